From an optimization exercise on the open Yosys and OpenROAD flow, aimed at small area; shortcuts taken in it are not production practice.
RTL that was checked went through simulation tests only; none was proved equivalent to the original.
The runs stand in the order in which they began. Some may have run side by side, so a run need not build on the results above it, and the first need not be the original design.
Not every run is shown, and edits may drop behaviour that the tests do not exercise.
The RTL of runs 4 and 5 was laid out without a check of its function.
No driver is modelled on the clock port, so clocking that relies on it looks cheaper here than on a real chip.
Power is estimated from default activity; no workload was simulated.

<file path="flow/constraint.sdc">
create_clock -name core_clock -period 8.0 [get_ports {clk}]
set_input_delay 1.6000 -clock core_clock [delete_from_list [all_inputs] [get_ports {clk}]]
set_output_delay 1.6000 -clock core_clock [all_outputs]
set_load 0.01 [all_outputs]
</file>
<file path="flow/config.mk">
export PLATFORM = sky130hd
export DESIGN_NAME = hpf
export DESIGN_NICKNAME = hpf
export VERILOG_FILES = /design/flow/design.v
export SDC_FILE = /design/flow/constraint.sdc
export NUM_CORES = 4
export LEC_CHECK = 0
export CAP_MARGIN = 20
export CORE_MARGIN = 2
export CORE_UTILIZATION = 40
export SLEW_MARGIN = 20
</file>
<file path="flow/design.v">
module hpf (
    input  wire        clk,
    input  wire        rst,           
    input  wire        op_valid,
    output wire        op_ready,
    input  wire [3:0]  op_sel,
    input  wire [7:0]  op_cmd,        
    input  wire [7:0]  op_plen,       
    input  wire [8:0]  op_flen,       
    input  wire [15:0] op_alg,        
    input  wire        pl_valid,
    input  wire [7:0]  pl_data,
    output wire        pl_ready,
    output wire        tx_valid,
    output wire [7:0]  tx_data,
    input  wire        tx_ready,
    input  wire        rx_valid,
    input  wire        rx_timeout,
    input  wire [7:0]  rx_data,
    output wire        rx_ready,
    output reg         done,
    output wire        busy,
    output reg  [2:0]  session,
    output reg  [15:0] mode,
    output reg         mode_valid,
    output reg  [2:0]  res_kind,
    output reg         fb_valid,
    output reg  [8:0]  fb_len,
    output reg         info_valid,
    output reg  [7:0]  info_n,
    output reg  [15:0] info_pkt,
    output reg  [15:0] info_id,
    output reg  [7:0]  det_count,
    output reg  [3:0]  err_cause,
    output reg  [8:0]  err_len,
    output reg         close_strobe,
    output wire        det_valid,
    output wire [7:0]  det_kind,
    output wire [15:0] det_ax,
    output wire [15:0] det_ay,
    output wire [15:0] det_bx,
    output wire [15:0] det_by
);
    localparam [3:0] OP_OPEN = 4'h1, OP_SEND = 4'h2, OP_READ_FRAME = 4'h3,
                     OP_READ_RESP = 4'h4, OP_KNOCK = 4'h5, OP_SET_MODE = 4'h6,
                     OP_POLL = 4'h7, OP_CLOSE = 4'h8;
    localparam [2:0] SS_UNINIT = 3'd0, SS_CONN = 3'd1, SS_MODESET = 3'd2,
                     SS_POLLING = 3'd3, SS_CLOSED = 3'd4;
    localparam [2:0] RK_NONE = 3'd0, RK_DONE = 3'd1, RK_FRAME = 3'd2,
                     RK_ACK = 3'd3, RK_SINGLE = 3'd4, RK_DET = 3'd5;
    localparam [3:0] E_TIMEOUT = 4'd1, E_BAD_PREFIX = 4'd2, E_BAD_CSUM = 4'd3,
                     E_ACK_MISMATCH = 4'd4, E_UNKNOWN_CMD = 4'd5,
                     E_UNEXPECTED_CMD = 4'd8, E_BAD_STATE = 4'd9, E_CONTRACT = 4'd10;
    localparam [7:0] C_REQUEST = 8'h20, C_INFO = 8'h29, C_BLOCK = 8'h2A,
                     C_ARROW = 8'h2B, C_KNOCK = 8'h2C, C_SET_ALG = 8'h2D,
                     C_OK = 8'h2E;
    localparam [2:0] ST_IDLE = 3'd0, ST_ADMIT = 3'd1, ST_TX = 3'd2,
                     ST_RX = 3'd3, ST_CHECK = 3'd4;
    reg [2:0]  state;
    reg [3:0]  cur_op;
    reg [7:0]  arg_cmd;
    reg [7:0]  arg_plen;
    reg [8:0]  arg_flen;
    reg [15:0] arg_alg;
    reg [8:0]  tx_idx;
    reg [7:0]  tx_sum;
    reg [8:0]  rx_idx;
    reg [8:0]  rx_len;
    reg [7:0]  rx_sum;
    reg        rx_pfx_ok;
    reg        rx_sum_ok;
    reg [7:0]  fb [0:15];           
    reg        rsp_more;            
    reg [7:0]  remain;
    reg        adm_reserved;
    reg        adm_state_ok;
    reg        adm_args_ok;
    always @* begin
        adm_reserved = (cur_op == 4'h0) || (cur_op > OP_CLOSE);
        case (cur_op)
            OP_OPEN:      adm_state_ok = (session == SS_UNINIT);
            OP_POLL:      adm_state_ok = (session == SS_MODESET) || (session == SS_POLLING);
            default:      adm_state_ok = (session == SS_CONN) || (session == SS_MODESET) ||
                                         (session == SS_POLLING);
        endcase
        case (cur_op)
            OP_READ_FRAME: adm_args_ok = (arg_flen >= 9'd6) && (arg_flen <= 9'd261);
            OP_SET_MODE:   adm_args_ok = (arg_alg <= 16'd6);
            default:       adm_args_ok = 1'b1;
        endcase
    end
    reg  [7:0] tx_plen;
    reg  [7:0] tx_cmd;
    reg  [7:0] tx_byte;
    reg        tx_from_host;        
    wire [8:0] tx_last_idx = {1'b0, tx_plen} + 9'd5;
    always @* begin
        case (cur_op)
            OP_SEND:     begin tx_plen = arg_plen; tx_cmd = arg_cmd;   end
            OP_KNOCK:    begin tx_plen = 8'd0;     tx_cmd = C_KNOCK;   end
            OP_SET_MODE: begin tx_plen = 8'd2;     tx_cmd = C_SET_ALG; end
            default:     begin tx_plen = 8'd0;     tx_cmd = C_REQUEST; end
        endcase
        tx_from_host = 1'b0;
        if (tx_idx == 9'd0)
            tx_byte = 8'h55;
        else if (tx_idx == 9'd1)
            tx_byte = 8'hAA;
        else if (tx_idx == 9'd2)
            tx_byte = 8'h11;
        else if (tx_idx == 9'd3)
            tx_byte = tx_plen;
        else if (tx_idx == 9'd4)
            tx_byte = tx_cmd;
        else if (tx_idx == tx_last_idx)
            tx_byte = tx_sum;
        else if (cur_op == OP_SET_MODE)
            tx_byte = (tx_idx == 9'd5) ? arg_alg[7:0] : arg_alg[15:8];
        else begin
            tx_byte = pl_data;
            tx_from_host = 1'b1;
        end
    end
    assign tx_valid = (state == ST_TX) && (!tx_from_host || pl_valid);
    assign tx_data  = tx_byte;
    assign pl_ready = (state == ST_TX) && tx_from_host && tx_ready;
    wire   tx_fire  = tx_valid && tx_ready;
    assign rx_ready = (state == ST_RX);
    wire   rx_fire  = rx_valid && rx_ready;
    assign op_ready = (state == ST_IDLE);
    assign busy     = (state != ST_IDLE);
    wire [7:0] f_cmd     = fb[4];
    wire       is_ack    = (fb[3] == 8'h00) && (fb[4] == C_OK);
    wire       known_cmd = (f_cmd == C_REQUEST) || (f_cmd == C_INFO) || (f_cmd == C_BLOCK) ||
                           (f_cmd == C_ARROW) || (f_cmd == C_KNOCK) || (f_cmd == C_SET_ALG) ||
                           (f_cmd == C_OK);
    wire       det_cmd   = (f_cmd == C_BLOCK) || (f_cmd == C_ARROW);
    wire       frame_ok  = rx_pfx_ok && rx_sum_ok;
    assign det_valid = (state == ST_CHECK) && rsp_more && frame_ok && det_cmd;
    assign det_kind  = fb[4];
    assign det_ax    = {fb[6],  fb[5]};
    assign det_ay    = {fb[8],  fb[7]};
    assign det_bx    = {fb[10], fb[9]};
    assign det_by    = {fb[12], fb[11]};
    reg [7:0] pfx_byte;
    always @* begin
        case (rx_idx[1:0])
            2'd0:    pfx_byte = 8'h55;
            2'd1:    pfx_byte = 8'hAA;
            default: pfx_byte = 8'h11;
        endcase
    end
    always @(posedge clk) begin
        if (rst) begin
            state        <= ST_IDLE;
            done         <= 1'b0;
            session      <= SS_UNINIT;
            mode_valid   <= 1'b0;
            res_kind     <= RK_NONE;
            fb_valid     <= 1'b0;
            info_valid   <= 1'b0;
            det_count    <= 8'd0;
            err_cause    <= 4'd0;
            err_len      <= 9'd0;
            close_strobe <= 1'b0;
            tx_idx       <= 9'd0;
            tx_sum       <= 8'd0;
            rx_idx       <= 9'd0;
            rx_sum       <= 8'd0;
            rx_pfx_ok    <= 1'b0;
            rsp_more     <= 1'b0;
            remain       <= 8'd0;
        end else begin
            done         <= 1'b0;
            close_strobe <= 1'b0;
            case (state)
                ST_IDLE: begin
                    if (op_valid) begin
                        cur_op    <= op_sel;
                        arg_cmd   <= op_cmd;
                        arg_plen  <= op_plen;
                        arg_flen  <= op_flen;
                        arg_alg   <= op_alg;
                        res_kind  <= RK_NONE;
                        err_cause <= 4'd0;
                        err_len   <= 9'd0;
                        state     <= ST_ADMIT;
                    end
                end
                ST_ADMIT: begin
                    if (adm_reserved || !adm_state_ok || !adm_args_ok) begin
                        err_cause <= (adm_reserved || adm_state_ok) ? E_CONTRACT : E_BAD_STATE;
                        fb_valid  <= 1'b0;
                        det_count <= 8'd0;
                        state     <= ST_IDLE;
                        done      <= 1'b1;
                    end else begin
                        case (cur_op)
                            OP_OPEN: begin
                                session  <= SS_CONN;
                                res_kind <= RK_DONE;
                                state    <= ST_IDLE;
                                done     <= 1'b1;
                            end
                            OP_CLOSE: begin
                                session      <= SS_CLOSED;
                                close_strobe <= 1'b1;
                                res_kind     <= RK_DONE;
                                state        <= ST_IDLE;
                                done         <= 1'b1;
                            end
                            OP_READ_FRAME: begin
                                rx_len    <= arg_flen;
                                rx_idx    <= 9'd0;
                                rx_sum    <= 8'd0;
                                rx_pfx_ok <= 1'b1;
                                fb_valid  <= 1'b0;
                                state     <= ST_RX;
                            end
                            OP_READ_RESP: begin
                                det_count  <= 8'd0;
                                info_valid <= 1'b0;
                                remain     <= 8'd0;
                                rsp_more   <= 1'b0;
                                rx_len     <= 9'd16;
                                rx_idx     <= 9'd0;
                                rx_sum     <= 8'd0;
                                rx_pfx_ok  <= 1'b1;
                                fb_valid   <= 1'b0;
                                state      <= ST_RX;
                            end
                            default: begin   
                                if (cur_op == OP_POLL)
                                    session <= SS_POLLING;
                                tx_idx <= 9'd0;
                                tx_sum <= 8'd0;
                                state  <= ST_TX;
                            end
                        endcase
                    end
                end
                ST_TX: begin
                    if (tx_fire) begin
                        tx_sum <= tx_sum + tx_byte;
                        tx_idx <= tx_idx + 9'd1;
                        if (tx_idx == tx_last_idx) begin
                            case (cur_op)
                                OP_SEND: begin
                                    res_kind <= RK_DONE;
                                    state    <= ST_IDLE;
                                    done     <= 1'b1;
                                end
                                OP_POLL: begin
                                    det_count  <= 8'd0;
                                    info_valid <= 1'b0;
                                    remain     <= 8'd0;
                                    rsp_more   <= 1'b0;
                                    rx_len     <= 9'd16;
                                    rx_idx     <= 9'd0;
                                    rx_sum     <= 8'd0;
                                    rx_pfx_ok  <= 1'b1;
                                    fb_valid   <= 1'b0;
                                    state      <= ST_RX;
                                end
                                default: begin   
                                    rx_len    <= 9'd6;
                                    rx_idx    <= 9'd0;
                                    rx_sum    <= 8'd0;
                                    rx_pfx_ok <= 1'b1;
                                    fb_valid  <= 1'b0;
                                    state     <= ST_RX;
                                end
                            endcase
                        end
                    end
                end
                ST_RX: begin
                    if (rx_fire) begin
                        if (rx_timeout) begin
                            err_cause <= E_TIMEOUT;
                            err_len   <= 9'd0;
                            fb_valid  <= 1'b0;
                            det_count <= 8'd0;
                            remain    <= 8'd0;
                            rsp_more  <= 1'b0;
                            state     <= ST_IDLE;
                            done      <= 1'b1;
                        end else begin
                            if (rx_idx < 9'd16)
                                fb[rx_idx[3:0]] <= rx_data;
                            if (rx_idx <= 9'd2 && rx_data != pfx_byte)
                                rx_pfx_ok <= 1'b0;
                            rx_idx <= rx_idx + 9'd1;
                            if (rx_idx == rx_len - 9'd1) begin
                                rx_sum_ok <= (rx_data == rx_sum);
                                state     <= ST_CHECK;
                            end else begin
                                rx_sum <= rx_sum + rx_data;
                            end
                        end
                    end
                end
                ST_CHECK: begin
                    if (!frame_ok) begin
                        err_cause <= rx_pfx_ok ? E_BAD_CSUM : E_BAD_PREFIX;
                        err_len   <= rx_len;
                        fb_valid  <= 1'b0;
                        det_count <= 8'd0;
                        remain    <= 8'd0;
                        rsp_more  <= 1'b0;
                        state     <= ST_IDLE;
                        done      <= 1'b1;
                    end else begin
                        fb_valid <= 1'b1;
                        fb_len   <= rx_len;
                        case (cur_op)
                            OP_READ_FRAME: begin
                                res_kind <= RK_FRAME;
                                state    <= ST_IDLE;
                                done     <= 1'b1;
                            end
                            OP_KNOCK, OP_SET_MODE: begin
                                if (!is_ack) begin
                                    err_cause <= E_ACK_MISMATCH;
                                    err_len   <= 9'd6;
                                    fb_valid  <= 1'b0;
                                    det_count <= 8'd0;
                                end else begin
                                    if (cur_op == OP_SET_MODE) begin
                                        mode       <= arg_alg;
                                        mode_valid <= 1'b1;
                                        session    <= SS_MODESET;
                                    end
                                    res_kind <= RK_DONE;
                                end
                                state <= ST_IDLE;
                                done  <= 1'b1;
                            end
                            default: begin   
                                if (!rsp_more) begin
                                    if (f_cmd == C_OK) begin
                                        res_kind <= RK_ACK;
                                        state    <= ST_IDLE;
                                        done     <= 1'b1;
                                    end else if (f_cmd == C_INFO) begin
                                        info_n     <= fb[5];
                                        info_pkt   <= {fb[6], fb[5]};
                                        info_id    <= {fb[8], fb[7]};
                                        info_valid <= 1'b1;
                                        remain     <= fb[5];
                                        if (fb[5] == 8'd0) begin
                                            res_kind <= RK_DET;
                                            state    <= ST_IDLE;
                                            done     <= 1'b1;
                                        end else begin
                                            rsp_more  <= 1'b1;
                                            rx_idx    <= 9'd0;
                                            rx_sum    <= 8'd0;
                                            rx_pfx_ok <= 1'b1;
                                            fb_valid  <= 1'b0;
                                            state     <= ST_RX;
                                        end
                                    end else if (known_cmd) begin
                                        res_kind <= RK_SINGLE;
                                        state    <= ST_IDLE;
                                        done     <= 1'b1;
                                    end else begin
                                        err_cause <= E_UNKNOWN_CMD;
                                        err_len   <= 9'd16;
                                        fb_valid  <= 1'b0;
                                        det_count <= 8'd0;
                                        state     <= ST_IDLE;
                                        done      <= 1'b1;
                                    end
                                end else begin
                                    if (!det_cmd) begin
                                        err_cause <= known_cmd ? E_UNEXPECTED_CMD : E_UNKNOWN_CMD;
                                        err_len   <= 9'd16;
                                        fb_valid  <= 1'b0;
                                        det_count <= 8'd0;
                                        remain    <= 8'd0;
                                        rsp_more  <= 1'b0;
                                        state     <= ST_IDLE;
                                        done      <= 1'b1;
                                    end else begin
                                        det_count <= det_count + 8'd1;
                                        remain    <= remain - 8'd1;
                                        if (remain == 8'd1) begin
                                            rsp_more <= 1'b0;
                                            res_kind <= RK_DET;
                                            state    <= ST_IDLE;
                                            done     <= 1'b1;
                                        end else begin
                                            rx_idx    <= 9'd0;
                                            rx_sum    <= 8'd0;
                                            rx_pfx_ok <= 1'b1;
                                            fb_valid  <= 1'b0;
                                            state     <= ST_RX;
                                        end
                                    end
                                end
                            end
                        endcase
                    end
                end
                default: state <= ST_IDLE;
            endcase
        end
    end
endmodule
</file>
<file path="flow/run.sh">
#!/bin/bash
# synth_recipe.tcl (not shown) runs the flow's synth.tcl, then flattens the netlist and writes it again
# the make line also repeats each setting of config.mk as NAME=value (left out here)
make -C /OpenROAD-flow-scripts/flow DESIGN_CONFIG=/design/flow/config.mk WORK_HOME=/design/flow/orfs CLKGATE_MAP_FILE= SYNTH_SCRIPT=/design/flow/synth_recipe.tcl finish
</file>
==> results of run 1 <==
per-layer routing:
layer | up-vias | global-route usage (%) | wire length [um]
met5 | - | 0 | 0
met3 | 55 | 4.64 | 2380
met2 | 330 | 36.7 | 17400
li1 | 4592 | - | -
met4 | 0 | 4.98 | 741
met1 | 4702 | 27.5 | 15100
layout by cell type (no fill, tap or decap), types with 6 or more instances in the layout:
master                            count
sky130_fd_sc_hd__clkdlybuf4s50_1    249
sky130_fd_sc_hd__edfxtp_1           192
sky130_fd_sc_hd__nor2_1             119
sky130_fd_sc_hd__dfxtp_1             79
sky130_fd_sc_hd__a21oi_1             66
sky130_fd_sc_hd__nand2_1             63
sky130_fd_sc_hd__o21ai_0             52
sky130_fd_sc_hd__inv_1               31
sky130_fd_sc_hd__nor3_1              29
sky130_fd_sc_hd__clkbuf_16           29
sky130_fd_sc_hd__ha_1                28
sky130_fd_sc_hd__nand3_1             26
sky130_fd_sc_hd__a22oi_1             23
sky130_fd_sc_hd__xnor2_1             22
sky130_fd_sc_hd__xor2_1              22
sky130_fd_sc_hd__and3_1              21
sky130_fd_sc_hd__and2_1              18
sky130_fd_sc_hd__or3_1               17
sky130_fd_sc_hd__nor4_1              17
sky130_fd_sc_hd__a211oi_1            16
sky130_fd_sc_hd__mux2i_1             14
sky130_fd_sc_hd__a21o_1              12
sky130_fd_sc_hd__buf_4               11
sky130_fd_sc_hd__a31oi_1             10
sky130_fd_sc_hd__nand4_1              9
sky130_fd_sc_hd__clkbuf_1             9
sky130_fd_sc_hd__o32ai_1              8
sky130_fd_sc_hd__o31ai_1              7
sky130_fd_sc_hd__a21boi_0             7
sky130_fd_sc_hd__o211ai_1             7
sky130_fd_sc_hd__o21bai_1             7
sky130_fd_sc_hd__nand3b_1             7
sky130_fd_sc_hd__nor4b_1              7
sky130_fd_sc_hd__o2111ai_1            6
sky130_fd_sc_hd__or4_1                6
sky130_fd_sc_hd__nor3b_1              6
cells by family (layout without fill, tap and decap cells):
group / count (synthesis) / in the layout / share of synthesized area, %
buf+inv: 91 / 347 / 3.08
xor+xnor: 45 / 45 / 3.30
simple gates: 381 / 381 / 15.8
mux: 15 / 15 / 1.22
fa+ha+maj: 30 / 30 / 3.15
compound gates: 261 / 261 / 14.1
flops: 271 / 271 / 59.3
power breakdown:
| part | switching, mW | total, mW | leakage (nW) | internal, mW |
|---|---|---|---|---|
| clock network | 0.551 | 1.37 | 0.469 | 0.818 |
| logic | 0.451 | 0.768 | 2.79 | 0.318 |
| registers | 0.0923 | 1.69 | 2.38 | 1.59 |
| total | 1.09 | 3.82 | 5.64 | 2.73 |
registers in the layout, summed over array words and instances (netlist names), 8 cells and up:
name	flops
err_len	9
tx_sum	8
det_count	8
rx_idx	9
tx_idx	9
rx_len	9
arg_flen	9
rx_sum	8
info_id	16
fb_len	9
mode	16
fb	80
arg_plen	8
arg_cmd	8
info_pkt	9
remain	8
arg_alg	16
final cells by class:
type,count,area (sq um)
fillers,2635,14300
clock inverters,14,186
flip-flops and latches,271,7350
repair buffers,261,2580
clock buffers,40,787
well taps,396,495
multi-input cells,732,4680
inverters,32,120
stage by stage:
| stage | cells | setup slack, ps | instance area, sq um | hold slack [ps] |
|---|---|---|---|---|
| after floorplan | 1094 | 2400 | 12400 | 440 |
| after global placement | 1692 | 1900 | 15200 | 431 |
| after detailed placement | 1692 | 1850 | 15200 | 431 |
| after CTS | 1746 | 1240 | 16200 | 445 |
| after global routing | 1746 | 935 | 16200 | 446 |
| final | 1746 | 1260 | 16200 | 445 |
synthesized netlist by cell type (all sizes together) (6+ instances only):
cell,count
o2111ai,6
nand4,9
dfxtp,79
nand2,63
nor3b,6
xor2,22
nand3,26
nor3,30
buf,16
o21ai,52
and3,22
a21oi,66
ha,28
clkbuf,43
nor4b,8
inv,31
a21o,12
nand3b,7
a31oi,10
o32ai,8
mux2i,14
nor4,18
o21bai,8
xnor2,22
a211oi,16
edfxtp,192
nor2,119
a22oi,23
o211ai,7
a21boi,7
and2,20
or4,6
or3,17
o31ai,7
worst paths after layout:
| kind | cells past startpoint | endpoint | slack [ps] |
|---|---|---|---|
| setup / recovery | 15 | tx_data[1] | 1260 |
| hold / removal | 0 | info_id[0]$_DFFE_PP_ | 440 |
| setup reg to reg | 19 | tx_sum[7]$_SDFFE_PP0P_ | 2010 |
| hold reg to reg | 0 | info_id[0]$_DFFE_PP_ | 440 |
==> notes.md, run 1 <==
The tools report the total of warnings raised by yosys as 1. The largest single stage delay on the critical path is 620 ps. The floorplan step defined a core boundary enclosing 30500 sq um. The flow ran to the end and the layout has no timing, DRC or antenna violations.

The run gives 5.64 nW as the reported leakage power. Setup repair after global routing left no endpoint under its margin. The residual overflow from global routing was 0; the share of the yosys chip area belonging to registers was 59.3%. A synthesized cell averages 11.3 sq um. The number of global-route vias before repair came out at 9434. For the worst-skew pair, the clock arrives at the later sink with an insertion delay of 560 ps. Dividing the detail-routed wire length by the instance count gives 20.4 um. After clock tree synthesis, the clock-pin slew on the worst setup and hold paths is 60 ps. The clock arrives with 8.22 ps of skew. The tools report the number of antenna violations at the first check in global routing as 0. The number of max-cap violations is 0. The number of buffers on the longest clock path was 3; the synthesized instance count was 1094.

In this run, post-CTS repair resized a total of 0 instances. The die outline area was 32400 sq um. In the post-synthesis netlist, the biggest area contributors are sky130_fd_sc_hd__edfxtp_1 (47%), sky130_fd_sc_hd__dfxtp_1 (13%), sky130_fd_sc_hd__nor2_1 (3.6%), sky130_fd_sc_hd__ha_1 (2.8%), sky130_fd_sc_hd__a21oi_1 (2.7%). Data on the critical path arrives at its endpoint at 5140 ps. The detailed router finished its first iteration with 723 violations. The floorplan step set the die width to 180 um.

The starting density of the core was 40.6%. Across every metal layer, demand over resource in global routing totals 21.3%. The critical-path maximum fanout came out at 20.

Pin placement for this block handled 251 I/O pins. Global placer's final weighted congestion: 0.896. From synthesis to final layout, the design area changed by 30.8%. The maximum clock rate is 148 MHz.

The final core utilization was 53.1%; the overall routed net length was 35700 um. The critical path goes through nor4b_2 > buf_4 > and2_1 > ha_1 > o21ai_0 > xor3_1 > and4_1 > o32ai_1 > nor4_4 > buf_4 > a211oi_1 > a211o_1 > a32oi_1 > a32oi_1 > clkdlybuf4s50_1. At the worst endpoint, the required time is 6400 ps. At the end of the flow, the number of nets in the layout was 1425.

Entering global routing, the biggest net connects 46 pins. Headroom to the max-slew limit came out at 24.4%. Family of cells with the greatest summed delay on the critical path: compound AO/OA/AOI/OAI gates. The tools report the setup-violating endpoint count in the final report as 0.

The number of vias after detailed routing is 9679. Once the clock tree was built, the setup fixing pass inserted 0 buffers. Using the TritonRoute via totals, the vias-per-cell ratio works out to 5.54. The tools report the master cell of the clock root buffer as sky130_fd_sc_hd__clkbuf_16.

STA classifies the critical path startpoint as a flop. The first global-routing pass estimated 54800 um of wire. Number of flops mapped to enable cells by yosys: 192.

At the pin with the least slew margin, the transition time is 1130 ps. The tools report the final max-slew violation count as 0. Across the VDD grid, the largest voltage drop is 0.000174 V. The path class of the tightest hold or removal check is reg -> reg. The cell with the largest stage delay on the worst path was sky130_fd_sc_hd__clkdlybuf4s50_1. For the half-perimeter wire length after placement, the log shows 26000 um. Counting flops and latches in the post-synthesis netlist gives 271.

For the H-tree depth reported by CTS, the log shows 1. The biggest area contributor in the post-synthesis netlist is sky130_fd_sc_hd__edfxtp_1. The final number of hold-violating endpoints is 0, and the number of detailed-route iterations in the first pass is 7. Of all flip-flops after synthesis, the portion carrying an async set or reset was 0%.

Type of element capturing the critical path: a primary output. Of the post-synthesis cell area, the dominant cell type holds 46.6%. Startpoint of the worst register-to-register path: cur_op[0]$_DFFE_PP_.

TritonCTS built the clock tree. In this run the most critical hold path is launched from fb[7][0]$_DFFE_PP_. The logs give 12400 sq um for the synthesized cell area and 0 for the cts-stage hold buffer count. Counting every sink on the clock net gives 271.

The final worst-path cycle share is 84.3%. The run gives 0 as the number of remaining DRC errors. The total inserted antenna cells is 0. The power per cell area works out to 236 nW/um^2. Number of buffer and inverter instances along the worst setup path: 3. Among all flip-flop cells after synthesis, the most frequent one is sky130_fd_sc_hd__edfxtp_1. In this run the tool buffered the top-level ports with 250 buffer cells.

In this run the core area contains 64 standard-cell rows. The unique cell type count in the Yosys netlist came out at 74. The final total negative setup slack is 0 ps. The path type of the worst setup path is reg -> out. Power comes to 3.82 mW. In the final layout, the share of cells above drive strength 1 is 5.63%. Buffers inserted during clock tree synthesis total 29. Final critical-path required period: 6740 ps.

The count of nets left with antenna violations once routing finished came out at 0. In this run the vertical extent of the chip is 180 um. The timing startpoint of the critical path is cur_op[1]$_DFFE_PP_.
==> run 2, diff against run 1 <==
==> flow/design.v (replaced) <==
module hpf (
    input  wire        clk,
    input  wire        rst,           
    input  wire        op_valid,
    output wire        op_ready,
    input  wire [3:0]  op_sel,
    input  wire [7:0]  op_cmd,        
    input  wire [7:0]  op_plen,       
    input  wire [8:0]  op_flen,       
    input  wire [15:0] op_alg,        
    input  wire        pl_valid,
    input  wire [7:0]  pl_data,
    output wire        pl_ready,
    output wire        tx_valid,
    output wire [7:0]  tx_data,
    input  wire        tx_ready,
    input  wire        rx_valid,
    input  wire        rx_timeout,
    input  wire [7:0]  rx_data,
    output wire        rx_ready,
    output reg         done,
    output wire        busy,
    output reg  [2:0]  session,
    output wire [15:0] mode,
    output reg         mode_valid,
    output reg  [2:0]  res_kind,
    output reg         fb_valid,
    output wire [8:0]  fb_len,
    output reg         info_valid,
    output wire [7:0]  info_n,
    output reg  [15:0] info_pkt,
    output reg  [15:0] info_id,
    output reg  [7:0]  det_count,
    output reg  [3:0]  err_cause,
    output wire [8:0]  err_len,
    output wire        close_strobe,
    output wire        det_valid,
    output wire [7:0]  det_kind,
    output wire [15:0] det_ax,
    output wire [15:0] det_ay,
    output wire [15:0] det_bx,
    output wire [15:0] det_by
);
    localparam [3:0] OP_OPEN = 4'h1, OP_SEND = 4'h2, OP_READ_FRAME = 4'h3,
                     OP_READ_RESP = 4'h4, OP_KNOCK = 4'h5, OP_SET_MODE = 4'h6,
                     OP_POLL = 4'h7, OP_CLOSE = 4'h8;
    localparam [2:0] SS_UNINIT = 3'd0, SS_CONN = 3'd1, SS_MODESET = 3'd2,
                     SS_POLLING = 3'd3, SS_CLOSED = 3'd4;
    localparam [2:0] RK_NONE = 3'd0, RK_DONE = 3'd1, RK_FRAME = 3'd2,
                     RK_ACK = 3'd3, RK_SINGLE = 3'd4, RK_DET = 3'd5;
    localparam [3:0] E_TIMEOUT = 4'd1, E_BAD_PREFIX = 4'd2, E_BAD_CSUM = 4'd3,
                     E_ACK_MISMATCH = 4'd4, E_UNKNOWN_CMD = 4'd5,
                     E_UNEXPECTED_CMD = 4'd8, E_BAD_STATE = 4'd9, E_CONTRACT = 4'd10;
    localparam [2:0] K_FRAME = 3'd0, K_RESP = 3'd1, K_SEND = 3'd2, K_POLL = 3'd3,
                     K_KNOCK = 3'd4, K_SETMODE = 3'd5;
    reg        tx_ph;               
    reg        rx_ph;               
    reg [2:0]  kop;
    reg [2:0]  hp;                  
    reg [8:0]  idx;                 
    reg [7:0]  acc;                 
    reg [63:0] sd;                  
    reg [2:0]  mode_r;
    reg        pfx_ok;
    reg        len0;
    reg [2:0]  cls;                 
    wire [7:0] s_cmd  = sd[7:0];
    wire [7:0] s_plen = sd[15:8];
    wire [8:0] s_flen = sd[8:0];
    wire [2:0] s_alg  = sd[18:16];
    assign busy     = tx_ph | rx_ph;
    assign op_ready = ~busy;
    assign mode     = {13'd0, mode_r};
    assign fb_len   = idx;
    assign info_n   = info_pkt[7:0];
    assign err_len  = (err_cause == E_BAD_PREFIX || err_cause == E_BAD_CSUM ||
                       err_cause == E_ACK_MISMATCH || err_cause == E_UNKNOWN_CMD ||
                       err_cause == E_UNEXPECTED_CMD) ? idx : 9'd0;
    assign close_strobe = done & (session == SS_CLOSED) & (res_kind == RK_DONE);
    wire accept = op_valid & ~busy;
    wire sel_ok = (op_sel != 4'h0) && (op_sel <= OP_CLOSE);
    wire s_act  = (session == SS_CONN) || (session == SS_MODESET) || (session == SS_POLLING);
    reg  st_ok;
    always @* begin
        case (op_sel)
            OP_OPEN: st_ok = (session == SS_UNINIT);
            OP_POLL: st_ok = (session == SS_MODESET) || (session == SS_POLLING);
            default: st_ok = s_act;
        endcase
    end
    wire args_ok = (op_sel == OP_READ_FRAME) ? (op_flen >= 9'd6 && op_flen <= 9'd261) :
                   (op_sel == OP_SET_MODE)   ? (op_alg <= 16'd6) : 1'b1;
    wire adm_ok  = sel_ok & st_ok & args_ok;
    wire       tx_body = (hp == 3'd5);
    wire       pl_zero = (s_plen == 8'd0);
    wire       tx_last = tx_body & pl_zero;
    wire       tx_host = tx_body & ~pl_zero & (kop == K_SEND);
    reg  [7:0] tx_byte;
    always @* begin
        case (hp)
            3'd0:    tx_byte = 8'h55;
            3'd1:    tx_byte = 8'hAA;
            3'd2:    tx_byte = 8'h11;
            3'd3:    tx_byte = s_plen;
            3'd4:    tx_byte = s_cmd;
            default: tx_byte = pl_zero ? acc : (kop == K_SEND) ? pl_data :
                               {5'd0, s_alg & {3{s_plen[1]}}};
        endcase
    end
    assign tx_valid = tx_ph & (~tx_host | pl_valid);
    assign tx_data  = tx_byte;
    assign pl_ready = tx_ph & tx_host & tx_ready;
    wire   tx_fire  = tx_valid & tx_ready;
    assign rx_ready = rx_ph;
    wire   rx_fire  = rx_valid & rx_ph;
    wire   rx_byte  = rx_fire & ~rx_timeout;
    wire [8:0] idx_inc = idx + 9'd1;
    wire   is_resp  = (kop == K_RESP) || (kop == K_POLL);
    wire   is_ack   = (kop == K_KNOCK) || (kop == K_SETMODE);
    wire   rx_last  = (kop == K_FRAME) ? (idx_inc == s_flen) :
                      is_ack ? (idx[3:0] == 4'd5) : (idx[3:0] == 4'd15);
    wire   sum_ok   = (acc == rx_data);
    wire   frame_ok = pfx_ok & sum_ok;
    wire   c_det    = cls[2];
    wire   c_known  = (cls != 3'd0);
    wire   c_info   = (cls == 3'd2);
    wire   c_ok     = (cls == 3'd3);
    wire [7:0] dc_inc = det_count + 8'd1;
    wire   det_last = (dc_inc == info_n);
    wire   in_f     = (idx >= 9'd5) && (idx <= 9'd8);
    wire   in_d     = (idx >= 9'd5) && (idx <= 9'd12);
    reg [7:0] pfx_byte;
    always @* begin
        case (idx[1:0])
            2'd0:    pfx_byte = 8'h55;
            2'd1:    pfx_byte = 8'hAA;
            default: pfx_byte = 8'h11;
        endcase
    end
    reg [2:0] cls_in;
    always @* begin
        case (rx_data)
            8'h20, 8'h2C, 8'h2D: cls_in = 3'd1;
            8'h29:               cls_in = 3'd2;
            8'h2E:               cls_in = 3'd3;
            8'h2A:               cls_in = 3'd6;
            8'h2B:               cls_in = 3'd7;
            default:             cls_in = 3'd0;
        endcase
    end
    assign det_valid = rx_byte & rx_last & is_resp & info_valid & frame_ok & c_det;
    assign det_kind  = {7'b0010101, cls[0]};
    assign det_ax    = sd[15:0];
    assign det_ay    = sd[31:16];
    assign det_bx    = sd[47:32];
    assign det_by    = sd[63:48];
    always @(posedge clk) begin
        if (rst) begin
            tx_ph      <= 1'b0;
            rx_ph      <= 1'b0;
            done       <= 1'b0;
            session    <= SS_UNINIT;
            mode_valid <= 1'b0;
            res_kind   <= RK_NONE;
            err_cause  <= 4'd0;
            fb_valid   <= 1'b0;
            info_valid <= 1'b0;
            det_count  <= 8'd0;
        end else begin
            done <= 1'b0;
            if (accept) begin
                res_kind  <= RK_NONE;
                err_cause <= 4'd0;
                hp        <= 3'd0;
                acc       <= 8'd0;
                pfx_ok    <= 1'b1;
                if (op_sel != OP_OPEN && op_sel != OP_SEND && op_sel != OP_CLOSE)
                    idx <= 9'd0;
                if (!adm_ok) begin
                    err_cause <= (!sel_ok || st_ok) ? E_CONTRACT : E_BAD_STATE;
                    fb_valid  <= 1'b0;
                    det_count <= 8'd0;
                    done      <= 1'b1;
                end else begin
                    case (op_sel)
                        OP_OPEN: begin
                            session  <= SS_CONN;
                            res_kind <= RK_DONE;
                            done     <= 1'b1;
                        end
                        OP_CLOSE: begin
                            session  <= SS_CLOSED;
                            res_kind <= RK_DONE;
                            done     <= 1'b1;
                        end
                        OP_SEND: begin
                            kop        <= K_SEND;
                            sd[15:0]   <= {op_plen, op_cmd};
                            tx_ph      <= 1'b1;
                        end
                        OP_READ_FRAME: begin
                            kop        <= K_FRAME;
                            sd[8:0]    <= op_flen;
                            fb_valid   <= 1'b0;
                            rx_ph      <= 1'b1;
                        end
                        OP_READ_RESP: begin
                            kop        <= K_RESP;
                            fb_valid   <= 1'b0;
                            det_count  <= 8'd0;
                            info_valid <= 1'b0;
                            rx_ph      <= 1'b1;
                        end
                        OP_KNOCK: begin
                            kop        <= K_KNOCK;
                            sd[15:0]   <= {8'd0, 8'h2C};
                            fb_valid   <= 1'b0;
                            tx_ph      <= 1'b1;
                        end
                        OP_SET_MODE: begin
                            kop        <= K_SETMODE;
                            sd[18:0]   <= {op_alg[2:0], 8'd2, 8'h2D};
                            fb_valid   <= 1'b0;
                            tx_ph      <= 1'b1;
                        end
                        default: begin   
                            kop        <= K_POLL;
                            sd[15:0]   <= {8'd0, 8'h20};
                            fb_valid   <= 1'b0;
                            det_count  <= 8'd0;
                            info_valid <= 1'b0;
                            session    <= SS_POLLING;
                            tx_ph      <= 1'b1;
                        end
                    endcase
                end
            end
            if (tx_fire) begin
                acc <= acc + tx_byte;
                if (!tx_body)
                    hp <= hp + 3'd1;
                else if (!pl_zero)
                    sd[15:8] <= s_plen - 8'd1;
                else begin
                    acc   <= 8'd0;
                    tx_ph <= 1'b0;
                    if (kop == K_SEND) begin
                        res_kind <= RK_DONE;
                        done     <= 1'b1;
                    end else begin
                        rx_ph <= 1'b1;
                    end
                end
            end
            if (rx_fire) begin
                if (rx_timeout) begin
                    err_cause <= E_TIMEOUT;
                    fb_valid  <= 1'b0;
                    det_count <= 8'd0;
                    rx_ph     <= 1'b0;
                    done      <= 1'b1;
                end else begin
                    idx <= idx_inc;
                    acc <= acc + rx_data;
                    if (idx[8:2] == 7'd0 && idx[1:0] != 2'd3 && rx_data != pfx_byte)
                        pfx_ok <= 1'b0;
                    if (idx == 9'd3)
                        len0 <= (rx_data == 8'h00);
                    if (idx == 9'd4)
                        cls <= cls_in;
                    if (is_resp && !info_valid && in_f)
                        {info_id, info_pkt} <= {rx_data, info_id, info_pkt[15:8]};
                    if (is_resp && info_valid && in_d)
                        sd <= {rx_data, sd[63:8]};
                    if (rx_last) begin
                        acc      <= 8'd0;
                        pfx_ok   <= 1'b1;
                        rx_ph    <= 1'b0;
                        done     <= 1'b1;
                        fb_valid <= 1'b1;
                        if (!frame_ok) begin
                            err_cause <= pfx_ok ? E_BAD_CSUM : E_BAD_PREFIX;
                            fb_valid  <= 1'b0;
                            det_count <= 8'd0;
                        end else if (kop == K_FRAME) begin
                            res_kind <= RK_FRAME;
                        end else if (is_ack) begin
                            if (!(len0 && c_ok)) begin
                                err_cause <= E_ACK_MISMATCH;
                                fb_valid  <= 1'b0;
                                det_count <= 8'd0;
                            end else begin
                                if (kop == K_SETMODE) begin
                                    mode_r     <= s_alg;
                                    mode_valid <= 1'b1;
                                    session    <= SS_MODESET;
                                end
                                res_kind <= RK_DONE;
                            end
                        end else if (!info_valid) begin
                            if (c_ok) begin
                                res_kind <= RK_ACK;
                            end else if (c_info) begin
                                info_valid <= 1'b1;
                                if (info_n == 8'd0) begin
                                    res_kind <= RK_DET;
                                end else begin
                                    idx   <= 9'd0;
                                    rx_ph <= 1'b1;
                                    done  <= 1'b0;
                                end
                            end else if (c_known) begin
                                res_kind <= RK_SINGLE;
                            end else begin
                                err_cause <= E_UNKNOWN_CMD;
                                fb_valid  <= 1'b0;
                                det_count <= 8'd0;
                            end
                        end else begin
                            if (!c_det) begin
                                err_cause <= c_known ? E_UNEXPECTED_CMD : E_UNKNOWN_CMD;
                                fb_valid  <= 1'b0;
                                det_count <= 8'd0;
                            end else begin
                                det_count <= dc_inc;
                                if (det_last) begin
                                    res_kind <= RK_DET;
                                end else begin
                                    idx   <= 9'd0;
                                    rx_ph <= 1'b1;
                                    done  <= 1'b0;
                                end
                            end
                        end
                    end
                end
            end
        end
    end
endmodule
==> run 2 against run 1 <==
Critical path depth shrank 6; utilization is 0.53 points higher; power shrank 48%; sequential cell count down 120; die area shrank 26%; final area down 26%; count of clock-buffer cells in the layout fell by 23; non-clock buffer count down 24; worst setup slack improved by 88 ps; critical path type is now in -> out; highest routed layer unchanged.
==> notes.md, run 2 <==
The run finished with no timing, DRC or antenna violations. The number of top-level pins came out at 251 (unchanged). The logs give 43900 um (was 54800 um) for the first-pass GRT wire length and 21.1 ps (was 8.22 ps) for the final setup skew. Setup-violating endpoint count in the final report: 0 (unchanged). The proportion of synthesized flip-flops having asynchronous set or reset works out to 0% (unchanged).

The starting density of the core was 40.5% (was 40.6%); the count of cells resized by post-cts repair was 0 (unchanged). Net count of the finished layout: 1204 (was 1425). TritonCTS built the clock tree.

Most instantiated cells after synthesis: sky130_fd_sc_hd__edfxtp_1 (127), sky130_fd_sc_hd__nor2_1 (85), sky130_fd_sc_hd__nand2_1 (65), sky130_fd_sc_hd__a21oi_1 (48), sky130_fd_sc_hd__nand3_1 (44) (was sky130_fd_sc_hd__edfxtp_1 (192), sky130_fd_sc_hd__nor2_1 (119), sky130_fd_sc_hd__dfxtp_1 (79), sky130_fd_sc_hd__a21oi_1 (66), sky130_fd_sc_hd__nand2_1 (63)). The tools report the fraction of power consumed by sequential logic as 45.3% (was 44.1%). The number of antenna violations at the first check in global routing came out at 0 (unchanged). The tools report the kind of start point of the critical path as an input port (was a flop). The biggest area consumer among synthesized cells is sky130_fd_sc_hd__edfxtp_1 (unchanged). The primary flip-flop cell chosen by synthesis mapping was sky130_fd_sc_hd__edfxtp_1 (unchanged).

The global placer's final weighted congestion was 0.899 (was 0.896). Setup repair after global routing left no endpoint under its margin. Path type of the worst setup path: in -> out (was reg -> out).

The die width was 155 um (was 180 um). Final number of hold-violating endpoints: 0 (unchanged). The die extent in y is 155 um (was 180 um), and the synthesis-to-finish area growth is 32.4% (was 30.8%). Type of element capturing the critical path: a primary output (unchanged). The tools report the synthesized instance count as 908 (was 1094).

Source-to-sink clock delay at the later pin of the worst-skew pair: 440 ps (was 560 ps). The row count was 55 (was 64); the portion of synthesized cell area occupied by the leading cell type was 41.9% (was 46.6%). The tools report the synthesized cell area as 9110 sq um (was 12400 sq um).

The path class of the lowest-slack min-delay path is reg -> reg (unchanged). The number of flops mapped to enable cells by yosys was 127 (was 192). Final max-slew violation count: 0 (unchanged). The core footprint is 22500 sq um (was 30500 sq um), and the number of buffers created by CTS is 17 (was 29). The fraction of power consumed by the clock network is 40.7% (was 35.8%).

Most area-consuming cells after synthesis: sky130_fd_sc_hd__edfxtp_1 (42%), sky130_fd_sc_hd__dfxtp_1 (5.3%), sky130_fd_sc_hd__ha_1 (3.6%), sky130_fd_sc_hd__nor2_1 (3.5%), sky130_fd_sc_hd__xnor2_1 (2.9%) (was sky130_fd_sc_hd__edfxtp_1 (47%), sky130_fd_sc_hd__dfxtp_1 (13%), sky130_fd_sc_hd__nor2_1 (3.6%), sky130_fd_sc_hd__ha_1 (2.8%), sky130_fd_sc_hd__a21oi_1 (2.7%)). The number of filler cells placed in the layout came out at 2022 (was 2635). The critical-path maximum fanout works out to 10 (was 20).

The final critical-path required period was 6660 ps (was 6740 ps); the register cell area after layout was 4290 sq um (was 7350 sq um). Total of warnings raised by yosys: 1 (unchanged). For the overall fraction of global-route tracks in use, the log shows 23.8% (was 21.3%). The power share of the combinational group was 14.0% (was 20.1%). The run gives 4 (was 1) as the H-tree depth reported by CTS.

The most common cell after layout, fill and taps aside is sky130_fd_sc_hd__clkdlybuf4s50_1 (unchanged). Cts-stage hold buffer count: 0 (unchanged). The transition time at the pin with the least slew margin is 1040 ps (was 1130 ps), and the cell internal power dissipation is 1.42 mW (was 2.73 mW). The proportion of total power due to net switching came out at 28.5% (was 28.6%).

The maximum clock rate was 150 MHz (was 148 MHz); the detail-routed net length per standard cell was 20.7 um (was 20.4 um). The critical path data arrival time came out at 5060 ps (was 5140 ps). The number of buffers on the longest clock path came out at 2 (was 3). Most common cell in the synthesized netlist: sky130_fd_sc_hd__edfxtp_1 (unchanged). The net switching component of the power is 566 uW (was 1.09 mW). The worst vdd rail ir drop was 0.000137 V (was 0.000174 V).

The final antenna-violating net count was 0 (unchanged). The logs give 0 (unchanged) for the number of buffers inserted to repair setup after CTS and 7970 (was 9679) for the number of vias after detailed routing. The multi-input logic area was 4350 sq um (was 4680 sq um); the port buffer count was 230 (was 250). The residual overflow from global routing was 0 (unchanged). The tools report the die outline area as 24000 sq um (was 32400 sq um). The final core utilization was 53.6% (was 53.1%). The normalized max-slew margin was 30.3% (was 24.4%). The reported leakage power was 4.21 nW (was 5.64 nW). The number of max-cap violations came out at 0 (unchanged). The fraction of final layout cells with drive strength greater than 1 is 6.24% (was 5.63%).

The final total negative setup slack is 0 ps (unchanged). The clock slew at the register clock pins of the worst setup and hold paths was 70 ps (was 60 ps); the number of clock sinks was 151 (was 271). The final worst-path cycle share is 83.2% (was 84.3%), and the register bit count reported by yosys is 151 (was 271). The number of global-route vias before repair is 7356 (was 9434). The average cell area after synthesis is 10.0 sq um (was 11.3 sq um), and the number of DRC violations after detailed-routing iteration 0 is 747 (was 723).

The tools report the half-perimeter wire length after placement as 22000 um (was 26000 um). The post-detailed-route via-to-cell ratio was 5.66 (was 5.54); the required time reported for the critical path endpoint was 6400 ps (about the same). The power per cell area was 165 nW/um^2 (was 236 nW/um^2); the overall routed net length was 29100 um (was 35700 um). The logs give 5 (was 7) for the number of detailed-route iterations in the first pass and 0 (unchanged) for the number of remaining DRC errors.

Most used cells in the layout excluding fill and tap cells: sky130_fd_sc_hd__clkdlybuf4s50_1 (230), sky130_fd_sc_hd__edfxtp_1 (127), sky130_fd_sc_hd__nor2_1 (84), sky130_fd_sc_hd__nand2_1 (65), sky130_fd_sc_hd__a21oi_1 (48) (was sky130_fd_sc_hd__clkdlybuf4s50_1 (249), sky130_fd_sc_hd__edfxtp_1 (192), sky130_fd_sc_hd__nor2_1 (119), sky130_fd_sc_hd__dfxtp_1 (79), sky130_fd_sc_hd__a21oi_1 (66)). The tools report the largest net degree at the start of global routing as 46 (unchanged). Flip-flop count of the largest register after layout: 64 (was 80).

For the share of the yosys chip area belonging to registers, the log shows 47.1% (was 59.3%). Master cell of the clock root buffer: sky130_fd_sc_hd__clkbuf_16 (unchanged). For the unique cell type count in the Yosys netlist, the log shows 86 (was 74).
-- run 2: changes by cell type after synthesis, moves of 10 or more --
cell | before | now
sky130_fd_sc_hd__nand2b_1 | 4 | 17
sky130_fd_sc_hd__or3_1 | 17 | 7
sky130_fd_sc_hd__o21ai_0 | 52 | 38
sky130_fd_sc_hd__a22oi_1 | 23 | 11
sky130_fd_sc_hd__and3_1 | 22 | 12
sky130_fd_sc_hd__dfxtp_1 | 79 | 24
sky130_fd_sc_hd__buf_4 | 9 | 33
sky130_fd_sc_hd__clkbuf_1 | 42 | 24
sky130_fd_sc_hd__a221oi_1 | 3 | 16
sky130_fd_sc_hd__o21ai_1 | 0 | 11
sky130_fd_sc_hd__edfxtp_1 | 192 | 127
sky130_fd_sc_hd__a21oi_1 | 66 | 48
sky130_fd_sc_hd__nand3_1 | 26 | 44
sky130_fd_sc_hd__nor2_1 | 119 | 85
-- run 2: final timing paths --
| path | startpoint | endpoint | slack, ps | depth (start not counted) |
|---|---|---|---|---|
| max | rx_data[0] | det_valid | 1340 | 9 |
| max reg2reg | sd[8]$_DFFE_PN_ | acc[6]$_DFFE_PN_ | 3340 | 17 |
| min | info_pkt[13]$_DFFE_PP_ | info_pkt[5]$_DFFE_PP_ | 450 | 0 |
| min reg2reg | info_pkt[13]$_DFFE_PP_ | info_pkt[5]$_DFFE_PP_ | 450 | 0 |
-- run 2: metal layers --
| layer | vias to the layer above | wire length [um] | track usage [%] |
|---|---|---|---|
| li1 | 3746 | - | - |
| met1 | 3843 | 13300 | 34.4 |
| met2 | 344 | 13100 | 35.8 |
| met5 | - | 0 | 0 |
| met3 | 37 | 1960 | 4.60 |
| met4 | 0 | 760 | 8.07 |
-- run 2: area by class of cell --
cell class                      count  area share, %
Tap cell                          285           2.96
Multi-Input combinational cell    672           36.0
Sequential cell                   151           35.6
Clock inverter                     15           1.45
Clock buffer                       17           3.53
Antenna cell                        1         0.0207
Inverter                           29          0.902
Timing Repair Buffer              237           19.5
-- run 2: critical path: stages --
cell and delay (ps):
sky130_fd_sc_hd__clkdlybuf4s50_1 680, sky130_fd_sc_hd__ha_1 310, sky130_fd_sc_hd__nor4_1 280, sky130_fd_sc_hd__and3_1 290, sky130_fd_sc_hd__nand2_1 260, sky130_fd_sc_hd__nor2_1 530
sky130_fd_sc_hd__nand2b_1 190, sky130_fd_sc_hd__nor3_1 300, sky130_fd_sc_hd__clkdlybuf4s50_1 610
-- run 2: through the flow --
step | cell area (sq um) | setup slack, ps | instances | total power, mW | hold slack (ps)
final | 12100 | 1340 | 1407 | 1.99 | 450
after global routing | 12100 | 1070 | 1406 | 2.06 | 460
after CTS | 12100 | 1360 | 1406 | 2.00 | 451
after detailed placement | 11500 | 1370 | 1374 | 1.19 | 434
after global placement | 11500 | 1440 | 1374 | 1.19 | 430
after floorplan | 9180 | 1340 | 926 | 1.07 | 481
-- run 2: cell families after synthesis --
kind of cell,share of synthesized area [%]
and+or+nand+nor,20.7
AOI/OAI and AO/OA,16.0
DFF,47.1
buffers and inverters,6.07
xor gates and xnor gates,5.00
adders and majority gates,4.01
muxes,1.00
other,0.0824
-- run 2: power by group through the flow --
| stage | logic, mW | registers [mW] | clock network (mW) |
|---|---|---|---|
| 6_report | 0.279 | 0.902 | 0.809 |
| 5_1_grt | 0.305 | 0.904 | 0.855 |
| 4_1_cts | 0.278 | 0.900 | 0.821 |
| 3_5_place_dp | 0.275 | 0.918 | 0 |
| 3_3_place_gp | 0.274 | 0.917 | 0 |
| 2_1_floorplan | 0.172 | 0.901 | 0 |
==> run 3, diff against run 2 <==
==> flow/flow/run.sh (new file) <==
#!/bin/bash
# The standard layout with: an area-oriented ABC mapping in synthesis (flow/synth_override.tcl,
# registers unchanged), buf_1 port buffers, and a clock tree of smaller buffers.
set -euo pipefail
{ head -1 synth_recipe.tcl; cat flow/synth_override.tcl; tail -n +2 synth_recipe.tcl; } > my_synth.tcl
sed "s#synth_recipe.tcl#my_synth.tcl#" standard.sh > my_standard.sh
export BUFFER_PORTS_ARGS="-buffer_cell sky130_fd_sc_hd__buf_1"
export CTS_ARGS="${CTS_ARGS_OVERRIDE:--sink_clustering_enable -repair_clock_nets -buf_list sky130_fd_sc_hd__clkbuf_8 -root_buf sky130_fd_sc_hd__clkbuf_8 -dont_use_dummy_load}"
bash my_standard.sh > standard.log 2>&1
==> flow/flow/synth_override.tcl (new file) <==
# Technology mapping for area: ABC maps with an area-recovering script at the real clock
# period (ps), and adders are left to ABC (no Kogge-Stone carry map, no full-adder
# extraction). Registers, flattening and renaming are exactly the standard synthesis's.
set ::my_abc_script {+strash;&get,-n;&st;&dch,-f;&nf,-R,1000;&put}
proc abc {args} {
  set a {}
  set skip 0
  foreach x $args {
    if {$skip} { set skip 0; continue }
    if {$x eq "-script" || $x eq "-D"} { set skip 1; continue }
    lappend a $x
  }
  yosys abc -script $::my_abc_script -D 8000 {*}$a
}
proc synth {args} {
  set a {}
  set skip 0
  foreach x $args {
    if {$skip} { set skip 0; continue }
    if {$x eq "-extra-map"} { set skip 1; continue }
    lappend a $x
  }
  yosys synth -nofsm -noshare {*}$a
}
proc extract_fa {args} {}
==> flow/standard.sh (new file) <==
#!/bin/bash
# synth_recipe.tcl (not shown) runs the flow's synth.tcl, then flattens the netlist and writes it again
# the make line also repeats each setting of config.mk as NAME=value (left out here)
make -C /OpenROAD-flow-scripts/flow DESIGN_CONFIG=/design/flow/config.mk WORK_HOME=/design/flow/orfs CLKGATE_MAP_FILE= SYNTH_SCRIPT=/design/flow/synth_recipe.tcl "${@:-finish}"
removed: flow/run.sh
==> run 3 against run 2 <==
Utilization decreased by 5.6 points; count of clock-buffer cells in the layout unchanged; maximum frequency is 18% higher; first-iteration DRC count is 5.0% higher; non-clock buffer count grew 4; die area fell by 8.4%; worst setup slack better by 1000 ps; routed wire length shrank 8.0%; final cell count fell by 4.1%.
==> notes.md, run 3 <==
The flow ran to the end and the layout has no timing, DRC or antenna violations. The number of filler cells placed in the layout is 1990 (was 2022). The tools report the global placer's final weighted congestion as 0.893 (was 0.899).

The number of top-level pins came out at 251 (unchanged). The H-tree depth reported by CTS is 4 (unchanged). The type of element capturing the critical path was a primary output (unchanged). The biggest area consumer among synthesized cells is sky130_fd_sc_hd__edfxtp_1 (unchanged).

The register bit count reported by yosys came out at 151 (unchanged). The proportion of synthesized flip-flops having asynchronous set or reset came out at 0% (unchanged). Path type of the worst setup path: reg -> out (was in -> out). The number of detailed-route iterations in the first pass is 5 (unchanged), and the area share of xor/xnor cells in the synthesized design is 5.89% (was 5.00%).

The number of remaining DRC errors came out at 0 (unchanged). The logs give 1150 (was 1204) for the net count of the finished layout and 20300 sq um (was 22500 sq um) for the core footprint. The timing startpoint of the critical path was idx[0]$_DFFE_PN_ (was rx_data[0]). The most common cell in the synthesized netlist was sky130_fd_sc_hd__edfxtp_1 (unchanged). The total of warnings raised by yosys was 1 (unchanged); the arithmetic-cell share of the synthesized area counting full adders, half adders and majority gates was 0.361% (was 4.01%).

The number of cells in the design after placement was 1332 (was 1374); the residual overflow from global routing was 0 (unchanged). The primary flip-flop cell chosen by synthesis mapping was sky130_fd_sc_hd__edfxtp_1 (unchanged). The maximum clock rate was 177 MHz (was 150 MHz).

Master cell of the clock root buffer: sky130_fd_sc_hd__clkbuf_8 (was sky130_fd_sc_hd__clkbuf_16). Slack of the worst reg-to-reg path: 2980 ps (was 3340 ps). Kind of start point of the critical path: a flop (was an input port). Portion of synthesized cell area occupied by the leading cell type: 45.8% (was 41.9%).

The final worst-path cycle share was 70.7% (was 83.2%); the overall routed net length was 26800 um (was 29100 um). The starting density of the core came out at 41.0% (was 40.5%). The run gives 0 ps (unchanged) as the final total negative setup slack. The overall fraction of global-route tracks in use was 23.7% (was 23.8%); the fraction of final layout cells with drive strength greater than 1 was 3.06% (was 6.24%). Share of the yosys chip area belonging to registers: 51.6% (was 47.1%). For the count of non-filler cells in the finished layout, the log shows 1350 (was 1407).

The synthesized cell area was 8330 sq um (was 9110 sq um); the die extent in y was 148 um (was 155 um). The number of cells on the worst reg-to-reg path was 18 (was 17); the required time reported for the critical path endpoint was 6400 ps (about the same). The final critical-path required period was 5660 ps (was 6660 ps); the total inserted antenna cells was 0 (was 1).

Largest net degree at the start of global routing: 33 (was 46). The endpoint of the lowest-slack register-to-register path was acc[7]$_DFFE_PN_ (was acc[6]$_DFFE_PN_). The number of vias after detailed routing was 7663 (was 7970); the multiplexer fraction of the synthesized cell area was 1.44% (was 1.00%). The run gives 4060 ps (was 5060 ps) as the critical path data arrival time. The termination of the worst setup path is det_valid (unchanged).

The tools report the fraction of power consumed by sequential logic as 58.2% (was 45.3%). The run gives 833 (was 908) as the synthesized instance count. The clock slew at the register clock pins of the worst setup and hold paths works out to 90 ps (was 70 ps). The number of buffers on the longest clock path was 2 (unchanged); the number of clock sinks was 151 (unchanged). The tools report the die outline area as 22000 sq um (was 24000 sq um). Cell internal power dissipation: 1.13 mW (was 1.42 mW). Most instantiated cells after synthesis: sky130_fd_sc_hd__edfxtp_1 (127), sky130_fd_sc_hd__a21oi_1 (80), sky130_fd_sc_hd__nand2_1 (76), sky130_fd_sc_hd__nor2_1 (73), sky130_fd_sc_hd__o21ai_0 (55) (was sky130_fd_sc_hd__edfxtp_1 (127), sky130_fd_sc_hd__nor2_1 (85), sky130_fd_sc_hd__nand2_1 (65), sky130_fd_sc_hd__a21oi_1 (48), sky130_fd_sc_hd__nand3_1 (44)). The run gives 20200 um (was 22000 um) as the half-perimeter wire length after placement.

The number of buffers inserted to repair setup after CTS is 0 (unchanged), and the post-detailed-route via-to-cell ratio is 5.68 (was 5.66). The run gives 17 (unchanged) as the number of buffers created by CTS. The number of DRC violations after detailed-routing iteration 0 is 784 (was 747), and the power per cell area is 158 nW/um^2 (was 165 nW/um^2). Startpoint of the worst register-to-register path: sd[8]$_DFFE_PN_ (unchanged). Synthesis-to-finish area growth: 17.1% (was 32.4%). The number of max-cap violations is 0 (unchanged). The detail-routed net length per standard cell came out at 19.8 um (was 20.7 um). The setup-violating endpoint count in the final report was 0 (unchanged). The transition time at the pin with the least slew margin was 1080 ps (was 1040 ps). Most common cell after layout, fill and taps aside: sky130_fd_sc_hd__buf_1 (was sky130_fd_sc_hd__clkdlybuf4s50_1).

TritonCTS built the clock tree. The logs give 0 (unchanged) for the number of antenna violations at the first check in global routing and 28.1% (was 30.3%) for the normalized max-slew margin. Die width: 148 um (was 155 um). The source-to-sink clock delay at the later pin of the worst-skew pair is 470 ps (was 440 ps).

The flip-flop count of the largest register after layout is 64 (unchanged). Setup repair after global routing left no endpoint under its margin. The simple-gate share of the synthesized area was 19.4% (was 20.7%). The logs give 0 (unchanged) for the final max-slew violation count and 39800 um (was 43900 um) for the first-pass GRT wire length. Most area-consuming cells after synthesis: sky130_fd_sc_hd__edfxtp_1 (46%), sky130_fd_sc_hd__dfxtp_1 (5.8%), sky130_fd_sc_hd__a21oi_1 (4.8%), sky130_fd_sc_hd__nand2_1 (3.4%), sky130_fd_sc_hd__o21ai_0 (3.3%) (was sky130_fd_sc_hd__edfxtp_1 (42%), sky130_fd_sc_hd__dfxtp_1 (5.3%), sky130_fd_sc_hd__ha_1 (3.6%), sky130_fd_sc_hd__nor2_1 (3.5%), sky130_fd_sc_hd__xnor2_1 (2.9%)). The tools report the cts-stage hold buffer count as 0 (unchanged). The dominant combinational cell family by area after synthesis was simple AND/OR/NAND/NOR gates (unchanged). The run gives 3.12 nW (was 4.21 nW) as the reported leakage power. The proportion of total power due to net switching came out at 26.9% (was 28.5%).

The logs give 53 (was 86) for the unique cell type count in the Yosys netlist and 0 (unchanged) for the final antenna-violating net count. The count of cells resized by post-cts repair was 0 (unchanged). The port buffer count is 230 (unchanged). The worst vdd rail ir drop is 0.0000979 V (was 0.000137 V), and the number of flops mapped to enable cells by yosys is 127 (unchanged). The power share of the combinational group was 13.4% (was 14.0%). The path class of the lowest-slack min-delay path was reg -> reg (unchanged). The logs give 416 uW (was 566 uW) for the net switching component of the power and 38.4 ps (was 21.1 ps) for the final setup skew. The final number of hold-violating endpoints is 0 (unchanged).

The fraction of power consumed by the clock network is 28.5% (was 40.7%), and the row count is 52 (was 55). Most used cells in the layout excluding fill and tap cells: sky130_fd_sc_hd__buf_1 (230), sky130_fd_sc_hd__edfxtp_1 (127), sky130_fd_sc_hd__a21oi_1 (78), sky130_fd_sc_hd__nand2_1 (76), sky130_fd_sc_hd__nor2_1 (72) (was sky130_fd_sc_hd__clkdlybuf4s50_1 (230), sky130_fd_sc_hd__edfxtp_1 (127), sky130_fd_sc_hd__nor2_1 (84), sky130_fd_sc_hd__nand2_1 (65), sky130_fd_sc_hd__a21oi_1 (48)). The average cell area after synthesis works out to 9.99 sq um (was 10.0 sq um). The post-synthesis compound-gate area fraction is 18.1% (was 16.0%). The critical-path maximum fanout is 18 (was 10). The tools report the number of global-route vias before repair as 6736 (was 7356).
## run 3: worst min path at each step
stage,start,to,slack [ps],depth (start not counted)
global route,sd[34]$_DFFE_PP_,sd[26]$_DFFE_PP_,430,0
floorplan,tx_ph$_SDFF_PP0_,tx_ph$_SDFF_PP0_,450,2
CTS,sd[33]$_DFFE_PP_,sd[25]$_DFFE_PP_,440,0
global placement,sd[44]$_DFFE_PP_,sd[36]$_DFFE_PP_,430,0
detailed placement,sd[46]$_DFFE_PP_,sd[38]$_DFFE_PP_,430,0
finish,sd[34]$_DFFE_PP_,sd[26]$_DFFE_PP_,440,0
## run 3: cell families after synthesis
family                     after synthesis
AOI/OAI and AO/OA                      242
xor gates and xnor gates                56
adders and majority gates                3
buffers and inverters                   40
DFF                                    151
muxes                                   11
other                                    2
and+or+nand+nor                        328
## run 3: critical path, stage by stage, from the launching register on
cell	delay [ps]
sky130_fd_sc_hd__edfxtp_1	570
sky130_fd_sc_hd__nand4_1	250
sky130_fd_sc_hd__nor2_1	200
sky130_fd_sc_hd__and2_0	220
sky130_fd_sc_hd__nand3_1	130
sky130_fd_sc_hd__nand2_1	140
sky130_fd_sc_hd__xor2_1	160
sky130_fd_sc_hd__nand4_1	130
sky130_fd_sc_hd__or3_1	380
sky130_fd_sc_hd__a21oi_2	560
sky130_fd_sc_hd__buf_4	330
sky130_fd_sc_hd__nand3_1	110
sky130_fd_sc_hd__nor3_1	240
sky130_fd_sc_hd__buf_1	190
## run 3: per-stage QoR
step                power [mW]  area [sq um]  setup WS (ps)  hold WS (ps)  utilization [%]
floorplan                 1.04          8390           2080           448                -
global placement          1.12          9490           2890           426             46.7
detailed placement        1.12          9490           2850           432             46.7
CTS                       1.55          9720           2370           439             47.9
global route              1.61          9750           2040           427             48.0
finish                    1.54          9750           2340           440             48.0
## run 3: area by class of cell
class	count	area, sq um	share of cell area, %
Tap cell	270	338	3.47
Clock buffer	17	234	2.40
Multi-Input combinational cell	660	3870	39.7
Sequential cell	151	4290	44.1
Timing Repair Buffer	241	966	9.91
Inverter	11	41.3	0.424
## run 3: power by group through the flow
stage	logic, mW	registers [mW]	clock network (mW)
floorplan	0.132	0.907	0
global placement	0.204	0.913	0
detailed placement	0.203	0.914	0
CTS	0.205	0.896	0.452
global route	0.227	0.900	0.480
finish	0.206	0.898	0.440
## run 3: layer usage
metal	vias to the layer above	wire (um)	share of wire, %	track usage [%]
li1	3639	-	-	-
met1	3642	11500	43	33.3
met2	352	12500	47	36.8
met3	30	2310	8.6	5.67
met4	0	414	1.5	6.33
met5	-	0	0	0
==> run 4, diff against run 3 <==
--- a/flow/design.v
+++ b/flow/design.v
@@ -25,3 +25,3 @@
     output reg         mode_valid,
-    output reg  [2:0]  res_kind,
+    output wire [2:0]  res_kind,
     output reg         fb_valid,
@@ -33,3 +33,3 @@
     output reg  [7:0]  det_count,
-    output reg  [3:0]  err_cause,
+    output wire [3:0]  err_cause,
     output wire [8:0]  err_len,
@@ -66,2 +66,5 @@
     reg [2:0]  cls;                 
+    reg [3:0]  rc;                  
+    localparam [3:0] R_NONE = 4'd0, R_DONE = 4'd12, R_FRAME = 4'd13, R_ACK = 4'd14,
+                     R_SINGLE = 4'd15, R_DET = 4'd11;
     wire [7:0] s_cmd  = sd[7:0];
@@ -71,2 +74,5 @@
     assign busy     = tx_ph | rx_ph;
+    wire   rc_kind  = (rc >= 4'd11);
+    assign res_kind = rc_kind ? (rc == R_DET ? RK_DET : {1'b0, rc[1:0]} + 3'd1) : RK_NONE;
+    assign err_cause = rc_kind ? 4'd0 : rc;
     assign op_ready = ~busy;
@@ -75,6 +81,6 @@
     assign info_n   = info_pkt[7:0];
-    assign err_len  = (err_cause == E_BAD_PREFIX || err_cause == E_BAD_CSUM ||
-                       err_cause == E_ACK_MISMATCH || err_cause == E_UNKNOWN_CMD ||
-                       err_cause == E_UNEXPECTED_CMD) ? idx : 9'd0;
-    assign close_strobe = done & (session == SS_CLOSED) & (res_kind == RK_DONE);
+    assign err_len  = (rc == E_BAD_PREFIX || rc == E_BAD_CSUM ||
+                       rc == E_ACK_MISMATCH || rc == E_UNKNOWN_CMD ||
+                       rc == E_UNEXPECTED_CMD) ? idx : 9'd0;
+    assign close_strobe = done & (session == SS_CLOSED) & (rc == R_DONE);
     wire accept = op_valid & ~busy;
@@ -163,4 +169,3 @@
             mode_valid <= 1'b0;
-            res_kind   <= RK_NONE;
-            err_cause  <= 4'd0;
+            rc         <= R_NONE;
             fb_valid   <= 1'b0;
@@ -171,4 +176,3 @@
             if (accept) begin
-                res_kind  <= RK_NONE;
-                err_cause <= 4'd0;
+                rc        <= R_NONE;
                 hp        <= 3'd0;
@@ -179,3 +183,3 @@
                 if (!adm_ok) begin
-                    err_cause <= (!sel_ok || st_ok) ? E_CONTRACT : E_BAD_STATE;
+                    rc       <= (!sel_ok || st_ok) ? E_CONTRACT : E_BAD_STATE;
                     fb_valid  <= 1'b0;
@@ -187,3 +191,3 @@
                             session  <= SS_CONN;
-                            res_kind <= RK_DONE;
+                            rc      <= R_DONE;
                             done     <= 1'b1;
@@ -192,3 +196,3 @@
                             session  <= SS_CLOSED;
-                            res_kind <= RK_DONE;
+                            rc      <= R_DONE;
                             done     <= 1'b1;
@@ -247,3 +251,3 @@
                     if (kop == K_SEND) begin
-                        res_kind <= RK_DONE;
+                        rc      <= R_DONE;
                         done     <= 1'b1;
@@ -256,3 +260,3 @@
                 if (rx_timeout) begin
-                    err_cause <= E_TIMEOUT;
+                    rc       <= E_TIMEOUT;
                     fb_valid  <= 1'b0;
@@ -281,3 +285,3 @@
                         if (!frame_ok) begin
-                            err_cause <= pfx_ok ? E_BAD_CSUM : E_BAD_PREFIX;
+                            rc       <= pfx_ok ? E_BAD_CSUM : E_BAD_PREFIX;
                             fb_valid  <= 1'b0;
@@ -285,6 +289,6 @@
                         end else if (kop == K_FRAME) begin
-                            res_kind <= RK_FRAME;
+                            rc      <= R_FRAME;
                         end else if (is_ack) begin
                             if (!(len0 && c_ok)) begin
-                                err_cause <= E_ACK_MISMATCH;
+                                rc       <= E_ACK_MISMATCH;
                                 fb_valid  <= 1'b0;
@@ -297,3 +301,3 @@
                                 end
-                                res_kind <= RK_DONE;
+                                rc      <= R_DONE;
                             end
@@ -301,3 +305,3 @@
                             if (c_ok) begin
-                                res_kind <= RK_ACK;
+                                rc      <= R_ACK;
                             end else if (c_info) begin
@@ -305,3 +309,3 @@
                                 if (info_n == 8'd0) begin
-                                    res_kind <= RK_DET;
+                                    rc      <= R_DET;
                                 end else begin
@@ -312,5 +316,5 @@
                             end else if (c_known) begin
-                                res_kind <= RK_SINGLE;
+                                rc      <= R_SINGLE;
                             end else begin
-                                err_cause <= E_UNKNOWN_CMD;
+                                rc       <= E_UNKNOWN_CMD;
                                 fb_valid  <= 1'b0;
@@ -320,3 +324,3 @@
                             if (!c_det) begin
-                                err_cause <= c_known ? E_UNEXPECTED_CMD : E_UNKNOWN_CMD;
+                                rc       <= c_known ? E_UNEXPECTED_CMD : E_UNKNOWN_CMD;
                                 fb_valid  <= 1'b0;
@@ -326,3 +330,3 @@
                                 if (det_last) begin
-                                    res_kind <= RK_DET;
+                                    rc      <= R_DET;
                                 end else begin
--- a/flow/flow/run.sh
+++ b/flow/flow/run.sh
@@ -7,3 +7,3 @@
 export BUFFER_PORTS_ARGS="-buffer_cell sky130_fd_sc_hd__buf_1"
-export CTS_ARGS="${CTS_ARGS_OVERRIDE:--sink_clustering_enable -repair_clock_nets -buf_list sky130_fd_sc_hd__clkbuf_8 -root_buf sky130_fd_sc_hd__clkbuf_8 -dont_use_dummy_load}"
+export CTS_ARGS="-sink_clustering_enable -repair_clock_nets -buf_list sky130_fd_sc_hd__clkbuf_8 -root_buf sky130_fd_sc_hd__clkbuf_8 -dont_use_dummy_load"
 bash my_standard.sh > standard.log 2>&1
--- a/flow/config.mk
+++ b/flow/config.mk
@@ -7,5 +7,6 @@
 export LEC_CHECK = 0
-export CAP_MARGIN = 20
+export CAP_MARGIN = 0
 export CORE_MARGIN = 2
 export CORE_UTILIZATION = 40
-export SLEW_MARGIN = 20
+export GPL_TIMING_DRIVEN = 0
+export SLEW_MARGIN = 0
==> run 4 against run 3 <==
Maximum frequency fell by 8.2%; clock skew decreased by 8.2 ps; highest routed layer unchanged; synthesized area decreased by 1.2%; utilization increased by 0.81 points; global-route usage shrank 0.99 points; critical endpoint unchanged; count of clock-buffer cells in the layout unchanged; power decreased by 0.73%; largest power group unchanged; still clean; via count increased by 0.47%; routed wire length decreased by 4.6%; die area down 1.2%.
==> notes.md, run 4 <==
The number of buffer and inverter instances along the worst setup path came out at 2 (unchanged). The overall routed net length was 25600 um (was 26800 um); the maximum clock rate was 162 MHz (was 177 MHz). The run gives 22.7% (was 23.7%) as the overall fraction of global-route tracks in use. The transition time at the pin with the least slew margin was 1250 ps (was 1080 ps). For the setup-violating endpoint count in the final report, the log shows 0 (unchanged). The final antenna-violating net count is 0 (unchanged), and the largest net degree at the start of global routing is 42 (was 33).

The path type of the worst setup path is in -> out (was reg -> out). For the worst vdd rail ir drop, the log shows 0.000103 V (was 0.0000979 V). The family of cells with the greatest summed delay on the critical path was simple AND/OR/NAND/NOR gates (unchanged).

The post-detailed-route via-to-cell ratio is 5.65 (was 5.68). Kind of start point of the critical path: an input port (was a flop). The most common cell after layout, fill and taps aside was sky130_fd_sc_hd__buf_1 (unchanged).

The design area came out at 9880 sq um (was 9750 sq um). The portion of synthesized cell area occupied by the leading cell type is 46.4% (was 45.8%), and the number of top-level pins is 251 (unchanged). The tools report the number of buffers inserted to repair setup after CTS as 0 (unchanged). The number of flops mapped to enable cells by yosys was 127 (unchanged); the row count was 52 (unchanged).

The power per cell area works out to 155 nW/um^2 (was 158 nW/um^2). The area of placed instances was 9630 sq um (was 9490 sq um). The worst-case setup margin in the final layout was 1840 ps (was 2340 ps).

The reported leakage power was 3.24 nW (was 3.12 nW). Most instantiated cells after synthesis: sky130_fd_sc_hd__edfxtp_1 (127), sky130_fd_sc_hd__nand2_1 (89), sky130_fd_sc_hd__o21ai_0 (67), sky130_fd_sc_hd__nor2_1 (62), sky130_fd_sc_hd__a21oi_1 (46) (was sky130_fd_sc_hd__edfxtp_1 (127), sky130_fd_sc_hd__a21oi_1 (80), sky130_fd_sc_hd__nand2_1 (76), sky130_fd_sc_hd__nor2_1 (73), sky130_fd_sc_hd__o21ai_0 (55)). The number of cells in the design after placement is 1344 (was 1332). The master cell of the clock root buffer was sky130_fd_sc_hd__clkbuf_8 (unchanged). Most common cell in the synthesized netlist: sky130_fd_sc_hd__edfxtp_1 (unchanged). The tools report the share of the yosys chip area belonging to registers as 51.5% (was 51.6%). The synthesis-to-finish area growth was 20.2% (was 17.1%); the number of clock sinks was 148 (was 151). The normalized max-slew margin is 16.4% (was 28.1%), and the flip-flop count of the largest register after layout is 64 (unchanged).

Cell with the largest stage delay on the worst path: sky130_fd_sc_hd__nand3_1 (was sky130_fd_sc_hd__edfxtp_1). The proportion of synthesized flip-flops having asynchronous set or reset was 0% (unchanged); the average cell area after synthesis was 10.1 sq um (was 9.99 sq um). The logs give 0 (unchanged) for the number of antenna violations at the first check in global routing and 0 (unchanged) for the count of cells resized by post-cts repair.

The required time reported for the critical path endpoint is 6400 ps (about the same), and the total inserted antenna cells is 0 (unchanged). Setup repair after global routing left no endpoint under its margin. The synthesized instance count is 818 (was 833), and the critical path data arrival time is 4560 ps (was 4060 ps). The logs give 0.918 (was 0.893) for the global placer's final weighted congestion and 0 (unchanged) for the final max-slew violation count. The run gives 460 ps (was 470 ps) as the source-to-sink clock delay at the later pin of the worst-skew pair. The detail-routed net length per standard cell is 18.8 um (was 19.8 um). The run gives 748 (was 784) as the number of DRC violations after detailed-routing iteration 0.

The number of buffers on the longest clock path is 2 (unchanged). The number of remaining DRC errors was 0 (unchanged); the final critical-path required period was 6160 ps (was 5660 ps). The clock slew at the register clock pins of the worst setup and hold paths was 80 ps (was 90 ps). The fraction of final layout cells with drive strength greater than 1 is 5.86% (was 3.06%), and the synthesized cell area is 8220 sq um (was 8330 sq um). Most area-consuming cells after synthesis: sky130_fd_sc_hd__edfxtp_1 (46%), sky130_fd_sc_hd__dfxtp_1 (5.1%), sky130_fd_sc_hd__o21ai_0 (4.1%), sky130_fd_sc_hd__nand2_1 (4.1%), sky130_fd_sc_hd__xnor2_1 (3.9%) (was sky130_fd_sc_hd__edfxtp_1 (46%), sky130_fd_sc_hd__dfxtp_1 (5.8%), sky130_fd_sc_hd__a21oi_1 (4.8%), sky130_fd_sc_hd__nand2_1 (3.4%), sky130_fd_sc_hd__o21ai_0 (3.3%)). The startpoint of the lowest-slack hold path is sd[33]$_DFFE_PP_ (was sd[34]$_DFFE_PP_).

The die outline area is 21700 sq um (was 22000 sq um), and the net count of the finished layout is 1162 (was 1150). List of cells traversed by the critical path: buf_1 > xnor2_1 > or3b_1 > nor4_1 > nand3_1 > nor2_1 > buf_1 (was nand4_1 > nor2_1 > and2_0 > nand3_1 > nand2_1 > xor2_1 > nand4_1 > or3_1 > a21oi_2 > buf_4 > nand3_1 > nor3_1 > buf_1). Die width: 147 um (was 148 um).

The number of max-cap violations is 0 (unchanged), and the number of buffers created by CTS is 17 (unchanged). The tools report the timing startpoint of the critical path as rx_data[0] (was idx[0]$_DFFE_PN_). The number of global-route vias before repair was 6610 (was 6736); the number of detailed-route iterations in the first pass was 5 (unchanged). Counting stages on the worst path, the most repeated cell is sky130_fd_sc_hd__buf_1. The first-pass GRT wire length is 38100 um (was 39800 um), and the final setup skew is 30.2 ps (was 38.4 ps).

The tools report the number of vias after detailed routing as 7699 (was 7663). The die extent in y was 147 um (was 148 um). The residual overflow from global routing is 0 (unchanged), and the starting density of the core is 40.6% (was 41.0%).

The run gives 0 (unchanged) as the final number of hold-violating endpoints. The tools report the final total negative setup slack as 0 ps (unchanged). The tools report the worst hold margin as 440 ps (about the same). The unique cell type count in the Yosys netlist was 51 (was 53); the total of warnings raised by yosys was 1 (unchanged).

The register bit count reported by yosys was 148 (was 151). TritonCTS built the clock tree. The cts-stage hold buffer count was 0 (unchanged). The tools report the count of non-filler cells in the finished layout as 1362 (was 1350). The biggest area consumer among synthesized cells is sky130_fd_sc_hd__edfxtp_1 (unchanged). The flow ran to the end and the layout has no timing, DRC or antenna violations. Half-perimeter wire length after placement: 18700 um (was 20200 um).

Delay of the slowest cell on the worst path: 700 ps (was 570 ps). The critical-path maximum fanout was 16 (was 18). The tools report the type of element capturing the critical path as a primary output (unchanged). The primary flip-flop cell chosen by synthesis mapping is sky130_fd_sc_hd__edfxtp_1 (unchanged).

Final worst-path cycle share: 77.1% (was 70.7%). Most used cells in the layout excluding fill and tap cells: sky130_fd_sc_hd__buf_1 (229), sky130_fd_sc_hd__edfxtp_1 (127), sky130_fd_sc_hd__nand2_1 (89), sky130_fd_sc_hd__o21ai_0 (66), sky130_fd_sc_hd__nor2_1 (58) (was sky130_fd_sc_hd__buf_1 (230), sky130_fd_sc_hd__edfxtp_1 (127), sky130_fd_sc_hd__a21oi_1 (78), sky130_fd_sc_hd__nand2_1 (76), sky130_fd_sc_hd__nor2_1 (72)). The tools report the core footprint as 20200 sq um (was 20300 sq um). The port buffer count was 230 (unchanged). The post-placement setup slack is 1900 ps (was 2850 ps). The tools report the startpoint of the worst register-to-register path as sd[9]$_DFFE_PN_ (was sd[8]$_DFFE_PN_). The H-tree depth reported by CTS was 4 (unchanged). The path class of the lowest-slack min-delay path was reg -> reg (unchanged).
-- run 4: changes by cell type after synthesis, sizes merged, moves of 7 or more --
cell,previous run,this run
nor4,8,17
nor3,32,22
and3,10,20
o31ai,8,0
nor2,73,62
nor2b,23,10
a31oi,7,25
nand2,76,89
and2,10,21
xnor2,30,37
o21ai,55,67
a21oi,80,46
a2bb2oi,8,0
-- run 4: area by class of cell --
class,count,area [sq um]
tap,270,338
buffer,29,218
clock buffer,17,234
fill,2003,10400
timing repair buffer,239,983
multi-input combinational,646,3820
sequential,148,4230
inverter,13,50.0
-- run 4: path summary, 6_finish.rpt --
path / end / slack [ps] / cells past startpoint
min: sd[25]$_DFFE_PP_ / 440 / 0
max reg2reg: acc[7]$_DFFE_PN_ / 2390 / 20
min reg2reg: sd[25]$_DFFE_PP_ / 440 / 0
max: det_valid / 1840 / 7
-- run 4: worst reg2reg max path, cell delays in order, from the launching register on --
cell                       delay, ps
sky130_fd_sc_hd__edfxtp_1        590
sky130_fd_sc_hd__nor4_1          590
sky130_fd_sc_hd__clkinv_1        150
sky130_fd_sc_hd__or3_1           420
sky130_fd_sc_hd__nor3_1          970
sky130_fd_sc_hd__o21ai_0         220
sky130_fd_sc_hd__nand2_1         160
sky130_fd_sc_hd__xor2_1          230
sky130_fd_sc_hd__nor2_1           70
sky130_fd_sc_hd__a21oi_1         160
sky130_fd_sc_hd__nor2_1           90
sky130_fd_sc_hd__a21o_1          190
sky130_fd_sc_hd__maj3_1          380
sky130_fd_sc_hd__nor2b_1         140
sky130_fd_sc_hd__a21oi_1         190
sky130_fd_sc_hd__a21oi_1         130
sky130_fd_sc_hd__nor2b_1         140
sky130_fd_sc_hd__a21oi_1         150
sky130_fd_sc_hd__xnor2_1         130
sky130_fd_sc_hd__o21ai_0          80
sky130_fd_sc_hd__and2_0          180
-- run 4: kinds of logic after synthesis --
group                      after synthesis  share of synthesized area [%]
AOI/OAI and AO/OA                      240                           18.6
xor gates and xnor gates                57                           6.07
adders and majority gates                3                          0.365
buffers and inverters                   42                           3.24
DFF                                    148                           51.5
muxes                                   10                           1.31
other                                    2                         0.0913
and+or+nand+nor                        316                           18.8
-- run 4: routing by layer --
layer / vias up / global-route usage [%] / share of wire, %
met5: - / 0 / 0
met4: 0 / 8.22 / 2.9
met3: 53 / 4.32 / 7.0
met2: 355 / 35.4 / 46
met1: 3627 / 31.6 / 44
li1: 3664 / - / -
-- run 4: through the flow --
stage               power [mW]  utilization (%)
global route              1.59             48.8
detailed placement        1.11             47.6
global placement          1.10             46.9
floorplan                 1.02                -
finish                    1.53             48.8
CTS                       1.54             48.8
-- run 4: power by group --
| group | internal (mW) | switching [mW] | total [mW] |
|---|---|---|---|
| Combinational | 0.0826 | 0.127 | 0.209 |
| Sequential | 0.850 | 0.0332 | 0.883 |
| Clock | 0.187 | 0.253 | 0.440 |
| Total | 1.12 | 0.412 | 1.53 |
==> run 5, diff against run 4 <==
--- a/flow/config.mk
+++ b/flow/config.mk
@@ -10,3 +10,2 @@
 export CORE_UTILIZATION = 40
-export GPL_TIMING_DRIVEN = 0
 export SLEW_MARGIN = 0
==> run 5 against run 4 <==
Still clean; via count shrank 1.9%; maximum frequency grew 4.4%; critical path depth grew 1; register-to-register slack gained 450 ps; critical endpoint unchanged; largest cell class unchanged; highest routed layer unchanged.
==> notes.md, run 5 <==
The most common cell after layout, fill and taps aside is sky130_fd_sc_hd__buf_1 (unchanged). The primary flip-flop cell chosen by synthesis mapping was sky130_fd_sc_hd__edfxtp_1 (unchanged). The number of global-route vias before repair is 6563 (was 6610), and the total power is 1.53 mW (about the same). The run gives 0 (unchanged) as the number of remaining DRC errors. For the number of filler cells placed in the layout, the log shows 2018 (was 2003). The tools report the cell internal power dissipation as 1.11 mW (was 1.12 mW). The power share of the combinational group is 13.3% (was 13.7%). The share of the yosys chip area belonging to registers was 51.5% (unchanged); the synthesized cell area was 8220 sq um (unchanged). The logs give 4 (unchanged) for the H-tree depth reported by CTS and 4310 ps (was 4560 ps) for the critical path data arrival time. The worst vdd rail ir drop is 0.000103 V (about the same). The fraction of final layout cells with drive strength greater than 1 is 3.28% (was 5.86%).

Final critical-path required period: 5910 ps (was 6160 ps). The cell with the largest stage delay on the worst path is sky130_fd_sc_hd__nand3_1 (unchanged). For the normalized max-slew margin, the log shows 18.5% (was 16.4%). The type of element capturing the critical path is a primary output (unchanged).

The die extent in y was 147 um (unchanged). For the total inserted antenna cells, the log shows 0 (unchanged). The run gives 470 ps (was 460 ps) as the source-to-sink clock delay at the later pin of the worst-skew pair. The average cell area after synthesis was 10.1 sq um (unchanged); the overall fraction of global-route tracks in use was 23.1% (was 22.7%).

The port buffer count works out to 230 (unchanged). Most used cells in the layout excluding fill and tap cells: sky130_fd_sc_hd__buf_1 (230), sky130_fd_sc_hd__edfxtp_1 (127), sky130_fd_sc_hd__nand2_1 (89), sky130_fd_sc_hd__o21ai_0 (66), sky130_fd_sc_hd__nor2_1 (59) (was sky130_fd_sc_hd__buf_1 (229), sky130_fd_sc_hd__edfxtp_1 (127), sky130_fd_sc_hd__nand2_1 (89), sky130_fd_sc_hd__o21ai_0 (66), sky130_fd_sc_hd__nor2_1 (58)). The logs give 0 (unchanged) for the number of antenna violations at the first check in global routing and 415 uW (was 412 uW) for the net switching component of the power. The number of top-level pins was 251 (unchanged).

List of cells traversed by the critical path: buf_1 > xnor2_1 > nand2_1 > or3b_1 > nor4_1 > nand3_1 > nor2_1 > buf_1 (was buf_1 > xnor2_1 > or3b_1 > nor4_1 > nand3_1 > nor2_1 > buf_1). The logs give 0 (unchanged) for the cts-stage hold buffer count and 9620 sq um (was 9880 sq um) for the design area. The delay of the slowest cell on the worst path works out to 650 ps (was 700 ps). The clock slew at the register clock pins of the worst setup and hold paths is 90 ps (was 80 ps). The timing startpoint of the critical path was rx_data[2] (was rx_data[0]).

Kind of start point of the critical path: an input port (unchanged). The first-pass GRT wire length was 38600 um (was 38100 um). The total of warnings raised by yosys is 1 (unchanged), and the die width is 147 um (unchanged). Most common cell in the synthesized netlist: sky130_fd_sc_hd__edfxtp_1 (unchanged).

For the row count, the log shows 52 (unchanged). Final total negative setup slack: 0 ps (unchanged). The final antenna-violating net count came out at 0 (unchanged). The detail-routed net length per standard cell was 19.5 um (was 18.8 um); the final worst-path cycle share was 73.8% (was 77.1%).

The number of cells on the worst reg-to-reg path was 22 (was 20). The tools report the number of clock sinks as 148 (unchanged). The tools report the number of vias after detailed routing as 7551 (was 7699). The tools report the net count of the finished layout as 1138 (was 1162).

The transition time at the pin with the least slew margin is 1220 ps (was 1250 ps). TritonCTS built the clock tree. The synthesized instance count was 818 (unchanged); the number of flops mapped to enable cells by yosys was 127 (unchanged). The proportion of total power due to net switching was 27.2% (was 26.9%).

Required time reported for the critical path endpoint: 6400 ps (about the same). The run gives 0 (unchanged) as the number of buffers inserted to repair setup after CTS. Endpoint of the lowest-slack register-to-register path: acc[7]$_DFFE_PN_ (unchanged). The tools report the termination of the worst setup path as det_valid (unchanged). The post-detailed-route via-to-cell ratio is 5.64 (was 5.65), and the reported leakage power is 3.10 nW (was 3.24 nW).

Setup repair after global routing left no endpoint under its margin. For the fraction of power consumed by the clock network, the log shows 28.9% (was 28.7%). The tools report the global placer's final weighted congestion as 0.913 (was 0.918).

The residual overflow from global routing came out at 0 (unchanged). The logs give 9390 sq um (was 9630 sq um) for the area of placed instances and 5 (unchanged) for the number of detailed-route iterations in the first pass. The number of max-cap violations was 0 (unchanged). The biggest area consumer among synthesized cells is sky130_fd_sc_hd__edfxtp_1 (unchanged). For the final core utilization, the log shows 47.6% (was 48.8%). The final number of hold-violating endpoints was 0 (unchanged). Most instantiated cells after synthesis: sky130_fd_sc_hd__edfxtp_1 (127), sky130_fd_sc_hd__nand2_1 (89), sky130_fd_sc_hd__o21ai_0 (67), sky130_fd_sc_hd__nor2_1 (62), sky130_fd_sc_hd__a21oi_1 (46) (unchanged). For the number of buffers created by CTS, the log shows 17 (unchanged). The number of buffers on the longest clock path was 2 (unchanged); the register bit count reported by yosys was 148 (unchanged). The largest net degree at the start of global routing was 46 (was 42).

The synthesis-to-finish area growth is 17.1% (was 20.2%), and the count of non-filler cells in the finished layout is 1338 (was 1362). Path type of the worst setup path: in -> out (unchanged). The starting density of the core is 40.6% (unchanged). The maximum clock rate was 169 MHz (was 162 MHz). The run gives 51 (unchanged) as the unique cell type count in the Yosys netlist. The setup-violating endpoint count in the final report was 0 (unchanged). The library cell appearing most often on the critical path is sky130_fd_sc_hd__buf_1 (unchanged).

The master cell of the clock root buffer was sky130_fd_sc_hd__clkbuf_8 (unchanged). The tools report the number of cells in the design after placement as 1321 (was 1344). The tools report the half-perimeter wire length after placement as 19200 um (was 18700 um). The core footprint is 20200 sq um (unchanged), and the slack of the worst reg-to-reg path is 2840 ps (was 2390 ps). Fraction of power consumed by sequential logic: 57.8% (was 57.6%). Most area-consuming cells after synthesis: sky130_fd_sc_hd__edfxtp_1 (46%), sky130_fd_sc_hd__dfxtp_1 (5.1%), sky130_fd_sc_hd__o21ai_0 (4.1%), sky130_fd_sc_hd__nand2_1 (4.1%), sky130_fd_sc_hd__xnor2_1 (3.9%) (unchanged).

Startpoint of the worst register-to-register path: sd[8]$_DFFE_PN_ (was sd[9]$_DFFE_PN_). The tools report the final setup skew as 32.4 ps (was 30.2 ps). The run finished with no timing, DRC or antenna violations.

The tools report the die outline area as 21700 sq um (unchanged). Power per cell area: 159 nW/um^2 (was 155 nW/um^2). The proportion of synthesized flip-flops having asynchronous set or reset works out to 0% (unchanged). For the number of DRC violations after detailed-routing iteration 0, the log shows 583 (was 748).

The critical-path maximum fanout came out at 16 (unchanged). The path class of the lowest-slack min-delay path was reg -> reg (unchanged). The final max-slew violation count is 0 (unchanged), and the overall routed net length is 26000 um (was 25600 um).

The portion of synthesized cell area occupied by the leading cell type is 46.4% (unchanged), and the count of cells resized by post-cts repair is 0 (unchanged). The flip-flop count of the largest register after layout is 64 (unchanged).
[run 5: cell counts after synthesis]
Identical to the previous run, type by type.
[run 5: logic make-up after synthesis]
kind of cell / after synthesis / share of synthesized area (%)
AO/OA/AOI/OAI: 240 / 18.6
XOR/XNOR: 57 / 6.07
adder cells (fa/ha/maj): 3 / 0.365
buffers and inverters: 42 / 3.24
flip-flops: 148 / 51.5
multiplexers: 10 / 1.31
other: 2 / 0.0913
AND/OR/NAND/NOR: 316 / 18.8
[run 5: worst max-delay path: cells and delay by family]
kind | cells | cell delay [ps]
buf+inv | 2 | 480
xor+xnor | 1 | 220
simple gates | 5 | 2000
[run 5: metrics by stage]
stage | hold WS (ps) | worst slack (ps)
floorplan | 461 | 983
global placement | 427 | 2140
detailed placement | 431 | 2110
CTS | 432 | 2100
global route | 438 | 1960
finish | 433 | 2090
[run 5: how the worst min path moves through the flow]
stage | end | start | cells past startpoint | slack, ps
after floorplan | tx_ph$_SDFF_PP0_ | tx_ph$_SDFF_PP0_ | 2 | 460
after global placement | sd[25]$_DFFE_PP_ | sd[33]$_DFFE_PP_ | 0 | 430
after detailed placement | sd[25]$_DFFE_PP_ | sd[33]$_DFFE_PP_ | 0 | 430
after CTS | sd[25]$_DFFE_PP_ | sd[33]$_DFFE_PP_ | 0 | 430
after global routing | sd[25]$_DFFE_PP_ | sd[33]$_DFFE_PP_ | 0 | 440
final | sd[25]$_DFFE_PP_ | sd[33]$_DFFE_PP_ | 0 | 430
[run 5: power groups by stage]
stage,Combinational [mW],Clock [mW],Sequential [mW]
after floorplan,0.131,0,0.892
after global placement,0.199,0,0.899
after detailed placement,0.200,0,0.899
after CTS,0.201,0.452,0.882
after global routing,0.223,0.478,0.886
final,0.203,0.442,0.884
[run 5: layout make-up]
cell class                 count  area, sq um  area share [%]
sequential                   148         4230            44.0
multi-input combinational    646         3800            39.5
timing repair buffer         244          968            10.1
tap                          270          338            3.51
clock buffer                  17          234            2.43
inverter                      13         48.8           0.507
[run 5: per-layer routing]
metal	global-route usage [%]	up-vias	wire length [um]
met5	0	-	0
met2	35.8	298	12200
met4	8.65	0	618
met3	4.25	35	1600
li1	-	3615	-
met1	32.4	3603	11600
==> run 6, diff against run 5 <==
--- a/flow/design.v
+++ b/flow/design.v
@@ -64,3 +64,2 @@
     reg        pfx_ok;
-    reg        len0;
     reg [2:0]  cls;                 
@@ -129,6 +128,7 @@
     wire   frame_ok = pfx_ok & sum_ok;
-    wire   c_det    = cls[2];
+    wire   c_det    = cls[2] & ~cls[1];
     wire   c_known  = (cls != 3'd0);
     wire   c_info   = (cls == 3'd2);
-    wire   c_ok     = (cls == 3'd3);
+    wire   c_ok     = cls[1] & cls[0];
+    wire   c_ack    = (cls == 3'd7);
     wire [7:0] dc_inc = det_count + 8'd1;
@@ -150,5 +150,5 @@
             8'h29:               cls_in = 3'd2;
-            8'h2E:               cls_in = 3'd3;
-            8'h2A:               cls_in = 3'd6;
-            8'h2B:               cls_in = 3'd7;
+            8'h2E:               cls_in = {cls[2], 2'b11};
+            8'h2A:               cls_in = 3'd4;
+            8'h2B:               cls_in = 3'd5;
             default:             cls_in = 3'd0;
@@ -271,3 +271,3 @@
                     if (idx == 9'd3)
-                        len0 <= (rx_data == 8'h00);
+                        cls <= {(rx_data == 8'h00), 2'b00};
                     if (idx == 9'd4)
@@ -291,3 +291,3 @@
                         end else if (is_ack) begin
-                            if (!(len0 && c_ok)) begin
+                            if (!c_ack) begin
                                 rc       <= E_ACK_MISMATCH;
==> flow/flow/run.sh (replaced) <==
#!/bin/bash
# The standard layout with: an area-oriented ABC mapping in synthesis (flow/synth_override.tcl,
# registers unchanged), buf_1 port buffers, and a clock tree of clkbuf_8 that is then
# downsized where the flip-flop clock slew allows (flow/post_cts.tcl).
set -euo pipefail
here=$(pwd)
{ head -1 synth_recipe.tcl; cat flow/synth_override.tcl; tail -n +2 synth_recipe.tcl; } > my_synth.tcl
sed "s#synth_recipe.tcl#my_synth.tcl#" standard.sh > my_standard.sh
export BUFFER_PORTS_ARGS="-buffer_cell sky130_fd_sc_hd__buf_1"
export CTS_ARGS="-sink_clustering_enable -repair_clock_nets -buf_list sky130_fd_sc_hd__clkbuf_8 -root_buf sky130_fd_sc_hd__clkbuf_8 -dont_use_dummy_load"
export POST_CTS_TCL="$here/flow/post_cts.tcl"
bash my_standard.sh > standard.log 2>&1
==> flow/flow/post_cts.tcl (new file) <==
proc hpf_worst_clk_slew {} {
  estimate_parasitics -placement
  set w 0
  foreach p [get_pins -of_objects [all_registers] -filter "name == CLK"] {
    set s [get_property $p slew_max]
    if {$s > $w} { set w $s }
  }
  return $w
}
set hpf_limit 0.115
puts "post_cts: worst clock pin slew before [hpf_worst_clk_slew]"
foreach inst [get_cells *] {
  set m [get_property $inst ref_name]
  if {$m ne "sky130_fd_sc_hd__clkbuf_8"} { continue }
  foreach cand {sky130_fd_sc_hd__clkbuf_2 sky130_fd_sc_hd__clkbuf_4} {
    replace_cell $inst $cand
    set w [hpf_worst_clk_slew]
    if {$w <= $hpf_limit} {
      puts "post_cts: [get_name $inst] -> $cand (worst slew $w)"
      break
    }
    replace_cell $inst sky130_fd_sc_hd__clkbuf_8
  }
}
puts "post_cts: worst clock pin slew after [hpf_worst_clk_slew]"
detailed_placement
check_placement -verbose
estimate_parasitics -placement
==> run 6 against run 5 <==
Sequential share of layout area grew 0.78 points; worst setup slack lost 370 ps; final area shrank 2.4%; clock power shrank 19%; critical path depth grew 5; maximum frequency shrank 5.9%; first-iteration DRC count grew 52%; combinational power is essentially flat.
==> notes.md, run 6 <==
For the total of warnings raised by yosys, the log shows 1 (unchanged). The fraction of power consumed by the clock network is 24.8% (was 28.9%). The run gives 13.9% (was 13.3%) as the power share of the combinational group. The half-perimeter wire length after placement came out at 19200 um (about the same). The transition time at the pin with the least slew margin came out at 1180 ps (was 1220 ps). For the synthesized instance count, the log shows 812 (was 818). For the final number of hold-violating endpoints, the log shows 0 (unchanged). The critical-path maximum fanout is 19 (was 16). The tools report the endpoint of the lowest-slack register-to-register path as acc[7]$_DFFE_PN_ (unchanged).

The clock slew at the register clock pins of the worst setup and hold paths came out at 110 ps (was 90 ps). The run gives 2.88 nW (was 3.10 nW) as the reported leakage power. The final critical-path required period was 6280 ps (was 5910 ps); the critical path data arrival time was 4680 ps (was 4310 ps). Timing startpoint of the critical path: idx[2]$_DFFE_PN_ (was rx_data[2]).

The proportion of synthesized flip-flops having asynchronous set or reset works out to 0% (unchanged). Startpoint of the worst register-to-register path: sd[9]$_DFFE_PN_ (was sd[8]$_DFFE_PN_). For the overall routed net length, the log shows 25400 um (was 26000 um).

For the number of DRC violations after detailed-routing iteration 0, the log shows 889 (was 583). Biggest area consumer among synthesized cells: sky130_fd_sc_hd__edfxtp_1 (unchanged). The post-detailed-route via-to-cell ratio was 5.63 (was 5.64).

The primary flip-flop cell chosen by synthesis mapping is sky130_fd_sc_hd__edfxtp_1 (unchanged). The source-to-sink clock delay at the later pin of the worst-skew pair is 750 ps (was 470 ps), and the number of vias after detailed routing is 7483 (was 7551). The final worst-path cycle share was 78.5% (was 73.8%); the residual overflow from global routing was 0 (unchanged). The overall fraction of global-route tracks in use was 23.1% (about the same). The number of max-cap violations is 0 (unchanged), and the maximum clock rate is 159 MHz (was 169 MHz).

The number of top-level pins came out at 251 (unchanged). Path class of the lowest-slack min-delay path: reg -> reg (unchanged). The net count of the finished layout is 1126 (was 1138). The core footprint was 20000 sq um (was 20200 sq um); the row count was 52 (unchanged).

Detail-routed net length per standard cell: 19.1 um (was 19.5 um). The proportion of total power due to net switching works out to 27.7% (was 27.2%). Kind of start point of the critical path: a flop (was an input port).

For the cell internal power dissipation, the log shows 1.04 mW (was 1.11 mW). The port buffer count works out to 230 (unchanged). The run finished with no timing, DRC or antenna violations. The average cell area after synthesis was 9.97 sq um (was 10.1 sq um); the flip-flop count of the largest register after layout was 64 (unchanged). For the normalized max-slew margin, the log shows 21.0% (was 18.5%). The logs give 46 (unchanged) for the largest net degree at the start of global routing and 6 (was 5) for the number of detailed-route iterations in the first pass.

The termination of the worst setup path is det_valid (unchanged). The tools report the type of element capturing the critical path as a primary output (unchanged). Final antenna-violating net count: 0 (unchanged). For the die outline area, the log shows 21400 sq um (was 21700 sq um).

The fraction of power consumed by sequential logic is 61.2% (was 57.8%). Number of filler cells placed in the layout: 2041 (was 2018). The power per cell area was 153 nW/um^2 (was 159 nW/um^2).

Synthesis-to-finish area growth: 16.0% (was 17.1%). The logs give 0 (unchanged) for the number of remaining DRC errors and 6554 (was 6563) for the number of global-route vias before repair. The worst vdd rail ir drop was 0.0000813 V (was 0.000103 V); the required time reported for the critical path endpoint was 6400 ps (about the same).

The starting density of the core is 40.4% (was 40.6%), and the die width is 146 um (was 147 um). The run gives 147 (was 148) as the number of clock sinks. Setup repair after global routing left no endpoint under its margin. The portion of synthesized cell area occupied by the leading cell type works out to 46.7% (was 46.4%).

Most area-consuming cells after synthesis: sky130_fd_sc_hd__edfxtp_1 (47%), sky130_fd_sc_hd__a21oi_1 (5.5%), sky130_fd_sc_hd__dfxtp_1 (5.2%), sky130_fd_sc_hd__xnor2_1 (5.1%), sky130_fd_sc_hd__nand2_1 (4.0%) (was sky130_fd_sc_hd__edfxtp_1 (46%), sky130_fd_sc_hd__dfxtp_1 (5.1%), sky130_fd_sc_hd__o21ai_0 (4.1%), sky130_fd_sc_hd__nand2_1 (4.1%), sky130_fd_sc_hd__xnor2_1 (3.9%)). The global placer's final weighted congestion came out at 0.933 (was 0.913). The share of the yosys chip area belonging to registers is 51.9% (was 51.5%). The number of antenna violations at the first check in global routing is 1 (was 0). Most instantiated cells after synthesis: sky130_fd_sc_hd__edfxtp_1 (126), sky130_fd_sc_hd__a21oi_1 (89), sky130_fd_sc_hd__nand2_1 (87), sky130_fd_sc_hd__nor2_1 (71), sky130_fd_sc_hd__o21ai_0 (50) (was sky130_fd_sc_hd__edfxtp_1 (127), sky130_fd_sc_hd__nand2_1 (89), sky130_fd_sc_hd__o21ai_0 (67), sky130_fd_sc_hd__nor2_1 (62), sky130_fd_sc_hd__a21oi_1 (46)). Most used cells in the layout excluding fill and tap cells: sky130_fd_sc_hd__buf_1 (230), sky130_fd_sc_hd__edfxtp_1 (126), sky130_fd_sc_hd__a21oi_1 (89), sky130_fd_sc_hd__nand2_1 (87), sky130_fd_sc_hd__nor2_1 (71) (was sky130_fd_sc_hd__buf_1 (230), sky130_fd_sc_hd__edfxtp_1 (127), sky130_fd_sc_hd__nand2_1 (89), sky130_fd_sc_hd__o21ai_0 (66), sky130_fd_sc_hd__nor2_1 (59)). The slack of the worst reg-to-reg path was 3290 ps (was 2840 ps). The setup-violating endpoint count in the final report is 0 (unchanged).

The run gives 53 (was 51) as the unique cell type count in the Yosys netlist. The area of placed instances came out at 9230 sq um (was 9390 sq um). The most common cell in the synthesized netlist is sky130_fd_sc_hd__edfxtp_1 (unchanged).

The first-pass GRT wire length is 38100 um (was 38600 um). The run gives 8090 sq um (was 8220 sq um) as the synthesized cell area. TritonCTS built the clock tree.

The number of flops mapped to enable cells by yosys works out to 126 (was 127). The die extent in y is 146 um (was 147 um). The path type of the worst setup path is reg -> out (was in -> out). The most common cell after layout, fill and taps aside is sky130_fd_sc_hd__buf_1 (unchanged). The final total negative setup slack is 0 ps (unchanged). The final max-slew violation count was 0 (unchanged); the final setup skew was 67.4 ps (was 32.4 ps). Design area: 9390 sq um (was 9620 sq um).

The number of cells on the worst reg-to-reg path is 18 (was 22). The register bit count reported by yosys works out to 147 (was 148). The net switching component of the power was 398 uW (was 415 uW). The fraction of final layout cells with drive strength greater than 1 is 2.65% (was 3.28%).
==> run 6: changes by cell type in the layout (fill, tap and decap cells not counted), sizes merged, moves of 10 or more <==
cell	before	now
a21oi	46	89
a31oi	25	8
and3	20	5
o21ai	67	50
xnor2	37	47
==> run 6: critical path: stages, from the launching register on <==
cell and delay, ps:
sky130_fd_sc_hd__edfxtp_1 610, sky130_fd_sc_hd__nand4_1 260, sky130_fd_sc_hd__clkinv_1 110, sky130_fd_sc_hd__and3_1 240, sky130_fd_sc_hd__xor2_1 250, sky130_fd_sc_hd__xnor2_1 150
sky130_fd_sc_hd__nand3_1 90, sky130_fd_sc_hd__nor3_1 140, sky130_fd_sc_hd__a31o_1 670, sky130_fd_sc_hd__clkinv_1 520, sky130_fd_sc_hd__nor2_1 200, sky130_fd_sc_hd__buf_4 210
sky130_fd_sc_hd__nor4b_1 300, sky130_fd_sc_hd__buf_1 200
==> run 6: through the flow <==
stage | util (%) | worst slack [ps] | instances | hold slack [ps] | power [mW]
after floorplan | - | 1420 | 830 | 448 | 1.02
after global placement | 46.1 | 2630 | 1309 | 428 | 1.09
after detailed placement | 46.1 | 2570 | 1309 | 431 | 1.09
after global routing | 46.8 | 1310 | 1327 | 436 | 1.50
final | 46.9 | 1720 | 1328 | 420 | 1.43
==> run 6: worst min path at each step <==
stage,cells past startpoint,from,to
final,0,sd[35]$_DFFE_PP_,sd[27]$_DFFE_PP_
after global routing,0,sd[35]$_DFFE_PP_,sd[27]$_DFFE_PP_
after detailed placement,0,sd[32]$_DFFE_PP_,sd[24]$_DFFE_PP_
after global placement,0,sd[38]$_DFFE_PP_,sd[30]$_DFFE_PP_
after floorplan,2,tx_ph$_SDFF_PP0_,tx_ph$_SDFF_PP0_
==> run 6: metal layers <==
metal | vias up | global-route usage (%) | wire length [um] | share of wire [%]
li1 | 3553 | - | - | -
met3 | 30 | 5.63 | 2180 | 8.6
met5 | - | 0 | 0 | 0
met1 | 3509 | 32.8 | 11000 | 43
met4 | 0 | 6.17 | 470 | 1.9
met2 | 391 | 35.5 | 11700 | 46
==> run 6: cell families (layout without fill, tap and decap cells) <==
family                   count (synthesis)  in the layout  share of synthesized area (%)
XOR/XNOR                                58             58                           6.28
other                                    2             22                         0.0928
adder cells (fa/ha/maj)                  2              2                          0.247
AND/OR/NAND/NOR                        312            312                           18.5
flip-flops                             147            147                           51.9
AO/OA/AOI/OAI                          241            241                           18.4
buffers and inverters                   40            266                           3.20
multiplexers                            10             10                           1.34
==> run 6: cell type report <==
class,instances,area (sq um),area share (%)
diodes,2,5.00,0.0533
clock buffers,17,154,1.64
inverters,11,41.3,0.440
multi-input cells,643,3720,39.7
flip-flops and latches,147,4200,44.8
well taps,270,338,3.60
repair buffers,238,923,9.83
==> run 6: power groups by stage <==
| stage | Clock (mW) | Sequential [mW] | Combinational, mW |
|---|---|---|---|
| 2_1_floorplan | 0 | 0.886 | 0.132 |
| 3_3_place_gp | 0 | 0.895 | 0.197 |
| 3_5_place_dp | 0 | 0.895 | 0.197 |
| 5_1_grt | 0.396 | 0.881 | 0.221 |
| 6_report | 0.356 | 0.879 | 0.200 |
==> run 7, diff against run 6 <==
--- a/flow/design.v
+++ b/flow/design.v
@@ -58,3 +58,2 @@
     reg [2:0]  kop;
-    reg [2:0]  hp;                  
     reg [8:0]  idx;                 
@@ -70,2 +69,3 @@
     wire [7:0] s_plen = sd[15:8];
+    wire [2:0] hp     = cls;          
     wire [8:0] s_flen = sd[8:0];
@@ -177,3 +177,3 @@
                 rc        <= R_NONE;
-                hp        <= 3'd0;
+                cls       <= 3'd0;
                 acc       <= 8'd0;
@@ -244,3 +244,3 @@
                 if (!tx_body)
-                    hp <= hp + 3'd1;
+                    cls <= cls + 3'd1;
                 else if (!pl_zero)
--- a/flow/flow/synth_override.tcl
+++ b/flow/flow/synth_override.tcl
@@ -1,5 +1,5 @@
-# Technology mapping for area: ABC maps with an area-recovering script at the real clock
-# period (ps), and adders are left to ABC (no Kogge-Stone carry map, no full-adder
+# Technology mapping for area: ABC restructures the logic (&deepsyn, 90 s), then maps it
+# with area recovery, five rounds, at the real clock period (ps), and adders are left to ABC (no Kogge-Stone carry map, no full-adder
 # extraction). Registers, flattening and renaming are exactly the standard synthesis's.
-set ::my_abc_script {+strash;&get,-n;&st;&dch,-f;&nf,-R,1000;&put}
+set ::my_abc_script {+strash;&get,-n;&deepsyn,-T,90;&st;&dc2;&dch,-f;&nf,-R,1000;&st;&dc2;&dch,-f;&nf,-R,1000;&st;&dc2;&dch,-f;&nf,-R,1000;&st;&dc2;&dch,-f;&nf,-R,1000;&st;&dc2;&dch,-f;&nf,-R,1000;&put}
 proc abc {args} {
==> run 7 against run 6 <==
Sequential power down 2.4%; final area is 6.5% lower; largest power group unchanged; power decreased by 0.63%; sequential cell count shrank 3; register-to-register slack better by 20 ps; clock power is 6.5% higher; critical path depth down 2; clock skew decreased by 5.5 ps; count of clock-buffer cells in the layout did not move; via count decreased by 10%.
==> notes.md, run 7 <==
The flow ran to the end and the layout has no timing, DRC or antenna violations. The half-perimeter wire length after placement came out at 17600 um (was 19200 um). The slack of the worst reg-to-reg path was 3310 ps (was 3290 ps). The clock slew at the register clock pins of the worst setup and hold paths came out at 110 ps (about the same). The tools report the timing startpoint of the critical path as idx[0]$_DFFE_PN_ (was idx[2]$_DFFE_PN_).

The cell internal power dissipation came out at 1.04 mW (about the same). The portion of synthesized cell area occupied by the leading cell type was 49.1% (was 46.7%); the setup-violating endpoint count in the final report was 0 (unchanged). The tools report the type of element capturing the critical path as a primary output (unchanged). Core footprint: 18600 sq um (was 20000 sq um). Setup repair after global routing left no endpoint under its margin. The most common cell after layout, fill and taps aside is sky130_fd_sc_hd__buf_1 (unchanged). Kind of start point of the critical path: a flop (unchanged). The detail-routed net length per standard cell was 18.8 um (was 19.1 um). The simple-gate share of the synthesized area works out to 20.7% (was 18.5%). The residual overflow from global routing was 0 (unchanged); the normalized max-slew margin was 49.3% (was 21.0%). The number of cells on the worst reg-to-reg path works out to 19 (was 18).

The power share of the combinational group came out at 13.3% (was 13.9%). For the total of warnings raised by yosys, the log shows 1 (unchanged). TritonCTS built the clock tree. The multiplexer fraction of the synthesized cell area was 0% (was 1.34%). The critical path data arrival time is 3830 ps (was 4680 ps), and the largest net degree at the start of global routing is 46 (unchanged). Hold path depth: 0 (unchanged).

Most common cell in the synthesized netlist: sky130_fd_sc_hd__edfxtp_1 (unchanged). The startpoint of the worst register-to-register path is sd[9]$_DFFE_PN_ (unchanged). The number of flops mapped to enable cells by yosys works out to 123 (was 126). Most instantiated cells after synthesis: sky130_fd_sc_hd__edfxtp_1 (123), sky130_fd_sc_hd__nand2_1 (118), sky130_fd_sc_hd__nor2_1 (80), sky130_fd_sc_hd__o21ai_0 (48), sky130_fd_sc_hd__a21oi_1 (45) (was sky130_fd_sc_hd__edfxtp_1 (126), sky130_fd_sc_hd__a21oi_1 (89), sky130_fd_sc_hd__nand2_1 (87), sky130_fd_sc_hd__nor2_1 (71), sky130_fd_sc_hd__o21ai_0 (50)). The final core utilization was 47.2% (was 46.9%); the reported leakage power was 2.88 nW (about the same). The number of max-cap violations came out at 0 (unchanged).

The register cell area after layout came out at 4110 sq um (was 4200 sq um). The tools report the endpoint of the lowest-slack register-to-register path as acc[6]$_DFFE_PN_ (was acc[7]$_DFFE_PN_). The final worst-path cycle share works out to 67.9% (was 78.5%).

Number of remaining DRC errors: 0 (unchanged). The final max-slew violation count was 0 (unchanged); the synthesized cell area was 7520 sq um (was 8090 sq um). The primary flip-flop cell chosen by synthesis mapping was sky130_fd_sc_hd__edfxtp_1 (unchanged). For the source-to-sink clock delay at the later pin of the worst-skew pair, the log shows 780 ps (was 750 ps). The path type of the worst setup path was reg -> out (unchanged). The net count of the finished layout was 1066 (was 1126); the proportion of synthesized flip-flops having asynchronous set or reset was 0% (unchanged). The logs give 251 (unchanged) for the number of top-level pins and 50 (was 52) for the row count. The average cell area after synthesis is 10.0 sq um (was 9.97 sq um).

Fraction of power consumed by sequential logic: 60.1% (was 61.2%). The final number of hold-violating endpoints was 0 (unchanged). The unique cell type count in the Yosys netlist is 50 (was 53), and the first-pass GRT wire length is 34700 um (was 38100 um). The run gives 144 (was 147) as the number of clock sinks.

The tools report the termination of the worst setup path as det_valid (unchanged). The post-synthesis compound-gate area fraction was 16.0% (was 18.4%). The flip-flop count of the largest register after layout works out to 64 (unchanged).

The number of vias after detailed routing was 6708 (was 7483). The logs give 22.9% (was 23.1%) for the overall fraction of global-route tracks in use and 1833 (was 2041) for the number of filler cells placed in the layout. The share of the yosys chip area belonging to registers was 54.7% (was 51.9%); the post-detailed-route via-to-cell ratio was 5.45 (was 5.63).

The synthesis-to-finish area growth works out to 16.7% (was 16.0%). For the final antenna-violating net count, the log shows 0 (unchanged). The synthesized instance count is 752 (was 812), and the final total negative setup slack is 0 ps (unchanged).

The run gives 40.5% (was 40.4%) as the starting density of the core. The arithmetic-cell share of the synthesized area counting full adders, half adders and majority gates is 0% (was 0.247%), and the number of detailed-route iterations in the first pass is 5 (was 6). The critical-path maximum fanout is 11 (was 19). Most area-consuming cells after synthesis: sky130_fd_sc_hd__edfxtp_1 (49%), sky130_fd_sc_hd__nand2_1 (5.9%), sky130_fd_sc_hd__dfxtp_1 (5.6%), sky130_fd_sc_hd__nor2_1 (4.0%), sky130_fd_sc_hd__o21ai_0 (3.2%) (was sky130_fd_sc_hd__edfxtp_1 (47%), sky130_fd_sc_hd__a21oi_1 (5.5%), sky130_fd_sc_hd__dfxtp_1 (5.2%), sky130_fd_sc_hd__xnor2_1 (5.1%), sky130_fd_sc_hd__nand2_1 (4.0%)). The multi-input logic area is 3210 sq um (was 3720 sq um). Path class of the lowest-slack min-delay path: reg -> reg (unchanged).

For the required time reported for the critical path endpoint, the log shows 6400 ps (about the same). Fraction of power consumed by the clock network: 26.5% (was 24.8%). The register bit count reported by yosys works out to 144 (was 147). The port buffer count is 230 (unchanged). The worst vdd rail ir drop is 0.0000847 V (was 0.0000813 V), and the global placer's final weighted congestion is 0.945 (was 0.933). The fraction of final layout cells with drive strength greater than 1 works out to 2.61% (was 2.65%). The net switching component of the power is 390 uW (was 398 uW), and the transition time at the pin with the least slew margin is 754 ps (was 1180 ps).

Number of global-route vias before repair: 6119 (was 6554). The proportion of total power due to net switching came out at 27.4% (was 27.7%). Most used cells in the layout excluding fill and tap cells: sky130_fd_sc_hd__buf_1 (230), sky130_fd_sc_hd__edfxtp_1 (123), sky130_fd_sc_hd__nand2_1 (118), sky130_fd_sc_hd__nor2_1 (80), sky130_fd_sc_hd__o21ai_0 (48) (was sky130_fd_sc_hd__buf_1 (230), sky130_fd_sc_hd__edfxtp_1 (126), sky130_fd_sc_hd__a21oi_1 (89), sky130_fd_sc_hd__nand2_1 (87), sky130_fd_sc_hd__nor2_1 (71)).

The overall routed net length is 23100 um (was 25400 um), and the final setup skew is 61.9 ps (was 67.4 ps). Biggest area consumer among synthesized cells: sky130_fd_sc_hd__edfxtp_1 (unchanged). The number of DRC violations after detailed-routing iteration 0 was 572 (was 889); the power per cell area was 163 nW/um^2 (was 153 nW/um^2). The area share of xor/xnor cells in the synthesized design is 4.77% (was 6.28%), and the die extent in y is 141 um (was 146 um). The final critical-path required period came out at 5430 ps (was 6280 ps). The die outline area is 19900 sq um (was 21400 sq um). The dominant combinational cell family by area after synthesis was simple AND/OR/NAND/NOR gates (unchanged).

The die width is 141 um (was 146 um). The maximum clock rate is 184 MHz (was 159 MHz), and the number of antenna violations at the first check in global routing is 1 (unchanged).
==> run 7: cell count changes after synthesis, moves of 6 or more <==
cell	before	now
sky130_fd_sc_hd__xnor2_1	47	25
sky130_fd_sc_hd__nand4_1	11	5
sky130_fd_sc_hd__nor2_1	71	80
sky130_fd_sc_hd__a21oi_1	89	45
sky130_fd_sc_hd__nor3_1	22	29
sky130_fd_sc_hd__o22ai_1	22	4
sky130_fd_sc_hd__nand3_1	41	18
sky130_fd_sc_hd__nand2_1	87	118
sky130_fd_sc_hd__mux2_1	7	0
sky130_fd_sc_hd__a221oi_1	13	6
sky130_fd_sc_hd__o311ai_0	0	6
sky130_fd_sc_hd__a32oi_1	12	2
sky130_fd_sc_hd__and3_1	5	12
==> run 7: area by class of cell <==
class / count / area share (%)
clock buffer: 17 / 2.04
timing repair buffer: 238 / 10.5
multi-input combinational: 582 / 36.5
antenna: 1 / 0.0285
inverter: 15 / 0.642
sequential: 144 / 46.9
tap: 234 / 3.34
==> run 7: metrics by stage <==
step           hold WS, ps  worst slack, ps  cells  power, mW  instance area [sq um]
2_1_floorplan          473              849    770      0.992                   7590
3_3_place_gp           426             2770   1213       1.06                   8590
3_5_place_dp           429             2720   1213       1.06                   8590
5_1_grt                455             2170   1231       1.49                   8770
6_report               426             2570   1231       1.43                   8770
==> run 7: power groups by stage <==
stage	logic (mW)	clock network [mW]	registers (mW)
after floorplan	0.125	0	0.867
after global placement	0.187	0	0.874
after detailed placement	0.189	0	0.875
after global routing	0.214	0.420	0.861
final	0.190	0.379	0.858
==> run 7: how the worst min path moves through the flow <==
| stage | slack (ps) | endpoint | startpoint |
|---|---|---|---|
| finish | 430 | sd[41]$_DFFE_PP_ | sd[49]$_DFFE_PP_ |
| global route | 450 | sd[41]$_DFFE_PP_ | sd[49]$_DFFE_PP_ |
| detailed placement | 430 | sd[42]$_DFFE_PP_ | sd[50]$_DFFE_PP_ |
| global placement | 430 | info_pkt[9]$_DFFE_PP_ | info_id[1]$_DFFE_PP_ |
| floorplan | 470 | tx_ph$_SDFF_PP0_ | tx_ph$_SDFF_PP0_ |
==> run 7: metal layers <==
metal	vias up	share of wire (%)	global-route usage, %	routed length, um
met5	-	0	0	0
met4	0	2.6	8.05	594
met3	33	7.5	5.74	1730
met2	267	47	36.9	11000
met1	3166	42	30.3	9810
li1	3242	-	-	-
==> run 7: logic make-up after synthesis <==
| family | after synthesis |
|---|---|
| AOI/OAI and AO/OA | 185 |
| xor gates and xnor gates | 41 |
| buffers and inverters | 44 |
| DFF | 144 |
| other | 2 |
| and+or+nand+nor | 336 |
==> run 7: worst max-delay path, stage by stage (launching register included) <==
cell and delay (ps):
sky130_fd_sc_hd__edfxtp_1 550, sky130_fd_sc_hd__or2_0 360, sky130_fd_sc_hd__nand2_1 140, sky130_fd_sc_hd__xnor2_1 70
sky130_fd_sc_hd__a2111oi_0 390, sky130_fd_sc_hd__o311ai_0 210, sky130_fd_sc_hd__a221oi_1 230, sky130_fd_sc_hd__o311ai_0 180
sky130_fd_sc_hd__o211ai_1 180, sky130_fd_sc_hd__nand4_1 280, sky130_fd_sc_hd__nor3_1 250, sky130_fd_sc_hd__buf_1 220
==> run 8, diff against run 7 <==
--- a/flow/design.v
+++ b/flow/design.v
@@ -58,2 +58,3 @@
     reg [2:0]  kop;
+    reg [2:0]  hp;                  
     reg [8:0]  idx;                 
@@ -69,3 +70,2 @@
     wire [7:0] s_plen = sd[15:8];
-    wire [2:0] hp     = cls;          
     wire [8:0] s_flen = sd[8:0];
@@ -177,3 +177,3 @@
                 rc        <= R_NONE;
-                cls       <= 3'd0;
+                hp        <= 3'd0;
                 acc       <= 8'd0;
@@ -244,3 +244,3 @@
                 if (!tx_body)
-                    cls <= cls + 3'd1;
+                    hp <= hp + 3'd1;
                 else if (!pl_zero)
==> flow/flow/synth_override.tcl (replaced) <==
# Technology mapping for area: ABC maps with an area-recovering script at the real clock
# period (ps), and adders are left to ABC (no Kogge-Stone carry map, no full-adder
# extraction). Registers, flattening and renaming are exactly the standard synthesis's.
set ::my_abc_script {+strash;&get,-n;&st;&dch,-f;&nf,-R,1000;&put}
proc abc {args} {
  set a {}
  set skip 0
  foreach x $args {
    if {$skip} { set skip 0; continue }
    if {$x eq "-script" || $x eq "-D"} { set skip 1; continue }
    lappend a $x
  }
  yosys abc -script $::my_abc_script -D 8000 {*}$a
}
proc synth {args} {
  set a {}
  set skip 0
  foreach x $args {
    if {$skip} { set skip 0; continue }
    if {$x eq "-extra-map"} { set skip 1; continue }
    lappend a $x
  }
  yosys synth -nofsm -noshare {*}$a
}
proc extract_fa {args} {}
--- a/flow/config.mk
+++ b/flow/config.mk
@@ -9,3 +9,3 @@
 export CORE_MARGIN = 2
-export CORE_UTILIZATION = 40
+export CORE_UTILIZATION = 65
 export SLEW_MARGIN = 0
==> run 8 against run 7 <==
Still clean on timing, DRC and antenna; via count is 16% higher; combinational power is 6% higher; sequential power is 2% higher; synthesized cell count is 8.0% higher; critical path type unchanged; largest power group unchanged.
==> notes.md, run 8 <==
The critical path data arrival time came out at 5060 ps (was 3830 ps). Type of element capturing the critical path: a primary output (unchanged). Power per cell area: 154 nW/um^2 (was 163 nW/um^2). The register bit count reported by yosys was 147 (was 144).

Number of clock sinks: 147 (was 144). The proportion of synthesized flip-flops having asynchronous set or reset is 0% (unchanged), and the number of vias after detailed routing is 7777 (was 6708). The setup-violating endpoint count in the final report is 0 (unchanged), and the row count is 40 (was 50). Most instantiated cells after synthesis: sky130_fd_sc_hd__edfxtp_1 (126), sky130_fd_sc_hd__a21oi_1 (89), sky130_fd_sc_hd__nand2_1 (87), sky130_fd_sc_hd__nor2_1 (71), sky130_fd_sc_hd__o21ai_0 (50) (was sky130_fd_sc_hd__edfxtp_1 (123), sky130_fd_sc_hd__nand2_1 (118), sky130_fd_sc_hd__nor2_1 (80), sky130_fd_sc_hd__o21ai_0 (48), sky130_fd_sc_hd__a21oi_1 (45)). Setup repair after global routing left no endpoint under its margin. The required time reported for the critical path endpoint came out at 6400 ps (about the same). The flow ran to the end and the layout has no timing, DRC or antenna violations.

The design area was 9240 sq um (was 8770 sq um). The average cell area after synthesis is 9.97 sq um (was 10.0 sq um), and the final setup skew is 45.5 ps (was 61.9 ps). The residual overflow from global routing is 0 (unchanged). The cell with the largest stage delay on the worst path is sky130_fd_sc_hd__nor2_1 (was sky130_fd_sc_hd__edfxtp_1).

For the number of top-level pins, the log shows 251 (unchanged). The biggest area consumer among synthesized cells was sky130_fd_sc_hd__edfxtp_1 (unchanged). List of cells traversed by the critical path: nand4_1 > clkinv_1 > and3_1 > nand2_1 > xnor2_1 > xor2_1 > nor3_1 > a31o_1 > clkinv_1 > nor2_1 > nor4b_1 > buf_1 (was or2_0 > nand2_1 > xnor2_1 > a2111oi_0 > o311ai_0 > a221oi_1 > o311ai_0 > o211ai_1 > nand4_1 > nor3_1 > buf_1). The number of filler cells placed in the layout is 917 (was 1833). Library cell appearing most often on the critical path: sky130_fd_sc_hd__clkinv_1 (was sky130_fd_sc_hd__o311ai_0). The multi-input logic area came out at 3720 sq um (was 3210 sq um). The half-perimeter wire length after placement is 17700 um (was 17600 um), and the source-to-sink clock delay at the later pin of the worst-skew pair is 770 ps (was 780 ps). Global placer's final weighted congestion: 0.928 (was 0.945). For the final antenna-violating net count, the log shows 0 (unchanged). Synthesized instance count: 812 (was 752). Family of cells with the greatest summed delay on the critical path: simple AND/OR/NAND/NOR gates (was compound AO/OA/AOI/OAI gates). The detail-routed net length per standard cell came out at 19.5 um (was 18.8 um).

The critical-path maximum fanout works out to 19 (was 11). The post-placement setup slack is 2210 ps (was 2720 ps). The number of flops mapped to enable cells by yosys was 126 (was 123).

The overall fraction of global-route tracks in use was 35.4% (was 22.9%); the starting density of the core was 67.1% (was 40.5%). The number of max-cap violations is 0 (unchanged). The portion of synthesized cell area occupied by the leading cell type works out to 46.7% (was 49.1%). The primary flip-flop cell chosen by synthesis mapping was sky130_fd_sc_hd__edfxtp_1 (unchanged). The fraction of final layout cells with drive strength greater than 1 is 2.47% (was 2.61%), and the number of DRC violations after detailed-routing iteration 0 is 1000 (was 572). The die outline area is 13400 sq um (was 19900 sq um). The flip-flop count of the largest register after layout came out at 64 (unchanged). The run gives 1.42 mW (was 1.43 mW) as the total power.

Path type of the worst setup path: reg -> out (unchanged). The die width came out at 116 um (was 141 um). TritonCTS built the clock tree. The tools report the net count of the finished layout as 1124 (was 1066).

Final worst-path cycle share: 83.2% (was 67.9%). Number of buffer and inverter instances along the worst setup path: 3 (was 1). The register cell area after layout is 4200 sq um (was 4110 sq um), and the final total negative setup slack is 0 ps (unchanged). For the number of detailed-route iterations in the first pass, the log shows 6 (was 5). The logs give 8090 sq um (was 7520 sq um) for the synthesized cell area and 2.86 nW (was 2.88 nW) for the reported leakage power. The synthesis-to-finish area growth works out to 14.1% (was 16.7%). Most area-consuming cells after synthesis: sky130_fd_sc_hd__edfxtp_1 (47%), sky130_fd_sc_hd__a21oi_1 (5.5%), sky130_fd_sc_hd__dfxtp_1 (5.2%), sky130_fd_sc_hd__xnor2_1 (5.1%), sky130_fd_sc_hd__nand2_1 (4.0%) (was sky130_fd_sc_hd__edfxtp_1 (49%), sky130_fd_sc_hd__nand2_1 (5.9%), sky130_fd_sc_hd__dfxtp_1 (5.6%), sky130_fd_sc_hd__nor2_1 (4.0%), sky130_fd_sc_hd__o21ai_0 (3.2%)). The path class of the lowest-slack min-delay path was reg -> reg (unchanged). The final critical-path required period was 6660 ps (was 5430 ps); the normalized max-slew margin was 16.0% (was 49.3%). The delay of the slowest cell on the worst path works out to 790 ps (was 550 ps).

The post-detailed-route via-to-cell ratio is 6.36 (was 5.45), and the core footprint is 12100 sq um (was 18600 sq um). The share of the yosys chip area belonging to registers is 51.9% (was 54.7%). The overall routed net length was 23800 um (was 23100 um).

The most common cell after layout, fill and taps aside was sky130_fd_sc_hd__buf_1 (unchanged). The total inserted antenna cells was 0 (was 1). The die extent in y is 116 um (was 141 um), and the first-pass GRT wire length is 35600 um (was 34700 um). The worst-case setup margin in the final layout was 1340 ps (was 2570 ps). The maximum clock rate is 150 MHz (was 184 MHz). Most used cells in the layout excluding fill and tap cells: sky130_fd_sc_hd__buf_1 (230), sky130_fd_sc_hd__edfxtp_1 (126), sky130_fd_sc_hd__a21oi_1 (89), sky130_fd_sc_hd__nand2_1 (87), sky130_fd_sc_hd__nor2_1 (71) (was sky130_fd_sc_hd__buf_1 (230), sky130_fd_sc_hd__edfxtp_1 (123), sky130_fd_sc_hd__nand2_1 (118), sky130_fd_sc_hd__nor2_1 (80), sky130_fd_sc_hd__o21ai_0 (48)). The largest net degree at the start of global routing was 46 (unchanged); the number of global-route vias before repair was 6775 (was 6119). The tools report the unique cell type count in the Yosys netlist as 53 (was 50).

The worst vdd rail ir drop came out at 0.000148 V (was 0.0000847 V). The area of placed instances is 9090 sq um (was 8590 sq um). The number of antenna violations at the first check in global routing came out at 0 (was 1). The port buffer count works out to 230 (unchanged). The transition time at the pin with the least slew margin is 1260 ps (was 754 ps). The tools report the total of warnings raised by yosys as 1 (unchanged).

Final max-slew violation count: 0 (unchanged). The kind of start point of the critical path is a flop (unchanged). The final number of hold-violating endpoints came out at 0 (unchanged). Most common cell in the synthesized netlist: sky130_fd_sc_hd__edfxtp_1 (unchanged). The clock slew at the register clock pins of the worst setup and hold paths is 110 ps (about the same), and the number of remaining DRC errors is 0 (unchanged).
run 8: final timing paths:
| path | from | end | slack [ps] | depth (start not counted) |
|---|---|---|---|---|
| min reg2reg | sd[44]$_DFFE_PP_ | sd[36]$_DFFE_PP_ | 430 | 0 |
| max reg2reg | sd[8]$_DFFE_PN_ | acc[7]$_DFFE_PN_ | 3050 | 20 |
| max | idx[0]$_DFFE_PN_ | det_valid | 1340 | 12 |
| min | sd[44]$_DFFE_PP_ | sd[36]$_DFFE_PP_ | 430 | 0 |
run 8: cell families after synthesis:
group | after synthesis | share of synthesized area (%)
and+or+nand+nor | 312 | 18.5
AOI/OAI and AO/OA | 241 | 18.4
DFF | 147 | 51.9
xor gates and xnor gates | 58 | 6.28
buffers and inverters | 40 | 3.20
muxes | 10 | 1.34
adders and majority gates | 2 | 0.247
other | 2 | 0.0928
run 8: metal layers:
metal	track usage, %	vias to the layer above	routed length (um)
met3	9.05	54	2770
met5	0	-	0
li1	-	3548	-
met1	49.0	3631	9160
met2	54.9	544	11200
met4	12.4	0	682
run 8: metrics by stage:
| stage | hold slack [ps] | cells | utilization (%) |
|---|---|---|---|
| finish | 427 | 1222 | 76.6 |
| floorplan | 448 | 830 | - |
| global route | 440 | 1222 | 76.6 |
| global placement | 427 | 1205 | 75.3 |
| detailed placement | 430 | 1205 | 75.3 |
run 8: report_power, final:
group	switching [mW]	internal [mW]
Clock	0.227	0.115
Sequential	0.0347	0.843
Combinational	0.126	0.0757
Total	0.388	1.03
run 8: final cells by class:
type / count / area share (%)
inverter: 11 / 0.447
timing repair buffer: 236 / 9.83
clock buffer: 17 / 1.63
multi-input combinational: 643 / 40.3
sequential: 147 / 45.5
tap: 168 / 2.28
==> run 9, diff against run 8 <==
--- a/flow/design.v
+++ b/flow/design.v
@@ -53,4 +53,4 @@
                      E_UNEXPECTED_CMD = 4'd8, E_BAD_STATE = 4'd9, E_CONTRACT = 4'd10;
-    localparam [2:0] K_FRAME = 3'd0, K_RESP = 3'd1, K_SEND = 3'd2, K_POLL = 3'd3,
-                     K_KNOCK = 3'd4, K_SETMODE = 3'd5;
+    localparam [2:0] K_FRAME = 3'd4, K_RESP = 3'd1, K_SEND = 3'd0, K_POLL = 3'd3,
+                     K_KNOCK = 3'd6, K_SETMODE = 3'd7;
     reg        tx_ph;               
@@ -58,3 +58,2 @@
     reg [2:0]  kop;
-    reg [2:0]  hp;                  
     reg [8:0]  idx;                 
@@ -68,4 +67,7 @@
                      R_SINGLE = 4'd15, R_DET = 4'd11;
-    wire [7:0] s_cmd  = sd[7:0];
-    wire [7:0] s_plen = sd[15:8];
+    wire [7:0] s_plen = sd[7:0];      
+    wire [8:0] s_rem  = sd[8:0];      
+    wire [7:0] s_cmd  = sd[15:8];
+    wire [8:0] rem_dec = s_rem - 9'd1;
+    wire [2:0] hp     = cls;          
     wire [8:0] s_flen = sd[8:0];
@@ -111,3 +113,3 @@
             default: tx_byte = pl_zero ? acc : (kop == K_SEND) ? pl_data :
-                               {5'd0, s_alg & {3{s_plen[1]}}};
+                               {5'd0, s_alg & {3{sd[1]}}};
         endcase
@@ -124,3 +126,3 @@
     wire   is_ack   = (kop == K_KNOCK) || (kop == K_SETMODE);
-    wire   rx_last  = (kop == K_FRAME) ? (idx_inc == s_flen) :
+    wire   rx_last  = (kop == K_FRAME) ? (s_rem == 9'd1) :
                       is_ack ? (idx[3:0] == 4'd5) : (idx[3:0] == 4'd15);
@@ -133,4 +135,3 @@
     wire   c_ack    = (cls == 3'd7);
-    wire [7:0] dc_inc = det_count + 8'd1;
-    wire   det_last = (dc_inc == info_n);
+    wire   det_last = (det_count == 8'd1);
     wire   in_f     = (idx >= 9'd5) && (idx <= 9'd8);
@@ -177,3 +178,3 @@
                 rc        <= R_NONE;
-                hp        <= 3'd0;
+                cls       <= 3'd0;
                 acc       <= 8'd0;
@@ -201,3 +202,3 @@
                             kop        <= K_SEND;
-                            sd[15:0]   <= {op_plen, op_cmd};
+                            sd[15:0]   <= {op_cmd, op_plen};
                             tx_ph      <= 1'b1;
@@ -219,3 +220,3 @@
                             kop        <= K_KNOCK;
-                            sd[15:0]   <= {8'd0, 8'h2C};
+                            sd[15:0]   <= {8'h2C, 8'd0};
                             fb_valid   <= 1'b0;
@@ -225,3 +226,3 @@
                             kop        <= K_SETMODE;
-                            sd[18:0]   <= {op_alg[2:0], 8'd2, 8'h2D};
+                            sd[18:0]   <= {op_alg[2:0], 8'h2D, 8'd2};
                             fb_valid   <= 1'b0;
@@ -231,3 +232,3 @@
                             kop        <= K_POLL;
-                            sd[15:0]   <= {8'd0, 8'h20};
+                            sd[15:0]   <= {8'h20, 8'd0};
                             fb_valid   <= 1'b0;
@@ -244,5 +245,5 @@
                 if (!tx_body)
-                    hp <= hp + 3'd1;
+                    cls <= cls + 3'd1;
                 else if (!pl_zero)
-                    sd[15:8] <= s_plen - 8'd1;
+                    sd[8:0] <= rem_dec;
                 else begin
@@ -268,2 +269,4 @@
                     acc <= acc + rx_data;
+                    if (kop == K_FRAME)
+                        sd[8:0] <= rem_dec;
                     if (idx[8:2] == 7'd0 && idx[1:0] != 2'd3 && rx_data != pfx_byte)
@@ -308,2 +311,3 @@
                                 info_valid <= 1'b1;
+                                det_count  <= info_n;
                                 if (info_n == 8'd0) begin
@@ -328,4 +332,5 @@
                             end else begin
-                                det_count <= dc_inc;
+                                det_count <= det_count - 8'd1;
                                 if (det_last) begin
+                                    det_count <= info_n;
                                     rc      <= R_DET;
--- a/flow/flow/synth_override.tcl
+++ b/flow/flow/synth_override.tcl
@@ -1,5 +1,5 @@
-# Technology mapping for area: ABC maps with an area-recovering script at the real clock
-# period (ps), and adders are left to ABC (no Kogge-Stone carry map, no full-adder
+# Technology mapping for area: ABC restructures the logic (&deepsyn, 90 s), then maps it
+# with area recovery, five rounds, at the real clock period (ps), and adders are left to ABC (no Kogge-Stone carry map, no full-adder
 # extraction). Registers, flattening and renaming are exactly the standard synthesis's.
-set ::my_abc_script {+strash;&get,-n;&st;&dch,-f;&nf,-R,1000;&put}
+set ::my_abc_script {+strash;&get,-n;&deepsyn,-T,90;&st;&dc2;&dch,-f;&nf,-R,1000;&st;&dc2;&dch,-f;&nf,-R,1000;&st;&dc2;&dch,-f;&nf,-R,1000;&st;&dc2;&dch,-f;&nf,-R,1000;&st;&dc2;&dch,-f;&nf,-R,1000;&put}
 proc abc {args} {
--- a/flow/config.mk
+++ b/flow/config.mk
@@ -9,3 +9,3 @@
 export CORE_MARGIN = 2
-export CORE_UTILIZATION = 65
+export CORE_UTILIZATION = 40
 export SLEW_MARGIN = 0
==> run 9 against run 8 <==
Clock skew decreased by 0.84 ps; final cell count fell by 2.5%; routed wire length rose by 0.42%; first-iteration DRC count down 38%; largest power group unchanged; global-route usage is 11 points lower; worst setup slack better by 1200 ps; sequential cell count fell by 3; final area shrank 7.3%.
==> notes.md, run 9 <==
The portion of synthesized cell area occupied by the leading cell type works out to 50.3% (was 46.7%). The fraction of final layout cells with drive strength greater than 1 came out at 2.50% (was 2.47%). Number of filler cells placed in the layout: 1791 (was 917). The cell internal power dissipation came out at 1.02 mW (was 1.03 mW).

The fraction of power consumed by the clock network is 26.2% (was 24.1%), and the maximum clock rate is 184 MHz (was 150 MHz). The run gives 0 (unchanged) as the number of max-cap violations. The critical-path maximum fanout was 7 (was 19); the net count of the finished layout was 1031 (was 1124). The final max-slew violation count is 0 (unchanged), and the final number of hold-violating endpoints is 0 (unchanged). The number of flops mapped to enable cells by yosys works out to 123 (was 126). The power per cell area was 164 nW/um^2 (was 154 nW/um^2). The run gives 61.2% (was 61.7%) as the fraction of power consumed by sequential logic. The port buffer count was 230 (unchanged); the number of antenna violations at the first check in global routing was 2 (was 0). The power share of the combinational group is 12.6% (was 14.2%), and the overall routed net length is 23900 um (was 23800 um). For the final antenna-violating net count, the log shows 0 (unchanged). The path class of the lowest-slack min-delay path was reg -> reg (unchanged). The transition time at the pin with the least slew margin is 1000 ps (was 1260 ps), and the number of remaining DRC errors is 0 (unchanged).

Most area-consuming cells after synthesis: sky130_fd_sc_hd__edfxtp_1 (50%), sky130_fd_sc_hd__dfxtp_1 (5.7%), sky130_fd_sc_hd__nand2_1 (4.4%), sky130_fd_sc_hd__nor2_1 (4.2%), sky130_fd_sc_hd__o21ai_0 (3.3%) (was sky130_fd_sc_hd__edfxtp_1 (47%), sky130_fd_sc_hd__a21oi_1 (5.5%), sky130_fd_sc_hd__dfxtp_1 (5.2%), sky130_fd_sc_hd__xnor2_1 (5.1%), sky130_fd_sc_hd__nand2_1 (4.0%)). The reported leakage power is 2.81 nW (was 2.86 nW), and the flip-flop count of the largest register after layout is 64 (unchanged). The final total negative setup slack is 0 ps (unchanged), and the final setup skew is 44.7 ps (was 45.5 ps). Most instantiated cells after synthesis: sky130_fd_sc_hd__edfxtp_1 (123), sky130_fd_sc_hd__nand2_1 (86), sky130_fd_sc_hd__nor2_1 (82), sky130_fd_sc_hd__o21ai_0 (48), sky130_fd_sc_hd__a21oi_1 (45) (was sky130_fd_sc_hd__edfxtp_1 (126), sky130_fd_sc_hd__a21oi_1 (89), sky130_fd_sc_hd__nand2_1 (87), sky130_fd_sc_hd__nor2_1 (71), sky130_fd_sc_hd__o21ai_0 (50)). For the normalized max-slew margin, the log shows 32.8% (was 16.0%). The clock slew at the register clock pins of the worst setup and hold paths was 90 ps (was 110 ps); the average cell area after synthesis was 10.2 sq um (was 9.97 sq um). The register cell area after layout is 4110 sq um (was 4200 sq um), and the die extent in y is 139 um (was 116 um).

Die width: 139 um (was 116 um). TritonCTS built the clock tree. Synthesized instance count: 719 (was 812). The starting density of the core was 40.9% (was 67.1%); the core footprint was 18000 sq um (was 12100 sq um).

The tools report the type of element capturing the critical path as a primary output (unchanged). For the number of vias after detailed routing, the log shows 6682 (was 7777). The tools report the worst vdd rail ir drop as 0.000108 V (was 0.000148 V). The run gives 251 (unchanged) as the number of top-level pins. Number of clock sinks: 144 (was 147).

The detail-routed net length per standard cell is 20.1 um (was 19.5 um). The multi-input logic area was 3050 sq um (was 3720 sq um). Kind of start point of the critical path: a flop (unchanged).

Global placer's final weighted congestion: 0.938 (was 0.928). Unique cell type count in the Yosys netlist: 53 (unchanged). The path type of the worst setup path is reg -> out (unchanged). The die outline area came out at 19500 sq um (was 13400 sq um).

The post-detailed-route via-to-cell ratio was 5.61 (was 6.36). Most used cells in the layout excluding fill and tap cells: sky130_fd_sc_hd__buf_1 (230), sky130_fd_sc_hd__edfxtp_1 (123), sky130_fd_sc_hd__nand2_1 (86), sky130_fd_sc_hd__nor2_1 (81), sky130_fd_sc_hd__o21ai_0 (48) (was sky130_fd_sc_hd__buf_1 (230), sky130_fd_sc_hd__edfxtp_1 (126), sky130_fd_sc_hd__a21oi_1 (89), sky130_fd_sc_hd__nand2_1 (87), sky130_fd_sc_hd__nor2_1 (71)). The tools report the critical path data arrival time as 3850 ps (was 5060 ps). The flow ran to the end and the layout has no timing, DRC or antenna violations.

The required time reported for the critical path endpoint is 6400 ps (about the same), and the synthesis-to-finish area growth is 16.7% (was 14.1%). The net switching component of the power was 383 uW (was 388 uW). The tools report the overall fraction of global-route tracks in use as 24.3% (was 35.4%).

For the row count, the log shows 49 (was 40). Setup repair after global routing left no endpoint under its margin. Number of DRC violations after detailed-routing iteration 0: 621 (was 1000). The area of placed instances was 8400 sq um (was 9090 sq um).

For the half-perimeter wire length after placement, the log shows 18200 um (was 17700 um). The proportion of total power due to net switching was 27.2% (was 27.3%); the largest net degree at the start of global routing was 46 (unchanged). Proportion of synthesized flip-flops having asynchronous set or reset: 0% (unchanged). The final worst-path cycle share is 68.1% (was 83.2%). Biggest area consumer among synthesized cells: sky130_fd_sc_hd__edfxtp_1 (unchanged). The number of detailed-route iterations in the first pass is 5 (was 6), and the register bit count reported by yosys is 144 (was 147).

The synthesized cell area is 7340 sq um (was 8090 sq um), and the total of warnings raised by yosys is 1 (unchanged). The residual overflow from global routing was 0 (unchanged); the setup-violating endpoint count in the final report was 0 (unchanged). The run gives 750 ps (was 770 ps) as the source-to-sink clock delay at the later pin of the worst-skew pair. The most common cell in the synthesized netlist is sky130_fd_sc_hd__edfxtp_1 (unchanged).

The final critical-path required period was 5450 ps (was 6660 ps); the first-pass GRT wire length was 35900 um (was 35600 um). Most common cell after layout, fill and taps aside: sky130_fd_sc_hd__buf_1 (unchanged). The primary flip-flop cell chosen by synthesis mapping is sky130_fd_sc_hd__edfxtp_1 (unchanged). The design area is 8570 sq um (was 9240 sq um). For the number of global-route vias before repair, the log shows 6036 (was 6775).

The run gives 56.0% (was 51.9%) as the share of the yosys chip area belonging to registers.
## run 9: cell families after synthesis
kind of cell               synth area share, %
AOI/OAI and AO/OA                         16.0
other                                    0.102
DFF                                       56.0
and+or+nand+nor                           20.6
buffers and inverters                     3.53
adders and majority gates                0.273
xor gates and xnor gates                  3.46
## run 9: layout make-up
type	instances	area share, %
inverters	11	0.482
flip-flops and latches	144	48.0
diodes	1	0.0292
well taps	229	3.34
clock buffers	17	1.97
multi-input cells	553	35.5
repair buffers	236	10.6
## run 9: routing by layer
metal / track usage (%) / up-vias / share of wire, %
li1: - / 3162 / -
met1: 33.7 / 3160 / 43
met2: 35.9 / 324 / 44
met3: 6.88 / 34 / 9.5
met4: 10.0 / 2 / 3.4
met5: 0 / - / 0.063
## run 9: path summary, 6_finish.rpt
kind	startpoint	to	slack (ps)	depth (start not counted)
setup / recovery	kop[2]$_DFFE_PP_	det_valid	2550	10
hold / removal	sd[43]$_DFFE_PP_	sd[35]$_DFFE_PP_	440	0
setup reg to reg	cls[0]$_DFFE_PN_	acc[7]$_DFFE_PN_	3500	17
hold reg to reg	sd[43]$_DFFE_PP_	sd[35]$_DFFE_PP_	440	0
## run 9: per-stage QoR
step / hold slack [ps] / utilization, % / std cells / power, mW / setup WS, ps
after floorplan: 489 / - / 737 / 0.985 / 2820
after global placement: 428 / 46.7 / 1173 / 1.05 / 2820
after detailed placement: 430 / 46.7 / 1173 / 1.05 / 2760
after global routing: 445 / 47.7 / 1191 / 1.47 / 2260
final: 441 / 47.7 / 1191 / 1.41 / 2550
## run 9: worst max-delay path, stage by stage, from the launching register on
cell and delay, ps:
sky130_fd_sc_hd__edfxtp_1 480, sky130_fd_sc_hd__nor3b_1 250, sky130_fd_sc_hd__a21oi_1 390, sky130_fd_sc_hd__nand2_1 100, sky130_fd_sc_hd__a21oi_1 230, sky130_fd_sc_hd__a41o_1 150
sky130_fd_sc_hd__nand2_1 170, sky130_fd_sc_hd__nor3_1 660, sky130_fd_sc_hd__nand2_1 270, sky130_fd_sc_hd__nor3_1 250, sky130_fd_sc_hd__buf_1 200
## run 9: power by group through the flow
stage / Clock [mW] / Sequential (mW) / Combinational (mW)
after floorplan: 0 / 0.869 / 0.116
final: 0.368 / 0.861 / 0.177
after global routing: 0.409 / 0.865 / 0.198
after global placement: 0 / 0.878 / 0.174
after detailed placement: 0 / 0.877 / 0.175
==> run 10, diff against run 9 <==
--- a/flow/flow/run.sh
+++ b/flow/flow/run.sh
@@ -3,3 +3,3 @@
 # registers unchanged), buf_1 port buffers, and a clock tree of clkbuf_8 that is then
-# downsized where the flip-flop clock slew allows (flow/post_cts.tcl).
+# downsized, leaves first, where the flip-flop clock slew allows (flow/post_cts.tcl).
 set -euo pipefail
--- a/flow/flow/post_cts.tcl
+++ b/flow/flow/post_cts.tcl
@@ -9,7 +9,19 @@
 }
-set hpf_limit 0.115
+proc hpf_is_leaf {inst} {
+  foreach p [get_pins -of_objects $inst -filter "direction == output"] {
+    foreach l [get_pins -of_objects [get_nets -of_objects $p] -filter "direction == input"] {
+      if {[get_property $l name] eq "CLK"} { return 1 }
+    }
+  }
+  return 0
+}
+set hpf_limit 0.120
 puts "post_cts: worst clock pin slew before [hpf_worst_clk_slew]"
+set hpf_leaves {}
+set hpf_upper {}
 foreach inst [get_cells *] {
-  set m [get_property $inst ref_name]
-  if {$m ne "sky130_fd_sc_hd__clkbuf_8"} { continue }
+  if {[get_property $inst ref_name] ne "sky130_fd_sc_hd__clkbuf_8"} { continue }
+  if {[hpf_is_leaf $inst]} { lappend hpf_leaves $inst } else { lappend hpf_upper $inst }
+}
+foreach inst [concat $hpf_leaves $hpf_upper] {
   foreach cand {sky130_fd_sc_hd__clkbuf_2 sky130_fd_sc_hd__clkbuf_4} {
==> run 10 against run 9 <==
Power is 1.5% lower; final cell count stayed put; via count is 0.87% higher; register-to-register slack hardly changed; clock skew is 9.4 ps lower; clock power is 5.4% lower; critical endpoint unchanged; largest cell class unchanged; largest power group unchanged.
==> notes.md, run 10 <==
The design area was 8540 sq um (was 8570 sq um). The family of cells with the greatest summed delay on the critical path is simple AND/OR/NAND/NOR gates (unchanged). The clock slew at the register clock pins of the worst setup and hold paths works out to 120 ps (was 90 ps). The synthesized instance count came out at 719 (unchanged). The most common cell in the synthesized netlist is sky130_fd_sc_hd__edfxtp_1 (unchanged).

The run gives 0.000100 V (was 0.000108 V) as the worst vdd rail ir drop. The number of max-cap violations is 0 (unchanged). The final core utilization is 47.6% (was 47.7%), and the proportion of total power due to net switching is 27.4% (was 27.2%).

The setup-violating endpoint count in the final report is 0 (unchanged), and the number of remaining DRC errors is 0 (unchanged). The flip-flop count of the largest register after layout was 64 (unchanged). The number of global-route vias before repair came out at 6034 (was 6036). The number of buffer and inverter instances along the worst setup path is 2 (was 1). For the overall routed net length, the log shows 23900 um (about the same). The tools report the power share of the combinational group as 12.8% (was 12.6%).

The tools report the kind of start point of the critical path as an input port (was a flop). The global placer's final weighted congestion is 0.938 (unchanged). Critical path data arrival time: 3750 ps (was 3850 ps).

The biggest area consumer among synthesized cells is sky130_fd_sc_hd__edfxtp_1 (unchanged). The most common cell after layout, fill and taps aside is sky130_fd_sc_hd__buf_1 (unchanged). The row count is 49 (unchanged). The fraction of final layout cells with drive strength greater than 1 is 2.50% (unchanged). The tools report the number of detailed-route iterations in the first pass as 7 (was 5).

Most area-consuming cells after synthesis: sky130_fd_sc_hd__edfxtp_1 (50%), sky130_fd_sc_hd__dfxtp_1 (5.7%), sky130_fd_sc_hd__nand2_1 (4.4%), sky130_fd_sc_hd__nor2_1 (4.2%), sky130_fd_sc_hd__o21ai_0 (3.3%) (unchanged). The run gives 2760 ps (unchanged) as the post-placement setup slack. The run gives 2 (unchanged) as the number of antenna violations at the first check in global routing. The fraction of power consumed by the clock network was 25.1% (was 26.2%). Delay of the slowest cell on the worst path: 570 ps (was 660 ps). The flow ran to the end and the layout has no timing, DRC or antenna violations. The primary flip-flop cell chosen by synthesis mapping was sky130_fd_sc_hd__edfxtp_1 (unchanged). The multiplexer fraction of the synthesized cell area is 0% (unchanged). The number of flops mapped to enable cells by yosys was 123 (unchanged); the power per cell area was 162 nW/um^2 (was 164 nW/um^2). Setup repair after global routing left no endpoint under its margin. The average cell area after synthesis is 10.2 sq um (unchanged). For the number of cells in the design after placement, the log shows 1173 (unchanged).

For the number of top-level pins, the log shows 251 (unchanged). The dominant combinational cell family by area after synthesis is simple AND/OR/NAND/NOR gates (unchanged). The post-synthesis compound-gate area fraction works out to 16.0% (unchanged). The maximum clock rate is 187 MHz (was 184 MHz). The synthesis-to-finish area growth was 16.4% (was 16.7%); the final antenna-violating net count was 0 (unchanged). For the largest net degree at the start of global routing, the log shows 46 (unchanged). For the final max-slew violation count, the log shows 0 (unchanged). The logs give 24.3% (about the same) for the overall fraction of global-route tracks in use and 601 (was 621) for the number of DRC violations after detailed-routing iteration 0. TritonCTS built the clock tree. Cell with the largest stage delay on the worst path: sky130_fd_sc_hd__nor3_1 (unchanged). The transition time at the pin with the least slew margin is 999 ps (was 1000 ps).

List of cells traversed by the critical path: buf_1 > xor2_1 > nor2_1 > nand3_1 > nor3_1 > nand2_1 > nor3_1 > buf_1 (was nor3b_1 > a21oi_1 > nand2_1 > a21oi_1 > a41o_1 > nand2_1 > nor3_1 > nand2_1 > nor3_1 > buf_1). The proportion of synthesized flip-flops having asynchronous set or reset was 0% (unchanged); the starting density of the core was 40.9% (unchanged). The number of clock sinks was 144 (unchanged). The worst-case setup margin in the final layout was 2650 ps (was 2550 ps). Most used cells in the layout excluding fill and tap cells: sky130_fd_sc_hd__buf_1 (230), sky130_fd_sc_hd__edfxtp_1 (123), sky130_fd_sc_hd__nand2_1 (86), sky130_fd_sc_hd__nor2_1 (81), sky130_fd_sc_hd__o21ai_0 (48) (unchanged).

The simple-gate share of the synthesized area came out at 20.6% (unchanged). The die extent in y is 139 um (unchanged). The number of vias after detailed routing was 6740 (was 6682); the share of the yosys chip area belonging to registers was 56.0% (unchanged). The tools report the first-pass GRT wire length as 35900 um (about the same).

The register bit count reported by yosys is 144 (unchanged), and the source-to-sink clock delay at the later pin of the worst-skew pair is 550 ps (was 750 ps). The arithmetic-cell share of the synthesized area counting full adders, half adders and majority gates is 0.273% (unchanged). Die width: 139 um (unchanged).

The required time reported for the critical path endpoint was 6400 ps (about the same). The net count of the finished layout was 1031 (unchanged). The area share of xor/xnor cells in the synthesized design was 3.46% (unchanged). The half-perimeter wire length after placement came out at 18200 um (unchanged).

The post-detailed-route via-to-cell ratio works out to 5.66 (was 5.61). The portion of synthesized cell area occupied by the leading cell type was 50.3% (unchanged). The tools report the normalized max-slew margin as 33.0% (was 32.8%). The residual overflow from global routing was 0 (unchanged).

The type of element capturing the critical path is a primary output (unchanged). The path type of the worst setup path is in -> out (was reg -> out). The final worst-path cycle share was 66.9% (was 68.1%); the synthesized cell area was 7340 sq um (unchanged). The tools report the reported leakage power as 2.80 nW (was 2.81 nW). The path class of the lowest-slack min-delay path is reg -> reg (unchanged). Final setup skew: 35.2 ps (was 44.7 ps). The cell internal power dissipation is 1.01 mW (was 1.02 mW). For the count of non-filler cells in the finished layout, the log shows 1191 (unchanged).

The tools report the final number of hold-violating endpoints as 0 (unchanged). Fraction of power consumed by sequential logic: 62.1% (was 61.2%). Most instantiated cells after synthesis: sky130_fd_sc_hd__edfxtp_1 (123), sky130_fd_sc_hd__nand2_1 (86), sky130_fd_sc_hd__nor2_1 (82), sky130_fd_sc_hd__o21ai_0 (48), sky130_fd_sc_hd__a21oi_1 (45) (unchanged). The detail-routed net length per standard cell was 20.1 um (about the same). Critical-path maximum fanout: 9 (was 7). The die outline area was 19500 sq um (unchanged). The final critical-path required period was 5350 ps (was 5450 ps); the area of placed instances was 8400 sq um (unchanged). For the final total negative setup slack, the log shows 0 ps (unchanged). The port buffer count was 230 (unchanged); the net switching component of the power was 380 uW (was 383 uW).

The unique cell type count in the Yosys netlist was 53 (unchanged); the total of warnings raised by yosys was 1 (unchanged). The tools report the core footprint as 18000 sq um (unchanged).
-- run 10: stage by stage --
step / total power, mW / hold WS (ps)
final: 1.39 / 428
after detailed placement: 1.05 / 430
after floorplan: 0.985 / 489
after global routing: 1.45 / 447
after global placement: 1.05 / 428
-- run 10: cells by family after synthesis --
family,Yosys count
flip-flops,144
XOR/XNOR,29
AO/OA/AOI/OAI,184
adder cells (fa/ha/maj),2
buffers and inverters,40
other,2
AND/OR/NAND/NOR,318
-- run 10: worst paths after layout --
path / start / endpoint / slack (ps) / cells after the start
worst min-delay path: sd[36]$_DFFE_PP_ / sd[28]$_DFFE_PP_ / 430 / 0
worst max-delay path: rx_data[1] / det_valid / 2650 / 8
worst max register to register: cls[0]$_DFFE_PN_ / acc[7]$_DFFE_PN_ / 3490 / 17
worst min register to register: sd[36]$_DFFE_PP_ / sd[28]$_DFFE_PP_ / 430 / 0
-- run 10: routing by layer --
layer | track usage, % | vias to the layer above | wire (um)
met5 | 0 | - | 15
met4 | 10.0 | 2 | 837
met3 | 6.88 | 35 | 2440
met2 | 35.9 | 374 | 10500
met1 | 33.7 | 3164 | 10200
li1 | - | 3165 | -
-- run 10: cell type report --
cell class / instances / area (sq um)
Fill cell: 1795 / 9420
Sequential cell: 144 / 4110
Multi-Input combinational cell: 553 / 3050
Timing Repair Buffer: 236 / 908
Tap cell: 229 / 287
Clock buffer: 17 / 146
Inverter: 11 / 41.3
Antenna cell: 1 / 2.50
-- run 10: power by group through the flow --
stage | Sequential (mW) | Clock, mW | Combinational (mW)
finish | 0.861 | 0.348 | 0.177
global route | 0.865 | 0.386 | 0.198
detailed placement | 0.877 | 0 | 0.175
global placement | 0.878 | 0 | 0.174
floorplan | 0.869 | 0 | 0.116
==> run 11, diff against run 10 <==
==> flow/flow/synth_override.tcl (replaced) <==
# Technology mapping for area: two rounds of ABC restructuring (&deepsyn, 200 s each), each
# followed by three rounds of mapping with area recovery, at the real clock period (ps), and adders are left to ABC (no Kogge-Stone carry map, no full-adder
# extraction). Registers, flattening and renaming are exactly the standard synthesis's.
set ::my_abc_script {+strash;&get,-n;&deepsyn,-T,200;&st;&dc2;&dch,-f;&nf,-R,1000;&st;&dc2;&dch,-f;&nf,-R,1000;&st;&dc2;&dch,-f;&nf,-R,1000;&st;&deepsyn,-T,200;&st;&dc2;&dch,-f;&nf,-R,1000;&st;&dc2;&dch,-f;&nf,-R,1000;&st;&dc2;&dch,-f;&nf,-R,1000;&put}
proc abc {args} {
  set a {}
  set skip 0
  foreach x $args {
    if {$skip} { set skip 0; continue }
    if {$x eq "-script" || $x eq "-D"} { set skip 1; continue }
    lappend a $x
  }
  yosys abc -script $::my_abc_script -D 8000 {*}$a
}
proc synth {args} {
  set a {}
  set skip 0
  foreach x $args {
    if {$skip} { set skip 0; continue }
    if {$x eq "-extra-map"} { set skip 1; continue }
    lappend a $x
  }
  yosys synth -nofsm -noshare {*}$a
}
proc extract_fa {args} {}
==> run 11 against run 10 <==
Still clean; hold slack gained 20 ps; power shrank 0.12%; routed wire length shrank 2.7%; sequential power shrank 0.5%; highest routed layer unchanged.
==> notes.md, run 11 <==
The register bit count reported by yosys was 144 (unchanged); the final antenna-violating net count was 0 (unchanged). The detail-routed net length per standard cell is 19.4 um (was 20.1 um), and the number of remaining DRC errors is 0 (unchanged). The run gives 4110 sq um (unchanged) as the register cell area after layout. Setup repair after global routing left no endpoint under its margin.

Primary flip-flop cell chosen by synthesis mapping: sky130_fd_sc_hd__edfxtp_1 (unchanged). TritonCTS built the clock tree. The synthesized cell area was 7340 sq um (about the same). The number of top-level pins came out at 251 (unchanged). The die outline area was 19400 sq um (was 19500 sq um). The number of flops mapped to enable cells by yosys is 123 (unchanged). The average cell area after synthesis was 10.1 sq um (was 10.2 sq um). The die extent in y works out to 139 um (about the same).

The synthesis-to-finish area growth is 16.8% (was 16.4%), and the final number of hold-violating endpoints is 0 (unchanged). The reported leakage power is 2.86 nW (was 2.80 nW). The final max-slew violation count was 0 (unchanged). The fraction of final layout cells with drive strength greater than 1 was 2.87% (was 2.50%); the critical-path maximum fanout was 10 (was 9). The tools report the multi-input logic area as 3050 sq um (about the same). The logs give 144 (unchanged) for the number of clock sinks and 17700 um (was 18200 um) for the half-perimeter wire length after placement. The routed metal-1 wire length was 10200 um (about the same); the number of antenna violations at the first check in global routing was 2 (unchanged).

Most used cells in the layout excluding fill and tap cells: sky130_fd_sc_hd__buf_1 (230), sky130_fd_sc_hd__edfxtp_1 (123), sky130_fd_sc_hd__nand2_1 (109), sky130_fd_sc_hd__nor2_1 (90), sky130_fd_sc_hd__o21ai_0 (38) (was sky130_fd_sc_hd__buf_1 (230), sky130_fd_sc_hd__edfxtp_1 (123), sky130_fd_sc_hd__nand2_1 (86), sky130_fd_sc_hd__nor2_1 (81), sky130_fd_sc_hd__o21ai_0 (48)). The final setup skew is 40.0 ps (was 35.2 ps). The tools report the source-to-sink clock delay at the later pin of the worst-skew pair as 440 ps (was 550 ps).

Final worst-path cycle share: 66.3% (was 66.9%). The hold path depth is 0 (unchanged). The type of element capturing the critical path was a primary output (unchanged).

For the net count of the finished layout, the log shows 1044 (was 1031). The detailed route wirelength on metal2 came out at 10400 um (was 10500 um). The starting density of the core came out at 40.8% (was 40.9%). The post-detailed-route via-to-cell ratio is 5.58 (was 5.66), and the number of detailed-route iterations in the first pass is 8 (was 7). The core footprint was 18000 sq um (unchanged).

The synthesized instance count is 728 (was 719). The number of cells in the design after placement is 1186 (was 1173), and the flip-flop count of the largest register after layout is 64 (unchanged). The kind of start point of the critical path is an input port (unchanged).

Most instantiated cells after synthesis: sky130_fd_sc_hd__edfxtp_1 (123), sky130_fd_sc_hd__nand2_1 (109), sky130_fd_sc_hd__nor2_1 (91), sky130_fd_sc_hd__o21ai_0 (38), sky130_fd_sc_hd__a21oi_1 (36) (was sky130_fd_sc_hd__edfxtp_1 (123), sky130_fd_sc_hd__nand2_1 (86), sky130_fd_sc_hd__nor2_1 (82), sky130_fd_sc_hd__o21ai_0 (48), sky130_fd_sc_hd__a21oi_1 (45)). The global placer's final weighted congestion was 0.932 (was 0.938). The unique cell type count in the Yosys netlist was 48 (was 53); the number of max-cap violations was 0 (unchanged).

The run gives 34900 um (was 35900 um) as the first-pass GRT wire length. The flow ran to the end and the layout has no timing, DRC or antenna violations. The run gives 0 (unchanged) as the setup-violating endpoint count in the final report. The path class of the lowest-slack min-delay path is reg -> reg (unchanged). Number of filler cells placed in the layout: 1819 (was 1795). The clock slew at the register clock pins of the worst setup and hold paths was 120 ps (about the same); the met3 layer wire length in the routed design was 2070 um (was 2440 um).

The normalized max-slew margin is 39.0% (was 33.0%), and the proportion of synthesized flip-flops having asynchronous set or reset is 0% (unchanged). The transition time at the pin with the least slew margin is 915 ps (was 999 ps), and the number of vias after detailed routing is 6708 (was 6740). The logs give 6400 ps (about the same) for the required time reported for the critical path endpoint and 56.1% (was 56.0%) for the share of the yosys chip area belonging to registers.

The most common cell in the synthesized netlist is sky130_fd_sc_hd__edfxtp_1 (unchanged). The largest net degree at the start of global routing was 46 (unchanged). The overall fraction of global-route tracks in use is 23.5% (was 24.3%), and the final total negative setup slack is 0 ps (unchanged). The number of global-route vias before repair was 6051 (was 6034); the portion of synthesized cell area occupied by the leading cell type was 50.3% (about the same). The die width is 139 um (about the same). The number of cells on the worst reg-to-reg path was 20 (was 17). The top routing layer in use was met5 (unchanged). Maximum clock rate: 189 MHz (was 187 MHz). The port buffer count was 230 (unchanged); the total inserted antenna cells was 0 (was 1). For the worst vdd rail ir drop, the log shows 0.000107 V (was 0.000100 V).

The biggest area consumer among synthesized cells is sky130_fd_sc_hd__edfxtp_1 (unchanged). Most area-consuming cells after synthesis: sky130_fd_sc_hd__edfxtp_1 (50%), sky130_fd_sc_hd__dfxtp_1 (5.7%), sky130_fd_sc_hd__nand2_1 (5.6%), sky130_fd_sc_hd__nor2_1 (4.7%), sky130_fd_sc_hd__buf_4 (3.0%) (was sky130_fd_sc_hd__edfxtp_1 (50%), sky130_fd_sc_hd__dfxtp_1 (5.7%), sky130_fd_sc_hd__nand2_1 (4.4%), sky130_fd_sc_hd__nor2_1 (4.2%), sky130_fd_sc_hd__o21ai_0 (3.3%)). Path type of the worst setup path: in -> out (unchanged). The final critical-path required period came out at 5300 ps (was 5350 ps). The tools report the row count as 49 (unchanged).

The power per cell area was 162 nW/um^2 (about the same); the residual overflow from global routing was 0 (unchanged). The most common cell after layout, fill and taps aside is sky130_fd_sc_hd__buf_1 (unchanged). The overall routed net length was 23300 um (was 23900 um); the critical path data arrival time was 3700 ps (was 3750 ps). The number of DRC violations after detailed-routing iteration 0 was 620 (was 601). The logs give 1203 (was 1191) for the count of non-filler cells in the finished layout and 1 (unchanged) for the total of warnings raised by yosys.
## run 11: cell types whose count changed after synthesis, moves of 7 or more
cell and delta:
sky130_fd_sc_hd__nand3_1 -9, sky130_fd_sc_hd__a21oi_1 -9, sky130_fd_sc_hd__nand2_1 +23, sky130_fd_sc_hd__o21ai_0 -10, sky130_fd_sc_hd__a22oi_1 -7, sky130_fd_sc_hd__nor2_1 +9
## run 11: layer usage
layer	track usage (%)	vias up
met1	32.7	3158
met3	6.23	38
met5	0	-
met4	7.97	2
li1	-	3165
met2	35.9	345
## run 11: path summary, 6_finish.rpt
path,slack (ps),to,startpoint
setup / recovery,2700,det_valid,rx_data[3]
hold / removal,450,sd[54]$_DFFE_PP_,sd[62]$_DFFE_PP_
setup reg to reg,3700,acc[7]$_DFFE_PN_,sd[1]$_DFFE_PN_
hold reg to reg,450,sd[54]$_DFFE_PP_,sd[62]$_DFFE_PP_
## run 11: layout make-up
type	count	area share, %
Clock buffer	17	1.75
Inverter	9	0.394
Multi-Input combinational cell	564	35.6
Sequential cell	144	48.0
Tap cell	229	3.34
Timing Repair Buffer	240	11.0
## run 11: through the flow
step           setup WS (ps)  area [sq um]  power [mW]  hold slack (ps)  utilization, %
2_1_floorplan           2900          7400       0.981              478               -
3_3_place_gp            2610          8420        1.05              430            46.9
3_5_place_dp            2380          8420        1.05              429            46.9
5_1_grt                 2310          8570        1.45              458            47.7
6_report                2700          8570        1.38              448            47.7
## run 11: critical path: stages
cell and delay, ps:
sky130_fd_sc_hd__buf_1 570, sky130_fd_sc_hd__xnor2_1 240, sky130_fd_sc_hd__nand4b_1 150, sky130_fd_sc_hd__nor3_1 430, sky130_fd_sc_hd__nand2_1 290, sky130_fd_sc_hd__nor3_1 230
sky130_fd_sc_hd__buf_1 190
## run 11: power by group
group	total, mW	internal (mW)	switching, mW
clock	0.347	0.118	0.230
sequential	0.857	0.827	0.0301
combinational	0.180	0.0649	0.115
total	1.38	1.01	0.375
## run 11: cell families after synthesis
family,after synthesis,synth area share (%)
flip-flops,144,56.1
other,2,0.102
AND/OR/NAND/NOR,351,22.3
XOR/XNOR,33,3.94
buffers and inverters,38,3.43
adder cells (fa/ha/maj),1,0.136
AO/OA/AOI/OAI,159,14.0
==> run 12, diff against run 11 <==
==> flow/flow/synth_override.tcl (replaced) <==
# Technology mapping for area: ABC restructures the logic (&deepsyn until 300 steps bring no
# gain, at most 20 min), then maps it
# with area recovery, five rounds, at the real clock period (ps), and adders are left to ABC (no Kogge-Stone carry map, no full-adder
# extraction). Registers, flattening and renaming are exactly the standard synthesis's.
set ::my_abc_script {+strash;&get,-n;&deepsyn,-J,300,-T,1200;&st;&dc2;&dch,-f;&nf,-R,1000;&st;&dc2;&dch,-f;&nf,-R,1000;&st;&dc2;&dch,-f;&nf,-R,1000;&st;&dc2;&dch,-f;&nf,-R,1000;&st;&dc2;&dch,-f;&nf,-R,1000;&put}
proc abc {args} {
  set a {}
  set skip 0
  foreach x $args {
    if {$skip} { set skip 0; continue }
    if {$x eq "-script" || $x eq "-D"} { set skip 1; continue }
    lappend a $x
  }
  yosys abc -script $::my_abc_script -D 8000 {*}$a
}
proc synth {args} {
  set a {}
  set skip 0
  foreach x $args {
    if {$skip} { set skip 0; continue }
    if {$x eq "-extra-map"} { set skip 1; continue }
    lappend a $x
  }
  yosys synth -nofsm -noshare {*}$a
}
proc extract_fa {args} {}
==> run 12 against run 11 <==
Synthesized cell count shrank 1.2%; still clean; sequential power grew 0.5%; count of clock-buffer cells in the layout stayed put; non-clock buffer count is 4 lower; sequential share of layout area increased by 0.14 points; die area about the same; sequential cell count unchanged; via count rose by 0.48%; maximum frequency fell by 0.97%.
==> notes.md, run 12 <==
The proportion of total power due to net switching is 27.4% (was 27.1%). The tools report the net switching component of the power as 380 uW (was 375 uW). Setup repair after global routing left no endpoint under its margin.

The final max-slew violation count was 0 (unchanged); the number of flops mapped to enable cells by yosys was 123 (unchanged). The fraction of power consumed by the clock network is 25.1% (about the same), and the number of detailed-route iterations in the first pass is 7 (was 8). The number of clock sinks was 144 (unchanged); the half-perimeter wire length after placement was 18200 um (was 17700 um). The run gives 550 ps (was 440 ps) as the source-to-sink clock delay at the later pin of the worst-skew pair. The final antenna-violating net count is 0 (unchanged), and the register bit count reported by yosys is 144 (unchanged). The number of remaining DRC errors is 0 (unchanged). The clock slew at the register clock pins of the worst setup and hold paths was 120 ps (about the same). The path class of the lowest-slack min-delay path was reg -> reg (unchanged). The die extent in y was 139 um (about the same); the average cell area after synthesis was 10.2 sq um (was 10.1 sq um). Worst-case setup margin in the final layout: 2650 ps (was 2700 ps). The core footprint is 18000 sq um (unchanged).

The final setup skew is 35.2 ps (was 40.0 ps), and the number of top-level pins is 251 (unchanged). The power per cell area was 162 nW/um^2 (about the same). The tools report the kind of start point of the critical path as an input port (unchanged). Most used cells in the layout excluding fill and tap cells: sky130_fd_sc_hd__buf_1 (230), sky130_fd_sc_hd__edfxtp_1 (123), sky130_fd_sc_hd__nand2_1 (86), sky130_fd_sc_hd__nor2_1 (81), sky130_fd_sc_hd__o21ai_0 (48) (was sky130_fd_sc_hd__buf_1 (230), sky130_fd_sc_hd__edfxtp_1 (123), sky130_fd_sc_hd__nand2_1 (109), sky130_fd_sc_hd__nor2_1 (90), sky130_fd_sc_hd__o21ai_0 (38)). The logs give 2.80 nW (was 2.86 nW) for the reported leakage power and 56.0% (was 56.1%) for the share of the yosys chip area belonging to registers. The logs give 33.0% (was 39.0%) for the normalized max-slew margin and 2760 ps (was 2380 ps) for the post-placement setup slack. For the net count of the finished layout, the log shows 1031 (was 1044). The final number of hold-violating endpoints came out at 0 (unchanged). The path type of the worst setup path is in -> out (unchanged). The post-detailed-route via-to-cell ratio is 5.66 (was 5.58), and the setup-violating endpoint count in the final report is 0 (unchanged). TritonCTS built the clock tree.

The primary flip-flop cell chosen by synthesis mapping was sky130_fd_sc_hd__edfxtp_1 (unchanged). For the number of antenna violations at the first check in global routing, the log shows 2 (unchanged). For the number of global-route vias before repair, the log shows 6034 (was 6051).

The final worst-path cycle share is 66.9% (was 66.3%), and the total of warnings raised by yosys is 1 (unchanged). Row count: 49 (unchanged). The port buffer count came out at 230 (unchanged). List of cells traversed by the critical path: buf_1 > xor2_1 > nor2_1 > nand3_1 > nor3_1 > nand2_1 > nor3_1 > buf_1 (was buf_1 > xnor2_1 > nand4b_1 > nor3_1 > nand2_1 > nor3_1 > buf_1).

The most common cell in the synthesized netlist was sky130_fd_sc_hd__edfxtp_1 (unchanged). The synthesized instance count is 719 (was 728), and the synthesis-to-finish area growth is 16.4% (was 16.8%). The portion of synthesized cell area occupied by the leading cell type works out to 50.3% (about the same). The tools report the starting density of the core as 40.9% (was 40.8%).

The largest net degree at the start of global routing is 46 (unchanged). The transition time at the pin with the least slew margin was 999 ps (was 915 ps). Die width: 139 um (about the same). First-pass GRT wire length: 35900 um (was 34900 um). The flow ran to the end and the layout has no timing, DRC or antenna violations. The run gives 1795 (was 1819) as the number of filler cells placed in the layout. For the critical path data arrival time, the log shows 3750 ps (was 3700 ps). Biggest area consumer among synthesized cells: sky130_fd_sc_hd__edfxtp_1 (unchanged). The logs give 1.01 mW (about the same) for the cell internal power dissipation and 601 (was 620) for the number of DRC violations after detailed-routing iteration 0.

The power share of the combinational group was 12.8% (was 13.0%). The final total negative setup slack was 0 ps (unchanged); the number of max-cap violations was 0 (unchanged). Cell with the largest stage delay on the worst path: sky130_fd_sc_hd__nor3_1 (was sky130_fd_sc_hd__buf_1). The tools report the unique cell type count in the Yosys netlist as 53 (was 48). Most instantiated cells after synthesis: sky130_fd_sc_hd__edfxtp_1 (123), sky130_fd_sc_hd__nand2_1 (86), sky130_fd_sc_hd__nor2_1 (82), sky130_fd_sc_hd__o21ai_0 (48), sky130_fd_sc_hd__a21oi_1 (45) (was sky130_fd_sc_hd__edfxtp_1 (123), sky130_fd_sc_hd__nand2_1 (109), sky130_fd_sc_hd__nor2_1 (91), sky130_fd_sc_hd__o21ai_0 (38), sky130_fd_sc_hd__a21oi_1 (36)). The detail-routed net length per standard cell was 20.1 um (was 19.4 um). The final critical-path required period came out at 5350 ps (was 5300 ps). Fraction of power consumed by sequential logic: 62.1% (was 61.9%). The maximum clock rate is 187 MHz (was 189 MHz). The run gives 6400 ps (about the same) as the required time reported for the critical path endpoint. The type of element capturing the critical path is a primary output (unchanged). The die outline area was 19500 sq um (was 19400 sq um). The run gives 6740 (was 6708) as the number of vias after detailed routing.

The tools report the overall fraction of global-route tracks in use as 24.3% (was 23.5%). Critical-path maximum fanout: 9 (was 10). The number of buffer and inverter instances along the worst setup path is 2 (unchanged). The fraction of final layout cells with drive strength greater than 1 works out to 2.50% (was 2.87%).

Most area-consuming cells after synthesis: sky130_fd_sc_hd__edfxtp_1 (50%), sky130_fd_sc_hd__dfxtp_1 (5.7%), sky130_fd_sc_hd__nand2_1 (4.4%), sky130_fd_sc_hd__nor2_1 (4.2%), sky130_fd_sc_hd__o21ai_0 (3.3%) (was sky130_fd_sc_hd__edfxtp_1 (50%), sky130_fd_sc_hd__dfxtp_1 (5.7%), sky130_fd_sc_hd__nand2_1 (5.6%), sky130_fd_sc_hd__nor2_1 (4.7%), sky130_fd_sc_hd__buf_4 (3.0%)). The flip-flop count of the largest register after layout works out to 64 (unchanged). The worst vdd rail ir drop was 0.000100 V (was 0.000107 V); the delay of the slowest cell on the worst path was 570 ps (about the same).

The overall routed net length was 23900 um (was 23300 um); the global placer's final weighted congestion was 0.938 (was 0.932). Family of cells with the greatest summed delay on the critical path: simple AND/OR/NAND/NOR gates (unchanged). The proportion of synthesized flip-flops having asynchronous set or reset was 0% (unchanged); the residual overflow from global routing was 0 (unchanged).

The most common cell after layout, fill and taps aside is sky130_fd_sc_hd__buf_1 (unchanged). The run gives 7340 sq um (about the same) as the synthesized cell area.
-- run 12: cell count changes after synthesis, sizes merged, moves of 6 or more --
| cell | before | now |
|---|---|---|
| nand3 | 26 | 35 |
| nor3 | 35 | 29 |
| a22oi | 5 | 12 |
| nor2 | 91 | 82 |
| o21ai | 38 | 48 |
| a21oi | 36 | 45 |
| nand2 | 109 | 86 |
-- run 12: per-stage QoR --
stage                     hold WS, ps  cells  util (%)  instance area, sq um  power, mW
after floorplan                   489    737         -                  7410      0.985
after global placement            428   1173      46.7                  8400       1.05
after detailed placement          430   1173      46.7                  8400       1.05
after global routing              447   1191      47.6                  8540       1.45
final                             428   1191      47.6                  8540       1.39
-- run 12: logic make-up (layout without fill, tap and decap cells) --
| kind of cell | Yosys count | count (layout) | share of synthesized area, % |
|---|---|---|---|
| buf+inv | 40 | 264 | 3.53 |
| simple gates | 318 | 318 | 20.6 |
| other cells | 2 | 21 | 0.102 |
| compound gates | 184 | 184 | 16.0 |
| flops | 144 | 144 | 56.0 |
| fa+ha+maj | 2 | 2 | 0.273 |
| xor+xnor | 29 | 29 | 3.46 |
-- run 12: final timing paths --
kind	startpoint	endpoint	slack (ps)	cells past startpoint
worst max register to register	cls[0]$_DFFE_PN_	acc[7]$_DFFE_PN_	3490	17
worst min-delay path	sd[36]$_DFFE_PP_	sd[28]$_DFFE_PP_	430	0
worst min register to register	sd[36]$_DFFE_PP_	sd[28]$_DFFE_PP_	430	0
worst max-delay path	rx_data[1]	det_valid	2650	8
-- run 12: layout make-up --
class | count | area [sq um] | area share (%)
diodes | 1 | 2.50 | 0.0293
clock buffers | 17 | 146 | 1.71
inverters | 11 | 41.3 | 0.483
multi-input cells | 553 | 3050 | 35.6
flip-flops and latches | 144 | 4110 | 48.1
well taps | 229 | 287 | 3.35
repair buffers | 236 | 908 | 10.6
-- run 12: power by group through the flow --
stage,Sequential (mW),Combinational (mW),Clock (mW)
global route,0.865,0.198,0.386
floorplan,0.869,0.116,0
detailed placement,0.877,0.175,0
finish,0.861,0.177,0.348
global placement,0.878,0.174,0
-- run 12: metal layers --
layer / global-route usage [%] / part of all wire (%)
met1: 33.7 / 43
met2: 35.9 / 44
met3: 6.88 / 10
met4: 10.0 / 3.5
met5: 0 / 0.063
==> run 13, diff against run 12 <==
--- a/flow/design.v
+++ b/flow/design.v
@@ -136,4 +136,4 @@
     wire   det_last = (det_count == 8'd1);
-    wire   in_f     = (idx >= 9'd5) && (idx <= 9'd8);
-    wire   in_d     = (idx >= 9'd5) && (idx <= 9'd12);
+    wire   in_f     = (idx[3:0] >= 4'd5) && (idx[3:0] <= 4'd8);
+    wire   in_d     = (idx[3:0] >= 4'd5) && (idx[3:0] <= 4'd12);
     reg [7:0] pfx_byte;
@@ -273,5 +273,5 @@
                         pfx_ok <= 1'b0;
-                    if (idx == 9'd3)
+                    if (idx[3:0] == 4'd3)    
                         cls <= {(rx_data == 8'h00), 2'b00};
-                    if (idx == 9'd4)
+                    if (idx[3:0] == 4'd4)
                         cls <= cls_in;
==> run 13 against run 12 <==
Still clean; worst setup slack improved by 100 ps; first-iteration DRC count down 24%; non-clock buffer count down 1; critical path depth up 1; count of clock-buffer cells in the layout unchanged; synthesized cell count increased by 0.70%; final cell count increased by 0.50%; maximum frequency rose by 2.0%; register-to-register slack got worse by 440 ps; clock skew rose by 30 ps; die area is 0.49% lower; sequential share of layout area up 0.18 points; critical path type unchanged; largest cell class unchanged.
==> notes.md, run 13 <==
The flow ran to the end and the layout has no timing, DRC or antenna violations. The termination of the worst setup path is det_valid (unchanged). The final worst-path cycle share was 65.6% (was 66.9%).

The type of element capturing the critical path was a primary output (unchanged). The share of the yosys chip area belonging to registers is 56.3% (was 56.0%), and the number of top-level pins is 251 (unchanged). The run gives 1 (unchanged) as the total of warnings raised by yosys. The primary flip-flop cell chosen by synthesis mapping is sky130_fd_sc_hd__edfxtp_1 (unchanged).

The first-pass GRT wire length was 34000 um (was 35900 um). The number of cells in the design after placement came out at 1177 (was 1173). Biggest area consumer among synthesized cells: sky130_fd_sc_hd__edfxtp_1 (unchanged).

The number of flops mapped to enable cells by yosys came out at 123 (unchanged). The delay of the slowest cell on the worst path came out at 500 ps (was 570 ps). The most common cell in the synthesized netlist was sky130_fd_sc_hd__edfxtp_1 (unchanged). The run gives 33.7% (was 33.0%) as the normalized max-slew margin.

Most used cells in the layout excluding fill and tap cells: sky130_fd_sc_hd__buf_1 (230), sky130_fd_sc_hd__edfxtp_1 (123), sky130_fd_sc_hd__nor2_1 (94), sky130_fd_sc_hd__nand2_1 (88), sky130_fd_sc_hd__o21ai_0 (54) (was sky130_fd_sc_hd__buf_1 (230), sky130_fd_sc_hd__edfxtp_1 (123), sky130_fd_sc_hd__nand2_1 (86), sky130_fd_sc_hd__nor2_1 (81), sky130_fd_sc_hd__o21ai_0 (48)). The area of placed instances was 8360 sq um (was 8400 sq um). For the setup-violating endpoint count in the final report, the log shows 0 (unchanged). The number of vias after detailed routing is 6498 (was 6740). Global placer's final weighted congestion: 0.885 (was 0.938). For the net count of the finished layout, the log shows 1035 (was 1031). The final max-slew violation count is 0 (unchanged). The tools report the row count as 49 (unchanged). The maximum clock rate was 190 MHz (was 187 MHz); the source-to-sink clock delay at the later pin of the worst-skew pair was 550 ps (about the same).

The proportion of synthesized flip-flops having asynchronous set or reset was 0% (unchanged). The logs give 144 (unchanged) for the number of clock sinks and 1809 (was 1795) for the number of filler cells placed in the layout. Critical-path maximum fanout: 10 (was 9). The number of cells on the critical path was 9 (was 8); the overall routed net length was 22300 um (was 23900 um).

The fraction of final layout cells with drive strength greater than 1 was 2.49% (was 2.50%). Library cell appearing most often on the critical path: sky130_fd_sc_hd__buf_1. The die extent in y is 139 um (about the same). Most area-consuming cells after synthesis: sky130_fd_sc_hd__edfxtp_1 (51%), sky130_fd_sc_hd__dfxtp_1 (5.8%), sky130_fd_sc_hd__nor2_1 (4.9%), sky130_fd_sc_hd__nand2_1 (4.5%), sky130_fd_sc_hd__o21ai_0 (3.7%) (was sky130_fd_sc_hd__edfxtp_1 (50%), sky130_fd_sc_hd__dfxtp_1 (5.7%), sky130_fd_sc_hd__nand2_1 (4.4%), sky130_fd_sc_hd__nor2_1 (4.2%), sky130_fd_sc_hd__o21ai_0 (3.3%)). The tools report the design area as 8510 sq um (was 8540 sq um). The post-detailed-route via-to-cell ratio is 5.43 (was 5.66). The run gives 0 (unchanged) as the number of max-cap violations. Startpoint of the worst register-to-register path: sd[1]$_DFFE_PN_ (was cls[0]$_DFFE_PN_). The synthesized instance count is 724 (was 719). The portion of synthesized cell area occupied by the leading cell type is 50.6% (was 50.3%), and the die outline area is 19400 sq um (was 19500 sq um). The cell with the largest stage delay on the worst path is sky130_fd_sc_hd__nor4_1 (was sky130_fd_sc_hd__nor3_1). The number of cells on the worst reg-to-reg path is 20 (was 17). The run gives 411 ps (was 428 ps) as the worst hold margin.

Most instantiated cells after synthesis: sky130_fd_sc_hd__edfxtp_1 (123), sky130_fd_sc_hd__nor2_1 (95), sky130_fd_sc_hd__nand2_1 (88), sky130_fd_sc_hd__o21ai_0 (54), sky130_fd_sc_hd__a21oi_1 (49) (was sky130_fd_sc_hd__edfxtp_1 (123), sky130_fd_sc_hd__nand2_1 (86), sky130_fd_sc_hd__nor2_1 (82), sky130_fd_sc_hd__o21ai_0 (48), sky130_fd_sc_hd__a21oi_1 (45)). Setup repair after global routing left no endpoint under its margin. The final critical-path required period came out at 5250 ps (was 5350 ps). The flip-flop count of the largest register after layout came out at 64 (unchanged). The run gives 18000 sq um (unchanged) as the core footprint. The logs give 2 (unchanged) for the number of antenna violations at the first check in global routing and 22.9% (was 24.3%) for the overall fraction of global-route tracks in use.

Critical path data arrival time: 3650 ps (was 3750 ps). The tools report the kind of start point of the critical path as an input port (unchanged). The clock slew at the register clock pins of the worst setup and hold paths came out at 100 ps (was 120 ps).

Starting density of the core: 40.7% (was 40.9%). The run gives 1197 (was 1191) as the count of non-filler cells in the finished layout. The run gives 46 (unchanged) as the largest net degree at the start of global routing.

Path class of the lowest-slack min-delay path: reg -> reg (unchanged). Family of cells with the greatest summed delay on the critical path: simple AND/OR/NAND/NOR gates (unchanged). The slack of the worst reg-to-reg path came out at 3050 ps (was 3490 ps). Synthesis-to-finish area growth: 16.5% (was 16.4%). The average cell area after synthesis is 10.1 sq um (was 10.2 sq um), and the number of global-route vias before repair is 5870 (was 6034). The worst-case setup margin in the final layout was 2750 ps (was 2650 ps); the transition time at the pin with the least slew margin was 992 ps (was 999 ps). The unique cell type count in the Yosys netlist is 54 (was 53), and the detail-routed net length per standard cell is 18.6 um (was 20.1 um). Path type of the worst setup path: in -> out (unchanged).

The run gives 0 (unchanged) as the residual overflow from global routing. Most common cell after layout, fill and taps aside: sky130_fd_sc_hd__buf_1 (unchanged). The tools report the synthesized cell area as 7310 sq um (was 7340 sq um).

TritonCTS built the clock tree. The run gives 0 (unchanged) as the number of remaining DRC errors. The logs give 0 (unchanged) for the final number of hold-violating endpoints and 65.0 ps (was 35.2 ps) for the final setup skew.

The number of DRC violations after detailed-routing iteration 0 came out at 459 (was 601). The run gives 0 (unchanged) as the final antenna-violating net count. The tools report the timing startpoint of the critical path as rx_data[1] (unchanged). The tools report the post-placement setup slack as 2810 ps (was 2760 ps). Register bit count reported by yosys: 144 (unchanged). The final total negative setup slack was 0 ps (unchanged); the power per cell area was 163 nW/um^2 (was 162 nW/um^2). The run gives 2.80 nW (about the same) as the reported leakage power.

The logs give 0.0000704 V (was 0.000100 V) for the worst vdd rail ir drop and 1.39 mW (about the same) for the total power. The endpoint of the lowest-slack register-to-register path is acc[7]$_DFFE_PN_ (unchanged). The half-perimeter wire length after placement is 16900 um (was 18200 um), and the number of buffer and inverter instances along the worst setup path is 2 (unchanged). List of cells traversed by the critical path: buf_1 > nand2_1 > nand2b_1 > nand4_1 > nor4_1 > and2_0 > nand3_1 > nor3_1 > buf_1 (was buf_1 > xor2_1 > nor2_1 > nand3_1 > nor3_1 > nand2_1 > nor3_1 > buf_1). The port buffer count was 230 (unchanged); the required time reported for the critical path endpoint was 6400 ps (about the same).

The final core utilization is 47.4% (was 47.6%), and the die width is 139 um (about the same). The run gives 5 (was 7) as the number of detailed-route iterations in the first pass.
==> run 13: changes by cell type in the layout (fill, tap and decap cells not counted), sizes merged, moves of 6 or more <==
cell    change
nor3        +8
and2        +6
nand3      -17
o211ai      -6
xor2        -6
nand4       -7
o21ai       +6
o22ai       +7
a22oi       -8
and3        -6
nor2       +13
==> run 13: worst min-delay path by stage <==
stage | startpoint | endpoint | slack, ps | cells past startpoint
global placement | sd[37]$_DFFE_PP_ | sd[29]$_DFFE_PP_ | 430 | 0
global route | sd[28]$_DFFE_PP_ | sd[20]$_DFFE_PP_ | 420 | 0
detailed placement | sd[37]$_DFFE_PP_ | sd[29]$_DFFE_PP_ | 430 | 0
floorplan | fb_valid$_SDFF_PP0_ | fb_valid$_SDFF_PP0_ | 480 | 2
finish | sd[28]$_DFFE_PP_ | sd[20]$_DFFE_PP_ | 410 | 0
==> run 13: power by group <==
| part | switching (mW) | internal, mW | total [mW] | leakage (nW) |
|---|---|---|---|---|
| sequential | 0.0333 | 0.830 | 0.863 | 1.31 |
| clock | 0.230 | 0.110 | 0.340 | 0.0856 |
| combinational | 0.117 | 0.0704 | 0.188 | 1.40 |
| total | 0.380 | 1.01 | 1.39 | 2.80 |
==> run 13: layout make-up <==
type	count	area (sq um)	area share [%]
well taps	229	287	3.37
multi-input cells	556	3010	35.4
clock buffers	17	144	1.69
diodes	3	7.51	0.0882
repair buffers	235	901	10.6
inverters	13	48.8	0.573
flip-flops and latches	144	4110	48.3
==> run 13: cells by family after synthesis <==
group,synth area share [%]
AND/OR/NAND/NOR,20.7
AO/OA/AOI/OAI,15.0
flip-flops,56.3
buffers and inverters,3.65
XOR/XNOR,3.24
adder cells (fa/ha/maj),0.685
other,0.103
multiplexers,0.274
==> run 13: per-layer routing <==
metal  part of all wire [%]  global-route usage, %  up-vias
met5                      0                      0        -
met4                    2.0                   7.92        0
met3                    6.3                   4.94       31
met2                     48                   36.3      273
met1                     44                   31.3     3060
li1                       -                      -     3134

==> re-timing with driven ports <==
Ports are ideal in the flow. The routed layouts listed here were re-timed in OpenROAD. Step 1 sets driving cells, clkbuf_16 on the clock port and buf_2 on the other inputs (assumed; they add their load-dependent delay and slew). Step 2 moves the port delays by t, midway between the first and last clock arrival at a register: inputs arrive t later, outputs are due t later. That takes back most of the time a late clock gives input paths. Three values: ideal, step 1, step 2; two values: the first two.
| run | t (ns) | setup slack, ns | hold slack, ns | worst setup path after step 2 | worst slew at a driven data input, ns |
|---|---|---|---|---|---|
| run 1 | 0.607 | 1.256 / 1.204 / 1.811 | 0.445 / 0.445 / 0.445 | register to output | 0.07 |
| run 2 | 0.477 | 1.344 / 1.317 / 1.317 | 0.450 / 0.450 / 0.450 | input to output | 0.09 |
| run 3 | 0.493 | 2.340 / 2.302 / 2.796 | 0.440 / 0.440 / 0.440 | register to output | 0.05 |
| run 4 | 0.490 | 1.835 / 1.807 / 1.807 | 0.440 / 0.440 / 0.440 | input to output | 0.06 |
| run 5 | 0.490 | 2.093 / 2.072 / 2.072 | 0.433 / 0.433 / 0.433 | input to output | 0.07 |
| run 6 | 0.754 | 1.723 / 1.685 / 2.439 | 0.420 / 0.420 / 0.420 | register to output | 0.07 |
| run 7 | 0.784 | 2.570 / 2.532 / 2.635 | 0.426 / 0.426 / 0.426 | input to output | 0.06 |
| run 8 | 0.776 | 1.345 / 1.313 / 2.089 | 0.427 / 0.427 / 0.427 | register to output | 0.06 |
| run 9 | 0.762 | 2.553 / 2.514 / 2.607 | 0.441 / 0.441 / 0.441 | input to output | 0.07 |
| run 10 | 0.578 | 2.646 / 2.622 / 2.622 | 0.428 / 0.428 / 0.428 | input to output | 0.07 |
| run 11 | 0.457 | 2.698 / 2.670 / 2.315 | 0.448 / 0.448 / 0.448 | input to register | 0.07 |
| run 12 | 0.578 | 2.646 / 2.622 / 2.622 | 0.428 / 0.428 / 0.428 | input to output | 0.07 |
| run 13 | 0.551 | 2.750 / 2.727 / 2.727 | 0.411 / 0.411 / 0.411 | input to output | 0.08 |
After both steps setup and hold are still met in every run listed. For run 11, which loses most, drivers alone change the setup slack by -0.028 ns; drivers and shift together by -0.383 ns.
